Context: an optimization exercise on an open-source flow, tuned for small area, a short achievable clock period and few clock cycles. The choices shown serve that exercise and are no tape-out recipe.
At most, simulation tests tie the RTL to the original design; equivalence was not proved.
The runs stand in the order in which they began. Some may have run side by side, so a run need not build on the results above it, and the first need not be the original design.
Some runs may be left out. An edit can pass the tests and still lose a function that they never use.
For runs 2 to 6, only the layout was checked, not whether the RTL still works.
No activity file was given, so power comes from the tool's default toggle rates.

<file path="design/flow/run.sh">
#!/bin/bash
# synth_recipe.tcl (not shown) runs the flow's synth.tcl, then flattens the netlist and writes it again
# the make line also repeats each setting of config.mk as NAME=value (left out here)
make -C /OpenROAD-flow-scripts/flow DESIGN_CONFIG=/design/flow/config.mk WORK_HOME=/design/flow/orfs CLKGATE_MAP_FILE= SYNTH_SCRIPT=/design/flow/synth_recipe.tcl finish
</file>
<file path="design/flow/config.mk">
export PLATFORM = sky130hd
export DESIGN_NAME = tis80_core
export DESIGN_NICKNAME = tis80_core
export VERILOG_FILES = /design/flow/design.v
export SDC_FILE = /design/flow/constraint.sdc
export NUM_CORES = 4
export LEC_CHECK = 0
export CAP_MARGIN = 20
export CORE_MARGIN = 2
export CORE_UTILIZATION = 40
export PLACE_DENSITY = 0.6
export SLEW_MARGIN = 20
</file>
<file path="design/flow/constraint.sdc">
create_clock -name core_clock -period 10.0 [get_ports {clk}]
set_input_delay 2.0000 -clock core_clock [delete_from_list [all_inputs] [get_ports {clk}]]
set_output_delay 2.0000 -clock core_clock [all_outputs]
set_load 0.01 [all_outputs]
</file>
<file path="design/flow/design.v">
module tis80_core (
    input  wire        clk,
    input  wire        rst,
    output reg         mem_req,
    output reg         mem_we,
    output reg  [15:0] mem_addr,
    output reg  [7:0]  mem_wdata,
    input  wire        mem_ready,
    input  wire [7:0]  mem_rdata,
    output reg         step_done,
    output reg  [1:0]  step_outcome,
    output wire [16:0] pc_o,
    output wire [7:0]  acc_o,
    output wire [15:0] sp_o,
    output wire [2:0]  flags_o,
    output wire        halted_o,
    output wire        pmode_o,
    output wire        ie_o
);
    localparam OUT_CONTINUE = 2'd0, OUT_HALTED = 2'd1, OUT_OOB = 2'd2, OUT_UNKNOWN = 2'd3;
    localparam STACK_BASE = 16'h0104;
    localparam STACK_FULL = 16'h01FF;
    localparam S_FETCH   = 5'd0,
               S_OPER    = 5'd1,
               S_EXEC    = 5'd2,
               S_LDR     = 5'd3,
               S_STR     = 5'd4,
               S_PTRH    = 5'd5,
               S_PTRL    = 5'd6,
               S_INR     = 5'd7,
               S_INW     = 5'd8,
               S_MOVM1   = 5'd9,
               S_MOVM2   = 5'd10,
               S_PUSH    = 5'd11,
               S_POP     = 5'd12,
               S_DISPH   = 5'd13,
               S_DISPL   = 5'd14,
               S_CALL    = 5'd15,
               S_SOH     = 5'd16,
               S_SOL     = 5'd17,
               S_RET     = 5'd18,
               S_STOP    = 5'd19,
               S_HANG    = 5'd20;
    reg [4:0]  state;
    reg [16:0] pc;
    reg [7:0]  acc;
    reg [15:0] sp;
    reg [7:0]  x [0:15];
    reg [2:0]  flags;       
    reg        halted, pmode, ie;
    reg [7:0]  opcode;
    reg [7:0]  ops [0:3];
    reg [2:0]  cnt;         
    reg [4:0]  idx;         
    reg [15:0] ptr;         
    reg [7:0]  disp_id;
    reg [7:0]  tmp;
    integer i;
    assign pc_o     = pc;
    assign acc_o    = acc;
    assign sp_o     = sp;
    assign flags_o  = flags;
    assign halted_o = halted;
    assign pmode_o  = pmode;
    assign ie_o     = ie;
    function [2:0] op_len;
        input [7:0] op;
        begin
            case (op)
                8'h14, 8'h15, 8'h19, 8'h41, 8'h42, 8'h43, 8'h44,
                8'h50, 8'h51, 8'h55:                          op_len = 3'd1;
                8'h10, 8'h11, 8'h12, 8'h13, 8'h16, 8'h17, 8'h18,
                8'h34, 8'h35, 8'h40, 8'h45, 8'h52, 8'h53:     op_len = 3'd2;
                8'h20, 8'h21, 8'h22, 8'h23, 8'h24, 8'h32, 8'h33,
                8'h38, 8'h54:                                 op_len = 3'd3;
                8'h25, 8'h30, 8'h31, 8'h36, 8'h37:           op_len = 3'd4;
                8'h39:                                        op_len = 3'd5;
                default:                                      op_len = 3'd0;
            endcase
        end
    endfunction
    function [7:0] reg_rd;
        input [7:0] n;
        begin
            reg_rd = (n < 8'd16) ? x[n[3:0]] : 8'h00;
        end
    endfunction
    wire [2:0]  cur_len  = op_len(opcode);
    wire [15:0] addr_b1  = {ops[0], ops[1]};    
    wire [15:0] addr_b2  = {ops[1], ops[2]};    
    wire [15:0] addr_b3  = {ops[2], ops[3]};    
    wire [7:0] alu_b    = (opcode == 8'h11 || opcode == 8'h13) ? ops[0] : reg_rd(ops[0]);
    wire [8:0] add_res  = {1'b0, acc} + {1'b0, alu_b};
    wire [8:0] sub_res  = {1'b0, acc} - {1'b0, alu_b};
    reg [7:0] call_val;
    always @(*) begin
        case (idx)
            5'd0:    call_val = pc[15:8];
            5'd1:    call_val = pc[7:0];
            5'd2:    call_val = acc;
            default: call_val = x[idx[3:0] - 4'd3];
        endcase
    end
    wire        sp_above_base = (sp > STACK_BASE);
    wire [15:0] pop_addr      = sp_above_base ? sp - 16'd1 : sp;
    always @(*) begin
        mem_req   = 1'b0;
        mem_we    = 1'b0;
        mem_addr  = 16'h0000;
        mem_wdata = 8'h00;
        case (state)
            S_FETCH: begin
                mem_req  = !pc[16];
                mem_addr = pc[15:0];
            end
            S_OPER: begin
                mem_req  = !pc[16];
                mem_addr = pc[15:0];
            end
            S_LDR: begin
                mem_req  = 1'b1;
                mem_addr = addr_b1;
            end
            S_STR: begin
                mem_req   = 1'b1;
                mem_we    = 1'b1;
                mem_addr  = addr_b2;
                mem_wdata = reg_rd(ops[0]);
            end
            S_PTRH: begin
                mem_req  = 1'b1;
                mem_addr = (opcode == 8'h36) ? addr_b1 : addr_b2;
            end
            S_PTRL: begin
                mem_req  = 1'b1;
                mem_addr = ((opcode == 8'h36) ? addr_b1 : addr_b2) + 16'd1;
            end
            S_INR: begin
                mem_req  = 1'b1;
                mem_addr = ptr;
            end
            S_INW: begin
                mem_req   = 1'b1;
                mem_we    = 1'b1;
                mem_addr  = ptr;
                mem_wdata = reg_rd(ops[0]);
            end
            S_MOVM1: begin
                mem_req   = 1'b1;
                mem_we    = 1'b1;
                mem_addr  = addr_b3;
                mem_wdata = ops[0];
            end
            S_MOVM2: begin
                mem_req   = 1'b1;
                mem_we    = 1'b1;
                mem_addr  = addr_b3 + 16'd1;
                mem_wdata = ops[1];
            end
            S_PUSH: begin
                mem_req   = (sp != STACK_FULL);
                mem_we    = 1'b1;
                mem_addr  = sp;
                mem_wdata = tmp;
            end
            S_POP: begin
                mem_req  = 1'b1;
                mem_addr = pop_addr;
            end
            S_DISPH: begin
                mem_req  = 1'b1;
                mem_addr = {8'd0, disp_id[6:0], 1'b0};
            end
            S_DISPL: begin
                mem_req  = 1'b1;
                mem_addr = {8'd0, disp_id[6:0], 1'b1};
            end
            S_CALL: begin
                mem_req   = (sp != STACK_FULL);
                mem_we    = 1'b1;
                mem_addr  = sp;
                mem_wdata = call_val;
            end
            S_SOH: begin
                mem_req  = 1'b1;
                mem_addr = 16'h0004;
            end
            S_SOL: begin
                mem_req  = 1'b1;
                mem_addr = 16'h0005;
            end
            S_RET: begin
                mem_req  = 1'b1;
                mem_addr = pop_addr;
            end
            default: ;
        endcase
    end
    task start_dispatch;
        input [7:0] id;
        begin
            disp_id <= id;
            if (!ie || id[7])
                finish(OUT_CONTINUE);
            else
                state <= S_DISPH;
        end
    endtask
    task finish;
        input [1:0] outcome;
        begin
            step_done    <= 1'b1;
            step_outcome <= outcome;
            state        <= S_FETCH;
        end
    endtask
    task reg_wr;
        input [7:0] n;
        input [7:0] v;
        begin
            if (n < 8'd16) x[n[3:0]] <= v;
        end
    endtask
    always @(posedge clk) begin
        if (rst) begin
            state        <= S_FETCH;
            pc           <= 17'h00200;
            acc          <= 8'h00;
            sp           <= STACK_BASE;
            flags        <= 3'b000;
            halted       <= 1'b0;
            pmode        <= 1'b0;
            ie           <= 1'b0;
            step_done    <= 1'b0;
            step_outcome <= OUT_CONTINUE;
            opcode       <= 8'h00;
            cnt          <= 3'd0;
            idx          <= 5'd0;
            ptr          <= 16'h0000;
            disp_id      <= 8'h00;
            tmp          <= 8'h00;
            for (i = 0; i < 16; i = i + 1) x[i] <= 8'h00;
            for (i = 0; i < 4; i = i + 1) ops[i] <= 8'h00;
        end else begin
            step_done <= 1'b0;
            case (state)
                S_FETCH: begin
                    if (pc[16]) begin
                        step_done    <= 1'b1;
                        step_outcome <= OUT_OOB;
                        state        <= S_STOP;
                    end else if (mem_ready) begin
                        opcode <= mem_rdata;
                        pc     <= pc + 17'd1;
                        cnt    <= 3'd0;
                        if (op_len(mem_rdata) == 3'd0) begin
                            step_done    <= 1'b1;
                            step_outcome <= OUT_UNKNOWN;
                            state        <= S_STOP;
                        end else if (op_len(mem_rdata) == 3'd1)
                            state <= S_EXEC;
                        else
                            state <= S_OPER;
                    end
                end
                S_OPER: begin
                    if (pc[16] || mem_ready) begin
                        ops[cnt[1:0]] <= pc[16] ? 8'h00 : mem_rdata;
                        pc  <= pc + 17'd1;
                        cnt <= cnt + 3'd1;
                        if (cnt + 3'd2 == cur_len)
                            state <= S_EXEC;
                    end
                end
                S_EXEC: begin
                    case (opcode)
                        8'h10, 8'h11: begin                      
                            if (add_res[8]) begin
                                acc      <= 8'h00;
                                flags[0] <= 1'b1;
                                start_dispatch(8'd1);
                            end else begin
                                acc <= add_res[7:0];
                                finish(OUT_CONTINUE);
                            end
                        end
                        8'h12, 8'h13: begin                      
                            if (sub_res[8]) begin
                                acc      <= 8'h00;
                                flags[0] <= 1'b1;
                                start_dispatch(8'd1);
                            end else begin
                                acc <= sub_res[7:0];
                                finish(OUT_CONTINUE);
                            end
                        end
                        8'h14: begin acc <= {acc[6:0], 1'b0};        finish(OUT_CONTINUE); end
                        8'h15: begin acc <= {1'b0, acc[7:1]};        finish(OUT_CONTINUE); end
                        8'h16: begin acc <= acc & reg_rd(ops[0]);    finish(OUT_CONTINUE); end
                        8'h17: begin acc <= acc | reg_rd(ops[0]);    finish(OUT_CONTINUE); end
                        8'h18: begin acc <= acc ^ reg_rd(ops[0]);    finish(OUT_CONTINUE); end
                        8'h19: begin acc <= ~acc;                    finish(OUT_CONTINUE); end
                        8'h20: begin pc <= {1'b0, addr_b1};          finish(OUT_CONTINUE); end
                        8'h21: begin if (acc == 8'h00) pc <= {1'b0, addr_b1}; finish(OUT_CONTINUE); end
                        8'h22, 8'h23: begin if (acc != 8'h00) pc <= {1'b0, addr_b1}; finish(OUT_CONTINUE); end
                        8'h24: finish(OUT_CONTINUE);             
                        8'h25: begin                             
                            if (ops[0] < 8'd3 && flags[ops[0][1:0]]) pc <= {1'b0, addr_b2};
                            finish(OUT_CONTINUE);
                        end
                        8'h30: state <= S_LDR;
                        8'h31: state <= S_STR;
                        8'h32: begin reg_wr(ops[1], reg_rd(ops[0])); finish(OUT_CONTINUE); end
                        8'h33: begin reg_wr(ops[1], ops[0]);         finish(OUT_CONTINUE); end
                        8'h34: begin reg_wr(ops[0], acc);            finish(OUT_CONTINUE); end
                        8'h35: begin acc <= reg_rd(ops[0]);          finish(OUT_CONTINUE); end
                        8'h36, 8'h37: state <= S_PTRH;
                        8'h38: begin                             
                            flags[2] <= 1'b1;
                            start_dispatch(8'd3);
                        end
                        8'h39: state <= S_MOVM1;
                        8'h40: start_dispatch(ops[0]);           
                        8'h41: begin                             
                            halted       <= 1'b1;
                            step_done    <= 1'b1;
                            step_outcome <= OUT_HALTED;
                            state        <= S_STOP;
                        end
                        8'h42: begin pmode <= 1'b1; finish(OUT_CONTINUE); end
                        8'h43: begin ie    <= 1'b1; finish(OUT_CONTINUE); end
                        8'h44: begin ie    <= 1'b0; finish(OUT_CONTINUE); end
                        8'h45: begin
                            if (ops[0] < 8'd3) flags[ops[0][1:0]] <= 1'b0;
                            finish(OUT_CONTINUE);
                        end
                        8'h50: begin tmp <= acc;            state <= S_PUSH; end
                        8'h52: begin tmp <= reg_rd(ops[0]); state <= S_PUSH; end
                        8'h51, 8'h53: state <= S_POP;
                        8'h54: begin                             
                            ptr   <= addr_b1;
                            idx   <= 5'd0;
                            state <= S_CALL;
                        end
                        8'h55: begin                             
                            idx   <= 5'd0;
                            state <= S_RET;
                        end
                        default: finish(OUT_CONTINUE);
                    endcase
                end
                S_LDR: if (mem_ready) begin
                    reg_wr(ops[2], mem_rdata);
                    finish(OUT_CONTINUE);
                end
                S_STR: if (mem_ready) finish(OUT_CONTINUE);
                S_PTRH: if (mem_ready) begin
                    ptr[15:8] <= mem_rdata;
                    state     <= S_PTRL;
                end
                S_PTRL: if (mem_ready) begin
                    ptr[7:0] <= mem_rdata;
                    state    <= (opcode == 8'h36) ? S_INR : S_INW;
                end
                S_INR: if (mem_ready) begin
                    reg_wr(ops[2], mem_rdata);
                    finish(OUT_CONTINUE);
                end
                S_INW: if (mem_ready) finish(OUT_CONTINUE);
                S_MOVM1: if (mem_ready) state <= S_MOVM2;
                S_MOVM2: if (mem_ready) finish(OUT_CONTINUE);
                S_PUSH: begin
                    if (sp == STACK_FULL) begin
                        flags[1] <= 1'b1;
                        start_dispatch(8'd2);
                    end else if (mem_ready) begin
                        sp <= sp + 16'd1;
                        finish(OUT_CONTINUE);
                    end
                end
                S_POP: if (mem_ready) begin
                    sp <= pop_addr;
                    if (opcode == 8'h51) acc <= mem_rdata;
                    else                 reg_wr(ops[0], mem_rdata);
                    finish(OUT_CONTINUE);
                end
                S_DISPH: if (mem_ready) begin
                    ptr[15:8] <= mem_rdata;
                    state     <= S_DISPL;
                end
                S_DISPL: if (mem_ready) begin
                    if (ptr[15:8] == 8'h00 && mem_rdata == 8'h00)
                        finish(OUT_CONTINUE);
                    else begin
                        ptr[7:0] <= mem_rdata;
                        idx      <= 5'd0;
                        state    <= S_CALL;
                    end
                end
                S_CALL: begin
                    if (sp == STACK_FULL) begin
                        flags[1] <= 1'b1;
                        if (ie)
                            state <= S_SOH;              
                        else if (idx == 5'd18) begin
                            pc <= {1'b0, ptr};
                            finish(OUT_CONTINUE);
                        end else
                            idx <= idx + 5'd1;
                    end else if (mem_ready) begin
                        sp <= sp + 16'd1;
                        if (idx == 5'd18) begin
                            pc <= {1'b0, ptr};
                            finish(OUT_CONTINUE);
                        end else
                            idx <= idx + 5'd1;
                    end
                end
                S_SOH: if (mem_ready) begin
                    tmp   <= mem_rdata;
                    state <= S_SOL;
                end
                S_SOL: if (mem_ready) begin
                    if (tmp != 8'h00 || mem_rdata != 8'h00)
                        state <= S_HANG;                 
                    else if (idx == 5'd18) begin
                        pc <= {1'b0, ptr};
                        finish(OUT_CONTINUE);
                    end else begin
                        idx   <= idx + 5'd1;
                        state <= S_CALL;
                    end
                end
                S_RET: if (mem_ready) begin
                    sp <= pop_addr;
                    if (idx < 5'd16)       x[4'd15 - idx[3:0]] <= mem_rdata;
                    else if (idx == 5'd16) acc <= mem_rdata;
                    else if (idx == 5'd17) pc[7:0] <= mem_rdata;
                    if (idx == 5'd18) begin
                        pc[16:8] <= {1'b0, mem_rdata};
                        finish(OUT_CONTINUE);
                    end else
                        idx <= idx + 5'd1;
                end
                default: ;                               
            endcase
        end
    end
endmodule
</file>
==> results of run 1 <==
[cells in the final DEF, fill, tap and decap left out, types with 16 or more instances in the layout]
cell type and n:
edfxtp_1 160, and3_1 24, buf_4 64, nor2_1 260
nor4_1 19, mux4_2 72, nand4_1 29, a31oi_1 26
a22o_1 16, and2_1 24, inv_1 68, nand2_1 203
xor2_1 20, a311oi_1 19, clkdlybuf4s50_1 85, o21ai_1 17
nand2b_1 30, nand3_1 62, nor2b_1 26, ha_1 47
o21ai_0 118, nor3_2 26, dfxtp_1 104, xnor2_1 24
or2_2 22, a211oi_1 26, nor3_1 64, clkbuf_16 34
a222oi_1 39, mux2i_1 41, a21oi_1 131, a221oi_1 44
o211ai_1 20
[layout make-up]
cell class	count	area, sq um	share of cell area (%)
Multi-Input combinational cell	1723	12300	53.8
Sequential cell	265	6910	30.3
Timing Repair Buffer	150	1340	5.87
Clock buffer	41	887	3.89
Tap cell	672	841	3.69
Clock inverter	19	297	1.30
Inverter	68	255	1.12
Antenna cell	2	5.00	0.0220
[layer usage]
metal / wire (microns) / track usage, % / part of all wire [%]
met5: 0 / 0 / 0
met4: 3940 / 12.6 / 4.7
met3: 11000 / 8.38 / 13
met2: 33900 / 43.5 / 40
met1: 35600 / 45.5 / 42
[tightest hold or removal path, delay by kind of cell (launching register included)]
family	cells	cell delay [ns]
DFF	1	0.31
AOI/OAI and AO/OA	1	0.06
and+or+nand+nor	1	0.05
[per-stage QoR]
stage	total power [uW]	cell area (sq um)
floorplan	2240	20200
global placement	2770	21500
detailed placement	2780	21600
CTS	4110	22700
global route	4300	22800
finish	4180	22800
[cell families after synthesis]
logic type                 count (synthesis)
DFF                                      265
AOI/OAI and AO/OA                        626
xor gates and xnor gates                  45
adders and majority gates                 50
muxes                                    127
and+or+nand+nor                          875
buffers and inverters                    274
[power by group through the flow]
stage	logic [uW]	clock network, uW	registers, uW
after floorplan	908	0	1330
after detailed placement	1370	0	1410
after global placement	1360	0	1410
final	1440	1330	1410
after CTS	1370	1340	1390
after global routing	1520	1380	1410
[registers in the layout, indices dropped and copies added (netlist names), named ones only]
| signal | cells |
|---|---|
| sp | 16 |
| ptr | 16 |
| pc | 17 |
| idx | 5 |
| x | 128 |
| cnt | 3 |
| pmode | 1 |
| halted | 1 |
| disp_id | 7 |
| ie | 1 |
| ops | 32 |
| state | 5 |
| flags | 3 |
| step_done | 1 |
| step_outcome | 2 |
| opcode | 8 |
| acc | 8 |
| tmp | 8 |
[how the worst max path moves through the flow]
stage | from | end | slack (ns) | depth (start not counted)
finish | state[1] | mem_addr[12] | 3.02 | 8
floorplan | idx[0] | mem_wdata[7] | 4.69 | 11
global placement | idx[0] | mem_wdata[4] | 3.66 | 9
global route | state[1] | mem_addr[12] | 2.83 | 8
CTS | idx[0] | mem_wdata[4] | 3.02 | 9
detailed placement | mem_ready | x[6][6] | 3.54 | 10
==> flow_summary.yaml, run 1 <==
outcome:
  status: "finished clean"
global_route:
  grt_pass1_vias: 18300
  track_usage_pct: 31.3
  grt_max_degree: 57
  gr-total-overflow: 0
  grt_pass1_wl_mm: 124
  antenna_found_initial: 0
synth:
  synth_comb_area_leader: "simple AND/OR/NAND/NOR gates"
  synth-compound-area-share_pct: 21.9
  async_flop_share_pct: 0
  syn_avg_cell_area_sq_um: 8.92
  synth_edf_count: 160
  synth_xor_area_share_pct: 1.95
  yosysWarnings: 1
  yosysSeqAreaShare_pct: 34.2
  synth_top_area_cell: "edfxtp_1"
  synth.distinct_cells: 98
  synth-simple-area-share_pct: 22.3
  synthFlopType: "edfxtp_1"
  ys_top_cells_by_area: "edfxtp_1 24%, dfxtp_1 10%, mux4_2 8.0%, nor2_1 4.9%, nand2_1 3.8%"
  synth_most_common_cell: "nor2_1"
  synthTopCellsByCount: "261 x nor2_1, 203 x nand2_1, 160 x edfxtp_1"
  yosysTopAreaCellShare_pct: 23.8
  syn_area_sq_um: 20200
  muxShareOfSynthArea_pct: 10.9
  synthAdderAreaFrac_pct: 3.18
  syn-instance-count: 2262
  ys_ff_latch: 265
floorplanning:
  num_io_pins: 87
  start_util_pct: 40.4
  die_h_microns: 229
  num_rows: 82
  die_x_microns: 229
  coreArea_sq_um: 50000
  die_area_sq_um: 52200
layout:
  final-instance-count-excl-fill: 2940
  final_util_pct: 45.6
  syn_to_final_growth_pct: 13.1
  fin_nets: 2303
  fillers: 4811
  drive_above_1_share_pct: 13.6
setup_path:
  critPathKind: "register to output pin"
  endpoint_kind: "output pin"
  path_max_fanout: 25
  required_ns: 8.00
  crit_family: "simple AND/OR/NAND/NOR gates"
  timing.rr.end: "disp_id[1]"
  rrSetupSlack_ns: 3.79
  r2r_start: "ops[0][0]"
  path_cells: "or3b_1 -> nor2_1 -> o31ai_1 -> or3_1 -> nor4_1 -> xnor2_1 -> o21ai_1 -> clkdlybuf4s50_1"
  slowest_delay_ns: 0.88
  worstSetupStartpointType: "register"
  reg2regPathDepth: 16
  slowest_stage: "nor2_1"
  crit_buf_inv: 1
  cp.arrival_ns: 4.98
min_path:
  min_from: "step_outcome[0]"
  min_path_cells: 2
  hp-class: "register to register"
  whs_endpoint: "step_outcome[0]"
clock_tree:
  cts_max_level: 2
  post_cts_resized: 0
  post_cts_buffers: 0
  max-clock-path-buffers: 3
  tritoncts: "done"
  cts_root_buffer: "clkbuf_16"
  cts_made_buffers: 34
  clk_pin_slew_ns: 0.06
  clock_sinks: 265
  cts.hold.buffers_added: 0
  insertion_delay_ns: 0.57
place:
  dp_cells: 2876
  dp_slack_ns: 3.54
  gp_congestion: 1.01
  io_buffers: 86
  hpwl_mm: 60.4
power_and_ir_drop:
  seqPwrFrac_pct: 33.7
  p_clk_share_pct: 31.9
  p_int_uw: 2540
  vdd.ir_drop.worst_mv: 0.106
  swShare_pct: 39.2
  combinationalPowerShare_pct: 34.4
  p_leak_uw: 0.00749
  p_sw_uw: 1640
  cellPowerDensity_nw_per_um2: 183
drt:
  drtIter0Drc: 3117
  vias: 20100
  wl_per_cell_microns: 28.7
  wirelength_mm: 84.5
  via_per_inst: 6.82
  drc: 0
  drt-pass1-iter-count: 10
  ant_nets: 0
sta:
  setup-tns-final_ns: 0
  clock.fmax_mhz: 143
  fin_ws_ns: 3.02
  fin_skew_ns: 0.0210
  worst_pin_slew_ns: 1.19
  hold_viol: 0
  min_period_ns: 6.98
  rsz0062_at_grt: "no"
  slew_violations: 0
  fin_crit_sh_pct: 69.8
  final-setup-viol-count: 0
  slew_headroom_pct: 20.2
  holdWs_ns: 0.470
flow_run:
  maxCapViolCount: 0
Testbench counts, summed over its fixed seeds: cycles 418,247.
==> run 2, diff against run 1 <==
==> design/flow/design.v (replaced) <==
module tis80_core (
    input  wire        clk,
    input  wire        rst,
    output reg         mem_req,
    output reg         mem_we,
    output reg  [15:0] mem_addr,
    output wire [7:0]  mem_wdata,
    input  wire        mem_ready,
    input  wire [7:0]  mem_rdata,
    output reg         step_done,
    output reg  [1:0]  step_outcome,
    output wire [16:0] pc_o,
    output wire [7:0]  acc_o,
    output wire [15:0] sp_o,
    output wire [2:0]  flags_o,
    output wire        halted_o,
    output wire        pmode_o,
    output wire        ie_o
);
    localparam OUT_CONTINUE = 2'd0, OUT_HALTED = 2'd1, OUT_OOB = 2'd2, OUT_UNKNOWN = 2'd3;
    localparam S_FETCH = 5'd0,    
               S_OPER  = 5'd1,    
               S_ALU   = 5'd2,    
               S_RD    = 5'd3,    
               S_PTRH  = 5'd4,    
               S_PTRL  = 5'd5,    
               S_WR    = 5'd6,    
               S_WR1   = 5'd7,    
               S_PSR   = 5'd8,    
               S_PUSH  = 5'd9,    
               S_POP   = 5'd10,   
               S_VECH  = 5'd11,   
               S_VECL  = 5'd12,   
               S_CPCH  = 5'd13,   
               S_CPCL  = 5'd14,   
               S_CIT   = 5'd15,   
               S_RIT   = 5'd16,   
               S_RPCL  = 5'd17,   
               S_RPCH  = 5'd18,   
               S_STOP  = 5'd19,
               S_HANG  = 5'd20;
    localparam T_NONE = 2'd0, T_LIVE = 2'd1, T_DEAD = 2'd2;
    reg [4:0]  state;
    reg [16:0] pc;
    reg [7:0]  acc;
    reg [7:0]  sp;           
    reg [7:0]  x [0:15];
    reg [2:0]  flags;        
    reg        halted, pmode, ie;
    reg [7:0]  opcode;
    reg [1:0]  cnt;          
    reg [7:0]  op0;          
    reg [7:0]  wd;           
    reg [15:0] ptr;          
    reg        so_chk;       
    reg [1:0]  tmode;
    reg [8:0]  fbase;        
    reg [16:0] cm;
    reg [4:0]  cur;          
    integer i;
    assign pc_o      = pc;
    assign acc_o     = acc;
    assign sp_o      = {8'h01, sp};
    assign flags_o   = flags;
    assign halted_o  = halted;
    assign pmode_o   = pmode;
    assign ie_o      = ie;
    assign mem_wdata = wd;
    function [2:0] op_len;
        input [7:0] op;
        begin
            case (op)
                8'h14, 8'h15, 8'h19, 8'h41, 8'h42, 8'h43, 8'h44,
                8'h50, 8'h51, 8'h55:                          op_len = 3'd1;
                8'h10, 8'h11, 8'h12, 8'h13, 8'h16, 8'h17, 8'h18,
                8'h34, 8'h35, 8'h40, 8'h45, 8'h52, 8'h53:     op_len = 3'd2;
                8'h20, 8'h21, 8'h22, 8'h23, 8'h24, 8'h32, 8'h33,
                8'h38, 8'h54:                                 op_len = 3'd3;
                8'h25, 8'h30, 8'h31, 8'h36, 8'h37:           op_len = 3'd4;
                8'h39:                                        op_len = 3'd5;
                default:                                      op_len = 3'd0;
            endcase
        end
    endfunction
    wire        rd_valid = (op0[7:4] == 4'd0);
    wire [7:0]  reg_op0  = rd_valid ? x[op0[3:0]] : 8'h00;      
    wire [16:0] pc_inc1 = pc + 17'd1;
    wire [16:0] pc_inc3 = pc + 17'd3;
    wire [15:0] ptr_inc = ptr + 16'd1;
    wire        sp_full = (sp == 8'hFF);
    wire [7:0]  sp_inc  = sp + 8'd1;
    wire [7:0]  sp_pop  = (sp > 8'h04) ? sp - 8'd1 : sp;
    wire [7:0]  ob      = pc[16] ? 8'h00 : mem_rdata;
    wire        bus_go  = !mem_req || mem_ready;
    wire        alu_imm = (opcode == 8'h11) || (opcode == 8'h13);
    wire [7:0]  alu_b   = alu_imm ? op0 : reg_op0;
    wire [8:0]  add_res = {1'b0, acc} + {1'b0, alu_b};
    wire [8:0]  sub_res = {1'b0, acc} - {1'b0, alu_b};
    wire [16:0] need = ~cm;
    reg  [4:0]  pick;
    reg         pick_any;
    always @(*) begin
        pick     = 5'd17;
        pick_any = 1'b0;
        for (i = 16; i >= 0; i = i - 1)
            if (need[i]) begin
                pick     = i[4:0];
                pick_any = 1'b1;
            end
    end
    wire [7:0]  pick_val = (pick == 5'd0) ? acc : x[pick[3:0] - 4'd1];
    function [7:0] sclamp;
        input [9:0] a;
        begin
            if (a[9] || a < 10'd4)  sclamp = 8'h04;
            else if (a > 10'd255)   sclamp = 8'hFF;
            else                    sclamp = a[7:0];
        end
    endfunction
    wire [9:0]  fb10     = {fbase[8], fbase};
    wire [7:0]  sa_pick  = sclamp(fb10 + {5'd0, pick} + 10'd2);
    wire [7:0]  sa_end   = sclamp(fb10 + 10'd19);
    wire [7:0]  sa_one   = sclamp(fb10 + 10'd1);
    wire [7:0]  sa_zero  = sclamp(fb10);
    wire [8:0]  ret_f    = {1'b0, sp} - 9'd19;
    wire [9:0]  rf10     = {ret_f[8], ret_f};
    always @(*) begin
        mem_req  = 1'b0;
        mem_we   = 1'b0;
        mem_addr = pc[15:0];
        case (state)
            S_FETCH, S_OPER: mem_req = !pc[16];
            S_RD, S_PTRH, S_PTRL, S_VECH, S_VECL: begin
                mem_req  = 1'b1;
                mem_addr = ptr;
            end
            S_WR, S_WR1: begin
                mem_req  = 1'b1;
                mem_we   = 1'b1;
                mem_addr = ptr;
            end
            S_PUSH: begin
                mem_req  = 1'b1;
                mem_we   = 1'b1;
                mem_addr = {8'h01, sp};
            end
            S_CPCH, S_CPCL, S_CIT: begin
                mem_req  = !sp_full;
                mem_we   = 1'b1;
                mem_addr = {8'h01, sp};
            end
            S_POP, S_RIT, S_RPCL, S_RPCH: begin
                mem_req  = 1'b1;
                mem_addr = {8'h01, sp};
            end
            default: ;
        endcase
    end
    task finish;
        input [1:0] outcome;
        begin
            step_done    <= 1'b1;
            step_outcome <= outcome;
            state        <= (outcome == OUT_CONTINUE) ? S_FETCH : S_STOP;
        end
    endtask
    task dispatch;
        input [7:0] id;
        begin
            if (!ie || id[7])
                finish(OUT_CONTINUE);
            else begin
                ptr   <= {8'h00, id[6:0], 1'b0};
                state <= S_VECH;
            end
        end
    endtask
    task stack_overflow;
        begin
            flags[1] <= 1'b1;
            if (ie) begin
                ptr    <= 16'h0004;
                so_chk <= 1'b1;
                state  <= S_VECH;
            end else
                finish(OUT_CONTINUE);
        end
    endtask
    task call_overflow;
        begin
            pc    <= {1'b0, ptr};
            tmode <= T_NONE;
            stack_overflow;
        end
    endtask
    task call_start;
        input [7:0] pc_hi;
        begin
            wd    <= pc_hi;
            fbase <= {1'b0, sp};
            if (!(tmode == T_DEAD && fbase == {1'b0, sp})) cm <= 17'd0;
            tmode <= T_NONE;
            state <= S_CPCH;
        end
    endtask
    task call_next;
        begin
            if (pick_any) begin
                sp        <= sa_pick;
                wd        <= pick_val;
                cur       <= pick;
                cm[pick]  <= 1'b1;
                state     <= S_CIT;
            end else begin
                sp    <= sa_end;
                pc    <= {1'b0, ptr};
                tmode <= T_LIVE;
                finish(OUT_CONTINUE);
            end
        end
    endtask
    task ret_next;
        begin
            if (pick_any) begin
                sp        <= sa_pick;
                cur       <= pick;
                cm[pick]  <= 1'b1;
                state     <= S_RIT;
            end else begin
                sp    <= sa_one;
                state <= S_RPCL;
            end
        end
    endtask
    task wr_x;
        input [7:0] n;
        input [7:0] v;
        begin
            if (n[7:4] == 4'd0) begin
                x[n[3:0]]    <= v;
                cm[n[3:0] + 1] <= 1'b0;
            end
        end
    endtask
    task wr_acc;
        input [7:0] v;
        begin
            acc   <= v;
            cm[0] <= 1'b0;
        end
    endtask
    always @(posedge clk) begin
        if (rst) begin
            state        <= S_FETCH;
            pc           <= 17'h00200;
            acc          <= 8'h00;
            sp           <= 8'h04;
            flags        <= 3'b000;
            halted       <= 1'b0;
            pmode        <= 1'b0;
            ie           <= 1'b0;
            step_done    <= 1'b0;
            step_outcome <= OUT_CONTINUE;
            so_chk       <= 1'b0;
            tmode        <= T_NONE;
            for (i = 0; i < 16; i = i + 1) x[i] <= 8'h00;
        end else begin
            step_done <= 1'b0;
            case (state)
                S_FETCH: begin
                    if (pc[16]) begin
                        finish(OUT_OOB);
                    end else if (mem_ready) begin
                        opcode <= mem_rdata;
                        cnt    <= 2'd0;
                        pc     <= pc_inc1;
                        case (mem_rdata)
                            8'h14: begin wr_acc({acc[6:0], 1'b0}); finish(OUT_CONTINUE); end
                            8'h15: begin wr_acc({1'b0, acc[7:1]}); finish(OUT_CONTINUE); end
                            8'h19: begin wr_acc(~acc);             finish(OUT_CONTINUE); end
                            8'h21: if (acc != 8'h00) begin pc <= pc_inc3; finish(OUT_CONTINUE); end
                                   else state <= S_OPER;
                            8'h22, 8'h23:
                                   if (acc == 8'h00) begin pc <= pc_inc3; finish(OUT_CONTINUE); end
                                   else state <= S_OPER;
                            8'h24: begin pc <= pc_inc3; finish(OUT_CONTINUE); end    
                            8'h38: begin                                         
                                pc       <= pc_inc3;
                                flags[2] <= 1'b1;
                                dispatch(8'd3);
                            end
                            8'h41: begin halted <= 1'b1; finish(OUT_HALTED); end
                            8'h42: begin pmode <= 1'b1; finish(OUT_CONTINUE); end
                            8'h43: begin ie    <= 1'b1; finish(OUT_CONTINUE); end
                            8'h44: begin ie    <= 1'b0; finish(OUT_CONTINUE); end
                            8'h50: begin                                         
                                tmode <= T_NONE;
                                if (sp_full) stack_overflow;
                                else begin wd <= acc; state <= S_PUSH; end
                            end
                            8'h51: begin                                         
                                tmode <= T_NONE;
                                sp    <= sp_pop;
                                state <= S_POP;
                            end
                            8'h55: begin                                         
                                if (tmode != T_LIVE) begin
                                    fbase <= ret_f;
                                    cm    <= 17'h00001;
                                    cur   <= 5'd0;
                                    sp    <= sclamp(rf10 + 10'd2);
                                    state <= S_RIT;
                                end else
                                    ret_next;
                            end
                            default: begin
                                if (op_len(mem_rdata) == 3'd0) finish(OUT_UNKNOWN);
                                else state <= S_OPER;
                            end
                        endcase
                    end
                end
                S_OPER: begin
                    if (pc[16] || mem_ready) begin
                        pc  <= pc_inc1;
                        cnt <= cnt + 2'd1;
                        case (opcode)
                            8'h10, 8'h11, 8'h12, 8'h13, 8'h16, 8'h17, 8'h18, 8'h35: begin
                                op0   <= ob;
                                state <= S_ALU;
                            end
                            8'h20, 8'h21, 8'h22, 8'h23: begin                   
                                ptr <= {ptr[7:0], ob};
                                if (cnt == 2'd1) begin
                                    pc <= {1'b0, ptr[7:0], ob};
                                    finish(OUT_CONTINUE);
                                end
                            end
                            8'h25: begin                                         
                                ptr <= {ptr[7:0], ob};
                                if (cnt == 2'd0) begin
                                    if (!(ob < 8'd3 && flags[ob[1:0]])) begin
                                        pc <= pc_inc3;
                                        finish(OUT_CONTINUE);
                                    end
                                end else if (cnt == 2'd2) begin
                                    pc <= {1'b0, ptr[7:0], ob};
                                    finish(OUT_CONTINUE);
                                end
                            end
                            8'h30, 8'h36: begin                                  
                                if (cnt == 2'd2) begin
                                    op0 <= ob;
                                    if (ob[7:4] != 4'd0) finish(OUT_CONTINUE);
                                    else state <= (opcode == 8'h30) ? S_RD : S_PTRH;
                                end else
                                    ptr <= {ptr[7:0], ob};
                            end
                            8'h31, 8'h37: begin                                  
                                if (cnt == 2'd0) op0 <= ob;
                                else ptr <= {ptr[7:0], ob};
                                if (cnt == 2'd2) begin
                                    if (opcode == 8'h31) begin
                                        wd    <= reg_op0;
                                        state <= S_WR;
                                    end else
                                        state <= S_PTRH;
                                end
                            end
                            8'h32: begin                                         
                                if (cnt == 2'd0) op0 <= ob;
                                else begin
                                    wr_x(ob, reg_op0);
                                    finish(OUT_CONTINUE);
                                end
                            end
                            8'h33: begin                                         
                                if (cnt == 2'd0) op0 <= ob;
                                else begin
                                    wr_x(ob, op0);
                                    finish(OUT_CONTINUE);
                                end
                            end
                            8'h34: begin wr_x(ob, acc); finish(OUT_CONTINUE); end    
                            8'h39: begin                                         
                                if (cnt == 2'd0) op0 <= ob;
                                else if (cnt == 2'd1) wd <= ob;
                                else ptr <= {ptr[7:0], ob};
                                if (cnt == 2'd3) begin
                                    wd    <= op0;
                                    op0   <= wd;
                                    state <= S_WR1;
                                end
                            end
                            8'h40: dispatch(ob);                                 
                            8'h45: begin                                         
                                if (ob < 8'd3) flags[ob[1:0]] <= 1'b0;
                                finish(OUT_CONTINUE);
                            end
                            8'h52: begin op0 <= ob; state <= S_PSR; end          
                            8'h53: begin                                         
                                op0   <= ob;
                                tmode <= T_NONE;
                                sp    <= sp_pop;
                                state <= S_POP;
                            end
                            8'h54: begin                                         
                                ptr <= {ptr[7:0], ob};
                                if (cnt == 2'd1) call_start(pc_inc1[15:8]);
                            end
                            default: finish(OUT_CONTINUE);
                        endcase
                    end
                end
                S_ALU: begin
                    case (opcode)
                        8'h10, 8'h11: begin
                            if (add_res[8]) begin
                                wr_acc(8'h00);
                                flags[0] <= 1'b1;
                                dispatch(8'd1);
                            end else begin
                                wr_acc(add_res[7:0]);
                                finish(OUT_CONTINUE);
                            end
                        end
                        8'h12, 8'h13: begin
                            if (sub_res[8]) begin
                                wr_acc(8'h00);
                                flags[0] <= 1'b1;
                                dispatch(8'd1);
                            end else begin
                                wr_acc(sub_res[7:0]);
                                finish(OUT_CONTINUE);
                            end
                        end
                        8'h16:   begin wr_acc(acc & reg_op0); finish(OUT_CONTINUE); end
                        8'h17:   begin wr_acc(acc | reg_op0); finish(OUT_CONTINUE); end
                        8'h18:   begin wr_acc(acc ^ reg_op0); finish(OUT_CONTINUE); end
                        default: begin wr_acc(reg_op0);       finish(OUT_CONTINUE); end    
                    endcase
                end
                S_RD: if (mem_ready) begin
                    wr_x(op0, mem_rdata);
                    finish(OUT_CONTINUE);
                end
                S_PTRH: if (mem_ready) begin
                    wd    <= mem_rdata;
                    ptr   <= ptr_inc;
                    state <= S_PTRL;
                end
                S_PTRL: if (mem_ready) begin
                    ptr <= {wd, mem_rdata};
                    if (opcode == 8'h36)
                        state <= S_RD;
                    else begin
                        wd    <= reg_op0;
                        state <= S_WR;
                    end
                end
                S_WR: if (mem_ready) begin
                    if (ptr[15:8] == 8'h01) tmode <= T_NONE;
                    finish(OUT_CONTINUE);
                end
                S_WR1: if (mem_ready) begin
                    if (ptr[15:8] == 8'h01) tmode <= T_NONE;
                    ptr   <= ptr_inc;
                    wd    <= op0;
                    state <= S_WR;
                end
                S_PSR: begin
                    tmode <= T_NONE;
                    if (sp_full) stack_overflow;
                    else begin wd <= reg_op0; state <= S_PUSH; end
                end
                S_PUSH: if (mem_ready) begin
                    sp <= sp_inc;
                    finish(OUT_CONTINUE);
                end
                S_POP: if (mem_ready) begin
                    if (opcode == 8'h51) wr_acc(mem_rdata);
                    else                 wr_x(op0, mem_rdata);
                    finish(OUT_CONTINUE);
                end
                S_VECH: if (mem_ready) begin
                    wd     <= mem_rdata;
                    ptr[0] <= 1'b1;
                    state  <= S_VECL;
                end
                S_VECL: if (mem_ready) begin
                    so_chk <= 1'b0;
                    if (wd == 8'h00 && mem_rdata == 8'h00)
                        finish(OUT_CONTINUE);
                    else if (so_chk)
                        state <= S_HANG;             
                    else begin
                        ptr <= {wd, mem_rdata};
                        call_start(pc[15:8]);
                    end
                end
                S_CPCH: begin
                    if (sp_full) call_overflow;
                    else if (mem_ready) begin
                        wd    <= pc[7:0];
                        sp    <= sa_one;
                        state <= S_CPCL;
                    end
                end
                S_CPCL, S_CIT: begin
                    if (sp_full) call_overflow;
                    else if (mem_ready) call_next;
                end
                S_RIT: if (mem_ready) begin
                    if (cur == 5'd0) acc <= mem_rdata;
                    else             x[cur[3:0] - 4'd1] <= mem_rdata;
                    ret_next;
                end
                S_RPCL: if (mem_ready) begin
                    pc[7:0] <= mem_rdata;
                    sp      <= sa_zero;
                    state   <= S_RPCH;
                end
                S_RPCH: if (mem_ready) begin
                    pc[16:8] <= {1'b0, mem_rdata};
                    tmode    <= (fbase[8] || fbase[7:0] < 8'h04) ? T_NONE : T_DEAD;
                    finish(OUT_CONTINUE);
                end
                default: ;                               
            endcase
        end
    end
endmodule
==> run 2 against run 1 <==
Net effect:
- still clean on timing, DRC and antenna
- area after synthesis increased by 15%
- clock skew up 0.012 ns
- sequential share of layout area decreased by 2.6 points
- worst hold slack gained 0.0094 ns
- cell count up 20%
- flip-flop and latch count is 10 lower
- sequential power increased by 28%
- synthesized cell count rose by 23%
- clock-buffer cell count decreased by 4
- non-clock buffer count increased by 6
- first-iteration DRC count up 38%
- maximum frequency up 22%
- largest cell class unchanged
==> flow_summary.yaml, run 2 <==
synth:
  async_flop_share_pct: 0
  synth.distinct_cells: 109
  synth-simple-area-share_pct: 22.4
  ys_top_cells_by_area: "edfxtp_1 26%, mux4_2 7.1%, nor2_1 5.7%, nand2_1 4.8%, dfxtp_1 4.7%"
  synth_edf_count: 201
  yosysSeqAreaShare_pct: 30.6
  synth_top_area_cell: "edfxtp_1"
  ys_ff_latch: 255
  synth-compound-area-share_pct: 24.3
  synthTopCellsByCount: "353 x nor2_1, 296 x nand2_1, 201 x edfxtp_1"
  synth_most_common_cell: "nor2_1"
  synthFlopType: "edfxtp_1"
  muxShareOfSynthArea_pct: 9.73
  syn-instance-count: 2775
  yosysWarnings: 1
  syn_area_sq_um: 23200
  yosysTopAreaCellShare_pct: 26.0
  synthAdderAreaFrac_pct: 4.06
  synth_comb_area_leader: "compound AO/OA/AOI/OAI gates"
  synth_xor_area_share_pct: 3.01
  syn_avg_cell_area_sq_um: 8.37
setup_path:
  endpoint_kind: "register"
  required_ns: 10.28
  rrSetupSlack_ns: 4.33
  timing.rr.end: "acc[4]"
  reg2regPathDepth: 13
  r2r_start: "op0[5]"
  path_max_fanout: 30
  worstSetupStartpointType: "input pin"
  cp.arrival_ns: 6.01
  critPathKind: "input pin to register"
power_and_ir_drop:
  p_int_uw: 3440
  seqPwrFrac_pct: 27.1
  p_clk_share_pct: 18.0
  swShare_pct: 48.3
  cellPowerDensity_nw_per_um2: 259
  combinationalPowerShare_pct: 54.9
  p_leak_uw: 0.00881
  vdd.ir_drop.worst_mv: 0.196
  p_sw_uw: 3220
layout:
  fin_nets: 2823
  drive_above_1_share_pct: 10.9
  final_cell_mix: "351 x nor2_1, 296 x nand2_1, 201 x edfxtp_1"
  largest_reg_flops: 128
  final_common_cell: "nor2_1"
  final_area_sq_um: 25700
  largest-register: "x"
  syn_to_final_growth_pct: 10.8
  reg.largest.list: "x x128, cm x17, pc x17"
clock_tree:
  tritoncts: "done"
  post_cts_resized: 0
  cts.hold.buffers_added: 0
  clk_pin_slew_ns: 0.06
  insertion_delay_ns: 0.62
  cts_made_buffers: 30
  clock_sinks: 255
  cts_max_level: 1
  post_cts_buffers: 0
  max-clock-path-buffers: 3
  cts_root_buffer: "clkbuf_16"
drt:
  wirelength_mm: 105
  wl_per_cell_microns: 29.8
  ant_nets: 0
  via_per_inst: 6.94
  drc: 0
  drtIter0Drc: 4289
  drt-pass1-iter-count: 8
  vias: 24500
global_route:
  gr-total-overflow: 0
  grt_pass1_wl_mm: 153
  grt_pass1_vias: 22700
  antenna_found_initial: 6
  track_usage_pct: 34.0
  grt_max_degree: 53
sta:
  fin_skew_ns: 0.0332
  fin_crit_sh_pct: 57.2
  slew_violations: 0
  holdWs_ns: 0.479
  slew_headroom_pct: 17.9
  min_period_ns: 5.72
  rsz0062_at_grt: "no"
  hold_viol: 0
  worst_pin_slew_ns: 1.22
  final-setup-viol-count: 0
  setup-tns-final_ns: 0
  clock.fmax_mhz: 175
place:
  hpwl_mm: 76.5
  gp_congestion: 1.08
  dpl_cell_area_sq_um: 24600
  io_buffers: 78
min_path:
  hp-class: "register to register"
  min_from: "tmode[1]"
  whs_endpoint: "tmode[1]"
  min_path_cells: 2
floorplanning:
  coreArea_sq_um: 57600
  die_h_microns: 245
  die_area_sq_um: 60000
  num_rows: 88
  die_x_microns: 245
  num_io_pins: 87
  start_util_pct: 40.3
flow_run:
  maxCapViolCount: 0
outcome:
  status: "finished clean"
run 2: cell types whose count changed after synthesis, sizes merged, moves of 35 or more:
cell    change
o21ai      +68
edfxtp     +41
nor2       +93
a31oi      +35
a21oi      +40
nand2     +101
dfxtp      -51
run 2: per-stage QoR:
step / util (%) / power (uW) / setup WS, ns / std cells
6_report: 44.7 / 6660 / 4.28 / 3532
5_1_grt: 44.7 / 6930 / 4.15 / 3530
4_1_cts: 44.6 / 6500 / 4.43 / 3529
3_5_place_dp: 42.8 / 5300 / 3.86 / 3473
3_3_place_gp: 42.7 / 5270 / 3.94 / 3473
2_1_floorplan: - / 4000 / 3.76 / 2781
run 2: cell type report:
cell class	count	area (sq um)
clock inverter	19	223
timing repair buffer	156	1360
clock buffer	37	841
antenna	2	5.00
sequential	255	7120
inverter	89	334
tap	765	957
multi-input combinational	2209	14900
fill	5621	31900
run 2: worst max-delay path by stage:
stage	start	endpoint	slack (ns)	depth (start not counted)
after floorplan	mem_rdata[6]	ptr[10]	3.76	8
after global placement	mem_ready	x[12][0]	3.94	10
after detailed placement	mem_ready	x[12][7]	3.86	10
after CTS	state[0]	mem_addr[15]	4.43	7
after global routing	op0[4]	acc[2]	4.15	12
final	mem_ready	x[8][3]	4.28	10
run 2: worst max-delay path, stage by stage:
cell and delay [ns]:
clkdlybuf4s50_1 0.46, buf_4 0.37, or2_2 0.25, and3_1 0.33, nand2_2 0.21, or4b_1 0.87, o311a_4 0.30, nor3_2 0.46
nand2_1 0.34, nand2_1 0.37
run 2: power groups by stage:
stage / Clock [uW] / Combinational, uW / Sequential [uW]
2_1_floorplan: 0 / 2450 / 1550
3_3_place_gp: 0 / 3480 / 1790
3_5_place_dp: 0 / 3510 / 1790
4_1_cts: 1200 / 3530 / 1780
5_1_grt: 1240 / 3880 / 1810
6_report: 1200 / 3660 / 1810
run 2: layer usage:
| metal | vias up | track usage [%] | wire length [microns] |
|---|---|---|---|
| met1 | 11800 | 46.2 | 41700 |
| li1 | 10400 | - | - |
| met4 | 6 | 15.2 | 5540 |
| met5 | - | 0 | 35 |
| met3 | 358 | 10.2 | 14400 |
| met2 | 1957 | 49.5 | 43600 |
run 2: kinds of logic (layout without fill, tap and decap cells):
group	count (synthesis)	in the layout
buf+inv	317	301
mux	132	132
compound gates	838	838
other cells	2	10
xor+xnor	79	79
fa+ha+maj	74	74
flops	255	255
simple gates	1078	1078
==> run 3, diff against run 2 <==
==> design/flow/design.v (replaced) <==
module tis80_core (
    input  wire        clk,
    input  wire        rst,
    output reg         mem_req,
    output reg         mem_we,
    output reg  [15:0] mem_addr,
    output reg  [7:0]  mem_wdata,
    input  wire        mem_ready,
    input  wire [7:0]  mem_rdata,
    output reg         step_done,
    output reg  [1:0]  step_outcome,
    output wire [16:0] pc_o,
    output wire [7:0]  acc_o,
    output wire [15:0] sp_o,
    output wire [2:0]  flags_o,
    output wire        halted_o,
    output wire        pmode_o,
    output wire        ie_o
);
    localparam OUT_CONTINUE = 2'd0, OUT_HALTED = 2'd1, OUT_OOB = 2'd2, OUT_UNKNOWN = 2'd3;
    localparam S_FETCH = 5'b00000,    
               S_OPER  = 5'b00001,    
               S_ALU   = 5'b00010,    
               S_PSR   = 5'b00011,    
               S_STOP  = 5'b00100,
               S_HANG  = 5'b00101,
               S_RD    = 5'b01000,    
               S_PTRH  = 5'b01001,    
               S_PTRL  = 5'b01010,    
               S_VECH  = 5'b01011,    
               S_VECL  = 5'b01100,    
               S_WR    = 5'b01101,    
               S_WR1   = 5'b01110,    
               S_WR2   = 5'b01111,    
               S_POP   = 5'b10000,    
               S_RIT   = 5'b10001,    
               S_RPCH  = 5'b10010,    
               S_RPCL  = 5'b10011,    
               S_PUSH  = 5'b10100,    
               S_CPCH  = 5'b10101,    
               S_CPCL  = 5'b10110,    
               S_CIT   = 5'b10111;    
    localparam T_NONE = 2'd0, T_LIVE = 2'd1, T_DEAD = 2'd2;
    localparam PC_HOLD = 3'd0, PC_INC1 = 3'd1, PC_INC3 = 3'd2, PC_JMP = 3'd3, PC_TGT = 3'd4;
    localparam A_HOLD = 3'd0, A_SHL = 3'd1, A_SHR = 3'd2, A_NOT = 3'd3, A_ALU = 3'd4, A_RD = 3'd5;
    localparam SP_HOLD = 2'd0, SP_POP = 2'd1, SP_INC = 2'd2, SP_SA = 2'd3;
    localparam P_HOLD = 3'd0, P_SHIFT = 3'd1, P_INC = 3'd2, P_PAIR = 3'd3, P_VEC = 3'd4;
    localparam W_HOLD = 2'd0, W_REG = 2'd1, W_OB = 2'd2;
    localparam K_PICK = 2'd0, K_0 = 2'd1, K_1 = 2'd2;
    localparam XI_OB = 2'd0, XI_OP0 = 2'd1, XI_CUR = 2'd2;
    localparam XD_REG = 2'd0, XD_OP0 = 2'd1, XD_RD = 2'd2;
    reg [4:0]  state;
    reg [16:0] pc;
    reg [7:0]  acc;
    reg [7:0]  sp;           
    reg [7:0]  x [0:15];
    reg [2:0]  flags;        
    reg        halted, pmode, ie;
    reg [7:0]  opcode;
    reg [1:0]  cnt;          
    reg [7:0]  op0;          
    reg [7:0]  wd;           
    reg [15:0] ptr;          
    reg        so_chk;       
    reg [1:0]  tmode;
    reg [8:0]  fbase;        
    reg [16:0] cm;
    reg        cur_acc;      
    reg [3:0]  cur_x;
    integer i;
    assign pc_o      = pc;
    assign acc_o     = acc;
    assign sp_o      = {8'h01, sp};
    assign flags_o   = flags;
    assign halted_o  = halted;
    assign pmode_o   = pmode;
    assign ie_o      = ie;
    function known_op;
        input [7:0] op;
        begin
            case (op)
                8'h10, 8'h11, 8'h12, 8'h13, 8'h14, 8'h15, 8'h16, 8'h17, 8'h18, 8'h19,
                8'h20, 8'h21, 8'h22, 8'h23, 8'h24, 8'h25,
                8'h30, 8'h31, 8'h32, 8'h33, 8'h34, 8'h35, 8'h36, 8'h37, 8'h38, 8'h39,
                8'h40, 8'h41, 8'h42, 8'h43, 8'h44, 8'h45,
                8'h50, 8'h51, 8'h52, 8'h53, 8'h54, 8'h55: known_op = 1'b1;
                default:                                  known_op = 1'b0;
            endcase
        end
    endfunction
    wire st_fetch = (state == S_FETCH);
    wire st_oper  = (state == S_OPER);
    wire in_call  = (state == S_CPCL) || (state == S_CIT);
    wire [7:0]  ob = (st_oper && pc[16]) ? 8'h00 : mem_rdata;
    wire [16:0] need     = (st_fetch && tmode != T_LIVE) ? 17'h1FFFF : ~cm;
    wire [16:0] pk1h     = need & (~need + 17'd1);
    wire        pick_any = |need;
    reg  [3:0]  pk_x;        
    always @(*) begin
        pk_x = 4'd0;
        for (i = 0; i < 16; i = i + 1)
            if (pk1h[i + 1]) pk_x = pk_x | i[3:0];
    end
    wire        rs_acc  = st_fetch || (st_oper && opcode[2]) || (in_call && pk1h[0]);
    wire [3:0]  ridx    = in_call ? pk_x : op0[3:0];
    wire        rvalid  = in_call || (op0[7:4] == 4'd0);
    wire [7:0]  xr      = x[ridx];
    wire [7:0]  rsrc    = rs_acc ? acc : (rvalid ? xr : 8'h00);
    wire [16:0] pc_inc1 = pc + 17'd1;
    wire [16:0] pc_inc3 = pc + 17'd3;
    wire [15:0] ptr_inc = ptr + 16'd1;
    wire        sp_full = (sp == 8'hFF);
    wire [7:0]  sp_inc  = sp + 8'd1;
    wire [7:0]  sp_pop  = (sp > 8'h04) ? sp - 8'd1 : sp;
    wire        alu_sub = opcode[1];                        
    wire        alu_as  = (opcode[3:2] == 2'b00);           
    wire [7:0]  alu_b   = (alu_as && opcode[0]) ? op0 : rsrc;    
    wire [8:0]  alu_sum = {1'b0, acc} + {1'b0, alu_b ^ {8{alu_sub}}} + {8'd0, alu_sub};
    wire        alu_ovf = alu_sum[8] ^ alu_sub;
    reg  [7:0]  alu_out;
    always @(*) begin
        case (opcode[3:0])
            4'h6:    alu_out = acc & alu_b;
            4'h7:    alu_out = acc | alu_b;
            4'h8:    alu_out = acc ^ alu_b;
            4'h5:    alu_out = alu_b;                       
            default: alu_out = alu_ovf ? 8'h00 : alu_sum[7:0];
        endcase
    end
    reg  [1:0]  k_sel;
    wire [9:0]  sa_base = st_fetch ? ({2'b00, sp} - 10'd19) : {fbase[8], fbase};
    wire [4:0]  pk_m    = pk1h[0] ? 5'd0 : {1'b0, pk_x} + 5'd1;
    wire [4:0]  sa_k    = (k_sel == K_0) ? 5'd0 :
                          (k_sel == K_1) ? 5'd1 :
                          pick_any       ? pk_m + 5'd2 :
                          in_call        ? 5'd19 : 5'd0;
    wire [9:0]  sa_sum  = sa_base + {5'd0, sa_k};
    wire        sa_low  = sa_sum[9] || (sa_sum[8:2] == 7'd0);
    wire [7:0]  sa      = sa_low ? 8'h04 : (sa_sum[8] ? 8'hFF : sa_sum[7:0]);
    always @(*) begin
        if (state[4]) begin
            mem_addr = {8'h01, sp};
            mem_req  = !(state[2] && sp_full);
            mem_we   = state[2];
        end else if (state[3]) begin
            mem_addr = ptr;
            mem_req  = 1'b1;
            mem_we   = state[2] && (state[1:0] != 2'b00);
        end else begin
            mem_addr = pc[15:0];
            mem_req  = (state[4:1] == 4'b0000) && !pc[16];
            mem_we   = 1'b0;
        end
        case (state)
            S_CPCH:  mem_wdata = pc[15:8];
            S_CPCL:  mem_wdata = pc[7:0];
            S_WR2:   mem_wdata = op0;
            default: mem_wdata = wd;
        endcase
    end
    reg [4:0]  st_n;
    reg [2:0]  pc_sel, acc_sel, ptr_sel;
    reg [1:0]  sp_sel, wd_sel, vid_sel, xi_sel, xd_sel, tmode_n, outcome_n;
    reg [2:0]  flags_n;
    reg        halted_n, pmode_n, ie_n, so_chk_n, done_n;
    reg        op0_ld, opc_ld, cnt_zero, cnt_inc;
    reg        x_we, x_wr_instr, acc_wr_instr;
    reg        cm_zero, cm_set, cur_ld;
    reg [1:0]  fb_sel;       
    task finish;
        input [1:0] outcome;
        begin
            done_n    = 1'b1;
            outcome_n = outcome;
            st_n      = (outcome == OUT_CONTINUE) ? S_FETCH : S_STOP;
        end
    endtask
    task dispatch;
        input nothing;       
        begin
            if (!ie || nothing)
                finish(OUT_CONTINUE);
            else begin
                ptr_sel = P_VEC;
                st_n    = S_VECH;
            end
        end
    endtask
    task stack_overflow;
        begin
            flags_n[1] = 1'b1;
            if (ie) begin
                vid_sel  = 2'd2;
                ptr_sel  = P_VEC;
                so_chk_n = 1'b1;
                st_n     = S_VECH;
            end else
                finish(OUT_CONTINUE);
        end
    endtask
    task call_overflow;
        begin
            pc_sel  = PC_TGT;
            tmode_n = T_NONE;
            stack_overflow;
        end
    endtask
    task call_start;
        begin
            fb_sel  = 2'd1;
            cm_zero = !(tmode == T_DEAD && fbase == {1'b0, sp});
            tmode_n = T_NONE;
            st_n    = S_CPCH;
        end
    endtask
    task call_next;
        begin
            sp_sel = SP_SA;
            if (pick_any) begin
                wd_sel = W_REG;
                cur_ld = 1'b1;
                cm_set = 1'b1;
                st_n   = S_CIT;
            end else begin
                pc_sel  = PC_TGT;
                tmode_n = T_LIVE;
                finish(OUT_CONTINUE);
            end
        end
    endtask
    task ret_next;
        begin
            sp_sel = SP_SA;
            if (pick_any) begin
                cur_ld = 1'b1;
                cm_set = 1'b1;
                st_n   = S_RIT;
            end else
                st_n   = S_RPCH;
        end
    endtask
    task wr_x;
        input [1:0] idx_sel;
        input [1:0] d_sel;
        begin
            x_we       = 1'b1;
            x_wr_instr = 1'b1;
            xi_sel     = idx_sel;
            xd_sel     = d_sel;
        end
    endtask
    task wr_acc;
        input [2:0] sel;
        begin
            acc_sel      = sel;
            acc_wr_instr = 1'b1;
        end
    endtask
    always @(*) begin
        st_n         = state;
        pc_sel       = PC_HOLD;
        acc_sel      = A_HOLD;
        sp_sel       = SP_HOLD;
        ptr_sel      = P_HOLD;
        wd_sel       = W_HOLD;
        vid_sel      = 2'd0;
        k_sel        = K_PICK;
        xi_sel       = XI_OP0;
        xd_sel       = XD_RD;
        tmode_n      = tmode;
        outcome_n    = step_outcome;
        flags_n      = flags;
        halted_n     = halted;
        pmode_n      = pmode;
        ie_n         = ie;
        so_chk_n     = so_chk;
        done_n       = 1'b0;
        op0_ld       = 1'b0;
        opc_ld       = 1'b0;
        cnt_zero     = 1'b0;
        cnt_inc      = 1'b0;
        x_we         = 1'b0;
        x_wr_instr   = 1'b0;
        acc_wr_instr = 1'b0;
        cm_zero      = 1'b0;
        cm_set       = 1'b0;
        cur_ld       = 1'b0;
        fb_sel       = 2'd0;
        case (state)
            S_FETCH: begin
                if (pc[16]) begin
                    finish(OUT_OOB);
                end else if (mem_ready) begin
                    opc_ld   = 1'b1;
                    cnt_zero = 1'b1;
                    pc_sel   = PC_INC1;
                    case (mem_rdata)
                        8'h14: begin wr_acc(A_SHL); finish(OUT_CONTINUE); end
                        8'h15: begin wr_acc(A_SHR); finish(OUT_CONTINUE); end
                        8'h19: begin wr_acc(A_NOT); finish(OUT_CONTINUE); end
                        8'h21: if (acc != 8'h00) begin pc_sel = PC_INC3; finish(OUT_CONTINUE); end
                               else st_n = S_OPER;
                        8'h22, 8'h23:
                               if (acc == 8'h00) begin pc_sel = PC_INC3; finish(OUT_CONTINUE); end
                               else st_n = S_OPER;
                        8'h24: begin pc_sel = PC_INC3; finish(OUT_CONTINUE); end   
                        8'h38: begin                                         
                            pc_sel     = PC_INC3;
                            flags_n[2] = 1'b1;
                            vid_sel    = 2'd3;
                            dispatch(1'b0);
                        end
                        8'h41: begin halted_n = 1'b1; finish(OUT_HALTED); end
                        8'h42: begin pmode_n = 1'b1; finish(OUT_CONTINUE); end
                        8'h43: begin ie_n    = 1'b1; finish(OUT_CONTINUE); end
                        8'h44: begin ie_n    = 1'b0; finish(OUT_CONTINUE); end
                        8'h50: begin                                         
                            tmode_n = T_NONE;
                            if (sp_full) stack_overflow;
                            else begin wd_sel = W_REG; st_n = S_PUSH; end
                        end
                        8'h51: begin                                         
                            tmode_n = T_NONE;
                            sp_sel  = SP_POP;
                            st_n    = S_POP;
                        end
                        8'h55: begin                                         
                            fb_sel  = 2'd2;
                            cm_zero = (tmode != T_LIVE);
                            ret_next;
                        end
                        default: begin
                            if (!known_op(mem_rdata)) finish(OUT_UNKNOWN);
                            else st_n = S_OPER;
                        end
                    endcase
                end
            end
            S_OPER: begin
                if (pc[16] || mem_ready) begin
                    pc_sel  = PC_INC1;
                    cnt_inc = 1'b1;
                    case (opcode)
                        8'h10, 8'h11, 8'h12, 8'h13, 8'h16, 8'h17, 8'h18, 8'h35: begin
                            op0_ld = 1'b1;
                            st_n   = S_ALU;
                        end
                        8'h20, 8'h21, 8'h22, 8'h23: begin                   
                            ptr_sel = P_SHIFT;
                            if (cnt[0]) begin
                                pc_sel = PC_JMP;
                                finish(OUT_CONTINUE);
                            end
                        end
                        8'h25: begin                                         
                            ptr_sel = P_SHIFT;
                            if (cnt == 2'd0) begin
                                if (!(ob < 8'd3 && flags[ob[1:0]])) begin
                                    pc_sel = PC_INC3;
                                    finish(OUT_CONTINUE);
                                end
                            end else if (cnt == 2'd2) begin
                                pc_sel = PC_JMP;
                                finish(OUT_CONTINUE);
                            end
                        end
                        8'h30, 8'h36: begin                                  
                            if (cnt == 2'd2) begin
                                op0_ld = 1'b1;
                                if (ob[7:4] != 4'd0) finish(OUT_CONTINUE);
                                else st_n = opcode[1] ? S_PTRH : S_RD;
                            end else
                                ptr_sel = P_SHIFT;
                        end
                        8'h31, 8'h37: begin                                  
                            if (cnt == 2'd0) op0_ld = 1'b1;
                            else ptr_sel = P_SHIFT;
                            if (cnt == 2'd2) begin
                                if (!opcode[1]) begin
                                    wd_sel = W_REG;
                                    st_n   = S_WR;
                                end else
                                    st_n   = S_PTRH;
                            end
                        end
                        8'h32, 8'h33: begin                                  
                            if (cnt == 2'd0) op0_ld = 1'b1;
                            else begin
                                if (ob[7:4] == 4'd0) wr_x(XI_OB, opcode[0] ? XD_OP0 : XD_REG);
                                finish(OUT_CONTINUE);
                            end
                        end
                        8'h34: begin                                         
                            if (ob[7:4] == 4'd0) wr_x(XI_OB, XD_REG);
                            finish(OUT_CONTINUE);
                        end
                        8'h39: begin                                         
                            if (cnt == 2'd0) wd_sel = W_OB;
                            else if (cnt == 2'd1) op0_ld = 1'b1;
                            else ptr_sel = P_SHIFT;
                            if (cnt == 2'd3) st_n = S_WR1;
                        end
                        8'h40: dispatch(ob[7]);                              
                        8'h45: begin                                         
                            if (ob < 8'd3) flags_n[ob[1:0]] = 1'b0;
                            finish(OUT_CONTINUE);
                        end
                        8'h52: begin op0_ld = 1'b1; st_n = S_PSR; end        
                        8'h53: begin                                         
                            op0_ld  = 1'b1;
                            tmode_n = T_NONE;
                            sp_sel  = SP_POP;
                            st_n    = S_POP;
                        end
                        8'h54: begin                                         
                            ptr_sel = P_SHIFT;
                            if (cnt[0]) call_start;
                        end
                        default: finish(OUT_CONTINUE);
                    endcase
                end
            end
            S_ALU: begin
                wr_acc(A_ALU);
                if (alu_as && alu_ovf) begin
                    flags_n[0] = 1'b1;
                    vid_sel    = 2'd1;
                    dispatch(1'b0);
                end else
                    finish(OUT_CONTINUE);
            end
            S_RD: if (mem_ready) begin
                wr_x(XI_OP0, XD_RD);
                finish(OUT_CONTINUE);
            end
            S_PTRH: if (mem_ready) begin
                wd_sel  = W_OB;
                ptr_sel = P_INC;
                st_n    = S_PTRL;
            end
            S_PTRL: if (mem_ready) begin
                ptr_sel = P_PAIR;
                if (!opcode[0])                                      
                    st_n = S_RD;
                else begin
                    wd_sel = W_REG;
                    st_n   = S_WR;
                end
            end
            S_WR, S_WR2: if (mem_ready) begin
                if (ptr[15:8] == 8'h01) tmode_n = T_NONE;
                finish(OUT_CONTINUE);
            end
            S_WR1: if (mem_ready) begin
                if (ptr[15:8] == 8'h01) tmode_n = T_NONE;
                ptr_sel = P_INC;
                st_n    = S_WR2;
            end
            S_PSR: begin
                tmode_n = T_NONE;
                if (sp_full) stack_overflow;
                else begin wd_sel = W_REG; st_n = S_PUSH; end
            end
            S_PUSH: if (mem_ready) begin
                sp_sel = SP_INC;
                finish(OUT_CONTINUE);
            end
            S_POP: if (mem_ready) begin
                if (opcode[1]) begin                                 
                    if (op0[7:4] == 4'd0) wr_x(XI_OP0, XD_RD);
                end
                else           wr_acc(A_RD);                         
                finish(OUT_CONTINUE);
            end
            S_VECH: if (mem_ready) begin
                wd_sel  = W_OB;
                ptr_sel = P_INC;
                st_n    = S_VECL;
            end
            S_VECL: if (mem_ready) begin
                so_chk_n = 1'b0;
                if (wd == 8'h00 && mem_rdata == 8'h00)
                    finish(OUT_CONTINUE);
                else if (so_chk)
                    st_n = S_HANG;               
                else begin
                    ptr_sel = P_PAIR;
                    call_start;
                end
            end
            S_CPCH: begin
                if (sp_full) call_overflow;
                else if (mem_ready) begin
                    sp_sel = SP_INC;
                    st_n   = S_CPCL;
                end
            end
            S_CPCL, S_CIT: begin
                if (sp_full) call_overflow;
                else if (mem_ready) call_next;
            end
            S_RIT: if (mem_ready) begin
                if (cur_acc) acc_sel = A_RD;
                else begin
                    x_we   = 1'b1;
                    xi_sel = XI_CUR;
                end
                ret_next;
            end
            S_RPCH: if (mem_ready) begin
                ptr_sel = P_SHIFT;
                k_sel   = K_1;
                sp_sel  = SP_SA;
                st_n    = S_RPCL;
            end
            S_RPCL: if (mem_ready) begin
                pc_sel  = PC_JMP;
                k_sel   = K_0;
                sp_sel  = SP_SA;
                tmode_n = (fbase[8] || fbase[7:2] == 6'd0) ? T_NONE : T_DEAD;
                finish(OUT_CONTINUE);
            end
            default: ;                               
        endcase
    end
    wire [6:0]  vid = (vid_sel == 2'd0) ? ob[6:0] : {5'd0, vid_sel};
    wire [3:0]  x_widx = (xi_sel == XI_OB) ? ob[3:0] : (xi_sel == XI_OP0) ? op0[3:0] : cur_x;
    wire [7:0]  x_wd   = (xd_sel == XD_REG) ? rsrc : (xd_sel == XD_OP0) ? op0 : mem_rdata;
    wire [15:0] x_wdec = {15'd0, x_we} << x_widx;
    wire [16:0] cm_clr = {x_wdec & {16{x_wr_instr}}, acc_wr_instr};
    always @(posedge clk) begin
        if (rst) begin
            state        <= S_FETCH;
            pc           <= 17'h00200;
            acc          <= 8'h00;
            sp           <= 8'h04;
            flags        <= 3'b000;
            halted       <= 1'b0;
            pmode        <= 1'b0;
            ie           <= 1'b0;
            step_done    <= 1'b0;
            step_outcome <= OUT_CONTINUE;
            so_chk       <= 1'b0;
            tmode        <= T_NONE;
        end else begin
            state        <= st_n;
            flags        <= flags_n;
            halted       <= halted_n;
            pmode        <= pmode_n;
            ie           <= ie_n;
            step_done    <= done_n;
            step_outcome <= outcome_n;
            so_chk       <= so_chk_n;
            tmode        <= tmode_n;
            case (pc_sel)
                PC_INC1: pc <= pc_inc1;
                PC_INC3: pc <= pc_inc3;
                PC_JMP:  pc <= {1'b0, ptr[7:0], ob};
                PC_TGT:  pc <= {1'b0, ptr};
                default: ;
            endcase
            case (acc_sel)
                A_SHL:   acc <= {acc[6:0], 1'b0};
                A_SHR:   acc <= {1'b0, acc[7:1]};
                A_NOT:   acc <= ~acc;
                A_ALU:   acc <= alu_out;
                A_RD:    acc <= mem_rdata;
                default: ;
            endcase
            case (sp_sel)
                SP_POP:  sp <= sp_pop;
                SP_INC:  sp <= sp_inc;
                SP_SA:   sp <= sa;
                default: ;
            endcase
        end
        case (ptr_sel)
            P_SHIFT: ptr <= {ptr[7:0], ob};
            P_INC:   ptr <= ptr_inc;
            P_PAIR:  ptr <= {wd, mem_rdata};
            P_VEC:   ptr <= {8'h00, vid, 1'b0};
            default: ;
        endcase
        case (wd_sel)
            W_REG:   wd <= rsrc;
            W_OB:    wd <= ob;
            default: ;
        endcase
        if (op0_ld) op0    <= ob;
        if (opc_ld) opcode <= mem_rdata;
        if (cnt_zero)     cnt <= 2'd0;
        else if (cnt_inc) cnt <= cnt + 2'd1;
        case (fb_sel)
            2'd1:    fbase <= {1'b0, sp};
            2'd2:    fbase <= {1'b0, sp} - 9'd19;
            default: ;
        endcase
        cm <= ((cm & ~cm_clr) & {17{~cm_zero}}) | (cm_set ? pk1h : 17'd0);
        if (cur_ld) begin
            cur_acc <= pk1h[0];
            cur_x   <= pk_x;
        end
    end
    always @(posedge clk) begin
        if (rst) begin
            for (i = 0; i < 16; i = i + 1) x[i] <= 8'h00;
        end else if (x_we)
            x[x_widx] <= x_wd;
    end
endmodule
==> run 3 against run 2 <==
Net effect:
- area after synthesis shrank 25%
- setup slack worse by 2.8 ns
- final area fell by 24%
- critical path type is now register to register
==> flow_summary.yaml, run 3 <==
outcome:
  status: "finished clean"
setup_path:
  worstSetupStartpointType: "register"
  path_max_fanout: 31
  reg2regPathDepth: 24
  rrSetupSlack_ns: 1.44
  critPathKind: "register to register"
  crit_start: "state[1]"
  r2r_start: "state[1]"
  endpoint_kind: "register"
  timing.rr.end: "ptr[6]"
  critPathCapture: "ptr[6]"
  required_ns: 10.16
  cp.arrival_ns: 8.72
global_route:
  grt_max_degree: 73
  grt_pass1_vias: 15400
  gr-total-overflow: 0
  track_usage_pct: 26.8
  antenna_found_initial: 0
  grt_pass1_wl_mm: 93.9
layout:
  final_util_pct: 45.8
  final_cell_mix: "297 x nand2_1, 287 x nor2_1, 182 x edfxtp_1"
  n_antenna_cell: 0
  syn_to_final_growth_pct: 13.2
  largest_reg_flops: 128
  drive_above_1_share_pct: 6.21
  reg.largest.list: "x x128, cm x17, pc x17"
  final-instance-count-excl-fill: 2725
  final_common_cell: "nand2_1"
  fin_nets: 2179
  largest-register: "x"
  fillers: 4212
floorplanning:
  start_util_pct: 40.4
  coreArea_sq_um: 43000
  die_area_sq_um: 45100
  die_x_microns: 212
  num_rows: 76
  num_io_pins: 87
  die_h_microns: 212
synth:
  syn-instance-count: 2095
  synth_comb_area_leader: "simple AND/OR/NAND/NOR gates"
  ys_top_cells_by_area: "edfxtp_1 31%, dfxtp_1 7.9%, nand2_1 6.4%, nor2_1 6.2%, o21ai_0 3.5%"
  synthTopCellsByCount: "297 x nand2_1, 288 x nor2_1, 182 x edfxtp_1"
  ys_ff_latch: 251
  synth_most_common_cell: "nand2_1"
  async_flop_share_pct: 0
  syn_avg_cell_area_sq_um: 8.29
  synthFlopType: "edfxtp_1"
  yosysSeqAreaShare_pct: 39.4
  synth_top_area_cell: "edfxtp_1"
  synth-compound-area-share_pct: 21.2
  synth.distinct_cells: 91
  synth-simple-area-share_pct: 24.4
  yosysTopAreaCellShare_pct: 31.4
  synth_edf_count: 182
  yosysWarnings: 1
  syn_area_sq_um: 17400
  muxShareOfSynthArea_pct: 2.95
  synth_xor_area_share_pct: 3.23
  synthAdderAreaFrac_pct: 3.84
clock_tree:
  clock_sinks: 251
  cts_root_buffer: "clkbuf_16"
  tritoncts: "done"
  max-clock-path-buffers: 3
  insertion_delay_ns: 0.61
  cts_made_buffers: 30
  cts_max_level: 1
  clk_pin_slew_ns: 0.06
  cts.hold.buffers_added: 0
  post_cts_buffers: 0
  post_cts_resized: 0
sta:
  fin_ws_ns: 1.44
  rsz0062_at_grt: "no"
  slew_headroom_pct: 22.4
  slew_violations: 0
  fin_skew_ns: 0.0378
  final-setup-viol-count: 0
  min_period_ns: 8.56
  setup-tns-final_ns: 0
  fin_crit_sh_pct: 85.6
  hold_viol: 0
  worst_pin_slew_ns: 1.15
  clock.fmax_mhz: 117
place:
  dp_slack_ns: 1.66
  io_buffers: 78
  gp_congestion: 0.982
  dp_cells: 2669
  hpwl_mm: 44.5
drt:
  drt-pass1-iter-count: 6
  ant_nets: 0
  vias: 16700
  drtIter0Drc: 2107
  via_per_inst: 6.14
  wl_per_cell_microns: 22.8
  drc: 0
  wirelength_mm: 62.1
min_path:
  hp-class: "register to register"
power_and_ir_drop:
  cellPowerDensity_nw_per_um2: 186
  vdd.ir_drop.worst_mv: 0.145
  p_leak_uw: 0.00720
flow_run:
  maxCapViolCount: 0
[run 3: cell types whose count changed in the layout (fill, tap and decap cells not counted), sizes merged, moves of 25 or more]
cell	before	now
mux4	73	0
buf	78	45
a22oi	45	20
nor2	356	298
o21ai	205	125
a31oi	61	26
a21oi	175	117
[run 3: kinds of logic (layout without fill, tap and decap cells)]
| group | count (synthesis) | count (layout) |
|---|---|---|
| AND/OR/NAND/NOR | 918 | 918 |
| AO/OA/AOI/OAI | 549 | 549 |
| flip-flops | 251 | 251 |
| buffers and inverters | 209 | 248 |
| XOR/XNOR | 64 | 64 |
| adder cells (fa/ha/maj) | 51 | 51 |
| multiplexers | 51 | 51 |
| other | 2 | 8 |
[run 3: layer usage]
metal | global-route usage (%) | part of all wire (%) | vias up
li1 | - | - | 7693
met1 | 39.7 | 45 | 8058
met2 | 40.6 | 43 | 872
met3 | 3.66 | 9.2 | 110
met4 | 7.86 | 2.8 | 0
met5 | 0 | 0 | -
[run 3: layout make-up]
cell class                 instances  area, sq um  share of cell area [%]
multi-input combinational       1641         9710                    49.4
sequential                       251         6850                    34.8
timing repair buffer             122         1100                    5.61
clock buffer                      36          815                    4.14
tap                              585          732                    3.72
inverter                          71          267                    1.35
clock inverter                    19          196                   0.999
[run 3: worst max-delay path, cell delays in order, from the launching register on]
cell	delay, ns
dfxtp_1	0.81
nor3_2	0.22
a311o_1	0.53
nor4_4	0.63
o22a_2	0.65
buf_4	0.31
a211oi_1	0.09
a311oi_1	0.37
a211oi_1	0.10
o41ai_1	0.86
nor2_1	0.15
o21bai_1	0.27
xnor2_1	0.18
ha_1	0.35
inv_1	0.09
o21bai_1	0.07
a21oi_1	0.22
o21bai_1	0.09
a21oi_1	0.19
xor2_1	0.16
buf_4	0.20
o21ai_0	0.10
a21boi_0	0.26
and2_1	0.59
nand2_1	0.63
[run 3: stage by stage]
stage	power, uW	area, sq um	hold slack (ns)
6_report	3660	19700	0.478
3_5_place_dp	2520	18700	0.470
2_1_floorplan	2130	17400	0.458
3_3_place_gp	2510	18700	0.457
5_1_grt	3840	19700	0.504
4_1_cts	3650	19700	0.486
[run 3: worst min path at each step]
stage               startpoint  endpoint  slack [ns]  cells after the start
floorplan             tmode[1]  tmode[1]        0.46                      2
global placement         pmode     pmode        0.46                      2
detailed placement      halted    halted        0.47                      2
CTS                     halted    halted        0.49                      2
global route            halted    halted        0.50                      2
finish                flags[2]  flags[2]        0.48                      2
[run 3: power by group]
part / internal (uW) / switching [uW] / total (uW)
sequential: 1180 / 105 / 1280
clock: 657 / 473 / 1130
combinational: 452 / 801 / 1250
total: 2290 / 1380 / 3660
==> run 4, diff against run 3 <==
--- a/design/flow/design.v
+++ b/design/flow/design.v
@@ -44,5 +44,5 @@
     localparam PC_HOLD = 3'd0, PC_INC1 = 3'd1, PC_INC3 = 3'd2, PC_JMP = 3'd3, PC_TGT = 3'd4;
     localparam A_HOLD = 3'd0, A_SHL = 3'd1, A_SHR = 3'd2, A_NOT = 3'd3, A_ALU = 3'd4, A_RD = 3'd5;
-    localparam SP_HOLD = 2'd0, SP_POP = 2'd1, SP_INC = 2'd2, SP_SA = 2'd3;
+    localparam SP_HOLD = 3'd0, SP_POP = 3'd1, SP_INC = 3'd2, SP_SA = 3'd3, SP_RET0 = 3'd4;
     localparam P_HOLD = 3'd0, P_SHIFT = 3'd1, P_INC = 3'd2, P_PAIR = 3'd3, P_VEC = 3'd4;
     localparam W_HOLD = 2'd0, W_REG = 2'd1, W_OB = 2'd2;
@@ -67,5 +67,6 @@
     reg [16:0] cm;
     reg        cur_acc;      
-    reg [3:0]  cur_x;
+    reg [3:0]  cur_x;        
+    reg        cur_v;
     integer i;
     assign pc_o      = pc;
@@ -93,5 +94,5 @@
     wire in_call  = (state == S_CPCL) || (state == S_CIT);
     wire [7:0]  ob = (st_oper && pc[16]) ? 8'h00 : mem_rdata;
-    wire [16:0] need     = (st_fetch && tmode != T_LIVE) ? 17'h1FFFF : ~cm;
+    wire [16:0] need     = ~cm;
     wire [16:0] pk1h     = need & (~need + 17'd1);
     wire        pick_any = |need;
@@ -102,6 +103,6 @@
             if (pk1h[i + 1]) pk_x = pk_x | i[3:0];
     end
-    wire        rs_acc  = st_fetch || (st_oper && opcode[2]) || (in_call && pk1h[0]);
-    wire [3:0]  ridx    = in_call ? pk_x : op0[3:0];
+    wire        rs_acc  = st_fetch || (st_oper && opcode[2]) || (in_call && cur_acc);
+    wire [3:0]  ridx    = in_call ? cur_x : op0[3:0];
     wire        rvalid  = in_call || (op0[7:4] == 4'd0);
     wire [7:0]  xr      = x[ridx];
@@ -129,13 +130,14 @@
     end
     reg  [1:0]  k_sel;
-    wire [9:0]  sa_base = st_fetch ? ({2'b00, sp} - 10'd19) : {fbase[8], fbase};
     wire [4:0]  pk_m    = pk1h[0] ? 5'd0 : {1'b0, pk_x} + 5'd1;
+    wire [4:0]  cur_m   = cur_acc ? 5'd0 : {1'b0, cur_x} + 5'd1;
     wire [4:0]  sa_k    = (k_sel == K_0) ? 5'd0 :
                           (k_sel == K_1) ? 5'd1 :
-                          pick_any       ? pk_m + 5'd2 :
-                          in_call        ? 5'd19 : 5'd0;
-    wire [9:0]  sa_sum  = sa_base + {5'd0, sa_k};
+                          in_call        ? (cur_v ? cur_m + 5'd2 : 5'd19) :
+                          pick_any       ? pk_m + 5'd2 : 5'd0;
+    wire [9:0]  sa_sum  = {fbase[8], fbase} + {5'd0, sa_k};
     wire        sa_low  = sa_sum[9] || (sa_sum[8:2] == 7'd0);
     wire [7:0]  sa      = sa_low ? 8'h04 : (sa_sum[8] ? 8'hFF : sa_sum[7:0]);
+    wire [7:0]  sa_ret0 = (sp < 8'd21) ? 8'h04 : sp - 8'd17;
     always @(*) begin
         if (state[4]) begin
@@ -160,11 +162,11 @@
     end
     reg [4:0]  st_n;
-    reg [2:0]  pc_sel, acc_sel, ptr_sel;
-    reg [1:0]  sp_sel, wd_sel, vid_sel, xi_sel, xd_sel, tmode_n, outcome_n;
+    reg [2:0]  pc_sel, acc_sel, ptr_sel, sp_sel;
+    reg [1:0]  wd_sel, vid_sel, xi_sel, xd_sel, tmode_n, outcome_n;
     reg [2:0]  flags_n;
     reg        halted_n, pmode_n, ie_n, so_chk_n, done_n;
     reg        op0_ld, opc_ld, cnt_zero, cnt_inc;
     reg        x_we, x_wr_instr, acc_wr_instr;
-    reg        cm_zero, cm_set, cur_ld;
+    reg        cm_zero, cm_set, cm_one, cur_ld, cur_acc_ld;
     reg [1:0]  fb_sel;       
     task finish;
@@ -217,5 +219,5 @@
         begin
             sp_sel = SP_SA;
-            if (pick_any) begin
+            if (cur_v) begin
                 wd_sel = W_REG;
                 cur_ld = 1'b1;
@@ -285,5 +287,7 @@
         cm_zero      = 1'b0;
         cm_set       = 1'b0;
+        cm_one       = 1'b0;
         cur_ld       = 1'b0;
+        cur_acc_ld   = 1'b0;
         fb_sel       = 2'd0;
         case (state)
@@ -326,7 +330,13 @@
                         end
                         8'h55: begin                                         
-                            fb_sel  = 2'd2;
-                            cm_zero = (tmode != T_LIVE);
-                            ret_next;
+                            if (tmode == T_LIVE)
+                                ret_next;
+                            else begin
+                                fb_sel     = 2'd2;
+                                cm_one     = 1'b1;
+                                cur_acc_ld = 1'b1;
+                                sp_sel     = SP_RET0;
+                                st_n       = S_RIT;
+                            end
                         end
                         default: begin
@@ -423,7 +433,8 @@
             S_ALU: begin
                 wr_acc(A_ALU);
+                vid_sel = 2'd1;
+                ptr_sel = P_VEC;
                 if (alu_as && alu_ovf) begin
                     flags_n[0] = 1'b1;
-                    vid_sel    = 2'd1;
                     dispatch(1'b0);
                 end else
@@ -493,4 +504,6 @@
                 else if (mem_ready) begin
                     sp_sel = SP_INC;
+                    cur_ld = 1'b1;
+                    cm_set = 1'b1;
                     st_n   = S_CPCL;
                 end
@@ -572,4 +585,5 @@
                 SP_INC:  sp <= sp_inc;
                 SP_SA:   sp <= sa;
+                SP_RET0: sp <= sa_ret0;
                 default: ;
             endcase
@@ -596,9 +610,11 @@
             default: ;
         endcase
-        cm <= ((cm & ~cm_clr) & {17{~cm_zero}}) | (cm_set ? pk1h : 17'd0);
+        cm <= ((cm & ~cm_clr) & {17{~(cm_zero | cm_one)}}) | (cm_set ? pk1h : 17'd0) | {16'd0, cm_one};
         if (cur_ld) begin
             cur_acc <= pk1h[0];
             cur_x   <= pk_x;
-        end
+            cur_v   <= pick_any;
+        end else if (cur_acc_ld)
+            cur_acc <= 1'b1;
     end
     always @(posedge clk) begin
--- a/design/flow/config.mk
+++ b/design/flow/config.mk
@@ -8,5 +8,6 @@
 export CAP_MARGIN = 20
 export CORE_MARGIN = 2
-export CORE_UTILIZATION = 40
-export PLACE_DENSITY = 0.6
+export CORE_UTILIZATION = 60
+export PLACE_DENSITY = 0.7
+export SETUP_SLACK_MARGIN = 5
 export SLEW_MARGIN = 20
==> run 4 against run 3 <==
Net effect:
- still clean on timing, DRC and antenna
- first-iteration DRC count is 26% higher
- core utilization increased by 29 points
- final area increased by 9.0%
- highest routed layer unchanged
==> flow_summary.yaml, run 4 <==
outcome:
  status: "finished clean"
global_route:
  antenna_found_initial: 0
  grt_pass1_vias: 17200
  track_usage_pct: 42.5
  grt_pass1_wl_mm: 101
  gr-total-overflow: 0
  grt_max_degree: 46
floorplanning:
  num_io_pins: 87
  die_area_sq_um: 30900
  coreArea_sq_um: 28900
  die_h_microns: 176
  die_x_microns: 176
  start_util_pct: 61.4
  num_rows: 62
setup_path:
  crit_buf_inv: 2
  worstSetupStartpointType: "input pin"
  rrSetupSlack_ns: 4.84
  cp_common_cell: "or4_4"
  cp.arrival_ns: 5.71
  path_max_fanout: 4
  crit_family: "simple AND/OR/NAND/NOR gates"
  slowest_delay_ns: 0.57
  required_ns: 10.50
  endpoint_kind: "register"
  crit_start: "mem_rdata[4]"
  r2r_start: "opcode[0]"
  slowest_stage: "or4_4"
  critPathKind: "input pin to register"
  path_cells: "buf_12 -> or4_4 -> a2111oi_4 -> nand3_2 -> a31oi_4 -> o21ai_4 -> a21boi_4 -> or4_4 -> inv_4 -> ha_4 -> a21oi_2 -> nor2b_2 -> nand4_1 -> nor3_2 -> nand2_1 -> xor2_1 -> maj3_2 -> nor2_1 -> a21oi_1 -> nor3_1"
clock_tree:
  cts_root_buffer: "clkbuf_16"
  max-clock-path-buffers: 3
  clk_pin_slew_ns: 0.07
  cts_max_level: 1
  clock_sinks: 252
  tritoncts: "done"
  cts.hold.buffers_added: 0
  cts_made_buffers: 28
  insertion_delay_ns: 0.57
layout:
  final_cell_mix: "278 x nor2_1, 253 x nand2_1, 183 x edfxtp_1"
  drive_above_1_share_pct: 17.7
  syn_to_final_growth_pct: 21.0
  largest-register: "x"
  n_antenna_cell: 0
  fin_nets: 2209
  final_area_sq_um: 21400
  final_common_cell: "nor2_1"
  reg.largest.list: "x x128, cm x17, pc x17"
  fillers: 2098
  largest_reg_flops: 128
drt:
  drc: 0
  drt-pass1-iter-count: 8
  wirelength_mm: 68.9
  wl_per_cell_microns: 27.0
  ant_nets: 0
  via_per_inst: 7.10
  drtIter0Drc: 2659
  vias: 18100
synth:
  yosysSeqAreaShare_pct: 38.8
  synth_most_common_cell: "nor2_1"
  syn_area_sq_um: 17700
  synth.distinct_cells: 100
  synthTopCellsByCount: "293 x nor2_1, 262 x nand2_1, 183 x edfxtp_1"
  synthFlopType: "edfxtp_1"
  syn-instance-count: 2035
  ys_ff_latch: 252
  synth_edf_count: 183
  async_flop_share_pct: 0
  yosysTopAreaCellShare_pct: 31.0
  yosysWarnings: 1
  synth_top_area_cell: "edfxtp_1"
  syn_avg_cell_area_sq_um: 8.71
  ys_top_cells_by_area: "edfxtp_1 31%, dfxtp_1 7.8%, nor2_1 6.2%, nand2_1 5.5%, ha_1 3.5%"
sta:
  setup-tns-final_ns: 0
  fin_skew_ns: 0.0133
  fin_crit_sh_pct: 52.1
  final-setup-viol-count: 0
  clock.fmax_mhz: 192
  hold_viol: 0
  slew_headroom_pct: 19.0
  slew_violations: 0
  worst_pin_slew_ns: 1.21
  rsz0062_at_grt: "yes"
  min_period_ns: 5.21
power_and_ir_drop:
  p_leak_uw: 0.00810
  cellPowerDensity_nw_per_um2: 207
  vdd.ir_drop.worst_mv: 0.179
min_path:
  min_from: "pmode"
  hp-class: "register to register"
place:
  dpl_cell_area_sq_um: 18800
  io_buffers: 78
  gp_congestion: 1.02
  hpwl_mm: 45.8
flow_run:
  maxCapViolCount: 0
==> run 4: changes by cell type in the layout (fill, tap and decap cells not counted), sizes merged, moves of 13 or more <==
cell,previous run,this run
buf,45,136
nand4,12,25
a21oi,117,100
mux4,0,23
nand2,297,272
o22ai,30,10
==> run 4: final cells by class <==
type	count	area, sq um	area share [%]
well taps	384	480	2.24
multi-input cells	1592	10700	50.1
flip-flops and latches	252	6900	32.2
clock inverters	18	225	1.05
inverters	61	240	1.12
repair buffers	209	2120	9.88
clock buffers	33	741	3.45
==> run 4: routing by layer <==
layer | routed length [microns] | up-vias | share of wire [%] | global-route usage, %
met5 | 0 | - | 0 | 0
met4 | 5290 | 0 | 7.7 | 25.2
met3 | 7710 | 426 | 11 | 9.29
met2 | 31400 | 1450 | 46 | 69.3
met1 | 24500 | 8513 | 36 | 51.9
li1 | - | 7701 | - | -
==> run 4: kinds of logic (layout without fill, tap and decap cells) <==
group / count (synthesis) / count (layout) / synth area share [%]
muxes: 70 / 72 / 5.99
DFF: 252 / 252 / 38.8
xor gates and xnor gates: 75 / 75 / 3.71
buffers and inverters: 199 / 321 / 4.70
and+or+nand+nor: 877 / 877 / 23.3
AOI/OAI and AO/OA: 502 / 502 / 19.3
adders and majority gates: 58 / 58 / 4.21
other: 2 / 8 / 0.0424
==> run 4: where the power goes <==
part / internal, uW / switching (uW) / leakage [uW]
clock network: 657 / 466 / 0.000464
registers: 1250 / 222 / 0.00240
logic: 774 / 1070 / 0.00524
total: 2680 / 1760 / 0.00810
==> run 4: worst min-delay path: stages, from the launching register on <==
cell     delay [ns]
dfxtp_1        0.34
a21oi_1        0.05
nor2_1         0.07
==> run 4: stage by stage <==
stage               power (uW)  setup slack, ns  hold slack [ns]  util (%)  cells
floorplan                 2400             4.57            0.440         -   2041
detailed placement        2950             2.99            0.467      65.0   2399
global route              4590             4.64            0.507      74.3   2549
finish                    4440             4.79            0.487      74.3   2549
CTS                       4220             4.97            0.482      71.4   2499
global placement          2920             3.20            0.449      65.0   2399
==> run 4: repair_timing <==
| item | 4_1_cts | 5_1_grt |
|---|---|---|
| setup buffers | 43 | 48 |
| resized for setup | 148 | 98 |
| cloned | 6 | 1 |
| hold endpoints to repair | 0 | 0 |
| endpoints found under the setup margin | 379 | 143 |
| pin swaps | 26 | 56 |
==> run 4: worst paths after layout <==
kind,endpoint,cells after the start
worst max-delay path,pc[15],20
worst min-delay path,pmode,2
worst max register to register,acc[7],17
worst min register to register,pmode,2
==> run 5, diff against run 4 <==
--- a/design/flow/design.v
+++ b/design/flow/design.v
@@ -42,12 +42,10 @@
                S_CIT   = 5'b10111;    
     localparam T_NONE = 2'd0, T_LIVE = 2'd1, T_DEAD = 2'd2;
-    localparam PC_HOLD = 3'd0, PC_INC1 = 3'd1, PC_INC3 = 3'd2, PC_JMP = 3'd3, PC_TGT = 3'd4;
+    localparam PC_HOLD = 3'd0, PC_INC1 = 3'd1, PC_INC2 = 3'd2, PC_JMP = 3'd3, PC_TGT = 3'd4;
     localparam A_HOLD = 3'd0, A_SHL = 3'd1, A_SHR = 3'd2, A_NOT = 3'd3, A_ALU = 3'd4, A_RD = 3'd5;
     localparam SP_HOLD = 3'd0, SP_POP = 3'd1, SP_INC = 3'd2, SP_SA = 3'd3, SP_RET0 = 3'd4;
     localparam P_HOLD = 3'd0, P_SHIFT = 3'd1, P_INC = 3'd2, P_PAIR = 3'd3, P_VEC = 3'd4;
-    localparam W_HOLD = 2'd0, W_REG = 2'd1, W_OB = 2'd2;
-    localparam K_PICK = 2'd0, K_0 = 2'd1, K_1 = 2'd2;
-    localparam XI_OB = 2'd0, XI_OP0 = 2'd1, XI_CUR = 2'd2;
-    localparam XD_REG = 2'd0, XD_OP0 = 2'd1, XD_RD = 2'd2;
+    localparam W_HOLD = 2'd0, W_REG = 2'd1, W_OB = 2'd2, W_OP0 = 2'd3;
+    localparam K_PICK = 2'd0, K_HI = 2'd1, K_LO = 2'd2, K_CUR = 2'd3;
     reg [4:0]  state;
     reg [16:0] pc;
@@ -63,10 +61,11 @@
     reg [15:0] ptr;          
     reg        so_chk;       
+    reg        pw_v;         
+    reg [3:0]  pw_idx;
     reg [1:0]  tmode;
     reg [8:0]  fbase;        
     reg [16:0] cm;
     reg        cur_acc;      
-    reg [3:0]  cur_x;        
-    reg        cur_v;
+    reg        cur_v;        
     integer i;
     assign pc_o      = pc;
@@ -97,17 +96,20 @@
     wire [16:0] pk1h     = need & (~need + 17'd1);
     wire        pick_any = |need;
+    wire        pk_acc   = pk1h[16];
     reg  [3:0]  pk_x;        
     always @(*) begin
         pk_x = 4'd0;
         for (i = 0; i < 16; i = i + 1)
-            if (pk1h[i + 1]) pk_x = pk_x | i[3:0];
+            if (pk1h[i]) pk_x = pk_x | i[3:0];
     end
     wire        rs_acc  = st_fetch || (st_oper && opcode[2]) || (in_call && cur_acc);
-    wire [3:0]  ridx    = in_call ? cur_x : op0[3:0];
-    wire        rvalid  = in_call || (op0[7:4] == 4'd0);
-    wire [7:0]  xr      = x[ridx];
-    wire [7:0]  rsrc    = rs_acc ? acc : (rvalid ? xr : 8'h00);
+    wire [7:0]  xr      = x[op0[3:0]];
+    wire [7:0]  rsrc    = rs_acc ? acc : ((op0[7:4] == 4'd0) ? xr : 8'h00);
     wire [16:0] pc_inc1 = pc + 17'd1;
-    wire [16:0] pc_inc3 = pc + 17'd3;
+    wire        acc_z     = (acc == 8'h00);
+    wire        jmp_taken = (opcode[2:0] == 3'd0) || (opcode[2:0] == 3'd1 && acc_z) ||
+                            ((opcode[2:0] == 3'd2 || opcode[2:0] == 3'd3) && !acc_z);
+    wire        jfg_taken = (op0 < 8'd3) && flags[op0[1:0]];
+    wire [16:0] pc_inc2 = pc + 17'd2;
     wire [15:0] ptr_inc = ptr + 16'd1;
     wire        sp_full = (sp == 8'hFF);
@@ -130,11 +132,14 @@
     end
     reg  [1:0]  k_sel;
-    wire [4:0]  pk_m    = pk1h[0] ? 5'd0 : {1'b0, pk_x} + 5'd1;
-    wire [4:0]  cur_m   = cur_acc ? 5'd0 : {1'b0, cur_x} + 5'd1;
-    wire [4:0]  sa_k    = (k_sel == K_0) ? 5'd0 :
-                          (k_sel == K_1) ? 5'd1 :
-                          in_call        ? (cur_v ? cur_m + 5'd2 : 5'd19) :
-                          pick_any       ? pk_m + 5'd2 : 5'd0;
-    wire [9:0]  sa_sum  = {fbase[8], fbase} + {5'd0, sa_k};
+    reg  [5:0]  sa_k;
+    always @(*) begin
+        case (k_sel)
+            K_HI:    sa_k = -6'sd3;                         
+            K_LO:    sa_k = -6'sd2;                         
+            K_CUR:   sa_k = !cur_v ? 6'd16 : cur_acc ? -6'sd1 : {2'b00, op0[3:0]};
+            default: sa_k = !pick_any ? -6'sd3 : pk_acc ? -6'sd1 : {2'b00, pk_x};
+        endcase
+    end
+    wire [9:0]  sa_sum  = {fbase[8], fbase} + {{4{sa_k[5]}}, sa_k};
     wire        sa_low  = sa_sum[9] || (sa_sum[8:2] == 7'd0);
     wire [7:0]  sa      = sa_low ? 8'h04 : (sa_sum[8] ? 8'hFF : sa_sum[7:0]);
@@ -163,5 +168,6 @@
     reg [4:0]  st_n;
     reg [2:0]  pc_sel, acc_sel, ptr_sel, sp_sel;
-    reg [1:0]  wd_sel, vid_sel, xi_sel, xd_sel, tmode_n, outcome_n;
+    reg [1:0]  wd_sel, vid_sel, tmode_n, outcome_n;
+    reg        pw_ld;
     reg [2:0]  flags_n;
     reg        halted_n, pmode_n, ie_n, so_chk_n, done_n;
@@ -174,5 +180,4 @@
         begin
             done_n    = 1'b1;
-            outcome_n = outcome;
             st_n      = (outcome == OUT_CONTINUE) ? S_FETCH : S_STOP;
         end
@@ -181,10 +186,9 @@
         input nothing;       
         begin
+            ptr_sel = P_VEC;
             if (!ie || nothing)
                 finish(OUT_CONTINUE);
-            else begin
-                ptr_sel = P_VEC;
+            else
                 st_n    = S_VECH;
-            end
         end
     endtask
@@ -192,7 +196,7 @@
         begin
             flags_n[1] = 1'b1;
+            vid_sel    = 2'd2;
+            ptr_sel    = P_VEC;
             if (ie) begin
-                vid_sel  = 2'd2;
-                ptr_sel  = P_VEC;
                 so_chk_n = 1'b1;
                 st_n     = S_VECH;
@@ -211,5 +215,5 @@
         begin
             fb_sel  = 2'd1;
-            cm_zero = !(tmode == T_DEAD && fbase == {1'b0, sp});
+            cm_zero = !(tmode == T_DEAD && fbase == {1'b0, sp} + 9'd3);
             tmode_n = T_NONE;
             st_n    = S_CPCH;
@@ -219,4 +223,5 @@
         begin
             sp_sel = SP_SA;
+            k_sel  = K_CUR;
             if (cur_v) begin
                 wd_sel = W_REG;
@@ -243,11 +248,14 @@
     endtask
     task wr_x;
-        input [1:0] idx_sel;
-        input [1:0] d_sel;
         begin
             x_we       = 1'b1;
             x_wr_instr = 1'b1;
-            xi_sel     = idx_sel;
-            xd_sel     = d_sel;
+        end
+    endtask
+    task wr_x_late;
+        input [1:0] d_sel;
+        begin
+            wd_sel = d_sel;
+            pw_ld  = 1'b1;
         end
     endtask
@@ -259,60 +267,58 @@
         end
     endtask
+    task hold_all;
+        begin
+            st_n         = state;
+            pc_sel       = PC_HOLD;
+            acc_sel      = A_HOLD;
+            sp_sel       = SP_HOLD;
+            ptr_sel      = P_HOLD;
+            wd_sel       = W_HOLD;
+            vid_sel      = 2'd0;
+            k_sel        = K_PICK;
+            pw_ld        = 1'b0;
+            tmode_n      = tmode;
+            outcome_n    = !st_fetch           ? OUT_CONTINUE :
+                           pc[16]              ? OUT_OOB :
+                           mem_rdata == 8'h41  ? OUT_HALTED :
+                           !known_op(mem_rdata) ? OUT_UNKNOWN : OUT_CONTINUE;
+            flags_n      = flags;
+            halted_n     = halted;
+            pmode_n      = pmode;
+            ie_n         = ie;
+            so_chk_n     = so_chk;
+            done_n       = 1'b0;
+            op0_ld       = 1'b0;
+            opc_ld       = 1'b0;
+            cnt_zero     = 1'b0;
+            cnt_inc      = 1'b0;
+            x_we         = 1'b0;
+            x_wr_instr   = 1'b0;
+            acc_wr_instr = 1'b0;
+            cm_zero      = 1'b0;
+            cm_set       = 1'b0;
+            cm_one       = 1'b0;
+            cur_ld       = 1'b0;
+            cur_acc_ld   = 1'b0;
+            fb_sel       = 2'd0;
+        end
+    endtask
     always @(*) begin
-        st_n         = state;
-        pc_sel       = PC_HOLD;
-        acc_sel      = A_HOLD;
-        sp_sel       = SP_HOLD;
-        ptr_sel      = P_HOLD;
-        wd_sel       = W_HOLD;
-        vid_sel      = 2'd0;
-        k_sel        = K_PICK;
-        xi_sel       = XI_OP0;
-        xd_sel       = XD_RD;
-        tmode_n      = tmode;
-        outcome_n    = step_outcome;
-        flags_n      = flags;
-        halted_n     = halted;
-        pmode_n      = pmode;
-        ie_n         = ie;
-        so_chk_n     = so_chk;
-        done_n       = 1'b0;
-        op0_ld       = 1'b0;
-        opc_ld       = 1'b0;
-        cnt_zero     = 1'b0;
-        cnt_inc      = 1'b0;
-        x_we         = 1'b0;
-        x_wr_instr   = 1'b0;
-        acc_wr_instr = 1'b0;
-        cm_zero      = 1'b0;
-        cm_set       = 1'b0;
-        cm_one       = 1'b0;
-        cur_ld       = 1'b0;
-        cur_acc_ld   = 1'b0;
-        fb_sel       = 2'd0;
+        hold_all;
         case (state)
             S_FETCH: begin
                 if (pc[16]) begin
                     finish(OUT_OOB);
-                end else if (mem_ready) begin
+                end else begin
                     opc_ld   = 1'b1;
                     cnt_zero = 1'b1;
                     pc_sel   = PC_INC1;
+                    wd_sel   = W_REG;            
+                    vid_sel  = 2'd2;             
+                    ptr_sel  = P_VEC;
                     case (mem_rdata)
                         8'h14: begin wr_acc(A_SHL); finish(OUT_CONTINUE); end
                         8'h15: begin wr_acc(A_SHR); finish(OUT_CONTINUE); end
                         8'h19: begin wr_acc(A_NOT); finish(OUT_CONTINUE); end
-                        8'h21: if (acc != 8'h00) begin pc_sel = PC_INC3; finish(OUT_CONTINUE); end
-                               else st_n = S_OPER;
-                        8'h22, 8'h23:
-                               if (acc == 8'h00) begin pc_sel = PC_INC3; finish(OUT_CONTINUE); end
-                               else st_n = S_OPER;
-                        8'h24: begin pc_sel = PC_INC3; finish(OUT_CONTINUE); end   
-                        8'h38: begin                                         
-                            pc_sel     = PC_INC3;
-                            flags_n[2] = 1'b1;
-                            vid_sel    = 2'd3;
-                            dispatch(1'b0);
-                        end
                         8'h41: begin halted_n = 1'b1; finish(OUT_HALTED); end
                         8'h42: begin pmode_n = 1'b1; finish(OUT_CONTINUE); end
@@ -322,5 +328,5 @@
                             tmode_n = T_NONE;
                             if (sp_full) stack_overflow;
-                            else begin wd_sel = W_REG; st_n = S_PUSH; end
+                            else st_n = S_PUSH;
                         end
                         8'h51: begin                                         
@@ -348,5 +354,5 @@
             end
             S_OPER: begin
-                if (pc[16] || mem_ready) begin
+                begin
                     pc_sel  = PC_INC1;
                     cnt_inc = 1'b1;
@@ -356,23 +362,34 @@
                             st_n   = S_ALU;
                         end
-                        8'h20, 8'h21, 8'h22, 8'h23: begin                   
+                        8'h20, 8'h21, 8'h22, 8'h23, 8'h24: begin            
                             ptr_sel = P_SHIFT;
                             if (cnt[0]) begin
                                 pc_sel = PC_JMP;
                                 finish(OUT_CONTINUE);
+                            end else if (!jmp_taken) begin
+                                pc_sel = PC_INC2;
+                                finish(OUT_CONTINUE);
                             end
                         end
                         8'h25: begin                                         
                             ptr_sel = P_SHIFT;
-                            if (cnt == 2'd0) begin
-                                if (!(ob < 8'd3 && flags[ob[1:0]])) begin
-                                    pc_sel = PC_INC3;
+                            if (cnt == 2'd0)
+                                op0_ld = 1'b1;
+                            else if (cnt == 2'd1) begin
+                                if (!jfg_taken) begin
+                                    pc_sel = PC_INC2;
                                     finish(OUT_CONTINUE);
                                 end
-                            end else if (cnt == 2'd2) begin
+                            end else begin
                                 pc_sel = PC_JMP;
                                 finish(OUT_CONTINUE);
                             end
                         end
+                        8'h38: begin                                         
+                            pc_sel     = PC_INC2;
+                            flags_n[2] = 1'b1;
+                            vid_sel    = 2'd3;
+                            dispatch(1'b0);
+                        end
                         8'h30, 8'h36: begin                                  
                             if (cnt == 2'd2) begin
@@ -397,10 +414,10 @@
                             if (cnt == 2'd0) op0_ld = 1'b1;
                             else begin
-                                if (ob[7:4] == 4'd0) wr_x(XI_OB, opcode[0] ? XD_OP0 : XD_REG);
+                                wr_x_late(opcode[0] ? W_OP0 : W_REG);
                                 finish(OUT_CONTINUE);
                             end
                         end
                         8'h34: begin                                         
-                            if (ob[7:4] == 4'd0) wr_x(XI_OB, XD_REG);
+                            wr_x_late(W_REG);
                             finish(OUT_CONTINUE);
                         end
@@ -441,14 +458,14 @@
                     finish(OUT_CONTINUE);
             end
-            S_RD: if (mem_ready) begin
-                wr_x(XI_OP0, XD_RD);
+            S_RD: begin
+                wr_x;
                 finish(OUT_CONTINUE);
             end
-            S_PTRH: if (mem_ready) begin
+            S_PTRH: begin
                 wd_sel  = W_OB;
                 ptr_sel = P_INC;
                 st_n    = S_PTRL;
             end
-            S_PTRL: if (mem_ready) begin
+            S_PTRL: begin
                 ptr_sel = P_PAIR;
                 if (!opcode[0])                                      
@@ -459,9 +476,9 @@
                 end
             end
-            S_WR, S_WR2: if (mem_ready) begin
+            S_WR, S_WR2: begin
                 if (ptr[15:8] == 8'h01) tmode_n = T_NONE;
                 finish(OUT_CONTINUE);
             end
-            S_WR1: if (mem_ready) begin
+            S_WR1: begin
                 if (ptr[15:8] == 8'h01) tmode_n = T_NONE;
                 ptr_sel = P_INC;
@@ -473,34 +490,33 @@
                 else begin wd_sel = W_REG; st_n = S_PUSH; end
             end
-            S_PUSH: if (mem_ready) begin
+            S_PUSH: begin
                 sp_sel = SP_INC;
                 finish(OUT_CONTINUE);
             end
-            S_POP: if (mem_ready) begin
+            S_POP: begin
                 if (opcode[1]) begin                                 
-                    if (op0[7:4] == 4'd0) wr_x(XI_OP0, XD_RD);
+                    if (op0[7:4] == 4'd0) wr_x;
                 end
                 else           wr_acc(A_RD);                         
                 finish(OUT_CONTINUE);
             end
-            S_VECH: if (mem_ready) begin
+            S_VECH: begin
                 wd_sel  = W_OB;
                 ptr_sel = P_INC;
                 st_n    = S_VECL;
             end
-            S_VECL: if (mem_ready) begin
+            S_VECL: begin
                 so_chk_n = 1'b0;
+                ptr_sel  = P_PAIR;
                 if (wd == 8'h00 && mem_rdata == 8'h00)
                     finish(OUT_CONTINUE);
                 else if (so_chk)
                     st_n = S_HANG;               
-                else begin
-                    ptr_sel = P_PAIR;
+                else
                     call_start;
-                end
             end
             S_CPCH: begin
                 if (sp_full) call_overflow;
-                else if (mem_ready) begin
+                else begin
                     sp_sel = SP_INC;
                     cur_ld = 1'b1;
@@ -511,25 +527,23 @@
             S_CPCL, S_CIT: begin
                 if (sp_full) call_overflow;
-                else if (mem_ready) call_next;
+                else call_next;
             end
-            S_RIT: if (mem_ready) begin
+            S_RIT: begin
                 if (cur_acc) acc_sel = A_RD;
-                else begin
+                else
                     x_we   = 1'b1;
-                    xi_sel = XI_CUR;
-                end
                 ret_next;
             end
-            S_RPCH: if (mem_ready) begin
+            S_RPCH: begin
                 ptr_sel = P_SHIFT;
-                k_sel   = K_1;
+                k_sel   = K_LO;
                 sp_sel  = SP_SA;
                 st_n    = S_RPCL;
             end
-            S_RPCL: if (mem_ready) begin
+            S_RPCL: begin
                 pc_sel  = PC_JMP;
-                k_sel   = K_0;
+                k_sel   = K_HI;
                 sp_sel  = SP_SA;
-                tmode_n = (fbase[8] || fbase[7:2] == 6'd0) ? T_NONE : T_DEAD;
+                tmode_n = (fbase[8] || fbase[7:0] < 8'd7) ? T_NONE : T_DEAD;
                 finish(OUT_CONTINUE);
             end
@@ -537,9 +551,12 @@
         endcase
     end
+    wire        stall  = mem_req && !mem_ready;
     wire [6:0]  vid = (vid_sel == 2'd0) ? ob[6:0] : {5'd0, vid_sel};
-    wire [3:0]  x_widx = (xi_sel == XI_OB) ? ob[3:0] : (xi_sel == XI_OP0) ? op0[3:0] : cur_x;
-    wire [7:0]  x_wd   = (xd_sel == XD_REG) ? rsrc : (xd_sel == XD_OP0) ? op0 : mem_rdata;
-    wire [15:0] x_wdec = {15'd0, x_we} << x_widx;
-    wire [16:0] cm_clr = {x_wdec & {16{x_wr_instr}}, acc_wr_instr};
+    wire [3:0]  x_widx = pw_v ? pw_idx : op0[3:0];
+    wire [7:0]  x_wd   = pw_v ? wd : mem_rdata;
+    wire        ob_ok  = (ob[7:4] == 4'd0);
+    wire [15:0] cm_clr_op0 = {15'd0, x_wr_instr} << op0[3:0];
+    wire [15:0] cm_clr_ob  = {15'd0, pw_ld && ob_ok} << ob[3:0];
+    wire [16:0] cm_clr = {acc_wr_instr, cm_clr_op0 | cm_clr_ob};
     always @(posedge clk) begin
         if (rst) begin
@@ -556,4 +573,6 @@
             so_chk       <= 1'b0;
             tmode        <= T_NONE;
+        end else if (stall) begin
+            step_done    <= 1'b0;
         end else begin
             state        <= st_n;
@@ -568,5 +587,5 @@
             case (pc_sel)
                 PC_INC1: pc <= pc_inc1;
-                PC_INC3: pc <= pc_inc3;
+                PC_INC2: pc <= pc_inc2;
                 PC_JMP:  pc <= {1'b0, ptr[7:0], ob};
                 PC_TGT:  pc <= {1'b0, ptr};
@@ -589,38 +608,46 @@
             endcase
         end
-        case (ptr_sel)
-            P_SHIFT: ptr <= {ptr[7:0], ob};
-            P_INC:   ptr <= ptr_inc;
-            P_PAIR:  ptr <= {wd, mem_rdata};
-            P_VEC:   ptr <= {8'h00, vid, 1'b0};
-            default: ;
-        endcase
-        case (wd_sel)
-            W_REG:   wd <= rsrc;
-            W_OB:    wd <= ob;
-            default: ;
-        endcase
-        if (op0_ld) op0    <= ob;
-        if (opc_ld) opcode <= mem_rdata;
-        if (cnt_zero)     cnt <= 2'd0;
-        else if (cnt_inc) cnt <= cnt + 2'd1;
-        case (fb_sel)
-            2'd1:    fbase <= {1'b0, sp};
-            2'd2:    fbase <= {1'b0, sp} - 9'd19;
-            default: ;
-        endcase
-        cm <= ((cm & ~cm_clr) & {17{~(cm_zero | cm_one)}}) | (cm_set ? pk1h : 17'd0) | {16'd0, cm_one};
-        if (cur_ld) begin
-            cur_acc <= pk1h[0];
-            cur_x   <= pk_x;
-            cur_v   <= pick_any;
-        end else if (cur_acc_ld)
-            cur_acc <= 1'b1;
+        if (!stall) begin
+            case (ptr_sel)
+                P_SHIFT: ptr <= {ptr[7:0], ob};
+                P_INC:   ptr <= ptr_inc;
+                P_PAIR:  ptr <= {wd, mem_rdata};
+                P_VEC:   ptr <= {8'h00, vid, 1'b0};
+                default: ;
+            endcase
+            case (wd_sel)
+                W_REG:   wd <= rsrc;
+                W_OB:    wd <= ob;
+                W_OP0:   wd <= op0;
+                default: ;
+            endcase
+            pw_idx <= ob[3:0];
+            if (op0_ld)      op0 <= ob;
+            else if (cur_ld) op0 <= {4'd0, pk_x};
+            if (opc_ld) opcode <= mem_rdata;
+            if (cnt_zero)     cnt <= 2'd0;
+            else if (cnt_inc) cnt <= cnt + 2'd1;
+            case (fb_sel)
+                2'd1:    fbase <= {1'b0, sp} + 9'd3;
+                2'd2:    fbase <= {1'b0, sp} - 9'd16;
+                default: ;
+            endcase
+            cm <= ((cm & ~cm_clr) & {17{~(cm_zero | cm_one)}}) | (cm_set ? pk1h : 17'd0) | {cm_one, 16'd0};
+            if (cur_ld) begin
+                cur_acc <= pk_acc;
+                cur_v   <= pick_any;
+            end else if (cur_acc_ld)
+                cur_acc <= 1'b1;
+        end
     end
     always @(posedge clk) begin
         if (rst) begin
+            pw_v <= 1'b0;
             for (i = 0; i < 16; i = i + 1) x[i] <= 8'h00;
-        end else if (x_we)
-            x[x_widx] <= x_wd;
+        end else begin
+            pw_v <= pw_ld && ob_ok && !stall;
+            if (pw_v || (x_we && !stall))
+                x[x_widx] <= x_wd;
+        end
     end
 endmodule
==> run 5 against run 4 <==
Net effect:
- still clean
- core utilization down 5.8 points
- sequential share of layout area is 3.1 points higher
- global-route usage is 0.98 points lower
- critical path type is now register to output pin
- largest cell class unchanged
==> flow_summary.yaml, run 5 <==
drt:
  drtIter0Drc: 3165
  wirelength_mm: 66.6
  wl_per_cell_microns: 27.2
  drt-pass1-iter-count: 9
  ant_nets: 0
  vias: 17500
  via_per_inst: 7.16
  drc: 0
synth:
  yosysTopAreaCellShare_pct: 33.3
  synth_comb_area_leader: "simple AND/OR/NAND/NOR gates"
  synth-simple-area-share_pct: 20.2
  synth_xor_area_share_pct: 3.61
  synthAdderAreaFrac_pct: 4.04
  yosysSeqAreaShare_pct: 39.4
  muxShareOfSynthArea_pct: 8.38
  synthTopCellsByCount: "282 x nor2_1, 216 x nand2_1, 202 x edfxtp_1"
  synth_top_area_cell: "edfxtp_1"
  synth_edf_count: 202
  async_flop_share_pct: 0
  synth_most_common_cell: "nor2_1"
  syn_avg_cell_area_sq_um: 9.06
  yosysWarnings: 1
  ys_top_cells_by_area: "edfxtp_1 33%, dfxtp_1 6.1%, nor2_1 5.8%, nand2_1 4.5%, o21ai_0 4.0%"
  syn-instance-count: 2007
  syn_area_sq_um: 18200
  synth.distinct_cells: 99
  ys_ff_latch: 257
  synth-compound-area-share_pct: 19.3
  synthFlopType: "edfxtp_1"
clock_tree:
  cts_root_buffer: "clkbuf_16"
  cts_made_buffers: 28
  clock_sinks: 257
  clk_pin_slew_ns: 0.08
  tritoncts: "done"
  max-clock-path-buffers: 3
  cts_max_level: 1
  insertion_delay_ns: 0.59
floorplanning:
  start_util_pct: 61.2
  coreArea_sq_um: 29700
  die_area_sq_um: 31700
  die_h_microns: 178
  num_rows: 63
  die_x_microns: 178
  num_io_pins: 87
place:
  hpwl_mm: 46.5
  io_buffers: 78
  gp_congestion: 1.02
  dpl_cell_area_sq_um: 19100
layout:
  syn_to_final_growth_pct: 12.0
  reg.largest.list: "x x128, cm x17, pc x17"
  final_area_sq_um: 20400
  fin_nets: 2100
  fillers: 2366
  final_cell_mix: "276 x nor2_1, 215 x nand2_1, 202 x edfxtp_1"
  largest_reg_flops: 128
  drive_above_1_share_pct: 8.67
  final_common_cell: "nor2_1"
  largest-register: "x"
sta:
  rsz0062_at_grt: "yes"
  fin_crit_sh_pct: 50.5
  setup-tns-final_ns: 0
  clock.fmax_mhz: 198
  fin_skew_ns: 0.0371
  holdWs_ns: 0.480
  min_period_ns: 5.05
  hold_viol: 0
  slew_violations: 0
  final-setup-viol-count: 0
  worst_pin_slew_ns: 1.10
  slew_headroom_pct: 24.5
setup_path:
  path_cells: "buf_6 -> nor2b_2 -> nand2_1 -> nor2_4 -> a222oi_1 -> nand2_1 -> clkdlybuf4s50_1"
  path_max_fanout: 38
  rrSetupSlack_ns: 5.19
  endpoint_kind: "output pin"
  cp_common_cell: "nand2_1"
  cp.arrival_ns: 3.05
  critPathKind: "register to output pin"
  required_ns: 8.00
  worstSetupStartpointType: "register"
  slowest_delay_ns: 0.55
  slowest_stage: "clkdlybuf4s50_1"
min_path:
  hp-class: "register to register"
global_route:
  grt_pass1_wl_mm: 99.3
  track_usage_pct: 41.5
  grt_pass1_vias: 16100
  grt_max_degree: 39
  antenna_found_initial: 1
  gr-total-overflow: 0
flow_run:
  maxCapViolCount: 0
power_and_ir_drop:
  p_leak_uw: 0.00744
  vdd.ir_drop.worst_mv: 0.207
  cellPowerDensity_nw_per_um2: 279
outcome:
  status: "finished clean"
## run 5: changes by cell type in the layout (fill, tap and decap cells not counted), sizes merged, moves of 15 or more
| cell | change |
|---|---|
| nand2 | -56 |
| buf | -85 |
| o22ai | +22 |
| xor2 | -15 |
| o21ai | +30 |
| o211ai | -20 |
| xnor2 | +15 |
| edfxtp | +19 |
| mux4 | +16 |
## run 5: cells by family (layout without fill, tap and decap cells)
group / count (synthesis) / count (layout)
AOI/OAI and AO/OA: 530 / 530
muxes: 94 / 94
and+or+nand+nor: 784 / 785
adders and majority gates: 57 / 57
xor gates and xnor gates: 75 / 75
buffers and inverters: 208 / 248
other: 2 / 9
DFF: 257 / 257
## run 5: what timing repair did
action,4_1_cts,5_1_grt
resized for setup,22,24
setup endpoints to repair,45,63
pin swaps,1,3
setup buffers,1,13
gates cloned,0,1
hold buffers,0,0
## run 5: metal layers
layer,routed length [microns],up-vias,GRT usage (%)
li1,-,7529,-
met1,25200,8254,57.5
met2,28700,1475,62.8
met3,8770,254,7.50
met4,3920,0,20.7
met5,0,-,0
## run 5: final timing paths
path	start	endpoint	cells past startpoint
max	state[3]	mem_wdata[1]	7
max reg2reg	register	acc[0]	17
min reg2reg	step_outcome[0]	step_outcome[0]	2
min	step_outcome[0]	step_outcome[0]	2
## run 5: critical path: cells and delay by family (launching register included)
family	cells	cell delay, ns
AO/OA/AOI/OAI	1	0.14
buffers and inverters	2	0.89
flip-flops	1	0.32
AND/OR/NAND/NOR	4	1.09
## run 5: layout make-up
type / count / area, sq um / area share [%]
antenna: 1 / 2.50 / 0.0123
clock buffer: 34 / 733 / 3.60
clock inverter: 18 / 245 / 1.20
inverter: 68 / 255 / 1.25
multi-input combinational: 1549 / 10300 / 50.5
sequential: 257 / 7180 / 35.2
tap: 390 / 488 / 2.40
timing repair buffer: 128 / 1190 / 5.82
## run 5: power breakdown
part	internal (uW)	total [uW]	leakage, uW	switching [uW]
sequential	1420	1730	0.00249	312
combinational	1050	2820	0.00448	1770
clock	654	1120	0.000466	464
total	3120	5670	0.00744	2550
## run 5: per-stage QoR
step,std cells,worst slack [ns],utilization (%),power [uW]
floorplan,2013,5.59,-,3470
global placement,2377,4.34,64.3,4350
detailed placement,2377,4.28,64.3,4380
CTS,2430,5.00,67.8,5510
global route,2444,4.93,68.5,5900
finish,2445,4.95,68.5,5670
==> run 6, diff against run 5 <==
--- a/design/flow/config.mk
+++ b/design/flow/config.mk
@@ -6,4 +6,5 @@
 export NUM_CORES = 4
 export LEC_CHECK = 0
+export ABC_AREA = 1
 export CAP_MARGIN = 20
 export CORE_MARGIN = 2
==> run 6 against run 5 <==
Net effect:
- final area is 0.96% higher
- clock power is 4% higher
- synthesized cell count is 20% higher
- sequential share of layout area is 0.29 points lower
- first-iteration DRC count is 6.6% lower
- wire length hardly changed
- via count is 8.2% higher
- area after synthesis is 0.47% lower
- cell count is 19% higher
- clock-buffer cell count is 6 higher
- register-to-register slack better by 0.06 ns
- sequential power is 2% higher
- critical path type is now input pin to register
- largest power group unchanged
==> flow_summary.yaml, run 6 <==
sta:
  setup-tns-final_ns: 0
  fin_ws_ns: 5.13
  slew_violations: 0
  fin_crit_sh_pct: 48.7
  fin_skew_ns: 0.0105
  final-setup-viol-count: 0
  slew_headroom_pct: 30.6
  clock.fmax_mhz: 205
  worst_pin_slew_ns: 1.03
  hold_viol: 0
  min_period_ns: 4.87
  rsz0062_at_grt: "no"
drt:
  wirelength_mm: 66.6
  vias: 18900
  ant_nets: 0
  drc: 0
  drtIter0Drc: 2955
  drt-pass1-iter-count: 7
  wl_per_cell_microns: 22.9
  via_per_inst: 6.53
setup_path:
  slowest_stage: "a21oi_2"
  path_max_fanout: 16
  required_ns: 10.48
  cp_common_cell: "nand2_1"
  slowest_delay_ns: 0.80
  endpoint_kind: "register"
  worstSetupStartpointType: "input pin"
  cp.arrival_ns: 5.35
  critPathKind: "input pin to register"
  path_cells: "clkdlybuf4s50_1 -> inv_1 -> nor2_1 -> nand2_1 -> nor2_2 -> nand2_1 -> nor2_1 -> inv_1 -> nand2_1 -> a21oi_4 -> a21oi_2 -> nand2_1 -> o21ai_1"
floorplanning:
  die_x_microns: 178
  num_rows: 63
  start_util_pct: 61.1
  die_area_sq_um: 31600
  die_h_microns: 178
  num_io_pins: 87
  coreArea_sq_um: 29600
global_route:
  gr-total-overflow: 0
  grt_max_degree: 68
  antenna_found_initial: 0
  track_usage_pct: 41.4
  grt_pass1_wl_mm: 100
  grt_pass1_vias: 17600
synth:
  synth_comb_area_leader: "simple AND/OR/NAND/NOR gates"
  ys_top_cells_by_area: "edfxtp_1 34%, nor2_1 8.4%, nand2_1 8.3%, dfxtp_1 6.1%, inv_1 5.9%"
  synthFlopType: "edfxtp_1"
  synth-simple-area-share_pct: 26.1
  ys_ff_latch: 257
  syn_avg_cell_area_sq_um: 7.49
  yosysSeqAreaShare_pct: 39.6
  muxShareOfSynthArea_pct: 0
  synth.distinct_cells: 68
  synth_edf_count: 202
  synth_xor_area_share_pct: 2.85
  yosysWarnings: 1
  yosysTopAreaCellShare_pct: 33.5
  synthTopCellsByCount: "407 x nor2_1, 400 x nand2_1, 285 x inv_1"
  async_flop_share_pct: 0
  syn_area_sq_um: 18100
  syn-instance-count: 2416
  synth_top_area_cell: "edfxtp_1"
  synthAdderAreaFrac_pct: 4.06
  synth_most_common_cell: "nor2_1"
  synth-compound-area-share_pct: 18.3
power_and_ir_drop:
  cellPowerDensity_nw_per_um2: 268
  p_leak_uw: 0.00848
  vdd.ir_drop.worst_mv: 0.193
place:
  gp_congestion: 1.08
  dp_cells: 2818
  dp_slack_ns: 4.21
  io_buffers: 78
  hpwl_mm: 47.6
layout:
  final-instance-count-excl-fill: 2904
  syn_to_final_growth_pct: 13.6
  n_antenna_cell: 0
  reg.largest.list: "x x128, cm x17, pc x17"
  largest_reg_flops: 128
  drive_above_1_share_pct: 9.43
  final_cell_mix: "404 x nor2_1, 399 x nand2_1, 282 x inv_1"
  fin_nets: 2559
  final_common_cell: "nor2_1"
  largest-register: "x"
clock_tree:
  clock_sinks: 257
  cts_made_buffers: 29
  clk_pin_slew_ns: 0.06
  insertion_delay_ns: 0.56
  tritoncts: "done"
  cts_root_buffer: "clkbuf_16"
  max-clock-path-buffers: 3
  cts.hold.buffers_added: 0
  cts_max_level: 1
min_path:
  hp-class: "register to register"
flow_run:
  maxCapViolCount: 0
outcome:
  status: "finished clean"
[run 6: changes by cell type after synthesis, moves of 28 or more]
cell and delta:
nand3_1 +60, mux2i_1 -47, xnor2_1 -42, clkbuf_1 -41
nor2_1 +125, inv_2 +33, inv_1 +220, nand2b_1 -28
nand2_1 +184
[run 6: repair_timing]
| action | CTS | global route |
|---|---|---|
| pin swaps | 2 | 6 |
| gates cloned | 2 | 1 |
| setup endpoints to repair | 33 | 29 |
| endpoints found under the hold margin | 0 | 0 |
| setup buffers | 9 | 20 |
| resized for setup | 15 | 27 |
[run 6: layout make-up]
class | count | area [sq um]
inverters | 326 | 1250
well taps | 390 | 488
multi-input cells | 1749 | 9410
clock inverters | 14 | 210
fillers | 2452 | 9080
repair buffers | 126 | 1190
clock buffers | 40 | 817
repair inverters | 2 | 10.0
flip-flops and latches | 257 | 7190
[run 6: final timing paths]
kind / startpoint / endpoint / slack (ns) / cells after the start
setup reg to reg: state[4] / state[1] / 5.25 / 29
setup / recovery: mem_rdata[2] / register / 5.13 / 13
hold / removal: pmode / pmode / 0.48 / 1
hold reg to reg: pmode / pmode / 0.48 / 1
[run 6: through the flow]
step	area [sq um]	power [uW]	hold slack, ns	utilization [%]
final	20600	5510	0.475	69.4
after detailed placement	19100	4170	0.462	64.5
after global routing	20600	5780	0.502	69.4
after CTS	20300	5350	0.477	68.4
after floorplan	18100	3280	0.471	-
after global placement	19100	4130	0.453	64.5
[run 6: cell families (layout without fill, tap and decap cells)]
| group | Yosys count | after routing |
|---|---|---|
| flip-flops | 257 | 257 |
| other | 2 | 8 |
| AND/OR/NAND/NOR | 1090 | 1090 |
| adder cells (fa/ha/maj) | 57 | 57 |
| AO/OA/AOI/OAI | 535 | 535 |
| XOR/XNOR | 59 | 59 |
| buffers and inverters | 416 | 508 |
[run 6: report_power, final]
group / internal [uW] / switching, uW / leakage, uW
registers: 1450 / 317 / 0.00249
logic: 914 / 1670 / 0.00549
clock network: 700 / 462 / 0.000498
[run 6: metal layers]
metal | global-route usage [%] | vias up | share of wire (%)
li1 | - | 8395 | -
met1 | 52.1 | 8705 | 36
met2 | 68.8 | 1518 | 47
met3 | 6.08 | 331 | 11
met4 | 22.2 | 0 | 6.7
met5 | 0 | - | 0
[run 6: critical path, delay by kind of cell]
family | cells | cell delay (ns)
AND/OR/NAND/NOR | 7 | 1.19
AO/OA/AOI/OAI | 3 | 1.08
buffers and inverters | 3 | 1.06
==> run 7, diff against run 6 <==
--- a/design/flow/design.v
+++ b/design/flow/design.v
@@ -25,4 +25,6 @@
                S_STOP  = 5'b00100,
                S_HANG  = 5'b00101,
+               S_DEC   = 5'b00110,    
+               S_AOVF  = 5'b00111,    
                S_RD    = 5'b01000,    
                S_PTRH  = 5'b01001,    
@@ -43,5 +45,6 @@
     localparam T_NONE = 2'd0, T_LIVE = 2'd1, T_DEAD = 2'd2;
     localparam PC_HOLD = 3'd0, PC_INC1 = 3'd1, PC_INC2 = 3'd2, PC_JMP = 3'd3, PC_TGT = 3'd4;
-    localparam A_HOLD = 3'd0, A_SHL = 3'd1, A_SHR = 3'd2, A_NOT = 3'd3, A_ALU = 3'd4, A_RD = 3'd5;
+    localparam A_HOLD = 3'd0, A_SHL = 3'd1, A_SHR = 3'd2, A_NOT = 3'd3, A_ALU = 3'd4, A_RD = 3'd5,
+               A_ZERO = 3'd6;
     localparam SP_HOLD = 3'd0, SP_POP = 3'd1, SP_INC = 3'd2, SP_SA = 3'd3, SP_RET0 = 3'd4;
     localparam P_HOLD = 3'd0, P_SHIFT = 3'd1, P_INC = 3'd2, P_PAIR = 3'd3, P_VEC = 3'd4;
@@ -64,5 +67,5 @@
     reg [3:0]  pw_idx;
     reg [1:0]  tmode;
-    reg [8:0]  fbase;        
+    reg [9:0]  fbase;        
     reg [16:0] cm;
     reg        cur_acc;      
@@ -94,13 +97,13 @@
     wire [7:0]  ob = (st_oper && pc[16]) ? 8'h00 : mem_rdata;
     wire [16:0] need     = ~cm;
-    wire [16:0] pk1h     = need & (~need + 17'd1);
-    wire        pick_any = |need;
-    wire        pk_acc   = pk1h[16];
-    reg  [3:0]  pk_x;        
-    always @(*) begin
-        pk_x = 4'd0;
-        for (i = 0; i < 16; i = i + 1)
-            if (pk1h[i]) pk_x = pk_x | i[3:0];
-    end
+    wire [15:0] need_x   = need[16:1];
+    wire [3:0]  nib_any  = {|need_x[15:12], |need_x[11:8], |need_x[7:4], |need_x[3:0]};
+    wire [1:0]  nib      = nib_any[0] ? 2'd0 : nib_any[1] ? 2'd1 : nib_any[2] ? 2'd2 : 2'd3;
+    wire [3:0]  nib_bits = need_x[{nib, 2'b00} +: 4];
+    wire [1:0]  nib_low  = nib_bits[0] ? 2'd0 : nib_bits[1] ? 2'd1 : nib_bits[2] ? 2'd2 : 2'd3;
+    wire [3:0]  pk_x     = {nib, nib_low};           
+    wire        pk_acc   = need[0];
+    wire        pick_any = pk_acc || (|nib_any);
+    wire [16:0] pk1h     = pk_acc ? 17'd1 : {({15'd0, |nib_any} << pk_x), 1'b0};
     wire        rs_acc  = st_fetch || (st_oper && opcode[2]) || (in_call && cur_acc);
     wire [7:0]  xr      = x[op0[3:0]];
@@ -118,5 +121,6 @@
     wire        alu_sub = opcode[1];                        
     wire        alu_as  = (opcode[3:2] == 2'b00);           
-    wire [7:0]  alu_b   = (alu_as && opcode[0]) ? op0 : rsrc;    
+    wire [7:0]  alu_b   = (alu_as && opcode[0])  ? op0 :          
+                          (op0[7:4] == 4'd0)     ? xr : 8'h00;
     wire [8:0]  alu_sum = {1'b0, acc} + {1'b0, alu_b ^ {8{alu_sub}}} + {8'd0, alu_sub};
     wire        alu_ovf = alu_sum[8] ^ alu_sub;
@@ -128,5 +132,5 @@
             4'h8:    alu_out = acc ^ alu_b;
             4'h5:    alu_out = alu_b;                       
-            default: alu_out = alu_ovf ? 8'h00 : alu_sum[7:0];
+            default: alu_out = alu_sum[7:0];                 
         endcase
     end
@@ -141,5 +145,5 @@
         endcase
     end
-    wire [9:0]  sa_sum  = {fbase[8], fbase} + {{4{sa_k[5]}}, sa_k};
+    wire [9:0]  sa_sum  = fbase + {{4{sa_k[5]}}, sa_k};
     wire        sa_low  = sa_sum[9] || (sa_sum[8:2] == 7'd0);
     wire [7:0]  sa      = sa_low ? 8'h04 : (sa_sum[8] ? 8'hFF : sa_sum[7:0]);
@@ -214,6 +218,5 @@
     task call_start;
         begin
-            fb_sel  = 2'd1;
-            cm_zero = !(tmode == T_DEAD && fbase == {1'b0, sp} + 9'd3);
+            cm_zero = !(tmode == T_DEAD && fbase == {2'b00, sp} + 10'd3);
             tmode_n = T_NONE;
             st_n    = S_CPCH;
@@ -325,25 +328,5 @@
                         8'h43: begin ie_n    = 1'b1; finish(OUT_CONTINUE); end
                         8'h44: begin ie_n    = 1'b0; finish(OUT_CONTINUE); end
-                        8'h50: begin                                         
-                            tmode_n = T_NONE;
-                            if (sp_full) stack_overflow;
-                            else st_n = S_PUSH;
-                        end
-                        8'h51: begin                                         
-                            tmode_n = T_NONE;
-                            sp_sel  = SP_POP;
-                            st_n    = S_POP;
-                        end
-                        8'h55: begin                                         
-                            if (tmode == T_LIVE)
-                                ret_next;
-                            else begin
-                                fb_sel     = 2'd2;
-                                cm_one     = 1'b1;
-                                cur_acc_ld = 1'b1;
-                                sp_sel     = SP_RET0;
-                                st_n       = S_RIT;
-                            end
-                        end
+                        8'h50, 8'h51, 8'h55: st_n = S_DEC;
                         default: begin
                             if (!known_op(mem_rdata)) finish(OUT_UNKNOWN);
@@ -448,13 +431,40 @@
                 end
             end
+            S_DEC: begin
+                case (opcode)
+                            8'h50: begin                                         
+                                tmode_n = T_NONE;
+                                if (sp_full) stack_overflow;
+                                else st_n = S_PUSH;
+                            end
+                            8'h51: begin                                         
+                                tmode_n = T_NONE;
+                                sp_sel  = SP_POP;
+                                st_n    = S_POP;
+                            end
+                            8'h55: begin                                         
+                                if (tmode == T_LIVE)
+                                    ret_next;
+                                else begin
+                                    fb_sel     = 2'd2;
+                                    cm_one     = 1'b1;
+                                    cur_acc_ld = 1'b1;
+                                    sp_sel     = SP_RET0;
+                                    st_n       = S_RIT;
+                                end
+                            end
+                    default: ;
+                endcase
+            end
             S_ALU: begin
                 wr_acc(A_ALU);
-                vid_sel = 2'd1;
-                ptr_sel = P_VEC;
-                if (alu_as && alu_ovf) begin
-                    flags_n[0] = 1'b1;
-                    dispatch(1'b0);
-                end else
-                    finish(OUT_CONTINUE);
+                if (alu_as && alu_ovf) st_n = S_AOVF;
+                else                   finish(OUT_CONTINUE);
+            end
+            S_AOVF: begin
+                wr_acc(A_ZERO);
+                flags_n[0] = 1'b1;
+                vid_sel    = 2'd1;
+                dispatch(1'b0);
             end
             S_RD: begin
@@ -517,4 +527,5 @@
             end
             S_CPCH: begin
+                fb_sel = 2'd1;
                 if (sp_full) call_overflow;
                 else begin
@@ -545,5 +556,5 @@
                 k_sel   = K_HI;
                 sp_sel  = SP_SA;
-                tmode_n = (fbase[8] || fbase[7:0] < 8'd7) ? T_NONE : T_DEAD;
+                tmode_n = (fbase[9] || fbase[8:0] < 9'd7) ? T_NONE : T_DEAD;
                 finish(OUT_CONTINUE);
             end
@@ -558,5 +569,5 @@
     wire [15:0] cm_clr_op0 = {15'd0, x_wr_instr} << op0[3:0];
     wire [15:0] cm_clr_ob  = {15'd0, pw_ld && ob_ok} << ob[3:0];
-    wire [16:0] cm_clr = {acc_wr_instr, cm_clr_op0 | cm_clr_ob};
+    wire [16:0] cm_clr = {cm_clr_op0 | cm_clr_ob, acc_wr_instr};
     always @(posedge clk) begin
         if (rst) begin
@@ -598,4 +609,5 @@
                 A_ALU:   acc <= alu_out;
                 A_RD:    acc <= mem_rdata;
+                A_ZERO:  acc <= 8'h00;
                 default: ;
             endcase
@@ -629,9 +641,9 @@
             else if (cnt_inc) cnt <= cnt + 2'd1;
             case (fb_sel)
-                2'd1:    fbase <= {1'b0, sp} + 9'd3;
-                2'd2:    fbase <= {1'b0, sp} - 9'd16;
+                2'd1:    fbase <= {2'b00, sp} + 10'd3;
+                2'd2:    fbase <= {2'b00, sp} - 10'd16;
                 default: ;
             endcase
-            cm <= ((cm & ~cm_clr) & {17{~(cm_zero | cm_one)}}) | (cm_set ? pk1h : 17'd0) | {cm_one, 16'd0};
+            cm <= ((cm & ~cm_clr) & {17{~(cm_zero | cm_one)}}) | (cm_set ? pk1h : 17'd0) | {16'd0, cm_one};
             if (cur_ld) begin
                 cur_acc <= pk_acc;
==> design/flow/flow/run.sh (new file) <==
#!/bin/bash
# The standard layout with two changes: the port buffers are buf_2 cells
# rather than the delay buffers buffer_ports picks on its own, and the timing
# repair aims further below the clock period. The make output is kept in
# standard.log; each ORFS step keeps its own log under orfs/logs/.
set -euo pipefail
bash standard.sh "BUFFER_PORTS_ARGS=-buffer_cell sky130_fd_sc_hd__buf_2" \
    SETUP_SLACK_MARGIN=6 finish > standard.log 2>&1
==> design/flow/standard.sh (new file) <==
#!/bin/bash
# synth_recipe.tcl (not shown) runs the flow's synth.tcl, then flattens the netlist and writes it again
# the make line also repeats each setting of config.mk as NAME=value (left out here)
make -C /OpenROAD-flow-scripts/flow DESIGN_CONFIG=/design/flow/config.mk WORK_HOME=/design/flow/orfs CLKGATE_MAP_FILE= SYNTH_SCRIPT=/design/flow/synth_recipe.tcl "${@:-finish}"
--- a/design/flow/config.mk
+++ b/design/flow/config.mk
@@ -11,4 +11,3 @@
 export CORE_UTILIZATION = 60
 export PLACE_DENSITY = 0.7
-export SETUP_SLACK_MARGIN = 5
 export SLEW_MARGIN = 20
removed: design/flow/run.sh
==> run 7 against run 6 <==
Net effect:
- core utilization grew 0.90 points
- flip-flop and latch count grew 1
- combinational power shrank 7%
- global-route usage grew 1.0 points
- final area grew 1.8%
- power shrank 7.3%
- wire length grew 7.5%
- critical path depth shrank 4
- die area grew 0.82%
- maximum frequency grew 19%
- sequential share of layout area shrank 0.36 points
==> flow_summary.yaml, run 7 <==
setup_path:
  worstSetupStartpointType: "register"
  path_max_fanout: 6
  cp.arrival_ns: 2.11
  required_ns: 8.00
  endpoint_kind: "output pin"
  critPathKind: "register to output pin"
  r2r_start: "cm[5]"
  crit_start: "state[2]"
layout:
  fillers: 2387
  largest-register: "x"
  syn_to_final_growth_pct: 14.7
  final_common_cell: "nand2_1"
  largest_reg_flops: 128
  drive_above_1_share_pct: 15.6
  n_antenna_cell: 0
  final_cell_mix: "423 x nand2_1, 384 x nor2_1, 253 x inv_1"
  fin_nets: 2621
  reg.largest.list: "x x128, cm x17, pc x17"
synth:
  synthFlopType: "edfxtp_1"
  synth_xor_area_share_pct: 3.25
  synthAdderAreaFrac_pct: 4.03
  synth_top_area_cell: "edfxtp_1"
  muxShareOfSynthArea_pct: 0.308
  async_flop_share_pct: 0
  synth_comb_area_leader: "simple AND/OR/NAND/NOR gates"
  synth_edf_count: 203
  syn_avg_cell_area_sq_um: 7.51
  yosysTopAreaCellShare_pct: 33.4
  synth_most_common_cell: "nand2_1"
  syn-instance-count: 2430
  synth.distinct_cells: 66
  syn_area_sq_um: 18300
  yosysWarnings: 1
  synth-simple-area-share_pct: 26.3
  synthTopCellsByCount: "438 x nand2_1, 395 x nor2_1, 267 x inv_1"
  yosysSeqAreaShare_pct: 39.4
  ys_ff_latch: 258
  synth-compound-area-share_pct: 18.1
  ys_top_cells_by_area: "edfxtp_1 33%, nand2_1 9.0%, nor2_1 8.1%, dfxtp_1 6.0%, o21ai_0 5.6%"
sta:
  min_period_ns: 4.11
  worst_pin_slew_ns: 1.07
  fin_skew_ns: 0.0165
  hold_viol: 0
  fin_crit_sh_pct: 41.1
  slew_violations: 0
  holdWs_ns: 0.445
  slew_headroom_pct: 29.0
  fin_ws_ns: 5.89
  final-setup-viol-count: 0
  clock.fmax_mhz: 243
  setup-tns-final_ns: 0
  rsz0062_at_grt: "yes"
floorplanning:
  num_io_pins: 87
  num_rows: 63
  coreArea_sq_um: 29800
  start_util_pct: 61.3
  die_area_sq_um: 31800
  die_h_microns: 178
  die_x_microns: 178
drt:
  vias: 19700
  wirelength_mm: 71.6
  via_per_inst: 6.65
  drtIter0Drc: 3119
  ant_nets: 0
  drc: 0
  drt-pass1-iter-count: 8
  wl_per_cell_microns: 24.2
place:
  gp_congestion: 1.02
  hpwl_mm: 49.2
  io_buffers: 78
  dp_slack_ns: 5.20
clock_tree:
  cts_made_buffers: 29
  cts_max_level: 1
  tritoncts: "done"
  clock_sinks: 258
  max-clock-path-buffers: 3
  clk_pin_slew_ns: 0.06
  insertion_delay_ns: 0.59
  cts_root_buffer: "clkbuf_16"
min_path:
  min_from: "pmode"
  hp-class: "register to register"
power_and_ir_drop:
  power.total_uw: 5110
  p_leak_uw: 0.00884
  vdd.ir_drop.worst_mv: 0.175
  cellPowerDensity_nw_per_um2: 244
outcome:
  status: "finished clean"
global_route:
  grt_pass1_wl_mm: 103
  grt_max_degree: 66
  track_usage_pct: 42.4
  grt_pass1_vias: 17700
  antenna_found_initial: 0
  gr-total-overflow: 0
flow_run:
  maxCapViolCount: 0
## run 7: logic make-up after synthesis
family	count (synthesis)
AOI/OAI and AO/OA	548
adders and majority gates	57
buffers and inverters	382
muxes	5
and+or+nand+nor	1112
DFF	258
xor gates and xnor gates	66
other	2
## run 7: area by class of cell
class	count	area, sq um	area share [%]
Sequential cell	258	7240	34.6
Timing Repair Buffer	175	1250	5.95
Inverter	291	1180	5.63
Tap cell	390	488	2.33
Clock inverter	16	120	0.574
Clock buffer	37	776	3.70
Multi-Input combinational cell	1797	9870	47.1
Timing Repair inverter	1	16.3	0.0777
## run 7: through the flow
step	area (sq um)	std cells	util [%]
after floorplan	18300	2436	-
after global placement	18800	2830	63.2
after detailed placement	18800	2830	63.2
after CTS	20100	2908	67.5
after global routing	20900	2965	70.3
final	20900	2965	70.3
## run 7: worst max-delay path, cell delays in order (launching register included)
cell     delay, ns
dfxtp_4       0.38
nand2_4       0.09
nor2_4        0.04
buf_6         0.13
nand2_8       0.08
inv_4         0.04
nor3_4        0.28
inv_2         0.14
o21ai_2       0.18
buf_2         0.16
## run 7: final timing paths
kind                                endpoint  slack (ns)  cells past startpoint
worst max-delay path            mem_wdata[3]        5.89                      9
worst min-delay path                   pmode        0.44                      2
worst max register to register         sp[3]        6.09                     29
worst min register to register         pmode        0.44                      2
## run 7: timing repair
action	CTS	global route
endpoints found under the setup margin	78	32
pin swaps	14	33
cloned	0	5
gates resized for setup	75	91
hold buffers	0	0
setup buffers	25	52
## run 7: layer usage
metal	global-route usage, %	up-vias	routed length (microns)
li1	-	8551	-
met1	55.8	9057	25400
met2	65.3	1704	31300
met3	9.91	417	9750
met4	22.0	0	5120
met5	0	-	0
## run 7: power by group
part	internal, uW	switching (uW)	leakage, uW	total [uW]
Clock	575	474	0.000441	1050
Sequential	1410	259	0.00251	1670
Combinational	787	1600	0.00589	2390
Total	2770	2330	0.00884	5110
Testbench counts for the RTL of run 7, summed over its fixed seeds: cycles 291,067.
==> run 8, diff against run 7 <==
--- a/design/flow/design.v
+++ b/design/flow/design.v
@@ -5,5 +5,5 @@
     output reg         mem_we,
     output reg  [15:0] mem_addr,
-    output reg  [7:0]  mem_wdata,
+    output wire [7:0]  mem_wdata,
     input  wire        mem_ready,
     input  wire [7:0]  mem_rdata,
@@ -47,8 +47,9 @@
     localparam A_HOLD = 3'd0, A_SHL = 3'd1, A_SHR = 3'd2, A_NOT = 3'd3, A_ALU = 3'd4, A_RD = 3'd5,
                A_ZERO = 3'd6;
-    localparam SP_HOLD = 3'd0, SP_POP = 3'd1, SP_INC = 3'd2, SP_SA = 3'd3, SP_RET0 = 3'd4;
+    localparam SP_HOLD = 2'd0, SP_POP = 2'd1, SP_INC = 2'd2, SP_SA = 2'd3;
     localparam P_HOLD = 3'd0, P_SHIFT = 3'd1, P_INC = 3'd2, P_PAIR = 3'd3, P_VEC = 3'd4;
-    localparam W_HOLD = 2'd0, W_REG = 2'd1, W_OB = 2'd2, W_OP0 = 2'd3;
-    localparam K_PICK = 2'd0, K_HI = 2'd1, K_LO = 2'd2, K_CUR = 2'd3;
+    localparam W_HOLD = 3'd0, W_REG = 3'd1, W_OB = 3'd2, W_OP0 = 3'd3,
+               W_PCH1 = 3'd4, W_PCH = 3'd5, W_PCL = 3'd6;
+    localparam K_PICK = 3'd0, K_HI = 3'd1, K_LO = 3'd2, K_CUR = 3'd3, K_ACC = 3'd4;
     reg [4:0]  state;
     reg [16:0] pc;
@@ -79,4 +80,5 @@
     assign pmode_o   = pmode;
     assign ie_o      = ie;
+    assign mem_wdata = wd;
     function known_op;
         input [7:0] op;
@@ -94,4 +96,5 @@
     wire st_fetch = (state == S_FETCH);
     wire st_oper  = (state == S_OPER);
+    wire st_dec   = (state == S_DEC);
     wire in_call  = (state == S_CPCL) || (state == S_CIT);
     wire [7:0]  ob = (st_oper && pc[16]) ? 8'h00 : mem_rdata;
@@ -135,5 +138,5 @@
         endcase
     end
-    reg  [1:0]  k_sel;
+    reg  [2:0]  k_sel;
     reg  [5:0]  sa_k;
     always @(*) begin
@@ -142,11 +145,12 @@
             K_LO:    sa_k = -6'sd2;                         
             K_CUR:   sa_k = !cur_v ? 6'd16 : cur_acc ? -6'sd1 : {2'b00, op0[3:0]};
+            K_ACC:   sa_k = -6'sd1;                         
             default: sa_k = !pick_any ? -6'sd3 : pk_acc ? -6'sd1 : {2'b00, pk_x};
         endcase
     end
-    wire [9:0]  sa_sum  = fbase + {{4{sa_k[5]}}, sa_k};
+    wire [9:0]  ret_g   = {2'b00, sp} - 10'd16;
+    wire [9:0]  sa_sum  = (st_dec ? ret_g : fbase) + {{4{sa_k[5]}}, sa_k};
     wire        sa_low  = sa_sum[9] || (sa_sum[8:2] == 7'd0);
     wire [7:0]  sa      = sa_low ? 8'h04 : (sa_sum[8] ? 8'hFF : sa_sum[7:0]);
-    wire [7:0]  sa_ret0 = (sp < 8'd21) ? 8'h04 : sp - 8'd17;
     always @(*) begin
         if (state[4]) begin
@@ -163,14 +167,10 @@
             mem_we   = 1'b0;
         end
-        case (state)
-            S_CPCH:  mem_wdata = pc[15:8];
-            S_CPCL:  mem_wdata = pc[7:0];
-            S_WR2:   mem_wdata = op0;
-            default: mem_wdata = wd;
-        endcase
     end
     reg [4:0]  st_n;
-    reg [2:0]  pc_sel, acc_sel, ptr_sel, sp_sel;
-    reg [1:0]  wd_sel, vid_sel, tmode_n, outcome_n;
+    reg [2:0]  pc_sel, acc_sel, ptr_sel;
+    reg [1:0]  sp_sel;
+    reg [2:0]  wd_sel;
+    reg [1:0]  vid_sel, tmode_n, outcome_n;
     reg        pw_ld;
     reg [2:0]  flags_n;
@@ -217,6 +217,8 @@
     endtask
     task call_start;
+        input [2:0] pch_sel;     
         begin
-            cm_zero = !(tmode == T_DEAD && fbase == {2'b00, sp} + 10'd3);
+            if (pch_sel != W_HOLD) wd_sel = pch_sel;
+            cm_zero = (tmode != T_DEAD);
             tmode_n = T_NONE;
             st_n    = S_CPCH;
@@ -257,5 +259,5 @@
     endtask
     task wr_x_late;
-        input [1:0] d_sel;
+        input [2:0] d_sel;
         begin
             wd_sel = d_sel;
@@ -425,5 +427,5 @@
                         8'h54: begin                                         
                             ptr_sel = P_SHIFT;
-                            if (cnt[0]) call_start;
+                            if (cnt[0]) call_start(W_PCH1);
                         end
                         default: finish(OUT_CONTINUE);
@@ -450,5 +452,6 @@
                                     cm_one     = 1'b1;
                                     cur_acc_ld = 1'b1;
-                                    sp_sel     = SP_RET0;
+                                    sp_sel     = SP_SA;
+                                    k_sel      = K_ACC;
                                     st_n       = S_RIT;
                                 end
@@ -492,4 +495,5 @@
             S_WR1: begin
                 if (ptr[15:8] == 8'h01) tmode_n = T_NONE;
+                wd_sel  = W_OP0;
                 ptr_sel = P_INC;
                 st_n    = S_WR2;
@@ -519,4 +523,5 @@
                 so_chk_n = 1'b0;
                 ptr_sel  = P_PAIR;
+                wd_sel   = W_PCH;
                 if (wd == 8'h00 && mem_rdata == 8'h00)
                     finish(OUT_CONTINUE);
@@ -524,5 +529,5 @@
                     st_n = S_HANG;               
                 else
-                    call_start;
+                    call_start(W_HOLD);      
             end
             S_CPCH: begin
@@ -531,4 +536,5 @@
                 else begin
                     sp_sel = SP_INC;
+                    wd_sel = W_PCL;
                     cur_ld = 1'b1;
                     cm_set = 1'b1;
@@ -568,6 +574,8 @@
     wire        ob_ok  = (ob[7:4] == 4'd0);
     wire [15:0] cm_clr_op0 = {15'd0, x_wr_instr} << op0[3:0];
-    wire [15:0] cm_clr_ob  = {15'd0, pw_ld && ob_ok} << ob[3:0];
-    wire [16:0] cm_clr = {cm_clr_op0 | cm_clr_ob, acc_wr_instr};
+    wire [15:0] cm_clr_pw  = {15'd0, pw_v} << pw_idx;
+    wire [16:0] cm_clr = {cm_clr_pw | (cm_clr_op0 & {16{!stall}}), acc_wr_instr && !stall};
+    wire [16:0] cm_n   = ((cm & ~cm_clr) & {17{!(!stall && (cm_zero || cm_one))}}) |
+                         ((!stall && cm_set) ? pk1h : 17'd0) | {16'd0, !stall && cm_one};
     always @(posedge clk) begin
         if (rst) begin
@@ -616,5 +624,4 @@
                 SP_INC:  sp <= sp_inc;
                 SP_SA:   sp <= sa;
-                SP_RET0: sp <= sa_ret0;
                 default: ;
             endcase
@@ -632,4 +639,7 @@
                 W_OB:    wd <= ob;
                 W_OP0:   wd <= op0;
+                W_PCH1:  wd <= pc_inc1[15:8];
+                W_PCH:   wd <= pc[15:8];
+                W_PCL:   wd <= pc[7:0];
                 default: ;
             endcase
@@ -642,8 +652,7 @@
             case (fb_sel)
                 2'd1:    fbase <= {2'b00, sp} + 10'd3;
-                2'd2:    fbase <= {2'b00, sp} - 10'd16;
+                2'd2:    fbase <= ret_g;
                 default: ;
             endcase
-            cm <= ((cm & ~cm_clr) & {17{~(cm_zero | cm_one)}}) | (cm_set ? pk1h : 17'd0) | {16'd0, cm_one};
             if (cur_ld) begin
                 cur_acc <= pk_acc;
@@ -653,4 +662,5 @@
         end
     end
+    always @(posedge clk) cm <= cm_n;
     always @(posedge clk) begin
         if (rst) begin
==> run 8 against run 7 <==
Net effect:
- combinational power decreased by 22%
- power shrank 14%
- cell count is 2.5% lower
- setup slack gained 0.14 ns
- sequential power down 9%
- critical path type is now register to register
- critical endpoint is now state[0]
- largest cell class unchanged
- largest power group unchanged
==> flow_summary.yaml, run 8 <==
synth:
  ys_top_cells_by_area: "edfxtp_1 32%, nand2_1 9.1%, nor2_1 8.8%, dfxtp_1 8.2%, o21ai_0 5.7%"
  synth_xor_area_share_pct: 2.62
  syn-instance-count: 2369
  yosysSeqAreaShare_pct: 39.9
  synthFlopType: "edfxtp_1"
  synth.distinct_cells: 61
  yosysTopAreaCellShare_pct: 31.7
  syn_avg_cell_area_sq_um: 7.44
  synthAdderAreaFrac_pct: 4.11
  synth_comb_area_leader: "simple AND/OR/NAND/NOR gates"
  synth-simple-area-share_pct: 27.2
  muxShareOfSynthArea_pct: 0
  synth-compound-area-share_pct: 17.6
  synth_top_area_cell: "edfxtp_1"
  syn_area_sq_um: 17600
  synth_most_common_cell: "nand2_1"
  async_flop_share_pct: 0
  synthTopCellsByCount: "429 x nand2_1, 413 x nor2_1, 262 x inv_1"
  yosysWarnings: 1
  ys_ff_latch: 258
  synth_edf_count: 186
clock_tree:
  clock_sinks: 258
  clk_pin_slew_ns: 0.07
  insertion_delay_ns: 0.57
  cts_made_buffers: 28
  cts_root_buffer: "clkbuf_16"
  cts.hold.buffers_added: 0
  max-clock-path-buffers: 3
  cts_max_level: 1
  tritoncts: "done"
sta:
  min_period_ns: 3.97
  fin_crit_sh_pct: 39.7
  slew_headroom_pct: 29.5
  final-setup-viol-count: 0
  clock.fmax_mhz: 252
  setup-tns-final_ns: 0
  fin_skew_ns: 0.0173
  hold_viol: 0
  fin_ws_ns: 6.03
  slew_violations: 0
  rsz0062_at_grt: "no"
  worst_pin_slew_ns: 1.05
layout:
  drive_above_1_share_pct: 15.1
  n_antenna_cell: 0
  reg.largest.list: "x x128, cm x17, pc x17"
  fillers: 2331
  largest_reg_flops: 128
  syn_to_final_growth_pct: 15.4
  fin_nets: 2553
  final_common_cell: "nand2_1"
  largest-register: "x"
  final_cell_mix: "416 x nand2_1, 402 x nor2_1, 256 x inv_1"
power_and_ir_drop:
  p_int_uw: 2520
  seqPwrFrac_pct: 34.4
  vdd.ir_drop.worst_mv: 0.152
  p_leak_uw: 0.00872
  p_sw_uw: 1880
  combinationalPowerShare_pct: 42.1
  cellPowerDensity_nw_per_um2: 217
  p_clk_share_pct: 23.5
  swShare_pct: 42.7
drt:
  vias: 18600
  wirelength_mm: 66.0
  via_per_inst: 6.44
  drt-pass1-iter-count: 10
  drtIter0Drc: 2704
  drc: 0
  wl_per_cell_microns: 22.8
  ant_nets: 0
setup_path:
  required_ns: 10.48
  cp.arrival_ns: 4.45
  endpoint_kind: "register"
  critPathKind: "register to register"
  worstSetupStartpointType: "register"
  path_max_fanout: 16
floorplanning:
  coreArea_sq_um: 28800
  num_io_pins: 87
  die_x_microns: 175
  start_util_pct: 61.2
  die_area_sq_um: 30700
  die_h_microns: 175
  num_rows: 62
place:
  gp_congestion: 1.05
  io_buffers: 78
  hpwl_mm: 46.2
  dp_slack_ns: 4.63
min_path:
  hp-class: "register to register"
global_route:
  track_usage_pct: 40.5
  grt_pass1_wl_mm: 96.6
  gr-total-overflow: 0
  grt_max_degree: 41
  grt_pass1_vias: 17000
  antenna_found_initial: 0
flow_run:
  maxCapViolCount: 0
outcome:
  status: "finished clean"
run 8: changes by cell type in the layout (fill, tap and decap cells not counted), moves of 12 or more:
| cell | change |
|---|---|
| xor2_1 | -13 |
| nor3_1 | -17 |
| o21ai_1 | -12 |
| dfxtp_1 | +14 |
| o22ai_1 | +14 |
| nor2_1 | +18 |
| edfxtp_1 | -17 |
run 8: cell families (layout without fill, tap and decap cells):
logic type                 count (synthesis)  after routing
AOI/OAI and AO/OA                        521            521
xor gates and xnor gates                  51             51
adders and majority gates                 56             56
buffers and inverters                    373            504
DFF                                      258            258
other                                      2              8
and+or+nand+nor                         1108           1109
run 8: area by class of cell:
type                       count  area [sq um]  area share [%]
timing repair buffer         168          1300            6.40
clock buffer                  32           737            3.63
tap                          384           480            2.36
clock inverter                19           163           0.800
inverter                     284          1090            5.38
timing repair inverter         1          7.51          0.0369
multi-input combinational   1745          9470            46.6
sequential                   258          7070            34.8
run 8: per-layer routing:
layer  global-route usage (%)  vias up  wire length, microns
li1                         -     8329                     -
met1                     50.6     8484                 23400
met2                     67.6     1502                 30400
met3                     6.13      303                  7960
met4                     22.0        0                  4310
met5                        0        -                     0
run 8: power by group through the flow:
stage	sequential [uW]	clock, uW	combinational [uW]
6_report	1520	1030	1860
5_1_grt	1530	1070	2000
4_1_cts	1500	1020	1650
3_5_place_dp	1530	0	1590
3_3_place_gp	1530	0	1570
2_1_floorplan	1470	0	1120
run 8: path summary, 6_finish.rpt:
check / startpoint / endpoint / slack (ns) / cells after the start
setup / recovery: register / state[0] / 6.03 / 23
hold / removal: step_outcome[1] / step_outcome[1] / 0.48 / 2
setup reg to reg: register / state[0] / 6.03 / 23
hold reg to reg: step_outcome[1] / step_outcome[1] / 0.48 / 2
run 8: timing repair:
| action | CTS | global route |
|---|---|---|
| setup buffers | 11 | 52 |
| gates resized for setup | 47 | 98 |
| gates cloned | 4 | 5 |
| pin swaps | 6 | 44 |
| endpoints found under the setup margin | 278 | 150 |
run 8: worst max-delay path, cell delays in order, from the launching register on:
cell and delay (ns):
dfxtp_4 0.37, buf_12 0.14, inv_4 0.11, buf_12 0.16, nor2_1 0.06, o221ai_1 0.29
o211ai_1 0.22, a21oi_4 0.23, nand2_2 0.09, o21ai_4 0.11, xor2_2 0.12, fa_2 0.39
nand3_1 0.11, nand2_1 0.10, a21o_1 0.17, nand2_1 0.07, nand2_1 0.05, nand2_1 0.08
a21oi_1 0.09, o21ai_2 0.20, nand4_1 0.29, nand3_1 0.19, a21oi_1 0.08, a211oi_1 0.17
run 8: through the flow:
stage               power, uW  util, %  instances  instance area [sq um]  hold slack [ns]
finish                   4410     70.6       2891                  20300            0.476
global route             4600     70.6       2891                  20300            0.515
CTS                      4170     67.7       2834                  19500            0.478
detailed placement       3110     63.4       2768                  18200            0.465
global placement         3090     63.4       2768                  18200            0.462
floorplan                2590        -       2375                  17600            0.445
Testbench counts for the RTL of run 8, summed over its fixed seeds: cycles 291,067.
==> run 9, diff against run 8 <==
--- a/design/flow/design.v
+++ b/design/flow/design.v
@@ -25,5 +25,4 @@
                S_STOP  = 5'b00100,
                S_HANG  = 5'b00101,
-               S_DEC   = 5'b00110,    
                S_AOVF  = 5'b00111,    
                S_RD    = 5'b01000,    
@@ -96,5 +95,4 @@
     wire st_fetch = (state == S_FETCH);
     wire st_oper  = (state == S_OPER);
-    wire st_dec   = (state == S_DEC);
     wire in_call  = (state == S_CPCL) || (state == S_CIT);
     wire [7:0]  ob = (st_oper && pc[16]) ? 8'h00 : mem_rdata;
@@ -150,5 +148,5 @@
     end
     wire [9:0]  ret_g   = {2'b00, sp} - 10'd16;
-    wire [9:0]  sa_sum  = (st_dec ? ret_g : fbase) + {{4{sa_k[5]}}, sa_k};
+    wire [9:0]  sa_sum  = (st_fetch ? ret_g : fbase) + {{4{sa_k[5]}}, sa_k};
     wire        sa_low  = sa_sum[9] || (sa_sum[8:2] == 7'd0);
     wire [7:0]  sa      = sa_low ? 8'h04 : (sa_sum[8] ? 8'hFF : sa_sum[7:0]);
@@ -322,4 +320,8 @@
                     vid_sel  = 2'd2;             
                     ptr_sel  = P_VEC;
+                    fb_sel     = 2'd2;
+                    cur_ld     = 1'b1;
+                    cur_acc_ld = (tmode != T_LIVE);
+                    k_sel      = (tmode != T_LIVE) ? K_ACC : K_PICK;
                     case (mem_rdata)
                         8'h14: begin wr_acc(A_SHL); finish(OUT_CONTINUE); end
@@ -330,5 +332,24 @@
                         8'h43: begin ie_n    = 1'b1; finish(OUT_CONTINUE); end
                         8'h44: begin ie_n    = 1'b0; finish(OUT_CONTINUE); end
-                        8'h50, 8'h51, 8'h55: st_n = S_DEC;
+                        8'h50: begin                                         
+                            tmode_n = T_NONE;
+                            if (sp_full) stack_overflow;
+                            else st_n = S_PUSH;
+                        end
+                        8'h51: begin                                         
+                            tmode_n = T_NONE;
+                            sp_sel  = SP_POP;
+                            st_n    = S_POP;
+                        end
+                        8'h55: begin                                         
+                            sp_sel = SP_SA;
+                            if (tmode == T_LIVE) begin
+                                cm_set = 1'b1;
+                                st_n   = pick_any ? S_RIT : S_RPCH;
+                            end else begin
+                                cm_one = 1'b1;
+                                st_n   = S_RIT;
+                            end
+                        end
                         default: begin
                             if (!known_op(mem_rdata)) finish(OUT_UNKNOWN);
@@ -433,31 +454,4 @@
                 end
             end
-            S_DEC: begin
-                case (opcode)
-                            8'h50: begin                                         
-                                tmode_n = T_NONE;
-                                if (sp_full) stack_overflow;
-                                else st_n = S_PUSH;
-                            end
-                            8'h51: begin                                         
-                                tmode_n = T_NONE;
-                                sp_sel  = SP_POP;
-                                st_n    = S_POP;
-                            end
-                            8'h55: begin                                         
-                                if (tmode == T_LIVE)
-                                    ret_next;
-                                else begin
-                                    fb_sel     = 2'd2;
-                                    cm_one     = 1'b1;
-                                    cur_acc_ld = 1'b1;
-                                    sp_sel     = SP_SA;
-                                    k_sel      = K_ACC;
-                                    st_n       = S_RIT;
-                                end
-                            end
-                    default: ;
-                endcase
-            end
             S_ALU: begin
                 wr_acc(A_ALU);
@@ -574,6 +568,6 @@
     wire        ob_ok  = (ob[7:4] == 4'd0);
     wire [15:0] cm_clr_op0 = {15'd0, x_wr_instr} << op0[3:0];
-    wire [15:0] cm_clr_pw  = {15'd0, pw_v} << pw_idx;
-    wire [16:0] cm_clr = {cm_clr_pw | (cm_clr_op0 & {16{!stall}}), acc_wr_instr && !stall};
+    wire [15:0] cm_clr_ob  = {15'd0, pw_ld && ob_ok} << ob[3:0];
+    wire [16:0] cm_clr = {(cm_clr_op0 | cm_clr_ob) & {16{!stall}}, acc_wr_instr && !stall};
     wire [16:0] cm_n   = ((cm & ~cm_clr) & {17{!(!stall && (cm_zero || cm_one))}}) |
                          ((!stall && cm_set) ? pk1h : 17'd0) | {16'd0, !stall && cm_one};
@@ -656,8 +650,7 @@
             endcase
             if (cur_ld) begin
-                cur_acc <= pk_acc;
+                cur_acc <= pk_acc || cur_acc_ld;
                 cur_v   <= pick_any;
-            end else if (cur_acc_ld)
-                cur_acc <= 1'b1;
+            end
         end
     end
==> run 9 against run 8 <==
Net effect:
- final area fell by 0.10%
- critical path depth fell by 1
- combinational power rose by 77%
- synthesized cell count rose by 1.3%
- setup slack got worse by 0.12 ns
- still clean
- highest routed layer is now met5
==> flow_summary.yaml, run 9 <==
outcome:
  status: "finished clean"
drt:
  via_per_inst: 6.52
  ant_nets: 0
  wl_per_cell_microns: 23.9
  drtIter0Drc: 2830
  drt-pass1-iter-count: 8
  vias: 18800
  wirelength_mm: 69.0
  drc: 0
floorplanning:
  die_h_microns: 177
  num_rows: 63
  num_io_pins: 87
  die_area_sq_um: 31300
  die_x_microns: 177
  coreArea_sq_um: 29600
  start_util_pct: 60.7
clock_tree:
  max-clock-path-buffers: 3
  clock_sinks: 258
  insertion_delay_ns: 0.58
  cts_made_buffers: 28
  cts.hold.buffers_added: 0
  cts_root_buffer: "clkbuf_16"
  cts_max_level: 1
  tritoncts: "done"
  clk_pin_slew_ns: 0.06
synth:
  yosysTopAreaCellShare_pct: 31.1
  synth_most_common_cell: "nor2_1"
  syn-instance-count: 2399
  syn_avg_cell_area_sq_um: 7.48
  synthFlopType: "edfxtp_1"
  ys_top_cells_by_area: "edfxtp_1 31%, nor2_1 9.3%, nand2_1 8.2%, dfxtp_1 8.0%, o21ai_0 5.6%"
  async_flop_share_pct: 0
  ys_ff_latch: 258
  yosysSeqAreaShare_pct: 39.2
  synth_top_area_cell: "edfxtp_1"
  synth_edf_count: 186
  synth.distinct_cells: 68
  synthTopCellsByCount: "446 x nor2_1, 392 x nand2_1, 255 x inv_1"
  syn_area_sq_um: 17900
  yosysWarnings: 1
setup_path:
  timing.rr.end: "state[0]"
  critPathKind: "register to register"
  path_max_fanout: 7
  slowest_delay_ns: 0.49
  cp.arrival_ns: 4.54
  slowest_stage: "o21ai_0"
  crit_buf_inv: 2
  endpoint_kind: "register"
  required_ns: 10.45
  path_cells: "buf_4 -> clkbuf_16 -> o21ai_0 -> o211ai_1 -> o211ai_1 -> nand2_1 -> nand2_1 -> nand2_1 -> o21a_2 -> xor2_2 -> fa_2 -> nand3_1 -> nand2_1 -> nand2_2 -> nand2_2 -> a21oi_2 -> nor2_2 -> o21ai_2 -> nand3_1 -> nand4_1 -> nand4_1 -> o31a_1"
  reg2regPathDepth: 22
  rrSetupSlack_ns: 5.91
  cp_common_cell: "nand2_1"
  crit_family: "compound AO/OA/AOI/OAI gates"
  worstSetupStartpointType: "register"
global_route:
  grt_max_degree: 48
  grt_pass1_wl_mm: 101
  track_usage_pct: 42.3
  grt_pass1_vias: 17400
  gr-total-overflow: 0
  antenna_found_initial: 3
sta:
  fin_skew_ns: 0.0224
  clock.fmax_mhz: 244
  fin_crit_sh_pct: 40.9
  slew_violations: 0
  worst_pin_slew_ns: 0.990
  holdWs_ns: 0.461
  rsz0062_at_grt: "yes"
  setup-tns-final_ns: 0
  min_period_ns: 4.09
  final-setup-viol-count: 0
  slew_headroom_pct: 33.7
  hold_viol: 0
layout:
  fin_nets: 2544
  fillers: 2442
  drive_above_1_share_pct: 13.5
  largest_reg_flops: 128
  final-instance-count-excl-fill: 2890
  final_common_cell: "nor2_1"
  reg.largest.list: "x x128, cm x17, pc x17"
  final_cell_mix: "440 x nor2_1, 384 x nand2_1, 252 x inv_1"
  largest-register: "x"
  syn_to_final_growth_pct: 13.2
power_and_ir_drop:
  combinationalPowerShare_pct: 53.5
  p_leak_uw: 0.00868
  p_int_uw: 3190
  cellPowerDensity_nw_per_um2: 303
  vdd.ir_drop.worst_mv: 0.231
  p_sw_uw: 2960
  swShare_pct: 48.1
  seqPwrFrac_pct: 28.6
  p_clk_share_pct: 17.9
place:
  gp_congestion: 1.05
  dp_cells: 2791
  io_buffers: 78
  hpwl_mm: 48.8
flow_run:
  maxCapViolCount: 0
min_path:
  hp-class: "register to register"
  min_path_cells: 2
  min_from: "step_outcome[0]"
  whs_endpoint: "step_outcome[0]"
[run 9: changes by cell type in the layout (fill, tap and decap cells not counted), moves of 20 or more]
cell	before	now
o21ai_1	12	37
buf_4	73	48
nand2_1	416	384
nor2_1	402	440
a21oi_1	112	132
nand3_1	125	99
[run 9: final cells by class]
type / instances / area, sq um / share of cell area (%)
well taps: 390 / 488 / 2.40
diodes: 2 / 5.00 / 0.0246
flip-flops and latches: 258 / 7070 / 34.8
repair buffers: 141 / 1090 / 5.36
clock inverters: 18 / 235 / 1.16
clock buffers: 33 / 719 / 3.54
inverters: 285 / 1110 / 5.47
multi-input cells: 1762 / 9580 / 47.2
repair inverters: 1 / 7.51 / 0.0370
[run 9: power by group through the flow]
stage | Sequential, uW | Combinational, uW | Clock, uW
2_1_floorplan | 1610 | 2040 | 0
3_3_place_gp | 1740 | 2740 | 0
3_5_place_dp | 1740 | 2800 | 0
4_1_cts | 1730 | 2960 | 1090
5_1_grt | 1770 | 3550 | 1140
6_report | 1760 | 3290 | 1100
[run 9: routing by layer]
layer | track usage, % | vias up | wire, microns
li1 | - | 8345 | -
met1 | 53.6 | 8678 | 24900
met2 | 67.6 | 1476 | 30900
met3 | 8.31 | 340 | 8190
met4 | 24.1 | 4 | 4930
met5 | 0 | - | 40
[run 9: what timing repair did]
action	in CTS	in global routing
gates cloned	3	4
pin swaps	6	24
setup buffers	14	25
resized for setup	42	66
setup endpoints to repair	117	114
[run 9: logic make-up (layout without fill, tap and decap cells)]
logic type / after synthesis / in the layout / synth area share [%]
compound gates: 545 / 545 / 18.2
flops: 258 / 258 / 39.2
buf+inv: 385 / 478 / 8.67
fa+ha+maj: 56 / 56 / 4.03
mux: 1 / 1 / 0.0558
other cells: 2 / 10 / 0.0419
simple gates: 1100 / 1100 / 27.3
xor+xnor: 52 / 52 / 2.62
[run 9: how the worst max path moves through the flow]
| stage | from | to | cells past startpoint |
|---|---|---|---|
| after floorplan | sp[4] | sp[2] | 22 |
| after CTS | register | state[0] | 23 |
| after detailed placement | register | state[0] | 23 |
| after global routing | register | state[0] | 22 |
| final | register | state[0] | 22 |
| after global placement | register | state[1] | 23 |
[run 9: through the flow]
stage / utilization, % / setup WS (ns) / total power [uW] / instance area [sq um]
finish: 68.7 / 5.91 / 6150 / 20300
global route: 68.7 / 5.71 / 6450 / 20300
CTS: 66.8 / 5.99 / 5780 / 19800
detailed placement: 62.6 / 4.69 / 4550 / 18500
global placement: 62.6 / 4.88 / 4480 / 18500
floorplan: - / 6.16 / 3650 / 18000
[run 9: worst reg2reg max path, cell delays in order, from the launching register on]
cell,delay (ns)
dfxtp_4,0.36
buf_4,0.16
clkbuf_16,0.17
o21ai_0,0.49
o211ai_1,0.21
o211ai_1,0.19
nand2_1,0.09
nand2_1,0.08
nand2_1,0.05
o21a_2,0.15
xor2_2,0.17
fa_2,0.39
nand3_1,0.09
nand2_1,0.08
nand2_2,0.08
nand2_2,0.06
a21oi_2,0.17
nor2_2,0.06
o21ai_2,0.15
nand3_1,0.12
nand4_1,0.23
nand4_1,0.14
o31a_1,0.31
Testbench counts for the RTL of run 9, summed over its fixed seeds: cycles 286,707.
==> run 10, diff against run 9 <==
--- a/design/flow/design.v
+++ b/design/flow/design.v
@@ -9,5 +9,5 @@
     input  wire [7:0]  mem_rdata,
     output reg         step_done,
-    output reg  [1:0]  step_outcome,
+    output wire [1:0]  step_outcome,
     output wire [16:0] pc_o,
     output wire [7:0]  acc_o,
@@ -23,5 +23,6 @@
                S_ALU   = 5'b00010,    
                S_PSR   = 5'b00011,    
-               S_STOP  = 5'b00100,
+               S_STOP  = 5'b00100,    
+               S_STOPU = 5'b00110,    
                S_HANG  = 5'b00101,
                S_AOVF  = 5'b00111,    
@@ -79,4 +80,7 @@
     assign pmode_o   = pmode;
     assign ie_o      = ie;
+    assign step_outcome = (state == S_STOPU) ? OUT_UNKNOWN :
+                          (state != S_STOP)  ? OUT_CONTINUE :
+                          halted             ? OUT_HALTED : OUT_OOB;
     assign mem_wdata = wd;
     function known_op;
@@ -170,5 +174,5 @@
     reg [1:0]  sp_sel;
     reg [2:0]  wd_sel;
-    reg [1:0]  vid_sel, tmode_n, outcome_n;
+    reg [1:0]  vid_sel, tmode_n;
     reg        pw_ld;
     reg [2:0]  flags_n;
@@ -182,5 +186,6 @@
         begin
             done_n    = 1'b1;
-            st_n      = (outcome == OUT_CONTINUE) ? S_FETCH : S_STOP;
+            st_n      = (outcome == OUT_CONTINUE) ? S_FETCH :
+                        (outcome == OUT_UNKNOWN)  ? S_STOPU : S_STOP;
         end
     endtask
@@ -219,5 +224,4 @@
             if (pch_sel != W_HOLD) wd_sel = pch_sel;
             cm_zero = (tmode != T_DEAD);
-            tmode_n = T_NONE;
             st_n    = S_CPCH;
         end
@@ -282,8 +286,4 @@
             pw_ld        = 1'b0;
             tmode_n      = tmode;
-            outcome_n    = !st_fetch           ? OUT_CONTINUE :
-                           pc[16]              ? OUT_OOB :
-                           mem_rdata == 8'h41  ? OUT_HALTED :
-                           !known_op(mem_rdata) ? OUT_UNKNOWN : OUT_CONTINUE;
             flags_n      = flags;
             halted_n     = halted;
@@ -518,10 +518,9 @@
                 ptr_sel  = P_PAIR;
                 wd_sel   = W_PCH;
+                call_start(W_HOLD);
                 if (wd == 8'h00 && mem_rdata == 8'h00)
                     finish(OUT_CONTINUE);
                 else if (so_chk)
                     st_n = S_HANG;               
-                else
-                    call_start(W_HOLD);      
             end
             S_CPCH: begin
@@ -583,5 +582,4 @@
             ie           <= 1'b0;
             step_done    <= 1'b0;
-            step_outcome <= OUT_CONTINUE;
             so_chk       <= 1'b0;
             tmode        <= T_NONE;
@@ -595,5 +593,4 @@
             ie           <= ie_n;
             step_done    <= done_n;
-            step_outcome <= outcome_n;
             so_chk       <= so_chk_n;
             tmode        <= tmode_n;
@@ -656,13 +653,13 @@
     end
     always @(posedge clk) cm <= cm_n;
+    reg rst_x;
+    always @(posedge clk) rst_x <= rst;
     always @(posedge clk) begin
-        if (rst) begin
-            pw_v <= 1'b0;
+        if (rst) pw_v <= 1'b0;
+        else     pw_v <= pw_ld && ob_ok && !stall;
+        if (rst_x) begin
             for (i = 0; i < 16; i = i + 1) x[i] <= 8'h00;
-        end else begin
-            pw_v <= pw_ld && ob_ok && !stall;
-            if (pw_v || (x_we && !stall))
-                x[x_widx] <= x_wd;
-        end
+        end else if (!rst && (pw_v || (x_we && !stall)))
+            x[x_widx] <= x_wd;
     end
 endmodule
==> run 10 against run 9 <==
Net effect:
- area after synthesis down 1.7%
- final area down 0.51%
- global-route usage decreased by 0.056 points
- clock power fell by 5%
- wire length is 0.17% higher
- setup slack better by 0.082 ns
- non-clock buffer count is 28 higher
- worst hold slack worse by 0.0092 ns
- highest routed layer unchanged
==> flow_summary.yaml, run 10 <==
outcome:
  status: "finished clean"
synth:
  yosysWarnings: 1
  synth_comb_area_leader: "simple AND/OR/NAND/NOR gates"
  synth_edf_count: 186
  muxShareOfSynthArea_pct: 0.0567
  synthTopCellsByCount: "430 x nand2_1, 428 x nor2_1, 274 x inv_1"
  synthAdderAreaFrac_pct: 4.10
  synth.distinct_cells: 61
  ys_ff_latch: 257
  syn_area_sq_um: 17600
  syn-instance-count: 2411
  yosysSeqAreaShare_pct: 39.7
  syn_avg_cell_area_sq_um: 7.32
  ys_top_cells_by_area: "edfxtp_1 32%, nand2_1 9.2%, nor2_1 9.1%, dfxtp_1 8.1%, o21ai_0 5.9%"
  yosysTopAreaCellShare_pct: 31.7
  synth_xor_area_share_pct: 2.89
  async_flop_share_pct: 0
  synth-simple-area-share_pct: 26.4
  synthFlopType: "edfxtp_1"
  synth_top_area_cell: "edfxtp_1"
  synth_most_common_cell: "nand2_1"
  synth-compound-area-share_pct: 18.1
floorplanning:
  start_util_pct: 61.1
  num_rows: 62
  num_io_pins: 87
  die_area_sq_um: 30800
  die_x_microns: 175
  coreArea_sq_um: 28900
  die_h_microns: 175
clock_tree:
  insertion_delay_ns: 0.59
  max-clock-path-buffers: 3
  tritoncts: "done"
  cts.hold.buffers_added: 0
  cts_max_level: 1
  cts_made_buffers: 28
  clock_sinks: 257
  clk_pin_slew_ns: 0.06
  cts_root_buffer: "clkbuf_16"
flow_run:
  maxCapViolCount: 0
setup_path:
  crit_family: "flip-flops"
  reg2regPathDepth: 16
  required_ns: 8.00
  worstSetupStartpointType: "register"
  slowest_delay_ns: 0.43
  path_max_fanout: 4
  path_cells: "inv_6 -> nor2_4 -> nand2_2 -> nor2_4 -> nor2_2 -> o211ai_1 -> o21ai_4 -> inv_2 -> buf_6"
  endpoint_kind: "output pin"
  cp_common_cell: "nor2_4"
  cp.arrival_ns: 2.01
  slowest_stage: "dfxtp_4"
  crit_buf_inv: 3
  crit_cells: 9
  critPathKind: "register to output pin"
power_and_ir_drop:
  p_int_uw: 3290
  p_leak_uw: 0.00863
  cellPowerDensity_nw_per_um2: 321
  swShare_pct: 49.3
  power.total_uw: 6490
  combinationalPowerShare_pct: 56.5
  p_clk_share_pct: 16.0
  seqPwrFrac_pct: 27.5
  vdd.ir_drop.worst_mv: 0.373
  p_sw_uw: 3200
sta:
  holdWs_ns: 0.452
  hold_viol: 0
  fin_skew_ns: 0.0244
  fin_crit_sh_pct: 40.1
  setup-tns-final_ns: 0
  final-setup-viol-count: 0
  worst_pin_slew_ns: 1.14
  rsz0062_at_grt: "yes"
  slew_headroom_pct: 23.8
  min_period_ns: 4.01
  clock.fmax_mhz: 249
  slew_violations: 0
layout:
  seq_area_sq_um: 7060
  n_antenna_cell: 0
  fin_nets: 2593
  fillers: 2383
  drive_above_1_share_pct: 13.2
  reg.largest.list: "x x128, cm x17, pc x17"
  final_cell_mix: "416 x nor2_1, 416 x nand2_1, 267 x inv_1"
  multi_input_area_sq_um: 9370
  largest-register: "x"
  largest_reg_flops: 128
  syn_to_final_growth_pct: 14.5
drt:
  drc: 0
  via_per_inst: 6.58
  ant_nets: 0
  drt-pass1-iter-count: 10
  vias: 19300
  wirelength_mm: 69.1
  wl_per_cell_microns: 23.6
  drtIter0Drc: 3401
global_route:
  antenna_found_initial: 1
  gr-total-overflow: 0
  grt_max_degree: 66
  track_usage_pct: 42.2
  grt_pass1_vias: 17300
  grt_pass1_wl_mm: 101
place:
  gp_congestion: 1.06
  io_buffers: 78
  hpwl_mm: 48.1
min_path:
  hp-class: "register to register"
  min_path_cells: 2
## run 10: cell count changes in the layout (fill, tap and decap cells not counted), moves of 15 or more
cell / previous run / this run
o21ai_1: 37 / 20
inv_1: 252 / 267
nand2_4: 19 / 2
o211ai_1: 31 / 54
nand3_1: 99 / 127
nand2_1: 384 / 416
buf_4: 48 / 80
nor2_1: 440 / 416
## run 10: path summary, 6_finish.rpt
| kind | startpoint | endpoint | slack (ns) |
|---|---|---|---|
| worst min register to register | pmode | pmode | 0.45 |
| worst min-delay path | pmode | pmode | 0.45 |
| worst max-delay path | state[0] | mem_req | 5.99 |
| worst max register to register | op0[1] | state[1] | 6.05 |
## run 10: what timing repair did
action,in CTS,in global routing
pin swaps,8,33
setup buffers,18,46
gates resized for setup,60,80
setup endpoints to repair,170,111
cloned,2,8
## run 10: per-layer routing
metal	GRT usage, %	share of wire (%)
met2	64.6	43
met1	59.2	37
met4	17.4	5.8
met3	7.94	14
met5	0	0.012
## run 10: cells by family (layout without fill, tap and decap cells)
family                     count (synthesis)  count (layout)
other                                      2               8
adders and majority gates                 56              56
xor gates and xnor gates                  56              56
DFF                                      257             257
AOI/OAI and AO/OA                        540             540
buffers and inverters                    388             518
and+or+nand+nor                         1111            1112
muxes                                      1               1
## run 10: power groups by stage
stage	Sequential [uW]	Combinational (uW)	Clock, uW
after floorplan	1630	2150	0
after global routing	1800	3900	1060
after CTS	1750	3140	1020
after global placement	1760	2920	0
after detailed placement	1760	2990	0
final	1790	3660	1040
## run 10: cell type report
cell class | instances | share of cell area, %
inverters | 294 | 5.74
clock inverters | 10 | 0.539
flip-flops and latches | 257 | 34.9
clock buffers | 42 | 3.93
well taps | 384 | 2.38
multi-input cells | 1773 | 46.4
repair inverters | 3 | 0.118
repair buffers | 169 | 6.00
## run 10: worst register-to-register path, stage by stage, from the launching register on
cell and delay, ns:
edfxtp_1 0.64, clkinv_1 0.65, o21ai_2 0.42, xor2_1 0.17, fa_2 0.43, nand3_1 0.09
nand2_1 0.07, a21o_1 0.19, nand2_1 0.07, nand2_2 0.06, a21o_1 0.18, a21oi_2 0.19
inv_1 0.08, nand2_2 0.06, nand4_1 0.19, and3_1 0.27, a21oi_1 0.13
## run 10: metrics by stage
step | worst slack, ns | util (%) | area, sq um | instances
finish | 5.99 | 70.0 | 20200 | 2932
global route | 5.95 | 70.0 | 20200 | 2932
CTS | 5.99 | 67.5 | 19500 | 2878
detailed placement | 5.20 | 63.3 | 18300 | 2806
global placement | 5.32 | 63.2 | 18200 | 2805
floorplan | 6.26 | - | 17700 | 2417
Testbench counts for the RTL of run 10, summed over its fixed seeds: cycles 287,512.
==> run 11, diff against run 10 <==
--- a/design/flow/config.mk
+++ b/design/flow/config.mk
@@ -12,2 +12,3 @@
 export PLACE_DENSITY = 0.7
 export SLEW_MARGIN = 20
+export TNS_END_PERCENT = 0
==> run 11 against run 10 <==
Net effect:
- synthesized cell count unchanged
- core utilization is 1.3 points lower
- still clean on timing, DRC and antenna
- sequential power barely moved
- area after synthesis is the same
- combinational power down 5%
- clock skew hardly changed
- highest routed layer is now met4
- die area unchanged
- cell count is 1.2% lower
- global-route usage is 0.10 points lower
- largest power group unchanged
- via count decreased by 0.39%
==> flow_summary.yaml, run 11 <==
layout:
  drive_above_1_share_pct: 11.0
  largest-register: "x"
  multi_input_area_sq_um: 9290
  fin_nets: 2557
  final_area_sq_um: 19800
  syn_to_final_growth_pct: 12.3
  final_common_cell: "nand2_1"
  largest_reg_flops: 128
  reg.largest.list: "x x128, cm x17, pc x17"
  fillers: 2428
  seq_area_sq_um: 7050
  final_cell_mix: "424 x nand2_1, 419 x nor2_1, 270 x inv_1"
power_and_ir_drop:
  p_leak_uw: 0.00844
  vdd.ir_drop.worst_mv: 0.368
  cellPowerDensity_nw_per_um2: 318
setup_path:
  path_cells: "buf_2 -> inv_1 -> nand3_1 -> nand2_1 -> a2111oi_0 -> o211ai_1 -> nor3_1 -> a21oi_1"
  worstSetupStartpointType: "input pin"
  slowest_delay_ns: 1.12
  critPathKind: "input pin to register"
  required_ns: 10.44
  slowest_stage: "a2111oi_0"
  path_max_fanout: 6
  cp.arrival_ns: 4.62
  crit_buf_inv: 2
  endpoint_kind: "register"
  crit_family: "compound AO/OA/AOI/OAI gates"
floorplanning:
  num_io_pins: 87
  num_rows: 62
  die_x_microns: 175
  coreArea_sq_um: 28900
  die_h_microns: 175
  die_area_sq_um: 30800
  start_util_pct: 61.1
global_route:
  grt_pass1_vias: 17300
  grt_max_degree: 66
  antenna_found_initial: 1
  track_usage_pct: 42.1
  grt_pass1_wl_mm: 100
  gr-total-overflow: 0
synth:
  ys_ff_latch: 257
  yosysTopAreaCellShare_pct: 31.7
  synthFlopType: "edfxtp_1"
  synth_most_common_cell: "nand2_1"
  async_flop_share_pct: 0
  syn_avg_cell_area_sq_um: 7.32
  syn-instance-count: 2411
  yosysSeqAreaShare_pct: 39.7
  synth_edf_count: 186
  yosysWarnings: 1
  synth_top_area_cell: "edfxtp_1"
  ys_top_cells_by_area: "edfxtp_1 32%, nand2_1 9.2%, nor2_1 9.1%, dfxtp_1 8.1%, o21ai_0 5.9%"
  synthTopCellsByCount: "430 x nand2_1, 428 x nor2_1, 274 x inv_1"
  syn_area_sq_um: 17600
  synth.distinct_cells: 61
flow_run:
  maxCapViolCount: 0
clock_tree:
  cts_max_level: 1
  tritoncts: "done"
  cts_root_buffer: "clkbuf_16"
  insertion_delay_ns: 0.59
  max-clock-path-buffers: 3
  clk_pin_slew_ns: 0.06
  cts_made_buffers: 28
  clock_sinks: 257
sta:
  fin_skew_ns: 0.0241
  fin_ws_ns: 5.83
  clock.fmax_mhz: 240
  min_period_ns: 4.17
  slew_violations: 0
  final-setup-viol-count: 0
  fin_crit_sh_pct: 41.7
  worst_pin_slew_ns: 1.18
  rsz0062_at_grt: "yes"
  hold_viol: 0
  slew_headroom_pct: 19.0
  setup-tns-final_ns: 0
drt:
  ant_nets: 0
  drt-pass1-iter-count: 8
  drtIter0Drc: 3370
  wl_per_cell_microns: 23.7
  via_per_inst: 6.63
  vias: 19200
  wirelength_mm: 68.6
  drc: 0
place:
  dpl_cell_area_sq_um: 18300
  io_buffers: 78
  gp_congestion: 1.06
  dp_slack_ns: 5.20
  hpwl_mm: 48.1
min_path:
  hp-class: "register to register"
outcome:
  status: "finished clean"
-- run 11: cells by family (layout without fill, tap and decap cells) --
group	count (synthesis)	count (layout)	share of synthesized area, %
other cells	2	9	0.0426
xor+xnor	56	56	2.89
compound gates	540	540	18.1
fa+ha+maj	56	56	4.10
mux	1	1	0.0568
buf+inv	388	483	8.73
simple gates	1111	1111	26.4
flops	257	257	39.7
-- run 11: worst paths after layout --
check / slack, ns / end / from / depth (start not counted)
worst max register to register: 5.88 / wd[7] / state[4] / 13
worst min register to register: 0.45 / pmode / pmode / 2
worst min-delay path: 0.45 / pmode / pmode / 2
worst max-delay path: 5.83 / state[3] / mem_rdata[5] / 8
-- run 11: cell type report --
type                    count  share of cell area, %
diodes                      1                 0.0126
clock buffers              42                   4.00
clock inverters            10                  0.549
flip-flops and latches    257                   35.6
well taps                 384                   2.42
repair buffers            134                   4.64
multi-input cells        1772                   46.9
repair inverters            3                  0.120
inverters                 294                   5.80
-- run 11: per-stage QoR --
| step | total power, uW | utilization [%] | hold WS [ns] | std cells |
|---|---|---|---|---|
| 2_1_floorplan | 3780 | - | 0.453 | 2417 |
| 3_3_place_gp | 4680 | 63.2 | 0.438 | 2805 |
| 3_5_place_dp | 4760 | 63.3 | 0.440 | 2806 |
| 4_1_cts | 5900 | 67.3 | 0.450 | 2875 |
| 5_1_grt | 6580 | 68.7 | 0.475 | 2896 |
| 6_report | 6300 | 68.7 | 0.451 | 2897 |
-- run 11: repair_timing --
item	CTS	global route
resized for setup	50	48
endpoints found under the setup margin	170	119
pin swaps	8	12
setup buffers	15	15
gates cloned	2	6
hold buffers	0	0
-- run 11: worst reg2reg max path: cells and delay by family, from the launching register on --
| kind | cells | cell delay, ns |
|---|---|---|
| AND/OR/NAND/NOR | 6 | 1.47 |
| AO/OA/AOI/OAI | 3 | 0.95 |
| buffers and inverters | 4 | 0.88 |
| flip-flops | 1 | 0.52 |
-- run 11: power breakdown --
| part | internal (uW) | total (uW) | switching, uW | leakage [uW] |
|---|---|---|---|---|
| clock | 577 | 1040 | 459 | 0.000425 |
| combinational | 1130 | 3470 | 2340 | 0.00555 |
| sequential | 1450 | 1790 | 341 | 0.00246 |
-- run 11: layer usage --
layer	vias to the layer above	part of all wire [%]	GRT usage (%)
li1	8343	-	-
met1	8825	37	58.8
met2	1731	43	64.1
met3	320	14	8.20
met4	0	5.7	18.2
met5	-	0	0
==> run 12, diff against run 11 <==
--- a/design/flow/config.mk
+++ b/design/flow/config.mk
@@ -9,6 +9,5 @@
 export CAP_MARGIN = 20
 export CORE_MARGIN = 2
-export CORE_UTILIZATION = 60
-export PLACE_DENSITY = 0.7
+export CORE_UTILIZATION = 75
+export PLACE_DENSITY = 0.8
 export SLEW_MARGIN = 20
-export TNS_END_PERCENT = 0
==> run 12 against run 11 <==
Net effect:
- still clean on timing, DRC and antenna
- synthesized cell count is the same
- clock-buffer cell count unchanged
- setup slack got worse by 0.20 ns
- final area up 0.83%
- critical path depth up 15
- non-clock buffer count up 5
- wire length grew 7.6%
- worst hold slack better by 0.0030 ns
- cell count down 2.0%
- critical path type is now register to register
- largest cell class unchanged
==> flow_summary.yaml, run 12 <==
floorplanning:
  die_h_microns: 157
  die_x_microns: 157
  num_io_pins: 87
  die_area_sq_um: 24800
  start_util_pct: 75.8
  num_rows: 56
  coreArea_sq_um: 23300
drt:
  via_per_inst: 7.35
  drtIter0Drc: 5691
  vias: 20900
  drc: 0
  wl_met3_mm: 14.3
  wl_met1_mm: 22.0
  ant_nets: 0
  top_layer: "met5"
  wl_per_cell_microns: 26.0
  drt-pass1-iter-count: 23
  wirelength_mm: 73.8
  met2_length_mm: 29.1
sta:
  min_period_ns: 4.37
  fin_crit_sh_pct: 43.7
  worst_pin_slew_ns: 1.20
  slew_headroom_pct: 19.8
  fin_skew_ns: 0.0116
  setup-tns-final_ns: 0
  hold_viol: 0
  final-setup-viol-count: 0
  rsz0062_at_grt: "yes"
  slew_violations: 0
  clock.fmax_mhz: 229
clock_tree:
  cts_root_buffer: "clkbuf_16"
  clk_pin_slew_ns: 0.07
  tritoncts: "done"
  max-clock-path-buffers: 3
  cts_max_level: 1
  cts.hold.buffers_added: 0
  clock_sinks: 257
  insertion_delay_ns: 0.59
  cts_made_buffers: 28
global_route:
  antenna_found_initial: 4
  grt_pass1_vias: 18100
  grt_pass1_wl_mm: 99.5
  track_usage_pct: 52.5
  grt_max_degree: 66
  gr-total-overflow: 0
setup_path:
  path_cells: "buf_12 -> clkinvlp_4 -> buf_4 -> buf_4 -> nor2_1 -> o21ai_0 -> o211ai_1 -> nand3_1 -> nand2_1 -> nand2_1 -> nand2_1 -> o21ai_0 -> xor2_1 -> ha_1 -> nand2_1 -> nand2_1 -> a21o_1 -> a21oi_2 -> inv_1 -> nand2_1 -> nand4_1 -> and3_1 -> a21oi_1"
  cp_common_cell: "nand2_1"
  slowest_delay_ns: 0.42
  path_max_fanout: 11
  timing.rr.end: "state[1]"
  required_ns: 10.51
  worstSetupStartpointType: "register"
  critPathKind: "register to register"
  cp.arrival_ns: 4.88
  crit_buf_inv: 5
  slowest_stage: "dfxtp_4"
  crit_family: "simple AND/OR/NAND/NOR gates"
  reg2regPathDepth: 23
  endpoint_kind: "register"
  rrSetupSlack_ns: 5.63
min_path:
  whs_endpoint: "pmode"
  min_from: "pmode"
  min_path_cells: 2
  hp-class: "register to register"
place:
  hpwl_mm: 45.8
  io_buffers: 78
  dpl_cell_area_sq_um: 18100
  gp_congestion: 1.15
layout:
  final_area_sq_um: 20000
  n_antenna_cell: 0
  largest-register: "x"
  fin_nets: 2564
  final_cell_mix: "416 x nand2_1, 415 x nor2_1, 268 x inv_1"
  final_common_cell: "nand2_1"
  drive_above_1_share_pct: 12.8
  reg.largest.list: "x x128, cm x17, pc x17"
  syn_to_final_growth_pct: 13.3
  fillers: 1286
  largest_reg_flops: 128
synth:
  synth-compound-area-share_pct: 18.1
  yosysTopAreaCellShare_pct: 31.7
  ys_ff_latch: 257
  synth_most_common_cell: "nand2_1"
  yosysWarnings: 1
  synthFlopType: "edfxtp_1"
  synth_top_area_cell: "edfxtp_1"
  synth_comb_area_leader: "simple AND/OR/NAND/NOR gates"
  synth.distinct_cells: 61
  synthAdderAreaFrac_pct: 4.10
  syn-instance-count: 2411
  muxShareOfSynthArea_pct: 0.0567
  synth-simple-area-share_pct: 26.4
  syn_avg_cell_area_sq_um: 7.32
  yosysSeqAreaShare_pct: 39.7
  synth_edf_count: 186
  syn_area_sq_um: 17600
  synth_xor_area_share_pct: 2.89
  synthTopCellsByCount: "430 x nand2_1, 428 x nor2_1, 274 x inv_1"
  ys_top_cells_by_area: "edfxtp_1 32%, nand2_1 9.2%, nor2_1 9.1%, dfxtp_1 8.1%, o21ai_0 5.9%"
  async_flop_share_pct: 0
power_and_ir_drop:
  p_leak_uw: 0.00852
  cellPowerDensity_nw_per_um2: 336
  vdd.ir_drop.worst_mv: 0.522
  power.total_uw: 6710
outcome:
  status: "finished clean"
flow_run:
  maxCapViolCount: 0
## run 12: cell counts after synthesis
Identical to the previous run, type by type.
## run 12: tightest hold or removal path, delay by kind of cell, from the launching register on
kind	cells	cell delay, ns
flops	1	0.31
buf+inv	1	0.05
compound gates	1	0.05
## run 12: timing repair
action	4_1_cts	5_1_grt
setup endpoints to repair	62	154
pin swaps	10	31
resized for setup	51	82
setup buffers	20	26
gates cloned	2	7
hold endpoints to repair	0	0
## run 12: metrics by stage
| step | worst slack (ns) | utilization, % | hold WS [ns] | instances |
|---|---|---|---|---|
| after floorplan | 6.26 | - | 0.453 | 2417 |
| after global placement | 5.47 | 77.9 | 0.437 | 2731 |
| after detailed placement | 5.27 | 77.9 | 0.445 | 2731 |
| after CTS | 6.00 | 83.5 | 0.454 | 2805 |
| after global routing | 5.65 | 85.9 | 0.487 | 2838 |
| final | 5.63 | 85.9 | 0.454 | 2838 |
## run 12: per-layer routing
layer | global-route usage [%] | vias to the layer above
li1 | - | 8352
met1 | 65.4 | 8939
met2 | 75.3 | 2648
met3 | 19.2 | 925
met4 | 37.1 | 6
met5 | 0 | -
## run 12: layout make-up
cell class | count | area, sq um | area share [%]
well taps | 319 | 399 | 2.00
multi-input cells | 1773 | 9400 | 47.0
inverters | 294 | 1160 | 5.81
flip-flops and latches | 257 | 7060 | 35.3
clock inverters | 10 | 133 | 0.664
clock buffers | 42 | 845 | 4.23
repair inverters | 4 | 31.3 | 0.157
repair buffers | 139 | 953 | 4.77
## run 12: cells by family after synthesis
logic type,after synthesis
AND/OR/NAND/NOR,1111
adder cells (fa/ha/maj),56
other,2
flip-flops,257
buffers and inverters,388
multiplexers,1
AO/OA/AOI/OAI,540
XOR/XNOR,56
## run 12: worst max-delay path by stage
stage | endpoint | slack, ns | cells past startpoint
finish | state[1] | 5.63 | 23
global route | state[1] | 5.65 | 23
CTS | state[1] | 6.00 | 23
detailed placement | sp[2] | 5.27 | 22
global placement | state[1] | 5.47 | 23
floorplan | acc[1] | 6.26 | 17
## run 12: report_power, final
group          leakage [uW]  switching (uW)  internal, uW
Combinational       0.00559            2580          1190
Clock              0.000471             489           639
Sequential          0.00246             359          1460
==> run 13, diff against run 12 <==
--- a/design/flow/design.v
+++ b/design/flow/design.v
@@ -44,5 +44,6 @@
                S_CIT   = 5'b10111;    
     localparam T_NONE = 2'd0, T_LIVE = 2'd1, T_DEAD = 2'd2;
-    localparam PC_HOLD = 3'd0, PC_INC1 = 3'd1, PC_INC2 = 3'd2, PC_JMP = 3'd3, PC_TGT = 3'd4;
+    localparam PC_HOLD = 3'd0, PC_INC1 = 3'd1, PC_INC2 = 3'd2, PC_JMP = 3'd3, PC_TGT = 3'd4,
+               PC_INC3 = 3'd5;
     localparam A_HOLD = 3'd0, A_SHL = 3'd1, A_SHR = 3'd2, A_NOT = 3'd3, A_ALU = 3'd4, A_RD = 3'd5,
                A_ZERO = 3'd6;
@@ -120,4 +121,5 @@
     wire        jfg_taken = (op0 < 8'd3) && flags[op0[1:0]];
     wire [16:0] pc_inc2 = pc + 17'd2;
+    wire [16:0] pc_inc3 = pc + 17'd3;
     wire [15:0] ptr_inc = ptr + 16'd1;
     wire        sp_full = (sp == 8'hFF);
@@ -318,5 +320,5 @@
                     pc_sel   = PC_INC1;
                     wd_sel   = W_REG;            
-                    vid_sel  = 2'd2;             
+                    vid_sel  = (mem_rdata == 8'h38) ? 2'd3 : 2'd2;
                     ptr_sel  = P_VEC;
                     fb_sel     = 2'd2;
@@ -325,4 +327,15 @@
                     k_sel      = (tmode != T_LIVE) ? K_ACC : K_PICK;
                     case (mem_rdata)
+                        8'h21: if (!acc_z) begin pc_sel = PC_INC3; finish(OUT_CONTINUE); end
+                               else st_n = S_OPER;
+                        8'h22, 8'h23:
+                               if (acc_z) begin pc_sel = PC_INC3; finish(OUT_CONTINUE); end
+                               else st_n = S_OPER;
+                        8'h24: begin pc_sel = PC_INC3; finish(OUT_CONTINUE); end   
+                        8'h38: begin                                         
+                            pc_sel     = PC_INC3;
+                            flags_n[2] = 1'b1;
+                            dispatch(1'b0);
+                        end
                         8'h14: begin wr_acc(A_SHL); finish(OUT_CONTINUE); end
                         8'h15: begin wr_acc(A_SHR); finish(OUT_CONTINUE); end
@@ -368,12 +381,9 @@
                             st_n   = S_ALU;
                         end
-                        8'h20, 8'h21, 8'h22, 8'h23, 8'h24: begin            
+                        8'h20, 8'h21, 8'h22, 8'h23: begin                   
                             ptr_sel = P_SHIFT;
                             if (cnt[0]) begin
                                 pc_sel = PC_JMP;
                                 finish(OUT_CONTINUE);
-                            end else if (!jmp_taken) begin
-                                pc_sel = PC_INC2;
-                                finish(OUT_CONTINUE);
                             end
                         end
@@ -392,10 +402,4 @@
                             end
                         end
-                        8'h38: begin                                         
-                            pc_sel     = PC_INC2;
-                            flags_n[2] = 1'b1;
-                            vid_sel    = 2'd3;
-                            dispatch(1'b0);
-                        end
                         8'h30, 8'h36: begin                                  
                             if (cnt == 2'd2) begin
@@ -598,4 +602,5 @@
                 PC_INC1: pc <= pc_inc1;
                 PC_INC2: pc <= pc_inc2;
+                PC_INC3: pc <= pc_inc3;
                 PC_JMP:  pc <= {1'b0, ptr[7:0], ob};
                 PC_TGT:  pc <= {1'b0, ptr};
--- a/design/flow/config.mk
+++ b/design/flow/config.mk
@@ -9,5 +9,5 @@
 export CAP_MARGIN = 20
 export CORE_MARGIN = 2
-export CORE_UTILIZATION = 75
-export PLACE_DENSITY = 0.8
+export CORE_UTILIZATION = 60
+export PLACE_DENSITY = 0.7
 export SLEW_MARGIN = 20
==> run 13 against run 12 <==
Net effect:
- worst hold slack gained 0.033 ns
- clock skew grew 0.0042 ns
- clock power shrank 9%
- synthesized cell count grew 1.2%
- sequential power shrank 3%
- largest cell class unchanged
- register-to-register slack gained 0.41 ns
- combinational power shrank 11%
- largest power group unchanged
- core utilization shrank 17 points
- first-iteration DRC count shrank 45%
- final area grew 2.7%
- flip-flop and latch count is the same
==> flow_summary.yaml, run 13 <==
global_route:
  track_usage_pct: 42.8
  grt_pass1_vias: 17500
  grt_max_degree: 66
  gr-total-overflow: 0
  antenna_found_initial: 1
  grt_pass1_wl_mm: 102
synth:
  yosysWarnings: 1
  syn-instance-count: 2441
  synth_edf_count: 186
  syn_area_sq_um: 17900
  syn_avg_cell_area_sq_um: 7.35
  yosysTopAreaCellShare_pct: 31.1
  ys_ff_latch: 257
  yosysSeqAreaShare_pct: 39.1
  synth_most_common_cell: "nand2_1"
  async_flop_share_pct: 0
  ys_top_cells_by_area: "edfxtp_1 31%, nand2_1 9.0%, nor2_1 8.3%, dfxtp_1 7.9%, o21ai_0 6.0%"
  synth.distinct_cells: 59
  synth_top_area_cell: "edfxtp_1"
  synthFlopType: "edfxtp_1"
  synthTopCellsByCount: "428 x nand2_1, 399 x nor2_1, 265 x inv_1"
floorplanning:
  die_area_sq_um: 31300
  die_h_microns: 177
  start_util_pct: 60.7
  num_io_pins: 87
  num_rows: 63
  die_x_microns: 177
  coreArea_sq_um: 29600
setup_path:
  worstSetupStartpointType: "register"
  critPathKind: "register to register"
  reg2regPathDepth: 24
  path_max_fanout: 6
  cp.arrival_ns: 4.49
  required_ns: 10.53
  endpoint_kind: "register"
power_and_ir_drop:
  vdd.ir_drop.worst_mv: 0.347
  p_clk_share_pct: 16.9
  p_sw_uw: 3080
  combinationalPowerShare_pct: 54.5
  swShare_pct: 50.3
  cellPowerDensity_nw_per_um2: 299
  p_leak_uw: 0.00842
  seqPwrFrac_pct: 28.6
  p_int_uw: 3050
sta:
  clock.fmax_mhz: 252
  slew_headroom_pct: 37.2
  rsz0062_at_grt: "yes"
  hold_viol: 0
  final-setup-viol-count: 0
  fin_skew_ns: 0.0159
  setup-tns-final_ns: 0
  slew_violations: 0
  fin_crit_sh_pct: 39.6
  worst_pin_slew_ns: 0.938
  min_period_ns: 3.96
drt:
  drtIter0Drc: 3158
  wl_per_cell_microns: 24.1
  drc: 0
  via_per_inst: 6.68
  vias: 19700
  drt-pass1-iter-count: 9
  wirelength_mm: 71.0
  ant_nets: 0
layout:
  fin_nets: 2604
  fillers: 2426
  seq_area_sq_um: 7050
  final_util_pct: 69.4
  multi_input_area_sq_um: 9780
  largest-register: "x"
  largest_reg_flops: 128
  reg.largest.list: "x x128, cm x17, pc x17"
  syn_to_final_growth_pct: 14.3
  n_antenna_cell: 0
  drive_above_1_share_pct: 14.3
  final_cell_mix: "421 x nand2_1, 383 x nor2_1, 253 x inv_1"
  final_common_cell: "nand2_1"
clock_tree:
  max-clock-path-buffers: 3
  clk_pin_slew_ns: 0.07
  cts_max_level: 1
  cts.hold.buffers_added: 0
  cts_root_buffer: "clkbuf_16"
  cts_made_buffers: 29
  clock_sinks: 257
  tritoncts: "done"
  insertion_delay_ns: 0.58
min_path:
  min_path_cells: 2
  hp-class: "register to register"
place:
  gp_congestion: 1.07
  io_buffers: 78
  hpwl_mm: 49.4
flow_run:
  maxCapViolCount: 0
outcome:
  status: "finished clean"
run 13: final timing paths:
path	startpoint	end	slack, ns
worst max register to register	register	state[2]	6.04
worst max-delay path	register	state[2]	6.04
worst min-delay path	halted	halted	0.49
worst min register to register	halted	halted	0.49
run 13: kinds of logic (layout without fill, tap and decap cells):
logic type	Yosys count	in the layout	share of synthesized area, %
AND/OR/NAND/NOR	1102	1103	26.3
AO/OA/AOI/OAI	567	567	18.5
buffers and inverters	391	501	8.72
flip-flops	257	257	39.1
XOR/XNOR	64	64	3.17
adder cells (fa/ha/maj)	58	58	4.17
other	2	8	0.0419
run 13: per-stage QoR:
step / setup WS [ns] / hold slack, ns / cells / cell area [sq um] / total power, uW
after floorplan: 6.08 / 0.445 / 2447 / 18000 / 3610
after global placement: 4.41 / 0.457 / 2826 / 18500 / 4400
after detailed placement: 4.32 / 0.469 / 2826 / 18500 / 4470
after CTS: 5.89 / 0.479 / 2907 / 19800 / 5660
after global routing: 5.86 / 0.500 / 2948 / 20500 / 6380
final: 6.04 / 0.487 / 2948 / 20500 / 6130
run 13: worst max-delay path: stages, from the launching register on:
cell and delay [ns]:
dfxtp_4 0.38, buf_12 0.12, buf_4 0.17, nor2_1 0.07, nor2_1 0.10, o21ai_0 0.16
o211ai_1 0.13, nand3_1 0.19, a21oi_2 0.26, nand2_1 0.10, o21ai_2 0.10, xor2_1 0.14
fa_2 0.41, nand3_1 0.10, nand2_1 0.08, a21o_1 0.18, a21oi_2 0.19, o21bai_2 0.10
a21o_1 0.17, nand2_1 0.07, nand4_1 0.25, and3_1 0.25, nand4_1 0.09, nand2_1 0.06
inv_1 0.05
run 13: repair_timing:
action	CTS	global route
pin swaps	7	22
gates resized for setup	66	80
endpoints found under the setup margin	181	127
setup buffers	23	37
cloned	4	3
run 13: cell type report:
| type | count | share of cell area (%) |
|---|---|---|
| multi-input combinational | 1800 | 47.7 |
| sequential | 257 | 34.4 |
| timing repair buffer | 159 | 5.54 |
| inverter | 284 | 5.49 |
| clock buffer | 32 | 3.59 |
| tap | 390 | 2.38 |
| clock inverter | 22 | 0.799 |
| timing repair inverter | 4 | 0.153 |
run 13: metal layers:
| layer | vias up | global-route usage (%) | routed length (microns) |
|---|---|---|---|
| li1 | 8549 | - | - |
| met1 | 9123 | 58.0 | 25500 |
| met2 | 1698 | 65.8 | 31000 |
| met3 | 329 | 9.24 | 10400 |
| met4 | 2 | 20.1 | 4060 |
| met5 | - | 0 | 19 |
run 13: power by group through the flow:
| stage | sequential (uW) | combinational [uW] | clock, uW |
|---|---|---|---|
| floorplan | 1590 | 2020 | 0 |
| global placement | 1750 | 2650 | 0 |
| detailed placement | 1750 | 2720 | 0 |
| CTS | 1740 | 2900 | 1020 |
| global route | 1760 | 3570 | 1060 |
| finish | 1750 | 3340 | 1030 |
Testbench counts for the RTL of run 13, summed over its fixed seeds: cycles 282,336.
==> run 14, diff against run 13 <==
==> design/flow/design.v: back to that of run 10 <==
==> design/flow/run.sh (new file) <==
#!/bin/bash
# synth_recipe.tcl (not shown) runs the flow's synth.tcl, then flattens the netlist and writes it again
# the make line also repeats each setting of config.mk as NAME=value (left out here)
make -C /OpenROAD-flow-scripts/flow DESIGN_CONFIG=/design/flow/config.mk WORK_HOME=/design/flow/orfs CLKGATE_MAP_FILE= SYNTH_SCRIPT=/design/flow/synth_recipe.tcl finish
--- a/design/flow/config.mk
+++ b/design/flow/config.mk
@@ -11,3 +11,4 @@
 export CORE_UTILIZATION = 60
 export PLACE_DENSITY = 0.7
+export SETUP_SLACK_MARGIN = 5
 export SLEW_MARGIN = 20
removed: design/flow/flow/run.sh
removed: design/flow/standard.sh
==> run 14 against run 13 <==
Net effect:
- critical path type is now register to output pin
- area after synthesis fell by 1.7%
- non-clock buffer count down 57
- clock power up 4%
- sequential power barely moved
- highest routed layer is now met4
- register-to-register slack worse by 0.74 ns
- worst hold slack got worse by 0.021 ns
- critical path depth shrank 17
- global-route usage fell by 1.8 points
- sequential share of layout area up 1.3 points
==> flow_summary.yaml, run 14 <==
outcome:
  status: "finished clean"
sta:
  min_period_ns: 4.82
  final-setup-viol-count: 0
  worst_pin_slew_ns: 1.11
  hold_viol: 0
  clock.fmax_mhz: 207
  holdWs_ns: 0.466
  slew_violations: 0
  setup-tns-final_ns: 0
  rsz0062_at_grt: "no"
  fin_skew_ns: 0.0169
  slew_headroom_pct: 25.8
  fin_crit_sh_pct: 48.2
global_route:
  grt_max_degree: 66
  track_usage_pct: 41.0
  antenna_found_initial: 0
  grt_pass1_wl_mm: 97.6
  gr-total-overflow: 0
  grt_pass1_vias: 16900
layout:
  drive_above_1_share_pct: 4.96
  n_antenna_cell: 0
  largest-register: "x"
  reg.largest.list: "x x128, cm x17, pc x17"
  fin_nets: 2524
  largest_reg_flops: 128
  syn_to_final_growth_pct: 11.5
  fillers: 2512
  final_cell_mix: "430 x nand2_1, 428 x nor2_1, 273 x inv_1"
  final_common_cell: "nand2_1"
setup_path:
  worstSetupStartpointType: "register"
  critPathKind: "register to output pin"
  slowest_delay_ns: 0.49
  path_max_fanout: 6
  cp_common_cell: "inv_2"
  endpoint_kind: "output pin"
  cp.arrival_ns: 2.82
  required_ns: 8.00
  path_cells: "ha_1 -> nand3_1 -> nor3_4 -> inv_2 -> o21ai_1 -> inv_2 -> clkdlybuf4s50_1"
  slowest_stage: "dfxtp_1"
floorplanning:
  die_x_microns: 175
  start_util_pct: 61.1
  num_rows: 62
  num_io_pins: 87
  coreArea_sq_um: 28900
  die_h_microns: 175
  die_area_sq_um: 30800
synth:
  syn_area_sq_um: 17600
  async_flop_share_pct: 0
  syn-instance-count: 2411
  syn_avg_cell_area_sq_um: 7.32
  yosysWarnings: 1
  ys_ff_latch: 257
  synthFlopType: "edfxtp_1"
  yosysTopAreaCellShare_pct: 31.7
  synthTopCellsByCount: "430 x nand2_1, 428 x nor2_1, 274 x inv_1"
  yosysSeqAreaShare_pct: 39.7
  ys_top_cells_by_area: "edfxtp_1 32%, nand2_1 9.2%, nor2_1 9.1%, dfxtp_1 8.1%, o21ai_0 5.9%"
  synth_top_area_cell: "edfxtp_1"
  synth.distinct_cells: 61
  synth_most_common_cell: "nand2_1"
  synth_edf_count: 186
clock_tree:
  cts.hold.buffers_added: 0
  cts_root_buffer: "clkbuf_16"
  max-clock-path-buffers: 3
  clk_pin_slew_ns: 0.06
  clock_sinks: 257
  cts_max_level: 1
  tritoncts: "done"
  cts_made_buffers: 29
  insertion_delay_ns: 0.58
drt:
  drc: 0
  drtIter0Drc: 2991
  wl_per_cell_microns: 22.7
  drt-pass1-iter-count: 7
  vias: 18600
  via_per_inst: 6.51
  wirelength_mm: 65.1
  ant_nets: 0
power_and_ir_drop:
  vdd.ir_drop.worst_mv: 0.539
  p_leak_uw: 0.00815
  cellPowerDensity_nw_per_um2: 312
flow_run:
  maxCapViolCount: 0
min_path:
  hp-class: "register to register"
place:
  hpwl_mm: 47.7
  gp_congestion: 1.16
  io_buffers: 78
## run 14: cell count changes after synthesis, sizes merged, moves of 11 or more
cell    change
o211ai     +17
o21ai      -18
nor2       +32
o22ai      -12
clkbuf     -11
nand4      -20
## run 14: final timing paths
path | cells after the start | start | slack, ns | endpoint
max reg2reg | 23 | register | 5.30 | state[2]
min | 2 | pmode | 0.47 | pmode
max | 7 | sp[4] | 5.18 | mem_req
min reg2reg | 2 | pmode | 0.47 | pmode
## run 14: per-stage QoR
| stage | total power, uW | util (%) | instances | cell area [sq um] | setup WS (ns) |
|---|---|---|---|---|---|
| CTS | 5950 | 68.0 | 2862 | 19600 | 5.02 |
| global placement | 4810 | 64.7 | 2806 | 18700 | 5.03 |
| floorplan | 3780 | - | 2417 | 17700 | 6.26 |
| detailed placement | 4870 | 64.7 | 2806 | 18700 | 4.97 |
| finish | 6130 | 68.2 | 2864 | 19700 | 5.18 |
| global route | 6430 | 68.2 | 2864 | 19700 | 4.99 |
## run 14: area by class of cell
cell class	count	area (sq um)	share of cell area, %
clock buffers	36	752	3.82
multi-input cells	1772	9150	46.5
repair inverters	1	5.00	0.0254
clock inverters	18	179	0.910
repair buffers	102	977	4.97
flip-flops and latches	257	7010	35.6
inverters	294	1110	5.65
well taps	384	480	2.44
## run 14: worst max-delay path, delay by kind of cell, from the launching register on
kind / cells / cell delay [ns]
compound gates: 1 / 0.41
buf+inv: 3 / 0.65
flops: 1 / 0.49
simple gates: 2 / 0.45
fa+ha+maj: 1 / 0.24
## run 14: repair_timing
action	in CTS	in global routing
setup endpoints to repair	9	23
setup buffers	2	1
cloned	0	1
gates resized for setup	2	9
pin swaps	2	1
## run 14: power by group
part	switching, uW	internal [uW]
combinational	2210	1080
clock	458	612
sequential	323	1440
## run 14: logic make-up (layout without fill, tap and decap cells)
logic type | Yosys count | in the layout | synth area share, %
flip-flops | 257 | 257 | 39.7
adder cells (fa/ha/maj) | 56 | 56 | 4.10
other | 2 | 8 | 0.0426
AND/OR/NAND/NOR | 1111 | 1111 | 26.4
AO/OA/AOI/OAI | 540 | 540 | 18.1
XOR/XNOR | 56 | 56 | 2.89
buffers and inverters | 388 | 451 | 8.73
multiplexers | 1 | 1 | 0.0568
## run 14: per-layer routing
| metal | up-vias | share of wire [%] | track usage (%) |
|---|---|---|---|
| li1 | 8270 | - | - |
| met4 | 0 | 5.0 | 16.9 |
| met2 | 1452 | 43 | 62.2 |
| met1 | 8657 | 39 | 57.3 |
| met3 | 252 | 14 | 8.77 |
| met5 | - | 0 | 0 |
Testbench counts for the RTL of run 14, summed over its fixed seeds: cycles 287,512.

-- re-timing with driven ports --
In the flow no input, the clock included, has a driving cell. The finished layouts below were timed again as built, in two steps. Step 1: set_driving_cell puts a clkbuf_16 on clk and a buf_2 on each other input, an assumption about the parent block. Step 2 also shifts input and output timing later by t, the mid clock arrival at the registers, as if the neighbouring blocks saw the same clock. Slacks: no drivers / after step 1 / after step 2; pairs: no drivers / after step 1.
| run | t (ns) | slack for setup (ns) | latest minus earliest clock arrival (ns) |
|---|---|---|---|
| run 1 | 0.619 | 3.024 / 2.970 / 3.589 | 0.021 / 0.021 |
| run 2 | 0.667 | 4.277 / 4.316 / 3.649 | 0.033 / 0.034 |
| run 3 | 0.647 | 1.438 / 1.438 / 1.438 | 0.038 / 0.038 |
| run 4 | 0.623 | 4.795 / 4.797 / 4.173 | 0.014 / 0.013 |
| run 5 | 0.631 | 4.950 / 4.893 / 4.454 | 0.037 / 0.037 |
| run 6 | 0.611 | 5.127 / 5.152 / 4.546 | 0.011 / 0.011 |
| run 7 | 0.635 | 5.888 / 5.835 / 5.537 | 0.017 / 0.017 |
| run 8 | 0.614 | 6.028 / 6.003 / 5.470 | 0.018 / 0.018 |
| run 9 | 0.625 | 5.908 / 5.908 / 5.472 | 0.024 / 0.024 |
| run 10 | 0.633 | 5.990 / 5.935 / 5.461 | 0.025 / 0.025 |
| run 11 | 0.629 | 5.828 / 5.861 / 5.232 | 0.025 / 0.025 |
| run 12 | 0.635 | 5.626 / 5.626 / 5.275 | 0.012 / 0.012 |
| run 13 | 0.631 | 6.039 / 6.010 / 5.441 | 0.016 / 0.016 |
| run 14 | 0.631 | 5.179 / 5.121 / 4.840 | 0.017 / 0.016 |
After both steps every run listed still meets setup and hold. For run 2, which loses most, drivers alone change the setup slack by +0.039 ns; drivers and shift together by -0.628 ns.
